Source: an optimization exercise on an open RTL-to-GDS flow (aim: small area). Production flows keep margins and buffers that such runs may drop. At most, simulation tests tie the RTL to the original design; equivalence was not proved. Order is by start time. A run may have started before the one above it ended, and the first run may already hold edits. Not every run is shown, and edits may drop behaviour that the tests do not exercise. Function not checked in runs 1 and 9 to 11: the RTL went through the layout flow alone. No activity file was given, so power comes from the tool's default toggle rates.

==> flow/design.v <==
`timescale 1ns/1ps
module luxcp_to_lux (
    input  wire [15:0] raw,
    output reg  [31:0] lux
);
    reg [26:0] n;         
    reg [4:0]  len;       
    reg [26:0] nn;        
    reg [31:0] q;         
    reg [23:0] sig;
    reg        rnd;
    reg [24:0] sig_r;     
    reg [8:0]  bexp;
    integer i;
    always @* begin
        n = {11'd0, raw[11:0]} << raw[15:12];
        len = 5'd0;
        for (i = 0; i < 27; i = i + 1)
            if (n[i]) len = i[4:0] + 5'd1;
        nn = n << (5'd27 - len);
        q = {nn, 5'b00000} / 32'd100;
        if (q[25]) begin
            sig  = q[25:2];
            rnd  = q[1];
            bexp = {4'd0, len} + 9'd120;    
        end else begin
            sig  = q[24:1];
            rnd  = q[0];
            bexp = {4'd0, len} + 9'd119;    
        end
        sig_r = {1'b0, sig} + {24'd0, rnd};
        if (sig_r[24]) begin
            sig_r = sig_r >> 1;
            bexp  = bexp + 9'd1;
        end
        if (n == 27'd0)
            lux = 32'h0000_0000;
        else
            lux = {1'b0, bexp[7:0], sig_r[22:0]};
    end
endmodule
module luxcp_from_lux (
    input  wire [31:0] lux,
    output reg  [15:0] raw
);
    wire        sign = lux[31];
    wire [7:0]  bexp = lux[30:23];
    wire [22:0] frac = lux[22:0];
    reg [23:0] sig;
    reg [7:0]  s;         
    reg [31:0] p;         
    reg [31:0] n;         
    reg [4:0]  len;
    reg [4:0]  e;
    reg [31:0] m;
    integer i;
    always @* begin
        if (bexp == 8'd0) begin
            sig = {1'b0, frac};
            s   = 8'd149;
        end else begin
            sig = {1'b1, frac};
            s   = 8'd150 - bexp;
        end
        p = {8'd0, sig} * 32'd100;
        if (s >= 8'd32)
            n = 32'd0;
        else
            n = (p + (32'd1 << (s - 8'd1))) >> s;
        len = 5'd0;
        for (i = 0; i < 32; i = i + 1)
            if (n[i]) len = i[4:0] + 5'd1;
        if (len > 5'd12)
            e = len - 5'd12;
        else
            e = 5'd0;
        if (e > 5'd15)
            e = 5'd15;
        m = n >> e;
        if (m > 32'd4095)
            m = 32'd4095;
        if (bexp == 8'hFF && frac != 23'd0)
            raw = 16'h0000;                  
        else if (sign)
            raw = 16'h0000;                  
        else if (bexp >= 8'd148)
            raw = 16'hFFFF;                  
        else
            raw = {e[3:0], m[11:0]};
    end
endmodule
`timescale 1ns/1ps
module luxcp #(
    parameter [7:0] CMD_RESULT          = 8'h00,
    parameter [7:0] CMD_CONFIG          = 8'h01,
    parameter [7:0] CMD_LOW_LIMIT       = 8'h02,
    parameter [7:0] CMD_HIGH_LIMIT      = 8'h03,
    parameter [7:0] CMD_MANUFACTURER_ID = 8'h7E,
    parameter [7:0] CMD_DEVICE_ID       = 8'h7F,
    parameter [7:0] POLL_MAX_ATTEMPTS   = 8'd250
) (
    input  wire        clk,
    input  wire        rst,
    input  wire [6:0]  cfg_addr,
    input  wire        req_valid,
    output wire        req_ready,
    input  wire [3:0]  req_op,
    input  wire [31:0] req_arg,
    output reg         rsp_valid,
    input  wire        rsp_ready,
    output reg  [31:0] rsp_value,
    output reg  [1:0]  rsp_err_class,
    output reg  [15:0] rsp_err_code,
    output wire        busy,
    output wire [6:0]  st_addr,
    output reg  [31:0] st_result_lux,
    output reg  [31:0] st_high_lux,
    output reg  [31:0] st_low_lux,
    output reg  [17:0] st_result_err,
    output reg  [17:0] st_high_err,
    output reg  [17:0] st_low_err,
    output reg  [15:0] st_config,
    output reg         tp_req,
    output reg  [2:0]  tp_prim,
    output wire [6:0]  tp_addr,
    output reg  [7:0]  tp_wdata,
    input  wire        tp_ack,
    input  wire [7:0]  tp_rdata
);
    localparam [3:0] OP_RD_MANUFACTURER_ID = 4'h1,
                     OP_RD_DEVICE_ID       = 4'h2,
                     OP_RD_CONFIG          = 4'h3,
                     OP_RD_RESULT          = 4'h4,
                     OP_RD_HIGH_LIMIT      = 4'h5,
                     OP_RD_LOW_LIMIT       = 4'h6,
                     OP_WR_CONFIG          = 4'h7,
                     OP_WR_HIGH_LIMIT      = 4'h8,
                     OP_WR_LOW_LIMIT       = 4'h9,
                     OP_CVT_RAW2LUX        = 4'hA,
                     OP_CVT_LUX2RAW        = 4'hB;
    localparam [2:0] P_BEGIN   = 3'd0,
                     P_WRITE   = 3'd1,
                     P_END     = 3'd2,
                     P_REQUEST = 3'd3,
                     P_AVAIL   = 3'd4,
                     P_READ    = 3'd5,
                     P_DELAY   = 3'd6;
    localparam [1:0] E_NONE = 2'd0, E_TIMEOUT = 2'd1, E_TRANSPORT = 2'd2;
    localparam [3:0] S_IDLE    = 4'd0,
                     S_DECODE  = 4'd1,
                     S_BEGIN   = 4'd2,
                     S_CMD     = 4'd3,
                     S_DHI     = 4'd4,
                     S_DLO     = 4'd5,
                     S_END     = 4'd6,
                     S_REQ     = 4'd7,
                     S_AVAIL   = 4'd8,
                     S_DELAY   = 4'd9,
                     S_READ0   = 4'd10,
                     S_READ1   = 4'd11,
                     S_FINISH  = 4'd12,
                     S_DONE    = 4'd13;
    reg [3:0]  state;
    reg [6:0]  addr;
    reg [3:0]  op;
    reg [31:0] arg;
    reg [15:0] raw;
    reg [7:0]  attempt;
    reg [1:0]  err_class;
    reg [15:0] err_code;
    assign req_ready = (state == S_IDLE) && !rst;
    assign busy      = (state != S_IDLE);
    assign st_addr   = addr;
    assign tp_addr   = addr;
    wire op_is_write = (op == OP_WR_CONFIG) || (op == OP_WR_HIGH_LIMIT) ||
                       (op == OP_WR_LOW_LIMIT);
    wire op_is_bus   = (op >= OP_RD_MANUFACTURER_ID) && (op <= OP_WR_LOW_LIMIT);
    reg [7:0] cmd;
    always @* begin
        case (op)
            OP_RD_MANUFACTURER_ID: cmd = CMD_MANUFACTURER_ID;
            OP_RD_DEVICE_ID:       cmd = CMD_DEVICE_ID;
            OP_RD_CONFIG:          cmd = CMD_CONFIG;
            OP_WR_CONFIG:          cmd = CMD_CONFIG;
            OP_RD_RESULT:          cmd = CMD_RESULT;
            OP_RD_HIGH_LIMIT:      cmd = CMD_HIGH_LIMIT;
            OP_WR_HIGH_LIMIT:      cmd = CMD_HIGH_LIMIT;
            OP_RD_LOW_LIMIT:       cmd = CMD_LOW_LIMIT;
            OP_WR_LOW_LIMIT:       cmd = CMD_LOW_LIMIT;
            default:               cmd = 8'h00;
        endcase
    end
    wire [31:0] lux_of_raw;
    wire [15:0] raw_of_lux;
    luxcp_to_lux   u_to_lux   (.raw(raw), .lux(lux_of_raw));
    luxcp_from_lux u_from_lux (.lux(arg), .raw(raw_of_lux));
    wire [15:0] wr_value = (op == OP_WR_CONFIG) ? arg[15:0] : raw_of_lux;
    wire [15:0] status_code = 16'd0 - ({8'd0, tp_rdata} * 16'd10);
    always @* begin
        tp_req   = 1'b0;
        tp_prim  = P_BEGIN;
        tp_wdata = 8'h00;
        case (state)
            S_BEGIN: begin tp_req = 1'b1; tp_prim = P_BEGIN; end
            S_CMD:   begin tp_req = 1'b1; tp_prim = P_WRITE; tp_wdata = cmd; end
            S_DHI:   begin tp_req = 1'b1; tp_prim = P_WRITE; tp_wdata = wr_value[15:8]; end
            S_DLO:   begin tp_req = 1'b1; tp_prim = P_WRITE; tp_wdata = wr_value[7:0]; end
            S_END:   begin tp_req = 1'b1; tp_prim = P_END; end
            S_REQ:   begin tp_req = 1'b1; tp_prim = P_REQUEST; end
            S_AVAIL: begin tp_req = 1'b1; tp_prim = P_AVAIL; end
            S_DELAY: begin tp_req = 1'b1; tp_prim = P_DELAY; end
            S_READ0: begin tp_req = 1'b1; tp_prim = P_READ; end
            S_READ1: begin tp_req = 1'b1; tp_prim = P_READ; end
            default: ;
        endcase
    end
    always @(posedge clk) begin
        if (rst) begin
            state         <= S_IDLE;
            addr          <= cfg_addr;
            rsp_valid     <= 1'b0;
            st_result_lux <= 32'd0;
            st_high_lux   <= 32'd0;
            st_low_lux    <= 32'd0;
            st_result_err <= 18'd0;
            st_high_err   <= 18'd0;
            st_low_err    <= 18'd0;
            st_config     <= 16'd0;
        end else begin
            case (state)
                S_IDLE: begin
                    if (req_valid) begin
                        op    <= req_op;
                        arg   <= req_arg;
                        raw   <= req_arg[15:0];
                        state <= S_DECODE;
                    end
                end
                S_DECODE: begin
                    err_class <= E_NONE;
                    err_code  <= 16'd0;
                    if (op_is_bus)
                        state <= S_BEGIN;
                    else
                        state <= S_FINISH;      
                end
                S_BEGIN: if (tp_ack) state <= S_CMD;
                S_CMD:   if (tp_ack) state <= op_is_write ? S_DHI : S_END;
                S_DHI:   if (tp_ack) state <= S_DLO;
                S_DLO:   if (tp_ack) state <= S_END;
                S_END: begin
                    if (tp_ack) begin
                        if (tp_rdata != 8'd0) begin
                            err_class <= E_TRANSPORT;
                            err_code  <= status_code;
                            raw       <= 16'd0;
                            state     <= S_FINISH;
                        end else if (op_is_write) begin
                            state <= S_FINISH;
                        end else begin
                            state <= S_REQ;
                        end
                    end
                end
                S_REQ: begin
                    if (tp_ack) begin
                        attempt <= 8'd0;
                        state   <= S_AVAIL;
                    end
                end
                S_AVAIL: begin
                    if (tp_ack) begin
                        if (tp_rdata >= 8'd2) begin
                            state <= S_READ0;
                        end else begin
                            attempt <= attempt + 8'd1;
                            state   <= S_DELAY;
                        end
                    end
                end
                S_DELAY: begin
                    if (tp_ack) begin
                        if (attempt == POLL_MAX_ATTEMPTS) begin
                            err_class <= E_TIMEOUT;
                            err_code  <= 16'd0;
                            raw       <= 16'd0;
                            state     <= S_FINISH;
                        end else begin
                            state <= S_AVAIL;
                        end
                    end
                end
                S_READ0: begin
                    if (tp_ack) begin
                        raw[15:8] <= tp_rdata;
                        state     <= S_READ1;
                    end
                end
                S_READ1: begin
                    if (tp_ack) begin
                        raw[7:0] <= tp_rdata;
                        state    <= S_FINISH;
                    end
                end
                S_FINISH: begin
                    rsp_err_class <= err_class;
                    rsp_err_code  <= err_code;
                    rsp_value     <= 32'd0;
                    case (op)
                        OP_RD_MANUFACTURER_ID, OP_RD_DEVICE_ID:
                            rsp_value <= {16'd0, raw};
                        OP_RD_CONFIG: begin
                            rsp_value <= {16'd0, raw};
                            if (err_class == E_NONE)
                                st_config <= raw;
                        end
                        OP_RD_RESULT: begin
                            rsp_value     <= lux_of_raw;
                            st_result_lux <= lux_of_raw;
                            st_result_err <= {err_class, err_code};
                        end
                        OP_RD_HIGH_LIMIT: begin
                            rsp_value   <= lux_of_raw;
                            st_high_lux <= lux_of_raw;
                            st_high_err <= {err_class, err_code};
                        end
                        OP_RD_LOW_LIMIT: begin
                            rsp_value  <= lux_of_raw;
                            st_low_lux <= lux_of_raw;
                            st_low_err <= {err_class, err_code};
                        end
                        OP_CVT_RAW2LUX: rsp_value <= lux_of_raw;
                        OP_CVT_LUX2RAW: rsp_value <= {16'd0, raw_of_lux};
                        default:        rsp_value <= 32'd0;
                    endcase
                    rsp_valid <= 1'b1;
                    state     <= S_DONE;
                end
                S_DONE: begin
                    if (rsp_ready) begin
                        rsp_valid <= 1'b0;
                        state     <= S_IDLE;
                    end
                end
                default: state <= S_IDLE;
            endcase
        end
    end
endmodule
==> flow/run.sh <==
#!/bin/bash
# synth_recipe.tcl (not shown) runs the flow's synth.tcl, then flattens the netlist and writes it again
# the make line also repeats each setting of config.mk as NAME=value (left out here)
make -C /OpenROAD-flow-scripts/flow DESIGN_CONFIG=/design/flow/config.mk WORK_HOME=/design/flow/orfs CLKGATE_MAP_FILE= SYNTH_SCRIPT=/design/flow/synth_recipe.tcl finish
==> flow/config.mk <==
export PLATFORM = sky130hd
export DESIGN_NAME = luxcp
export DESIGN_NICKNAME = luxcp
export VERILOG_FILES = /design/flow/design.v
export SDC_FILE = /design/flow/constraint.sdc
export NUM_CORES = 4
export LEC_CHECK = 0
export CAP_MARGIN = 20
export CORE_MARGIN = 2
export CORE_UTILIZATION = 40
export SLEW_MARGIN = 20
==> flow/constraint.sdc <==
create_clock -name core_clock -period 30.0 [get_ports {clk}]
set_input_delay 6.0000 -clock core_clock [delete_from_list [all_inputs] [get_ports {clk}]]
set_output_delay 6.0000 -clock core_clock [all_outputs]
set_load 0.01 [all_outputs]
==> impl_metrics.yaml, run 1 <==
outcome:
  status: "finished clean"
logic_synthesis:
  yosysMostFrequentCell: "nand2_1"
  synthMuxAreaShare_pct: 7.58
  syn_area_um2: 29900
  yosysTopAreaCellShare_pct: 12.7
  yosysUniqueCellTypes: 150
  synth_fa_ha_area_share_pct: 8.07
  synth_comb_area_leader: "compound AO/OA/AOI/OAI gates"
  synth_area_leader_cell: "edfxtp_1"
  synth_xor_area_share_pct: 3.74
  synth-compound-area-share_pct: 28.1
  synth_top_cells_by_count: "nand2_1 (585), a21oi_1 (360), nor2_1 (348), inv_1 (194), dfxtp_1 (159)"
  synth_edf_count: 126
  synth_top_flop_cell: "dfxtp_1"
  synthTopCellsByArea: "edfxtp_1 (13%), dfxtp_1 (11%), nand2_1 (7.4%), ha_1 (6.5%), a21oi_1 (6.0%)"
  avgSynthCellArea_um2: 7.74
  ys_ff_latch: 285
  synth_warnings: 3
  synthArstFlopShare_pct: 0
  yosysSeqAreaShare_pct: 23.3
  synth-simple-area-share_pct: 22.3
  syn_inst: 3860
timing:
  worst_pin_slew_ns: 1.18
  min_period_over_period_pct: 92.6
  tns_ns: 0
  skew_ns: 0.0218
  finalCriticalPeriod_ns: 27.79
  slew_headroom_pct: 20.9
  slew_violations: 0
  setup_viol: 0
  fmax_mhz: 36.0
  rsz0062_at_grt: "no"
  hold_viol: 0
setup_path:
  cp_max_fo: 32
  rr_worst_depth: 88
  crit_type: "register to register"
  critPathSlowestCell: "edfxtp_1"
  cp_num_buf_inv: 7
  cp-end-kind: "register"
  crit_path_start: "raw[12]"
  max_stage_delay_ns: 0.90
  cp_top_family: "compound AO/OA/AOI/OAI gates"
  r2r_slack_ns: 2.21
  startpoint_type: "register"
  cp_common_cell: "ha_1"
  rr_endpoint: "rsp_value[7]"
  critPathRequiredTime_ns: 30.44
  worstPathArrival_ns: 28.22
  rr_startpoint: "raw[12]"
floorplan:
  start_util_pct: 40.3
  die_area_um2: 76900
  die_x_um: 277
  dieHeight_um: 277
  rows: 100
  io-pin-count: 301
  core_um2: 74200
min_path:
  hold_class: "register to register"
  min_path_cells: 2
  hold_end: "st_result_err[5]"
  min_from: "st_result_err[5]"
global_routing:
  antenna_found_initial: 0
  grt_max_degree: 86
  grt_pass1_wl_mm: 161
  grt_usage_pct: 26.0
  grt_pass1_vias: 27900
  grt_overflow: 0
drt:
  drt_iter0_drc: 2565
  ant_nets: 0
  first_pass_iters: 7
  wl_per_cell_um: 20.9
  via_per_inst: 5.94
  num_vias: 29700
  finalWirelength_mm: 104
  drc: 0
placed_design:
  dp_hpwl_mm: 78.8
  routabilityCongestion: 0.929
  portBuffers: 292
cts:
  cts_root_buffer: "clkbuf_16"
  cts_inserted_buffers: 36
  cts-resized-gates: 0
  clk_latency_ns: 0.57
  cts_tree: "done"
  clk_path_buf_depth: 3
  htree_levels: 2
  cts.reportedPaths.clkPinSlew_ns: 0.06
  hold_buffers: 0
  cts_setup_buffers: 0
  clock-sinks: 285
final_layout:
  drive_above_1_share_pct: 8.38
  syn_to_final_growth_pct: 15.2
  nets: 4237
  antenna_cells: 0
run:
  cap_violations: 0
==> layout make-up <==
class,instances,area [um^2]
clock buffer,49,1040
tap,969,1210
multi-input combinational,3142,21000
timing repair buffer,340,3280
fill,7411,39800
sequential,285,6970
inverter,200,751
clock inverter,17,190
==> cells by family (layout without fill, tap and decap cells) <==
group | after synthesis | after routing
other | 1 | 8
adders and majority gates | 181 | 181
xor gates and xnor gates | 123 | 123
and+or+nand+nor | 1449 | 1449
DFF | 285 | 285
AOI/OAI and AO/OA | 1178 | 1178
muxes | 203 | 203
buffers and inverters | 440 | 606
==> cells in the final DEF (no fill, tap or decap), drive strengths merged, types with 24 or more instances in the layout <==
cell type / netlist / final
clkbuf: 137 / 49
clkdlybuf4s50: 0 / 291
or3: 24 / 24
a211oi: 49 / 49
a31oi: 38 / 38
and3: 38 / 38
a21oi: 371 / 371
inv: 200 / 205
nand3: 103 / 103
o211ai: 55 / 55
mux2: 52 / 52
nand2b: 43 / 43
o21ai: 185 / 185
o21bai: 43 / 43
edfxtp: 126 / 126
mux2i: 141 / 141
nand2: 586 / 586
xnor2: 96 / 96
nor2: 351 / 351
nor3: 100 / 100
ha: 155 / 155
and2: 53 / 53
xor2: 27 / 27
dfxtp: 159 / 159
a21o: 42 / 42
buf: 101 / 49
nor2b: 25 / 25
o21a: 42 / 42
nand4: 27 / 27
or2: 33 / 33
==> flip-flops by register name (all words and copies together) (netlist names), 3 cells and up <==
register and count:
op 4, rsp_err_code 12, st_config 16, raw 16, arg 32, st_low_err 14
st_result_err 14, state 4, cmd 3, st_result_lux 31, err_code 12, attempt 8
addr 7, st_high_err 14, st_high_lux 31, rsp_value 31, st_low_lux 31
==> per-layer routing <==
layer | track usage [%] | vias up | part of all wire, %
li1 | - | 14400 | -
met1 | 34.0 | 14000 | 43
met2 | 40.8 | 1135 | 43
met3 | 7.58 | 187 | 9.6
met4 | 9.00 | 0 | 3.5
met5 | 0 | - | 0
==> worst reg2reg max path: cells and delay by family (launching register included) <==
| family | cells | cell delay [ns] |
|---|---|---|
| AO/OA/AOI/OAI | 47 | 15.51 |
| AND/OR/NAND/NOR | 21 | 5.38 |
| adder cells (fa/ha/maj) | 6 | 1.84 |
| multiplexers | 4 | 1.68 |
| buffers and inverters | 7 | 1.35 |
| XOR/XNOR | 3 | 1.02 |
| flip-flops | 1 | 0.90 |
==> per-stage QoR <==
| step | hold WS (ns) | instances | area [um^2] | utilization [%] | worst slack, ns |
|---|---|---|---|---|---|
| after CTS | 0.454 | 5002 | 34400 | 46.4 | 2.17 |
| after detailed placement | 0.447 | 4936 | 33200 | 44.7 | 2.28 |
| final | 0.451 | 5002 | 34400 | 46.4 | 2.21 |
| after global placement | 0.440 | 4936 | 33200 | 44.7 | 2.78 |
| after floorplan | 0.473 | 3867 | 29900 | - | 7.73 |
| after global routing | 0.465 | 5002 | 34400 | 46.4 | 0.137 |
==> worst max path at each step <==
stage,slack (ns),end,depth (start not counted)
floorplan,7.73,rsp_value[8],95
global placement,2.78,rsp_value[7],88
detailed placement,2.28,rsp_value[7],88
CTS,2.17,rsp_value[7],88
global route,0.14,rsp_value[8],88
finish,2.21,rsp_value[7],88
Power of run 1 is not shown: default switching activity piles up to over one toggle a cycle in this logic, so the estimate is an artifact.
==> inputs of run 2 (changes only) <==
==> flow/design.v (replaced) <==
`timescale 1ns/1ps
`timescale 1ns/1ps
module luxcp #(
    parameter [7:0] CMD_RESULT          = 8'h00,
    parameter [7:0] CMD_CONFIG          = 8'h01,
    parameter [7:0] CMD_LOW_LIMIT       = 8'h02,
    parameter [7:0] CMD_HIGH_LIMIT      = 8'h03,
    parameter [7:0] CMD_MANUFACTURER_ID = 8'h7E,
    parameter [7:0] CMD_DEVICE_ID       = 8'h7F,
    parameter [7:0] POLL_MAX_ATTEMPTS   = 8'd250
) (
    input  wire        clk,
    input  wire        rst,
    input  wire [6:0]  cfg_addr,
    input  wire        req_valid,
    output wire        req_ready,
    input  wire [3:0]  req_op,
    input  wire [31:0] req_arg,
    output reg         rsp_valid,
    input  wire        rsp_ready,
    output wire [31:0] rsp_value,
    output wire [1:0]  rsp_err_class,
    output wire [15:0] rsp_err_code,
    output wire        busy,
    output wire [6:0]  st_addr,
    output wire [31:0] st_result_lux,
    output wire [31:0] st_high_lux,
    output wire [31:0] st_low_lux,
    output wire [17:0] st_result_err,
    output wire [17:0] st_high_err,
    output wire [17:0] st_low_err,
    output reg  [15:0] st_config,
    output wire        tp_req,
    output wire [2:0]  tp_prim,
    output wire [6:0]  tp_addr,
    output wire [7:0]  tp_wdata,
    input  wire        tp_ack,
    input  wire [7:0]  tp_rdata
);
    localparam [4:0] S_IDLE  = 5'd0,
                     S_CLR   = 5'd1,    
                     S_CLR2  = 5'd2,    
                     S_SH8   = 5'd3,    
                     S_TL0   = 5'd4,    
                     S_TLP   = 5'd5,    
                     S_DIV   = 5'd6,    
                     S_FL0   = 5'd7,    
                     S_SHL4  = 5'd8,    
                     S_MUL   = 5'd9,    
                     S_NORM  = 5'd10,   
                     S_NEG   = 5'd11,   
                     S_FIN   = 5'd12,
                     S_RSP   = 5'd13,
                     S_BEGIN = 5'b10000,
                     S_WCMD  = 5'b10001,
                     S_WDAT  = 5'b11001,
                     S_END   = 5'b10010,
                     S_REQ   = 5'b10011,
                     S_AVAIL = 5'b10100,
                     S_RD    = 5'b10101,
                     S_DELAY = 5'b10110;
    reg [4:0]  state;
    reg [31:0] W;
    reg [7:0]  C;        
    reg [5:0]  Y;        
    reg [1:0]  cy;       
    reg        f;        
    reg [3:0]  op;
    reg [1:0]  rc;       
    reg [6:0]  addr;
    reg [30:0] c_res, c_high, c_low;    
    reg [1:0]  k_res, k_high, k_low;
    assign req_ready = (state == S_IDLE) && !rst;
    assign busy      = (state != S_IDLE);
    assign st_addr   = addr;
    assign tp_addr   = addr;
    assign tp_req    = state[4];
    assign tp_prim   = state[2:0];
    wire op_id = (op == 4'd1) || (op == 4'd2);
    wire [7:0] cmd;
    assign cmd[7]   = 1'b0;
    assign cmd[6:2] = {5{op_id}};
    assign cmd[1]   = op_id | (op == 4'd5) | (op == 4'd6) | (op == 4'd8) | (op == 4'd9);
    assign cmd[0]   = (op_id & op[1]) | (op == 4'd3) | (op == 4'd7) | (op == 4'd5) | (op == 4'd8);
    assign tp_wdata = (state == S_WCMD) ? cmd : W[15:8];
    wire op_wr  = (op == 4'd7) || (op == 4'd8) || (op == 4'd9);
    wire op_lux = (op == 4'd4) || (op == 4'd5) || (op == 4'd6);
    assign rsp_value     = {W[31:12], W[11:1] & {11{~rc[1]}}, W[0]};
    assign rsp_err_class = rc;
    assign rsp_err_code  = {{4{rc[1]}}, W[11:1] & {11{rc[1]}}, 1'b0};
    assign st_result_lux = {1'b0, c_res[30], {2{~c_res[30] & c_res[27]}}, c_res[27:12],
                            c_res[11:1] & {11{~k_res[1]}}, c_res[0]};
    assign st_high_lux   = {1'b0, c_high[30], {2{~c_high[30] & c_high[27]}}, c_high[27:12],
                            c_high[11:1] & {11{~k_high[1]}}, c_high[0]};
    assign st_low_lux    = {1'b0, c_low[30], {2{~c_low[30] & c_low[27]}}, c_low[27:12],
                            c_low[11:1] & {11{~k_low[1]}}, c_low[0]};
    assign st_result_err = {k_res,  {4{k_res[1]}},  c_res[11:1]  & {11{k_res[1]}},  1'b0};
    assign st_high_err   = {k_high, {4{k_high[1]}}, c_high[11:1] & {11{k_high[1]}}, 1'b0};
    assign st_low_err    = {k_low,  {4{k_low[1]}},  c_low[11:1]  & {11{k_low[1]}},  1'b0};
    wire lead_hi = ~(W[23] | W[22]);
    wire lead_lo = ~(W[23] | W[22] | W[21] | W[20] | W[19]);
    wire inj     = f & ((W[21] & lead_hi) | ((W[18] | W[17]) & lead_lo));
    wire [7:0] r2  = {C[6:0], W[31] | inj};
    wire       qge = (r2 >= 8'd100);
    wire [7:0] r2s = r2 - 8'd100;
    wire [5:0] e10 = {2'b00, W[15:12]} + 6'd10;
    wire [7:0] bexp = W[30:23];
    wire nan    = (bexp == 8'hFF) && (W[22:0] != 23'd0);
    wire zres   = W[31] | nan | (bexp <= 8'd118);
    wire bigres = (bexp >= 8'd148);
    wire [5:0] nbexp = ~W[28:23];
    wire       g    = C[5] | (C[4] & C[3] & C[2]);
    wire [2:0] msum = {2'b00, W[4] & ~g} + {2'b00, W[1] & ~g} + {2'b00, W[0] & ~g} + {1'b0, cy};
    wire       y44  = (Y == 6'd44);
    wire       mround = ~f & y44;
    wire       mkeep  = f;
    wire [1:0] mcy  = mround ? (msum[2:1] + {1'b0, msum[0]}) : msum[2:1];
    wire [2:0] nsum = {2'b00, ~W[4]} + {2'b00, ~W[2]} + {1'b0, cy};
    wire nbig = (W[27:12] != 16'd0);
    wire avail_ok = (tp_rdata[7:1] != 7'd0);
    always @(posedge clk) begin
        if (rst) begin
            state     <= S_IDLE;
            addr      <= cfg_addr;
            rsp_valid <= 1'b0;
            c_res     <= 31'd0;
            c_high    <= 31'd0;
            c_low     <= 31'd0;
            k_res     <= 2'd0;
            k_high    <= 2'd0;
            k_low     <= 2'd0;
            st_config <= 16'd0;
        end else begin
            case (state)
                S_IDLE: begin
                    if (req_valid) begin
                        op <= req_op;
                        W  <= req_arg;
                        rc <= 2'd0;
                        f  <= 1'b0;
                        C  <= 8'd0;
                        case (req_op)
                            4'd7:        state <= S_BEGIN;
                            4'd8, 4'd9,
                            4'd11:       state <= S_FL0;
                            4'd10:       state <= S_TL0;
                            default:     state <= S_CLR;
                        endcase
                    end
                end
                S_CLR, S_CLR2: begin
                    if (C[5]) begin
                        C <= 8'd0;
                        if (state == S_CLR2) state <= S_END;
                        else if (op == 4'd11) state <= S_FIN;
                        else state <= S_BEGIN;
                    end else begin
                        W <= {W[30:0], (state == S_CLR) & f & C[4]};
                        C <= C + 8'd1;
                    end
                end
                S_SH8: begin
                    if (C[3]) begin
                        C <= 8'd0;
                        state <= op_wr ? S_WDAT : S_RD;
                    end else begin
                        W <= {W[30:0], 1'b0};
                        C <= C + 8'd1;
                    end
                end
                S_SHL4: begin
                    if (C[2]) begin
                        C  <= 8'd0;
                        cy <= {rc[1], 1'b0};
                        f  <= 1'b0;
                        state <= rc[1] ? S_NEG : S_MUL;
                    end else begin
                        W <= {W[30:0], 1'b0};
                        C <= C + 8'd1;
                    end
                end
                S_BEGIN: if (tp_ack) state <= S_WCMD;
                S_WCMD: begin
                    if (tp_ack) begin
                        f <= 1'b0;
                        state <= op_wr ? S_WDAT : S_END;
                    end
                end
                S_WDAT: begin
                    if (tp_ack) begin
                        f <= 1'b1;
                        state <= f ? S_CLR2 : S_SH8;
                    end
                end
                S_END: begin
                    if (tp_ack) begin
                        W[7:0] <= tp_rdata;
                        if (tp_rdata != 8'd0) begin
                            rc <= 2'd2;
                            state <= S_SHL4;
                        end else if (op_wr) begin
                            state <= S_FIN;
                        end else begin
                            state <= S_REQ;
                        end
                    end
                end
                S_REQ: begin
                    if (tp_ack) begin
                        C <= 8'd0;
                        state <= S_AVAIL;
                    end
                end
                S_AVAIL: begin
                    if (tp_ack) begin
                        f <= 1'b0;
                        if (avail_ok) begin
                            C <= 8'd0;
                            state <= S_RD;
                        end else begin
                            C <= C + 8'd1;
                            state <= S_DELAY;
                        end
                    end
                end
                S_DELAY: begin
                    if (tp_ack) begin
                        if (C == POLL_MAX_ATTEMPTS) begin
                            rc <= 2'd1;
                            state <= S_FIN;
                        end else begin
                            state <= S_AVAIL;
                        end
                    end
                end
                S_RD: begin
                    if (tp_ack) begin
                        W[7:0] <= tp_rdata;
                        f <= 1'b1;
                        if (!f) state <= S_SH8;
                        else if (op_lux) state <= S_TL0;
                        else state <= S_FIN;
                    end
                end
                S_TL0: begin
                    Y <= e10;
                    C <= 8'd0;
                    f <= 1'b0;
                    state <= S_TLP;
                end
                S_TLP: begin
                    if (C[4] & C[2]) begin
                        C <= 8'd0;
                        state <= S_DIV;
                    end else begin
                        W <= {W[30:0], 1'b0};
                        C <= C + 8'd1;
                    end
                end
                S_DIV: begin
                    if (f & W[23]) begin
                        W[31:23] <= {1'b0, ~Y[5], Y[5], Y[5], Y[4:0]};
                        state <= S_FIN;
                    end else if (Y == 6'd55) begin
                        state <= S_FIN;           
                    end else begin
                        C <= {1'b0, qge ? r2s[6:0] : r2[6:0]};
                        W <= {W[30:0], qge};
                        if (qge) f <= 1'b1;
                        else if (!f) Y <= Y - 6'd1;
                    end
                end
                S_FL0: begin
                    C <= 8'd0;
                    f <= 1'b0;
                    if (zres | bigres) begin
                        f <= ~zres;
                        state <= S_CLR;
                    end else begin
                        Y <= nbexp;
                        W[31:23] <= 9'h001;
                        state <= S_SHL4;
                    end
                end
                S_MUL: begin
                    if (Y == 6'd11) begin
                        C <= 8'd0;
                        state <= S_NORM;
                    end else begin
                        W  <= {mkeep & msum[0], W[31:1]};
                        cy <= mcy;
                        if (mround) f <= 1'b1;
                        Y <= Y - 6'd1;
                        C <= C + 8'd1;
                    end
                end
                S_NORM: begin
                    if (nbig & (C[3:0] != 4'd15)) begin
                        W <= {1'b0, W[31:1]};
                        C <= C + 8'd1;
                    end else if (nbig) begin
                        f <= 1'b1;
                        C <= 8'd0;
                        state <= S_CLR;
                    end else begin
                        W[15:12] <= C[3:0];
                        C <= 8'd0;
                        state <= (op == 4'd11) ? S_FIN : S_BEGIN;
                    end
                end
                S_NEG: begin
                    if (C[4:0] == 5'd31) begin
                        state <= S_FIN;
                    end else begin
                        W  <= {nsum[0] & (C < 8'd11), W[31:1]};
                        cy <= nsum[2:1];
                        C  <= C + 8'd1;
                    end
                end
                S_FIN: begin
                    rsp_valid <= 1'b1;
                    state <= S_RSP;
                    case (op)
                        4'd3: if (rc == 2'd0) st_config <= W[15:0];
                        4'd4: begin c_res  <= W[30:0]; k_res  <= rc; end
                        4'd5: begin c_high <= W[30:0]; k_high <= rc; end
                        4'd6: begin c_low  <= W[30:0]; k_low  <= rc; end
                        default: ;
                    endcase
                end
                S_RSP: begin
                    if (rsp_ready) begin
                        rsp_valid <= 1'b0;
                        state <= S_IDLE;
                    end
                end
                default: state <= S_IDLE;
            endcase
        end
    end
endmodule
==> run 2 against run 1 <==
Clock skew decreased by 0.0091 ns. Hold slack improved by 0.0026 ns. Count of clock-buffer cells in the layout decreased by 31. Worst setup slack improved by 15 ns. Flip-flop and latch count decreased by 108. Largest cell class unchanged. Still clean. Register-to-register slack improved by 24 ns. Maximum frequency increased by 110%. Critical endpoint is now req_ready. Cell area decreased by 61%. Synthesized cell count decreased by 66%.
==> impl_metrics.yaml, run 2 <==
logic_synthesis:
  avgSynthCellArea_um2: 8.16
  yosysUniqueCellTypes: 75
  synth_top_flop_cell: "dfxtp_1"
  syn_inst: 1297
  yosysSeqAreaShare_pct: 39.4
  ys_ff_latch: 177
  synth-compound-area-share_pct: 16.7
  synth_area_leader_cell: "dfxtp_1"
  yosysTopAreaCellShare_pct: 21.8
  yosysMostFrequentCell: "nand2_1"
  synthArstFlopShare_pct: 0
  synth-simple-area-share_pct: 24.8
  synth_comb_area_leader: "simple AND/OR/NAND/NOR gates"
  synth_top_cells_by_count: "nand2_1 (252), a21oi_1 (141), dfxtp_1 (115), buf_4 (112), nor2_1 (71)"
  syn_area_um2: 10600
  synthMuxAreaShare_pct: 2.00
  synth_xor_area_share_pct: 1.08
  synthTopCellsByArea: "dfxtp_1 (22%), edfxtp_1 (18%), nand2_1 (8.9%), buf_4 (7.9%), a21oi_1 (6.7%)"
  synth_fa_ha_area_share_pct: 2.46
  synth_edf_count: 62
  synth_warnings: 1
timing:
  hold_viol: 0
  worst_pin_slew_ns: 1.06
  skew_ns: 0.0127
  slew_violations: 0
  rsz0062_at_grt: "no"
  slew_headroom_pct: 29.1
  fmax_mhz: 76.8
  finalCriticalPeriod_ns: 13.02
  setup_viol: 0
  tns_ns: 0
  final.setup.worst_slack_ns: 16.98
  min_period_over_period_pct: 43.4
  finalHoldWorstSlack_ns: 0.453
final_layout:
  drive_above_1_share_pct: 4.98
  final_common_cell: "clkdlybuf4s50_1"
  regMostFlops: "W"
  final_cells: 1762
  nets: 1487
  syn_to_final_growth_pct: 26.4
  largest_reg_flops: 32
  mostFrequentLayoutCells: "clkdlybuf4s50_1 (292), nand2_1 (252), a21oi_1 (141)"
min_path:
  hold_class: "register to register"
  hold_end: "c_low[21]"
  min_path_cells: 2
  min_from: "c_low[21]"
cts:
  hold_buffers: 0
  htree_levels: 4
  clk_path_buf_depth: 2
  cts.reportedPaths.clkPinSlew_ns: 0.07
  cts_tree: "done"
  cts_inserted_buffers: 17
  clk_latency_ns: 0.44
  cts_setup_buffers: 0
  cts-resized-gates: 0
  clock-sinks: 177
  cts_root_buffer: "clkbuf_16"
drt:
  finalWirelength_mm: 35.5
  num_vias: 9712
  ant_nets: 0
  first_pass_iters: 12
  via_per_inst: 5.51
  drc: 0
  wl_per_cell_um: 20.2
  drt_iter0_drc: 1037
setup_path:
  startpoint_type: "primary input"
  rr_endpoint: "W[0]"
  r2r_slack_ns: 26.50
  rr_startpoint: "state[1]"
  cp_max_fo: 35
  crit_type: "primary input to output pin"
  worstPathArrival_ns: 7.02
  critPathRequiredTime_ns: 24.00
  crit_path_start: "rst"
  cp-end-kind: "output pin"
  rr_worst_depth: 8
floorplan:
  die_area_um2: 27800
  die_x_um: 167
  rows: 59
  core_um2: 26000
  start_util_pct: 40.7
  io-pin-count: 301
  dieHeight_um: 167
power_and_ir_drop:
  leakagePower_uw: 0.00483
  p_per_area_nw_per_um2: 76.0
  ir_drop_uv: 39.8
global_routing:
  grt_pass1_vias: 8963
  grt_pass1_wl_mm: 54.5
  grt_overflow: 0
  grt_max_degree: 92
  antenna_found_initial: 2
  grt_usage_pct: 24.9
run:
  cap_violations: 0
placed_design:
  portBuffers: 293
  dpl.cell_count: 1728
  pre_cts_ws_ns: 17.01
  dp_hpwl_mm: 25.5
  routabilityCongestion: 0.929
outcome:
  status: "finished clean"
## run 2: through the flow
step	power, uW	instance area, um^2	util [%]
after global placement	782	12800	49.1
after CTS	1020	13400	51.4
after global routing	1070	13400	51.5
after floorplan	623	10600	-
final	1020	13400	51.5
after detailed placement	785	12800	49.1
## run 2: cells by family after synthesis
kind of cell / Yosys count
compound gates: 272
xor+xnor: 13
fa+ha+maj: 19
buf+inv: 250
flops: 177
mux: 21
other cells: 1
simple gates: 544
## run 2: final cells by class
| type | count | area [um^2] |
|---|---|---|
| flip-flops and latches | 177 | 4160 |
| clock inverters | 14 | 156 |
| well taps | 335 | 419 |
| repair buffers | 307 | 3040 |
| inverters | 33 | 124 |
| clock buffers | 18 | 450 |
| diodes | 2 | 5.00 |
| multi-input cells | 876 | 5020 |
| fillers | 2499 | 12600 |
## run 2: power breakdown
part | internal (uW) | total (uW) | switching (uW)
Sequential | 302 | 404 | 101
Combinational | 168 | 383 | 215
Clock | 118 | 230 | 112
## run 2: worst max-delay path by stage
stage	to	slack [ns]	cells past startpoint
4_1_cts	req_ready	16.99	3
5_1_grt	req_ready	16.94	3
3_3_place_gp	req_ready	16.99	3
3_5_place_dp	req_ready	17.01	3
6_report	req_ready	16.98	3
2_1_floorplan	req_ready	17.62	2
## run 2: metal layers
| metal | vias to the layer above | wire length, um | track usage, % |
|---|---|---|---|
| met5 | - | 0 | 0 |
| li1 | 4604 | - | - |
| met4 | 0 | 817 | 6.78 |
| met1 | 4621 | 15400 | 34.0 |
| met2 | 438 | 17000 | 41.3 |
| met3 | 49 | 2360 | 3.85 |
## run 2: worst max-delay path, stage by stage
cell	delay (ns)
buf_4	0.36
nor2_1	0.12
clkdlybuf4s50_1	0.50
==> inputs of run 3 (changes only) <==
==> flow/flow/run.sh (new file) <==
#!/bin/bash
set -euo pipefail
export BUFFER_PORTS_ARGS="-buffer_cell sky130_fd_sc_hd__buf_1"
export REMOVE_ABC_BUFFERS=1
bash standard.sh > standard_flow.log 2>&1
==> flow/standard.sh (new file) <==
#!/bin/bash
# synth_recipe.tcl (not shown) runs the flow's synth.tcl, then flattens the netlist and writes it again
# the make line also repeats each setting of config.mk as NAME=value (left out here)
make -C /OpenROAD-flow-scripts/flow DESIGN_CONFIG=/design/flow/config.mk WORK_HOME=/design/flow/orfs CLKGATE_MAP_FILE= SYNTH_SCRIPT=/design/flow/synth_recipe.tcl "${@:-finish}"
removed: flow/run.sh
==> run 3 against run 2 <==
Still clean on timing, DRC and antenna. First-iteration DRC count rose by 28%. Cell area down 13%. Count of clock-buffer cells in the layout fell by 1. Power down 5.6%. Hold slack improved by 0.0037 ns. Combinational power decreased by 12%. Clock power about the same. Sequential power fell by 3%. Largest power group unchanged.
==> impl_metrics.yaml, run 3 <==
outcome:
  status: "finished clean"
cts:
  cts_tree: "done"
  cts_inserted_buffers: 17
  cts_setup_buffers: 0
  cts.reportedPaths.clkPinSlew_ns: 0.08
  clk_path_buf_depth: 2
  cts_root_buffer: "clkbuf_16"
  cts-resized-gates: 0
  htree_levels: 4
  clock-sinks: 177
  clk_latency_ns: 0.44
  hold_buffers: 0
drt:
  via_per_inst: 5.51
  drc: 0
  wl_per_cell_um: 19.4
  drt_iter0_drc: 1323
  ant_nets: 0
  finalWirelength_mm: 34.2
  first_pass_iters: 9
  num_vias: 9726
setup_path:
  crit_type: "primary input to output pin"
  path_cells: "clkbuf_4 > nor2_1 > buf_1"
  rr_startpoint: "state[1]"
  startpoint_type: "primary input"
  cp_max_fo: 3
  worstPathArrival_ns: 6.50
  max_stage_delay_ns: 0.18
  cp-end-kind: "output pin"
  critPathSlowestCell: "clkbuf_4"
  critPathRequiredTime_ns: 24.00
  crit_path_start: "rst"
  rr_worst_depth: 8
floorplan:
  start_util_pct: 40.7
  rows: 59
  die_x_um: 167
  die_area_um2: 27800
  core_um2: 26000
  io-pin-count: 301
  dieHeight_um: 167
run:
  cap_violations: 0
timing:
  finalCriticalPeriod_ns: 12.50
  worst_pin_slew_ns: 1.08
  fmax_mhz: 80.0
  min_period_over_period_pct: 41.7
  slew_violations: 0
  slew_headroom_pct: 28.0
  tns_ns: 0
  skew_ns: 0.0141
  rsz0062_at_grt: "no"
  hold_viol: 0
  setup_viol: 0
final_layout:
  final_util_pct: 44.6
  largest_reg_flops: 32
  regMostFlops: "W"
  syn_to_final_growth_pct: 9.58
  nets: 1491
  nFillCells: 2635
  antenna_cells: 0
  drive_above_1_share_pct: 5.11
  mostFrequentLayoutCells: "buf_1 (292), nand2_1 (252), a21oi_1 (141)"
  final_common_cell: "buf_1"
min_path:
  min_from: "c_high[19]"
  hold_class: "register to register"
  min_path_cells: 2
global_routing:
  grt_pass1_wl_mm: 52.5
  antenna_found_initial: 0
  grt_max_degree: 68
  grt_usage_pct: 24.0
  grt_pass1_vias: 8884
  grt_overflow: 0
power_and_ir_drop:
  p_comb_share_pct: 35.1
  swShare_pct: 44.0
  p_per_area_nw_per_um2: 82.8
  seqPwrFrac_pct: 40.8
  power.internal_uw: 538
  power_switching_uw: 422
  leakagePower_uw: 0.00414
  ir_drop_uv: 48.2
  p_clk_share_pct: 24.1
logic_synthesis:
  synth_top_cells_by_count: "nand2_1 (252), a21oi_1 (141), dfxtp_1 (115), buf_4 (112), nor2_1 (71)"
  yosysMostFrequentCell: "nand2_1"
  yosysTopAreaCellShare_pct: 21.8
  yosysSeqAreaShare_pct: 39.4
  synthTopCellsByArea: "dfxtp_1 (22%), edfxtp_1 (18%), nand2_1 (8.9%), buf_4 (7.9%), a21oi_1 (6.7%)"
  synth_edf_count: 62
  yosysUniqueCellTypes: 75
  syn_area_um2: 10600
  avgSynthCellArea_um2: 8.16
  synth_area_leader_cell: "dfxtp_1"
  synth_top_flop_cell: "dfxtp_1"
  ys_ff_latch: 177
  syn_inst: 1297
  synth_warnings: 1
  synthArstFlopShare_pct: 0
placed_design:
  routabilityCongestion: 0.973
  dp_hpwl_mm: 24.5
  portBuffers: 293
## run 3: cell counts after synthesis
Identical to the previous run, type by type.
## run 3: layout make-up
class | count | area, um^2 | share of cell area [%]
Sequential cell | 177 | 4160 | 35.9
Clock inverter | 15 | 203 | 1.75
Timing Repair Buffer | 311 | 1240 | 10.7
Inverter | 33 | 124 | 1.07
Tap cell | 335 | 419 | 3.62
Clock buffer | 17 | 425 | 3.67
Multi-Input combinational cell | 876 | 5020 | 43.3
## run 3: cells by family (layout without fill, tap and decap cells)
logic type / after synthesis / after routing / share of synthesized area, %
buf+inv: 250 / 376 / 13.6
other cells: 1 / 7 / 0.0354
fa+ha+maj: 19 / 19 / 2.46
simple gates: 544 / 544 / 24.8
xor+xnor: 13 / 13 / 1.08
compound gates: 272 / 272 / 16.7
mux: 21 / 21 / 2.00
flops: 177 / 177 / 39.4
## run 3: worst max-delay path: cells and delay by family
family	cells	cell delay (ns)
buffers and inverters	2	0.34
and+or+nand+nor	1	0.15
## run 3: stage by stage
step	total power, uW	setup WS, ns	cells	area (um^2)	hold WS, ns
after CTS	960	17.50	1764	11600	0.458
final	960	17.50	1764	11600	0.457
after global placement	723	17.48	1732	11000	0.442
after floorplan	579	17.81	1086	9290	0.434
after global routing	1020	17.46	1764	11600	0.476
after detailed placement	728	17.50	1732	11000	0.446
## run 3: worst paths after layout
kind                            slack (ns)    endpoint
worst max-delay path                 17.50   req_ready
worst min-delay path                  0.46  c_high[19]
worst min register to register        0.46  c_high[19]
worst max register to register       26.41        W[7]
## run 3: power by group through the flow
stage	Combinational (uW)	Clock [uW]	Sequential (uW)
after floorplan	203	0	376
after global placement	327	0	396
after detailed placement	331	0	397
after CTS	333	236	392
after global routing	371	245	400
final	336	232	391
## run 3: metal layers
layer	part of all wire, %	routed length, um	global-route usage [%]
met5	0	0	0
met4	2.6	889	7.27
met3	7.0	2410	4.11
met2	50	17000	41.0
met1	41	14000	31.1
==> inputs of run 4 (changes only) <==
==> flow/flow/run.sh (replaced) <==
#!/bin/bash
set -euo pipefail
export BUFFER_PORTS_ARGS="-buffer_cell sky130_fd_sc_hd__buf_1"
export REMOVE_ABC_BUFFERS=1
export CTS_ARGS="-sink_clustering_enable -repair_clock_nets -dont_use_dummy_load -buf_list sky130_fd_sc_hd__clkbuf_8 -sink_clustering_size 30 -sink_clustering_max_diameter 100"
bash standard.sh > standard_flow.log 2>&1
--- a/flow/config.mk
+++ b/flow/config.mk
@@ -5,7 +5,7 @@
 export SDC_FILE = /design/flow/constraint.sdc
 export NUM_CORES = 4
 export LEC_CHECK = 0
-export CAP_MARGIN = 20
+export CAP_MARGIN = 0
 export CORE_MARGIN = 2
 export CORE_UTILIZATION = 40
-export SLEW_MARGIN = 20
+export SLEW_MARGIN = 0
==> run 4 against run 3 <==
Sequential share of layout area rose by 1.3 points. Clock power fell by 45%. Final cell count fell by 0.85%. Via count fell by 0.54%. Power fell by 11%. Synthesized area did not move. Critical path depth did not move. Utilization fell by 1.5 points. Highest routed layer unchanged.
==> impl_metrics.yaml, run 4 <==
setup_path:
  cp_num_buf_inv: 2
  worstPathArrival_ns: 6.50
  critPathSlowestCell: "clkbuf_4"
  cp-end-kind: "output pin"
  startpoint_type: "primary input"
  crit_type: "primary input to output pin"
  critPathRequiredTime_ns: 24.00
  cp_max_fo: 3
  path_cells: "clkbuf_4 > nor2_1 > buf_1"
  max_stage_delay_ns: 0.18
  cp_top_family: "buffers and inverters"
global_routing:
  grt_pass1_wl_mm: 52.4
  grt_usage_pct: 23.9
  grt_overflow: 0
  grt_max_degree: 68
  grt_pass1_vias: 8828
  antenna_found_initial: 0
drt:
  num_vias: 9673
  first_pass_iters: 9
  finalWirelength_mm: 34.2
  drc: 0
  wl_per_cell_um: 19.6
  drt_iter0_drc: 1209
  via_per_inst: 5.53
  ant_nets: 0
timing:
  finalHoldWorstSlack_ns: 0.458
  rsz0062_at_grt: "no"
  min_period_over_period_pct: 41.7
  finalCriticalPeriod_ns: 12.50
  setup_viol: 0
  skew_ns: 0.0541
  fmax_mhz: 80.0
  slew_violations: 0
  hold_viol: 0
  slew_headroom_pct: 26.4
  worst_pin_slew_ns: 1.10
  tns_ns: 0
power_and_ir_drop:
  leakagePower_uw: 0.00396
  p_per_area_nw_per_um2: 76.3
  ir_drop_uv: 32.9
logic_synthesis:
  synthArstFlopShare_pct: 0
  synth_area_leader_cell: "dfxtp_1"
  yosysUniqueCellTypes: 75
  syn_inst: 1297
  synth_warnings: 1
  yosysSeqAreaShare_pct: 39.4
  yosysTopAreaCellShare_pct: 21.8
  avgSynthCellArea_um2: 8.16
  syn_area_um2: 10600
  yosysMostFrequentCell: "nand2_1"
  synthTopCellsByArea: "dfxtp_1 (22%), edfxtp_1 (18%), nand2_1 (8.9%), buf_4 (7.9%), a21oi_1 (6.7%)"
  synth_top_cells_by_count: "nand2_1 (252), a21oi_1 (141), dfxtp_1 (115), buf_4 (112), nor2_1 (71)"
  synth_top_flop_cell: "dfxtp_1"
  synth_edf_count: 62
  ys_ff_latch: 177
cts:
  clk_latency_ns: 0.48
  clock-sinks: 177
  clk_path_buf_depth: 2
  cts_inserted_buffers: 17
  cts_setup_buffers: 0
  cts.reportedPaths.clkPinSlew_ns: 0.07
  hold_buffers: 0
  cts_root_buffer: "clkbuf_8"
  htree_levels: 4
  cts_tree: "done"
  cts-resized-gates: 0
outcome:
  status: "finished clean"
placed_design:
  portBuffers: 293
  placed_area_um2: 11000
  dp_hpwl_mm: 24.5
  routabilityCongestion: 0.973
min_path:
  hold_class: "register to register"
floorplan:
  core_um2: 26000
  die_area_um2: 27800
  io-pin-count: 301
  die_x_um: 167
  dieHeight_um: 167
  rows: 59
  start_util_pct: 40.7
final_layout:
  fin_area_um2: 11200
  final_common_cell: "buf_1"
  nets: 1491
  antenna_cells: 0
  mostFrequentLayoutCells: "buf_1 (292), nand2_1 (252), a21oi_1 (141)"
  final_util_pct: 43.1
  syn_to_final_growth_pct: 5.85
  largest_reg_flops: 32
  drive_above_1_share_pct: 4.10
  regMostFlops: "W"
run:
  cap_violations: 0
-- run 4: metrics by stage --
step | total power [uW] | worst slack (ns) | cells
6_report | 854 | 17.50 | 1749
2_1_floorplan | 579 | 17.81 | 1086
3_3_place_gp | 723 | 17.48 | 1732
3_5_place_dp | 728 | 17.50 | 1732
5_1_grt | 911 | 17.46 | 1749
4_1_cts | 855 | 17.50 | 1749
-- run 4: per-layer routing --
metal / routed length [um] / track usage, % / part of all wire (%)
met3: 2420 / 4.02 / 7.1
met4: 807 / 7.35 / 2.4
met5: 0 / 0 / 0
met1: 14100 / 31.1 / 41
met2: 16900 / 40.8 / 49
-- run 4: where the power goes --
group,switching (uW),total (uW),leakage [uW],internal [uW]
registers,89.6,392,0.00151,302
clock network,76.5,127,0.000122,50.3
logic,215,336,0.00233,120
-- run 4: cells by family after synthesis --
logic type / count (synthesis) / synth area share (%)
AND/OR/NAND/NOR: 544 / 24.8
adder cells (fa/ha/maj): 19 / 2.46
AO/OA/AOI/OAI: 272 / 16.7
multiplexers: 21 / 2.00
buffers and inverters: 250 / 13.6
XOR/XNOR: 13 / 1.08
other: 1 / 0.0354
flip-flops: 177 / 39.4
-- run 4: final timing paths --
path                            cells after the start       from  slack, ns   endpoint
worst max register to register                      8   state[1]      26.45       W[7]
worst min-delay path                                2  c_low[14]       0.46  c_low[14]
worst min register to register                      2  c_low[14]       0.46  c_low[14]
worst max-delay path                                3        rst      17.50  req_ready
-- run 4: cell type report --
type | instances | area (um^2)
Sequential cell | 177 | 4160
Tap cell | 335 | 419
Inverter | 33 | 124
Fill cell | 2681 | 14800
Clock buffer | 17 | 234
Timing Repair Buffer | 311 | 1240
Multi-Input combinational cell | 876 | 5020
-- run 4: worst min-delay path, stage by stage, from the launching register on --
cell and delay, ns:
dfxtp_1 0.31, nand2_1 0.05, a21oi_1 0.05
==> inputs of run 5 (changes only) <==
==> flow/flow/run.sh (replaced) <==
#!/bin/bash
set -euo pipefail
export BUFFER_PORTS_ARGS="-buffer_cell sky130_fd_sc_hd__buf_1"
export REMOVE_ABC_BUFFERS=1
export CTS_ARGS="-sink_clustering_enable -repair_clock_nets -dont_use_dummy_load -buf_list sky130_fd_sc_hd__clkbuf_16 -sink_clustering_size 40 -sink_clustering_max_diameter 150"
bash standard.sh > standard_flow.log 2>&1
--- a/flow/config.mk
+++ b/flow/config.mk
@@ -8,4 +8,5 @@
 export CAP_MARGIN = 0
 export CORE_MARGIN = 2
 export CORE_UTILIZATION = 40
+export GPL_TIMING_DRIVEN = 0
 export SLEW_MARGIN = 0
==> run 5 against run 4 <==
Largest power group unchanged. Utilization is 0.73 points higher. Highest routed layer unchanged. Global-route usage is 0.27 points lower. Sequential share of layout area is 0.62 points lower. Wire length is 0.85% lower.
==> impl_metrics.yaml, run 5 <==
outcome:
  status: "finished clean"
setup_path:
  startpoint_type: "primary input"
  crit_type: "primary input to output pin"
  cp_num_buf_inv: 3
  cp-end-kind: "output pin"
  worstPathArrival_ns: 7.07
  critPathSlowestCell: "buf_2"
  critPathRequiredTime_ns: 24.00
  path_cells: "buf_2 > buf_12 > nor2_1 > buf_1"
  max_stage_delay_ns: 0.48
  cp_top_family: "buffers and inverters"
  cp_max_fo: 50
final_layout:
  syn_to_final_growth_pct: 7.64
  largest_reg_flops: 32
  final_common_cell: "buf_1"
  mostFrequentLayoutCells: "buf_1 (292), nand2_1 (252), a21oi_1 (141)"
  regMostFlops: "W"
  drive_above_1_share_pct: 3.49
  nets: 1480
  nFillCells: 2683
drt:
  wl_per_cell_um: 19.5
  first_pass_iters: 7
  drc: 0
  num_vias: 9581
  via_per_inst: 5.51
  drt_iter0_drc: 1208
  finalWirelength_mm: 33.9
  ant_nets: 0
cts:
  cts_setup_buffers: 0
  hold_buffers: 0
  cts_inserted_buffers: 17
  cts-resized-gates: 0
  cts_tree: "done"
  cts_root_buffer: "clkbuf_16"
  cts.reportedPaths.clkPinSlew_ns: 0.05
  clk_path_buf_depth: 2
  clock-sinks: 177
  htree_levels: 4
  clk_latency_ns: 0.44
logic_synthesis:
  synth_top_cells_by_count: "nand2_1 (252), a21oi_1 (141), dfxtp_1 (115), buf_4 (112), nor2_1 (71)"
  synth_edf_count: 62
  syn_inst: 1297
  syn_area_um2: 10600
  synth_top_flop_cell: "dfxtp_1"
  ys_ff_latch: 177
  synthTopCellsByArea: "dfxtp_1 (22%), edfxtp_1 (18%), nand2_1 (8.9%), buf_4 (7.9%), a21oi_1 (6.7%)"
  synth_area_leader_cell: "dfxtp_1"
  synth_warnings: 1
  yosysSeqAreaShare_pct: 39.4
  yosysTopAreaCellShare_pct: 21.8
  avgSynthCellArea_um2: 8.16
  yosysMostFrequentCell: "nand2_1"
  synthArstFlopShare_pct: 0
  yosysUniqueCellTypes: 75
power_and_ir_drop:
  ir_drop_uv: 47.3
  p_per_area_nw_per_um2: 80.0
  leakagePower_uw: 0.00402
floorplan:
  start_util_pct: 40.7
  io-pin-count: 301
  die_area_um2: 27800
  rows: 59
  dieHeight_um: 167
  die_x_um: 167
  core_um2: 26000
placed_design:
  pre_cts_ws_ns: 16.96
  routabilityCongestion: 0.939
  dp_hpwl_mm: 24.5
  portBuffers: 293
min_path:
  hold_class: "register to register"
timing:
  skew_ns: 0.0328
  fmax_mhz: 76.5
  rsz0062_at_grt: "no"
  slew_violations: 0
  hold_viol: 0
  setup_viol: 0
  final.setup.worst_slack_ns: 16.93
  slew_headroom_pct: 11.0
  worst_pin_slew_ns: 1.33
  min_period_over_period_pct: 43.6
  tns_ns: 0
  finalHoldWorstSlack_ns: 0.454
  finalCriticalPeriod_ns: 13.07
global_routing:
  antenna_found_initial: 1
  grt_pass1_vias: 8726
  grt_usage_pct: 23.7
  grt_pass1_wl_mm: 51.9
  grt_max_degree: 51
  grt_overflow: 0
run:
  cap_violations: 0
==> run 5: cells by family after synthesis <==
kind of cell	share of synthesized area [%]
xor+xnor	1.08
flops	39.4
buf+inv	13.6
mux	2.00
compound gates	16.7
simple gates	24.8
fa+ha+maj	2.46
other cells	0.0354
==> run 5: power breakdown <==
part	switching (uW)	internal (uW)
clock	84.1	98.5
sequential	113	303
combinational	193	120
==> run 5: worst register-to-register path: stages, from the launching register on <==
cell	delay [ns]
dfxtp_1	1.17
or2_1	0.48
nor2_1	0.15
inv_2	0.16
nor2_2	0.10
a2111oi_2	0.47
nand3b_1	0.31
a2111oi_2	1.02
==> run 5: area by class of cell <==
type | count | area [um^2] | area share (%)
Tap cell | 335 | 419 | 3.68
Antenna cell | 1 | 2.50 | 0.0220
Inverter | 33 | 124 | 1.09
Clock buffer | 17 | 425 | 3.74
Multi-Input combinational cell | 876 | 5030 | 44.2
Timing Repair Buffer | 300 | 1220 | 10.7
Sequential cell | 177 | 4160 | 36.6
==> run 5: final timing paths <==
kind,cells after the start,to,slack [ns],startpoint
max,4,req_ready,16.93,rst
min reg2reg,2,c_high[25],0.45,c_high[25]
max reg2reg,7,W[7],25.73,state[1]
min,2,c_high[25],0.45,c_high[25]
==> run 5: metrics by stage <==
step	instance area [um^2]	util, %	instances	total power [uW]
2_1_floorplan	9290	-	1086	579
3_3_place_gp	10800	41.6	1714	718
3_5_place_dp	11000	42.2	1721	728
4_1_cts	11400	43.8	1738	911
5_1_grt	11400	43.8	1738	964
6_report	11400	43.8	1739	911
==> run 5: metal layers <==
layer	vias to the layer above	track usage [%]	share of wire, %
met5	-	0	0
li1	4563	-	-
met3	53	3.52	6.4
met1	4552	31.2	42
met4	0	7.12	2.4
met2	413	40.2	49
==> inputs of run 6 (changes only) <==
==> flow/flow/run.sh (replaced) <==
#!/bin/bash
set -euo pipefail
export BUFFER_PORTS_ARGS="-buffer_cell sky130_fd_sc_hd__buf_1"
export REMOVE_ABC_BUFFERS=1
export CTS_ARGS="-sink_clustering_enable -repair_clock_nets -dont_use_dummy_load -buf_list sky130_fd_sc_hd__clkbuf_8 -sink_clustering_size 20 -sink_clustering_max_diameter 60"
bash standard.sh > standard_flow.log 2>&1
==> run 6 against run 5 <==
Still clean on timing, DRC and antenna. Die area did not move. Wire length barely moved. Sequential power about the same. Critical path type unchanged. Largest power group unchanged.
==> impl_metrics.yaml, run 6 <==
floorplan:
  core_um2: 26000
  io-pin-count: 301
  start_util_pct: 40.7
  dieHeight_um: 167
  die_area_um2: 27800
  die_x_um: 167
  rows: 59
setup_path:
  cp_num_buf_inv: 3
  path_cells: "buf_2 > buf_12 > nor2_1 > buf_1"
  critPathSlowestCell: "buf_2"
  rr_startpoint: "state[1]"
  cp-end-kind: "output pin"
  worstPathArrival_ns: 7.06
  cp_max_fo: 50
  cp_top_family: "buffers and inverters"
  max_stage_delay_ns: 0.48
  crit_type: "primary input to output pin"
  crit_path_start: "rst"
  startpoint_type: "primary input"
  critPathRequiredTime_ns: 24.00
timing:
  rsz0062_at_grt: "no"
  finalCriticalPeriod_ns: 13.06
  worst_pin_slew_ns: 1.34
  skew_ns: 0.0490
  setup_viol: 0
  slew_headroom_pct: 10.9
  tns_ns: 0
  final.setup.worst_slack_ns: 16.94
  hold_viol: 0
  min_period_over_period_pct: 43.5
  slew_violations: 0
  fmax_mhz: 76.6
outcome:
  status: "finished clean"
cts:
  clock-sinks: 177
  cts.reportedPaths.clkPinSlew_ns: 0.06
  clk_latency_ns: 0.47
  cts_root_buffer: "clkbuf_8"
  cts_setup_buffers: 0
  clk_path_buf_depth: 2
  cts_tree: "done"
  htree_levels: 4
  cts-resized-gates: 0
  hold_buffers: 0
  cts_inserted_buffers: 17
placed_design:
  dp_hpwl_mm: 24.5
  dpl.cell_count: 1721
  routabilityCongestion: 0.939
  pre_cts_ws_ns: 16.96
  portBuffers: 293
drt:
  drt_iter0_drc: 1340
  first_pass_iters: 6
  ant_nets: 0
  via_per_inst: 5.49
  wl_per_cell_um: 19.5
  num_vias: 9550
  finalWirelength_mm: 33.9
  drc: 0
global_routing:
  grt_pass1_wl_mm: 51.9
  grt_pass1_vias: 8722
  grt_max_degree: 51
  grt_overflow: 0
  grt_usage_pct: 23.6
  antenna_found_initial: 1
logic_synthesis:
  synthArstFlopShare_pct: 0
  yosysTopAreaCellShare_pct: 21.8
  synth_top_flop_cell: "dfxtp_1"
  synthTopCellsByArea: "dfxtp_1 (22%), edfxtp_1 (18%), nand2_1 (8.9%), buf_4 (7.9%), a21oi_1 (6.7%)"
  synth_top_cells_by_count: "nand2_1 (252), a21oi_1 (141), dfxtp_1 (115), buf_4 (112), nor2_1 (71)"
  syn_inst: 1297
  synth_area_leader_cell: "dfxtp_1"
  yosysSeqAreaShare_pct: 39.4
  yosysUniqueCellTypes: 75
  synth_edf_count: 62
  syn_area_um2: 10600
  yosysMostFrequentCell: "nand2_1"
  ys_ff_latch: 177
  synth_warnings: 1
  avgSynthCellArea_um2: 8.16
min_path:
  hold_class: "register to register"
  min_from: "c_high[25]"
final_layout:
  drive_above_1_share_pct: 3.49
  final_cells: 1739
  regMostFlops: "W"
  final_common_cell: "buf_1"
  nets: 1480
  mostFrequentLayoutCells: "buf_1 (292), nand2_1 (252), a21oi_1 (141)"
  largest_reg_flops: 32
  syn_to_final_growth_pct: 5.83
power_and_ir_drop:
  ir_drop_uv: 30.2
  p_per_area_nw_per_um2: 76.4
  leakagePower_uw: 0.00393
  p_total_uw: 855
run:
  cap_violations: 0
[run 6: logic make-up after synthesis]
logic type / share of synthesized area [%]
adders and majority gates: 2.46
DFF: 39.4
AOI/OAI and AO/OA: 16.7
xor gates and xnor gates: 1.08
other: 0.0354
muxes: 2.00
buffers and inverters: 13.6
and+or+nand+nor: 24.8
[run 6: power by group]
part           switching, uW  internal [uW]
sequential               113            302
clock                   77.4           50.3
combinational            193            120
total                    383            473
[run 6: cell type report]
| type | count | area [um^2] |
|---|---|---|
| inverter | 33 | 124 |
| fill | 2700 | 14800 |
| timing repair buffer | 300 | 1220 |
| clock buffer | 17 | 234 |
| multi-input combinational | 876 | 5030 |
| antenna | 1 | 2.50 |
| tap | 335 | 419 |
| sequential | 177 | 4160 |
[run 6: tightest hold or removal path, delay by kind of cell (launching register included)]
family | cells | cell delay, ns
AOI/OAI and AO/OA | 1 | 0.05
DFF | 1 | 0.30
and+or+nand+nor | 1 | 0.05
[run 6: routing by layer]
metal	vias to the layer above	GRT usage (%)	wire length (um)
li1	4558	-	-
met1	4539	31.2	14400
met2	409	40.0	16500
met3	44	3.73	2200
met4	0	7.12	796
met5	-	0	0
[run 6: final timing paths]
| kind | to | cells after the start | slack [ns] |
|---|---|---|---|
| hold reg to reg | c_high[25] | 2 | 0.46 |
| hold / removal | c_high[25] | 2 | 0.46 |
| setup / recovery | req_ready | 4 | 16.94 |
| setup reg to reg | W[7] | 7 | 25.77 |
[run 6: through the flow]
stage                     util (%)  hold slack, ns  instance area, um^2
final                         43.1           0.456                11200
after CTS                     43.1           0.455                11200
after detailed placement      42.2           0.446                11000
after floorplan                  -           0.434                 9290
after global routing          43.1           0.471                11200
after global placement        41.6           0.442                10800
==> inputs of run 7 (changes only) <==
--- a/flow/design.v
+++ b/flow/design.v
@@ -29,7 +29,7 @@
     output wire [17:0] st_result_err,
     output wire [17:0] st_high_err,
     output wire [17:0] st_low_err,
-    output reg  [15:0] st_config,
+    output wire [15:0] st_config,
     output wire        tp_req,
     output wire [2:0]  tp_prim,
     output wire [6:0]  tp_addr,
@@ -69,7 +69,8 @@
     reg [1:0]  rc;       
     reg [6:0]  addr;
     reg [30:0] c_res, c_high, c_low;    
-    reg [1:0]  k_res, k_high, k_low;
+    reg [15:0] c_cfg;                   
+    assign st_config = {c_cfg[15:12], ~c_cfg[11:1], c_cfg[0]};
     assign req_ready = (state == S_IDLE) && !rst;
     assign busy      = (state != S_IDLE);
     assign st_addr   = addr;
@@ -88,15 +89,20 @@
     assign rsp_value     = {W[31:12], W[11:1] & {11{~rc[1]}}, W[0]};
     assign rsp_err_class = rc;
     assign rsp_err_code  = {{4{rc[1]}}, W[11:1] & {11{rc[1]}}, 1'b0};
-    assign st_result_lux = {1'b0, c_res[30], {2{~c_res[30] & c_res[27]}}, c_res[27:12],
-                            c_res[11:1] & {11{~k_res[1]}}, c_res[0]};
-    assign st_high_lux   = {1'b0, c_high[30], {2{~c_high[30] & c_high[27]}}, c_high[27:12],
-                            c_high[11:1] & {11{~k_high[1]}}, c_high[0]};
-    assign st_low_lux    = {1'b0, c_low[30], {2{~c_low[30] & c_low[27]}}, c_low[27:12],
-                            c_low[11:1] & {11{~k_low[1]}}, c_low[0]};
-    assign st_result_err = {k_res,  {4{k_res[1]}},  c_res[11:1]  & {11{k_res[1]}},  1'b0};
-    assign st_high_err   = {k_high, {4{k_high[1]}}, c_high[11:1] & {11{k_high[1]}}, 1'b0};
-    assign st_low_err    = {k_low,  {4{k_low[1]}},  c_low[11:1]  & {11{k_low[1]}},  1'b0};
+    function [49:0] cache_out(input [30:0] c);
+        reg ez, k0, k1;
+        begin
+            ez = ~(c[30] | c[27]);
+            k0 = ez & c[13];
+            k1 = ez & c[12];
+            cache_out = {1'b0, c[30], {2{~c[30] & c[27]}}, c[27:14],
+                         c[13] & ~ez, c[12] & ~ez, ~(c[11:1] | {11{k1}}), c[0],
+                         k1, k0, {4{k1}}, ~(c[11:1] | {11{~k1}}), 1'b0};
+        end
+    endfunction
+    assign {st_result_lux, st_result_err} = cache_out(c_res);
+    assign {st_high_lux,   st_high_err}   = cache_out(c_high);
+    assign {st_low_lux,    st_low_err}    = cache_out(c_low);
     wire lead_hi = ~(W[23] | W[22]);
     wire lead_lo = ~(W[23] | W[22] | W[21] | W[20] | W[19]);
     wire inj     = f & ((W[21] & lead_hi) | ((W[18] | W[17]) & lead_lo));
@@ -118,18 +124,24 @@
     wire [2:0] nsum = {2'b00, ~W[4]} + {2'b00, ~W[2]} + {1'b0, cy};
     wire nbig = (W[27:12] != 16'd0);
     wire avail_ok = (tp_rdata[7:1] != 7'd0);
+    wire        fin  = (state == S_FIN);
+    wire [30:0] Wz   = rst ? {19'd0, 11'h7FF, 1'b0} :
+                       {W[30:14], W[13] | rc[0], W[12] | rc[1], ~W[11:1], W[0]};
+    wire en_cfg  = rst | (fin & (op == 4'd3) & (rc == 2'd0));
+    wire en_res  = rst | (fin & (op == 4'd4));
+    wire en_high = rst | (fin & (op == 4'd5));
+    wire en_low  = rst | (fin & (op == 4'd6));
+    always @(posedge clk) begin
+        if (en_cfg)  c_cfg <= Wz[15:0];
+        if (en_res)  c_res  <= Wz;
+        if (en_high) c_high <= Wz;
+        if (en_low)  c_low  <= Wz;
+    end
     always @(posedge clk) begin
         if (rst) begin
             state     <= S_IDLE;
             addr      <= cfg_addr;
             rsp_valid <= 1'b0;
-            c_res     <= 31'd0;
-            c_high    <= 31'd0;
-            c_low     <= 31'd0;
-            k_res     <= 2'd0;
-            k_high    <= 2'd0;
-            k_low     <= 2'd0;
-            st_config <= 16'd0;
         end else begin
             case (state)
                 S_IDLE: begin
@@ -161,8 +173,7 @@
                 end
                 S_SH8: begin
                     if (C[3]) begin
-                        C <= 8'd0;
-                        state <= op_wr ? S_WDAT : S_RD;
+                        state <= op_wr ? S_WDAT : S_RD;    
                     end else begin
                         W <= {W[30:0], 1'b0};
                         C <= C + 8'd1;
@@ -182,14 +193,12 @@
                 S_BEGIN: if (tp_ack) state <= S_WCMD;
                 S_WCMD: begin
                     if (tp_ack) begin
-                        f <= 1'b0;
                         state <= op_wr ? S_WDAT : S_END;
                     end
                 end
                 S_WDAT: begin
                     if (tp_ack) begin
-                        f <= 1'b1;
-                        state <= f ? S_CLR2 : S_SH8;
+                        state <= C[3] ? S_CLR2 : S_SH8;    
                     end
                 end
                 S_END: begin
@@ -213,7 +222,6 @@
                 end
                 S_AVAIL: begin
                     if (tp_ack) begin
-                        f <= 1'b0;
                         if (avail_ok) begin
                             C <= 8'd0;
                             state <= S_RD;
@@ -236,8 +244,7 @@
                 S_RD: begin
                     if (tp_ack) begin
                         W[7:0] <= tp_rdata;
-                        f <= 1'b1;
-                        if (!f) state <= S_SH8;
+                        if (!C[3]) state <= S_SH8;
                         else if (op_lux) state <= S_TL0;
                         else state <= S_FIN;
                     end
@@ -320,13 +327,6 @@
                 S_FIN: begin
                     rsp_valid <= 1'b1;
                     state <= S_RSP;
-                    case (op)
-                        4'd3: if (rc == 2'd0) st_config <= W[15:0];
-                        4'd4: begin c_res  <= W[30:0]; k_res  <= rc; end
-                        4'd5: begin c_high <= W[30:0]; k_high <= rc; end
-                        4'd6: begin c_low  <= W[30:0]; k_low  <= rc; end
-                        default: ;
-                    endcase
                 end
                 S_RSP: begin
                     if (rsp_ready) begin
==> flow/flow/run.sh (replaced) <==
#!/bin/bash
set -euo pipefail
export BUFFER_PORTS_ARGS="-buffer_cell sky130_fd_sc_hd__buf_1"
export REMOVE_ABC_BUFFERS=1
export CTS_ARGS="-sink_clustering_enable -repair_clock_nets -dont_use_dummy_load -buf_list sky130_fd_sc_hd__clkbuf_16 -sink_clustering_size 50 -sink_clustering_max_diameter 200"
bash standard.sh > standard_flow.log 2>&1
==> run 7 against run 6 <==
First-iteration DRC count decreased by 40%. Global-route usage decreased by 0.82 points. Cell area decreased by 0.85%. Register-to-register slack improved by 0.25 ns. Wire length decreased by 8.5%. Via count decreased by 14%. Clock power increased by 39%. Worst setup slack improved by 0.11 ns.
==> impl_metrics.yaml, run 7 <==
setup_path:
  crit_type: "primary input to output pin"
  startpoint_type: "primary input"
  r2r_slack_ns: 26.02
  rr_worst_depth: 6
  critPathRequiredTime_ns: 24.00
  rr_startpoint: "state[4]"
  critPathSlowestCell: "buf_2"
  max_stage_delay_ns: 0.63
  path_cells: "buf_2 > nor2_1 > buf_1"
  cp-end-kind: "output pin"
  worstPathArrival_ns: 6.95
  rr_endpoint: "W[24]"
  cp_max_fo: 31
timing:
  min_period_over_period_pct: 43.2
  fmax_mhz: 77.2
  final.setup.worst_slack_ns: 17.05
  finalHoldWorstSlack_ns: 0.565
  finalCriticalPeriod_ns: 12.95
  slew_violations: 0
  hold_viol: 0
  slew_headroom_pct: 8.77
  skew_ns: 0.0230
  tns_ns: 0
  rsz0062_at_grt: "no"
  worst_pin_slew_ns: 1.36
  setup_viol: 0
final_layout:
  drive_above_1_share_pct: 4.23
  syn_to_final_growth_pct: 10.1
  nets: 1236
  final_common_cell: "buf_1"
  final_cells: 1489
  antenna_cells: 0
  nFillCells: 2430
  largest_reg_flops: 32
  ff_latch_area_um2: 5080
  multi_input_area_um2: 3810
  mostFrequentLayoutCells: "buf_1 (292), edfxtp_1 (165), nor2_1 (138)"
  regMostFlops: "W"
  final_util_pct: 44.5
global_routing:
  grt_pass1_wl_mm: 45.2
  grt_usage_pct: 22.8
  grt_pass1_vias: 7701
  grt_overflow: 0
  antenna_found_initial: 0
  grt_max_degree: 46
floorplan:
  die_area_um2: 26500
  core_um2: 25000
  die_x_um: 163
  io-pin-count: 301
  start_util_pct: 40.4
  rows: 58
  dieHeight_um: 163
logic_synthesis:
  yosysSeqAreaShare_pct: 50.3
  synthTopCellsByArea: "edfxtp_1 (49%), buf_4 (8.6%), nor2_1 (5.1%), nor2b_1 (3.0%), nand2_1 (2.7%)"
  yosysUniqueCellTypes: 79
  syn_inst: 998
  yosysTopAreaCellShare_pct: 49.1
  syn_area_um2: 10100
  ys_ff_latch: 171
  synthArstFlopShare_pct: 0
  synth_warnings: 1
  yosysMostFrequentCell: "edfxtp_1"
  synth_area_leader_cell: "edfxtp_1"
  avgSynthCellArea_um2: 10.1
  synth_top_cells_by_count: "edfxtp_1 (165), nor2_1 (138), buf_4 (116), nand2_1 (73), inv_1 (53)"
  synth_edf_count: 165
  synth_top_flop_cell: "edfxtp_1"
power_and_ir_drop:
  leakagePower_uw: 0.00389
  p_per_area_nw_per_um2: 92.6
  ir_drop_uv: 39.3
drt:
  wl_per_cell_um: 20.8
  first_pass_iters: 8
  drt_iter0_drc: 806
  finalWirelength_mm: 31.0
  drc: 0
  ant_nets: 0
  num_vias: 8234
  via_per_inst: 5.53
cts:
  cts_root_buffer: "clkbuf_16"
  clock-sinks: 171
  cts-resized-gates: 0
  clk_path_buf_depth: 2
  hold_buffers: 0
  cts_tree: "done"
  cts.reportedPaths.clkPinSlew_ns: 0.05
  clk_latency_ns: 0.42
  cts_setup_buffers: 0
  htree_levels: 4
  cts_inserted_buffers: 17
min_path:
  hold_end: "rsp_valid"
  min_path_cells: 2
  hold_class: "register to register"
  min_from: "rsp_valid"
run:
  cap_violations: 0
placed_design:
  dp_hpwl_mm: 23.1
  pre_cts_ws_ns: 17.03
  portBuffers: 293
  routabilityCongestion: 0.927
  dpl.cell_count: 1472
outcome:
  status: "finished clean"
run 7: cell count changes in the layout (fill, tap and decap cells not counted), moves of 21 or more:
cell	before	now
nand2_1	252	73
dfxtp_1	115	5
edfxtp_1	62	165
a21oi_1	141	44
nor2_1	68	138
and2_1	56	22
inv_1	32	53
run 7: critical path: cells and delay by family:
kind / cells / cell delay [ns]
and+or+nand+nor: 1 / 0.14
buffers and inverters: 2 / 0.79
run 7: layout make-up:
type                       instances  area share (%)
clock buffer                      17            3.83
timing repair buffer             298            10.6
sequential                       171            45.7
tap                              330            3.72
inverter                          55            1.86
multi-input combinational        618            34.3
run 7: power by group:
group	leakage (uW)	internal [uW]	switching [uW]
clock	0.000209	98.5	80.0
combinational	0.00205	141	248
sequential	0.00163	352	109
total	0.00389	592	436
run 7: how the worst max path moves through the flow:
| stage | startpoint | end | cells past startpoint |
|---|---|---|---|
| global route | rst | req_ready | 3 |
| floorplan | rst | req_ready | 1 |
| detailed placement | rst | req_ready | 3 |
| finish | rst | req_ready | 3 |
| CTS | rst | req_ready | 3 |
| global placement | rst | req_ready | 3 |
run 7: kinds of logic after synthesis:
kind of cell | after synthesis | synth area share (%)
AND/OR/NAND/NOR | 396 | 20.1
buffers and inverters | 215 | 12.6
AO/OA/AOI/OAI | 183 | 13.2
flip-flops | 171 | 50.3
adder cells (fa/ha/maj) | 19 | 2.58
XOR/XNOR | 12 | 1.04
other | 1 | 0.0372
multiplexers | 1 | 0.0993
run 7: per-layer routing:
layer	share of wire (%)	global-route usage (%)	routed length, um
met1	39	27.1	12000
met2	50	39.2	15400
met3	7.0	4.61	2160
met4	4.7	11.6	1460
met5	0	0	0
run 7: stage by stage:
stage | area, um^2 | total power, uW
finish | 11100 | 1030
global route | 11100 | 1090
CTS | 11100 | 1030
detailed placement | 10700 | 850
global placement | 10600 | 845
floorplan | 9040 | 674
==> inputs of run 8 (changes only) <==
==> flow/flow/run.sh (replaced) <==
#!/bin/bash
set -euo pipefail
export BUFFER_PORTS_ARGS="-buffer_cell sky130_fd_sc_hd__buf_1"
export REMOVE_ABC_BUFFERS=1
export CTS_ARGS="-sink_clustering_enable -repair_clock_nets -dont_use_dummy_load -buf_list sky130_fd_sc_hd__clkbuf_8 -sink_clustering_size 20 -sink_clustering_max_diameter 60"
bash standard.sh > standard_flow.log 2>&1
==> run 8 against run 7 <==
Non-clock buffer count unchanged. First-iteration DRC count up 10%. Flip-flop and latch count unchanged. Synthesized area unchanged. Clock power down about 30%. Still clean. Sequential share of layout area up 0.80 points. Utilization down 0.77 points. Die area unchanged. Worst setup slack worse by 0.00090 ns. Combinational power about the same. Maximum frequency about the same. Largest power group unchanged. Sequential power about the same.
==> impl_metrics.yaml, run 8 <==
timing:
  slew_violations: 0
  finalCriticalPeriod_ns: 12.95
  slew_headroom_pct: 11.1
  setup_viol: 0
  final.setup.worst_slack_ns: 17.05
  fmax_mhz: 77.2
  skew_ns: 0.0370
  min_period_over_period_pct: 43.2
  rsz0062_at_grt: "no"
  worst_pin_slew_ns: 1.32
  hold_viol: 0
  finalHoldWorstSlack_ns: 0.567
  tns_ns: 0
logic_synthesis:
  yosysSeqAreaShare_pct: 50.3
  synthArstFlopShare_pct: 0
  yosysTopAreaCellShare_pct: 49.1
  synthTopCellsByArea: "edfxtp_1 (49%), buf_4 (8.6%), nor2_1 (5.1%), nor2b_1 (3.0%), nand2_1 (2.7%)"
  avgSynthCellArea_um2: 10.1
  syn_inst: 998
  syn_area_um2: 10100
  yosysMostFrequentCell: "edfxtp_1"
  ys_ff_latch: 171
  yosysUniqueCellTypes: 79
  synth_edf_count: 165
  synth_area_leader_cell: "edfxtp_1"
  synth_warnings: 1
  synth_top_cells_by_count: "edfxtp_1 (165), nor2_1 (138), buf_4 (116), nand2_1 (73), inv_1 (53)"
  synth_top_flop_cell: "edfxtp_1"
power_and_ir_drop:
  power.internal_uw: 543
  leakagePower_uw: 0.00380
  p_clk_share_pct: 12.7
  p_comb_share_pct: 40.0
  p_per_area_nw_per_um2: 89.2
  swShare_pct: 44.2
  ir_drop_uv: 30.3
  seqPwrFrac_pct: 47.3
  power_switching_uw: 430
cts:
  cts_root_buffer: "clkbuf_8"
  clk_latency_ns: 0.46
  cts_setup_buffers: 0
  cts_tree: "done"
  clk_path_buf_depth: 2
  cts-resized-gates: 0
  cts.reportedPaths.clkPinSlew_ns: 0.07
  cts_inserted_buffers: 17
  htree_levels: 4
  hold_buffers: 0
  clock-sinks: 171
run:
  cap_violations: 0
drt:
  first_pass_iters: 6
  num_vias: 8228
  ant_nets: 0
  finalWirelength_mm: 31.0
  drc: 0
  drt_iter0_drc: 889
  via_per_inst: 5.53
  wl_per_cell_um: 20.8
setup_path:
  critPathSlowestCell: "buf_2"
  crit_type: "primary input to output pin"
  cp_top_family: "buffers and inverters"
  startpoint_type: "primary input"
  max_stage_delay_ns: 0.62
  worstPathArrival_ns: 6.95
  cp_max_fo: 31
  path_cells: "buf_2 > nor2_1 > buf_1"
  cp_num_buf_inv: 2
  critPathRequiredTime_ns: 24.00
  cp-end-kind: "output pin"
global_routing:
  antenna_found_initial: 0
  grt_pass1_vias: 7700
  grt_overflow: 0
  grt_max_degree: 46
  grt_pass1_wl_mm: 45.1
  grt_usage_pct: 22.8
placed_design:
  dp_hpwl_mm: 23.1
  dpl.cell_count: 1472
  portBuffers: 293
  pre_cts_ws_ns: 17.03
  routabilityCongestion: 0.927
final_layout:
  mostFrequentLayoutCells: "buf_1 (292), edfxtp_1 (165), nor2_1 (138)"
  antenna_cells: 0
  syn_to_final_growth_pct: 8.22
  final_common_cell: "buf_1"
  drive_above_1_share_pct: 4.23
  nets: 1236
  regMostFlops: "W"
  largest_reg_flops: 32
  final_cells: 1489
  final_util_pct: 43.7
floorplan:
  rows: 58
  start_util_pct: 40.4
  io-pin-count: 301
  die_x_um: 163
  dieHeight_um: 163
  die_area_um2: 26500
  core_um2: 25000
outcome:
  status: "finished clean"
min_path:
  hold_class: "register to register"
run 8: cell counts after synthesis:
No cell type changed its count.
run 8: path summary, 6_finish.rpt:
| path | start | endpoint | slack (ns) | depth (start not counted) |
|---|---|---|---|---|
| setup / recovery | rst | req_ready | 17.05 | 3 |
| hold / removal | rsp_valid | rsp_valid | 0.57 | 2 |
| setup reg to reg | state[4] | W[24] | 26.05 | 6 |
| hold reg to reg | rsp_valid | rsp_valid | 0.57 | 2 |
run 8: cell families after synthesis:
family,synth area share [%]
mux,0.0993
compound gates,13.2
buf+inv,12.6
flops,50.3
xor+xnor,1.04
simple gates,20.1
other cells,0.0372
fa+ha+maj,2.58
run 8: final cells by class:
class,count,area [um^2]
flip-flops and latches,171,5080
multi-input cells,618,3810
fillers,2456,14100
clock buffers,17,234
well taps,330,413
inverters,55,206
repair buffers,298,1170
run 8: worst min-delay path: cells and delay by family, from the launching register on:
| family | cells | cell delay, ns |
|---|---|---|
| simple gates | 1 | 0.13 |
| flops | 1 | 0.33 |
| compound gates | 1 | 0.06 |
run 8: routing by layer:
metal  part of all wire [%]  global-route usage (%)  vias up  wire length [um]
met5                      0                       0        -                 0
met4                    4.7                    12.0        0              1440
met3                    7.1                    4.35       70              2190
met2                     50                    39.0      414             15400
met1                     38                    27.1     3961             11900
li1                       -                       -     3783                 -
run 8: power groups by stage:
| stage | combinational (uW) | clock, uW | sequential [uW] |
|---|---|---|---|
| 2_1_floorplan | 243 | 0 | 431 |
| 3_3_place_gp | 381 | 0 | 464 |
| 3_5_place_dp | 385 | 0 | 465 |
| 4_1_cts | 387 | 125 | 459 |
| 5_1_grt | 430 | 133 | 470 |
| 6_report | 389 | 124 | 460 |
run 8: through the flow:
stage	total power, uW	cell area, um^2
floorplan	674	9040
global route	1030	10900
finish	973	10900
global placement	845	10600
detailed placement	850	10700
CTS	972	10900
==> inputs of run 9 (changes only) <==
--- a/flow/design.v
+++ b/flow/design.v
@@ -16,7 +16,7 @@
     output wire        req_ready,
     input  wire [3:0]  req_op,
     input  wire [31:0] req_arg,
-    output reg         rsp_valid,
+    output wire        rsp_valid,
     input  wire        rsp_ready,
     output wire [31:0] rsp_value,
     output wire [1:0]  rsp_err_class,
@@ -38,19 +38,19 @@
     input  wire [7:0]  tp_rdata
 );
     localparam [4:0] S_IDLE  = 5'd0,
-                     S_CLR   = 5'd1,    
-                     S_CLR2  = 5'd2,    
-                     S_SH8   = 5'd3,    
-                     S_TL0   = 5'd4,    
-                     S_TLP   = 5'd5,    
-                     S_DIV   = 5'd6,    
-                     S_FL0   = 5'd7,    
-                     S_SHL4  = 5'd8,    
-                     S_MUL   = 5'd9,    
-                     S_NORM  = 5'd10,   
-                     S_NEG   = 5'd11,   
-                     S_FIN   = 5'd12,
-                     S_RSP   = 5'd13,
+                     S_CLR   = 5'd8,    
+                     S_CLR2  = 5'd9,    
+                     S_SH8   = 5'd10,    
+                     S_TL0   = 5'd3,    
+                     S_TLP   = 5'd12,    
+                     S_DIV   = 5'd5,    
+                     S_FL0   = 5'd4,    
+                     S_SHL4  = 5'd11,    
+                     S_MUL   = 5'd13,    
+                     S_NORM  = 5'd14,   
+                     S_NEG   = 5'd15,   
+                     S_FIN   = 5'd1,
+                     S_RSP   = 5'd2,
                      S_BEGIN = 5'b10000,
                      S_WCMD  = 5'b10001,
                      S_WDAT  = 5'b11001,
@@ -73,6 +73,7 @@
     assign st_config = {c_cfg[15:12], ~c_cfg[11:1], c_cfg[0]};
     assign req_ready = (state == S_IDLE) && !rst;
     assign busy      = (state != S_IDLE);
+    assign rsp_valid = (state == S_RSP);
     assign st_addr   = addr;
     assign tp_addr   = addr;
     assign tp_req    = state[4];
@@ -141,7 +142,6 @@
         if (rst) begin
             state     <= S_IDLE;
             addr      <= cfg_addr;
-            rsp_valid <= 1'b0;
         end else begin
             case (state)
                 S_IDLE: begin
@@ -325,12 +325,10 @@
                     end
                 end
                 S_FIN: begin
-                    rsp_valid <= 1'b1;
                     state <= S_RSP;
                 end
                 S_RSP: begin
                     if (rsp_ready) begin
-                        rsp_valid <= 1'b0;
                         state <= S_IDLE;
                     end
                 end
==> run 9 against run 8 <==
Still clean. Wire length increased by 4.3%. Sequential share of layout area increased by 0.27 points. Die area decreased by 1.4%. Register-to-register slack got worse by 0.25 ns. Via count decreased by 0.21%. Critical path depth unchanged. Count of clock-buffer cells in the layout unchanged. Combinational power decreased by 4%. Utilization increased by 0.72 points. Highest routed layer unchanged.
==> impl_metrics.yaml, run 9 <==
logic_synthesis:
  yosysMostFrequentCell: "edfxtp_1"
  synthArstFlopShare_pct: 0
  synthTopCellsByArea: "edfxtp_1 (50%), buf_4 (8.6%), nor2_1 (4.7%), nand2_1 (4.2%), nor2b_1 (3.0%)"
  syn_inst: 989
  yosysUniqueCellTypes: 72
  synth_edf_count: 165
  ys_ff_latch: 170
  synth_top_cells_by_count: "edfxtp_1 (165), nor2_1 (125), buf_4 (114), nand2_1 (111), nor2b_1 (47)"
  avgSynthCellArea_um2: 10.0
  synth_top_flop_cell: "edfxtp_1"
  synth_warnings: 1
  yosysTopAreaCellShare_pct: 49.9
  yosysSeqAreaShare_pct: 50.9
  synth_area_leader_cell: "edfxtp_1"
  syn_area_um2: 9930
timing:
  finalCriticalPeriod_ns: 12.98
  worst_pin_slew_ns: 1.38
  setup_viol: 0
  skew_ns: 0.0341
  rsz0062_at_grt: "no"
  min_period_over_period_pct: 43.3
  tns_ns: 0
  slew_violations: 0
  fmax_mhz: 77.1
  hold_viol: 0
  slew_headroom_pct: 7.58
final_layout:
  multi_input_area_um2: 3740
  regMostFlops: "W"
  final_cells: 1477
  fin_area_um2: 10800
  final_common_cell: "buf_1"
  final_util_pct: 44.4
  mostFrequentLayoutCells: "buf_1 (292), edfxtp_1 (165), nor2_1 (125)"
  nFillCells: 2411
  ff_latch_area_um2: 5050
  largest_reg_flops: 32
  syn_to_final_growth_pct: 8.74
  nets: 1228
  drive_above_1_share_pct: 4.17
setup_path:
  cp-end-kind: "output pin"
  rr_worst_depth: 5
  max_stage_delay_ns: 0.66
  critPathSlowestCell: "buf_2"
  worstPathArrival_ns: 6.98
  crit_type: "primary input to output pin"
  rr_startpoint: "state[4]"
  cp_max_fo: 37
  r2r_slack_ns: 25.80
  rr_endpoint: "C[2]"
  critPathRequiredTime_ns: 24.00
  startpoint_type: "primary input"
  path_cells: "buf_2 > nor2_1 > buf_1"
cts:
  cts_tree: "done"
  cts_inserted_buffers: 17
  htree_levels: 4
  hold_buffers: 0
  clk_path_buf_depth: 2
  cts_setup_buffers: 0
  clk_latency_ns: 0.46
  cts-resized-gates: 0
  cts_root_buffer: "clkbuf_8"
  cts.reportedPaths.clkPinSlew_ns: 0.07
  clock-sinks: 170
min_path:
  min_path_cells: 1
  hold_end: "C[7]"
  hold_class: "register to register"
  min_from: "C[7]"
drt:
  finalWirelength_mm: 32.3
  ant_nets: 0
  via_per_inst: 5.56
  drc: 0
  wl_per_cell_um: 21.9
  first_pass_iters: 5
  drt_iter0_drc: 891
  num_vias: 8211
placed_design:
  portBuffers: 293
  placed_area_um2: 10600
  dp_hpwl_mm: 24.3
  dpl.cell_count: 1458
  routabilityCongestion: 0.990
global_routing:
  grt_overflow: 0
  antenna_found_initial: 2
  grt_pass1_vias: 7455
  grt_pass1_wl_mm: 46.2
  grt_usage_pct: 23.8
  grt_max_degree: 38
floorplan:
  core_um2: 24300
  dieHeight_um: 162
  start_util_pct: 40.8
  rows: 57
  die_area_um2: 26100
  io-pin-count: 301
  die_x_um: 162
power_and_ir_drop:
  leakagePower_uw: 0.00372
  p_per_area_nw_per_um2: 88.9
  ir_drop_uv: 42.0
  p_total_uw: 961
outcome:
  status: "finished clean"
run:
  cap_violations: 0
run 9: cell types whose count changed after synthesis, moves of 6 or more:
cell / delta
nand2_1: +38
a21oi_1: -25
a22oi_1: +14
inv_1: -13
nor2_1: -13
a222oi_1: -11
nand2b_1: -10
nor3_1: +6
o32ai_1: +6
run 9: metal layers:
layer  part of all wire [%]  wire length (um)  global-route usage [%]  vias to the layer above
met5                      0                 0                       0                        -
met4                    2.9               952                    9.05                        0
met3                    6.9              2230                    3.31                       45
met2                     49             15700                    39.9                      440
met1                     41             13400                    31.5                     3968
li1                       -                 -                       -                     3758
run 9: worst max path at each step:
stage | start | to | slack [ns] | depth (start not counted)
after floorplan | rst | req_ready | 17.81 | 1
after global placement | rst | req_ready | 16.11 | 3
after detailed placement | rst | req_ready | 17.00 | 3
after CTS | rst | req_ready | 17.00 | 3
after global routing | rst | req_ready | 16.92 | 3
final | rst | req_ready | 17.02 | 3
run 9: cells by family after synthesis:
logic type / Yosys count / share of synthesized area, %
other: 1 / 0.0378
multiplexers: 3 / 0.327
adder cells (fa/ha/maj): 19 / 2.62
AO/OA/AOI/OAI: 165 / 12.1
buffers and inverters: 199 / 12.1
XOR/XNOR: 11 / 0.970
AND/OR/NAND/NOR: 421 / 20.9
flip-flops: 170 / 50.9
run 9: area by class of cell:
type / instances / area share, %
clock buffers: 17 / 2.17
flip-flops and latches: 170 / 46.8
diodes: 2 / 0.0463
inverters: 40 / 1.39
well taps: 324 / 3.75
multi-input cells: 626 / 34.6
repair buffers: 298 / 11.2
run 9: power breakdown:
group | total [uW] | internal, uW | switching, uW
clock network | 124 | 50.1 | 74.2
logic | 372 | 132 | 240
registers | 465 | 347 | 118
total | 961 | 529 | 432
run 9: critical path, delay by kind of cell:
kind	cells	cell delay [ns]
buffers and inverters	2	0.82
and+or+nand+nor	1	0.13
run 9: through the flow:
step	hold WS, ns	setup WS (ns)
after detailed placement	0.650	17.00
after global placement	0.634	16.11
after floorplan	0.591	17.81
final	0.667	17.02
after global routing	0.700	16.92
after CTS	0.661	17.00
==> inputs of run 10 (changes only) <==
--- a/flow/config.mk
+++ b/flow/config.mk
@@ -5,6 +5,7 @@
 export SDC_FILE = /design/flow/constraint.sdc
 export NUM_CORES = 4
 export LEC_CHECK = 0
+export ABC_AREA = 1
 export CAP_MARGIN = 0
 export CORE_MARGIN = 2
 export CORE_UTILIZATION = 40
==> run 10 against run 9 <==
Global-route usage fell by 1.0 points. Flip-flop and latch count did not move. Wire length fell by 3.7%. Largest cell class unchanged. Combinational power rose by 3%. Clock power barely moved. Maximum frequency rose by 0.34%. Hold slack got worse by 0.050 ns. Register-to-register slack improved by 0.65 ns. Cell area rose by 2.3%. Critical path depth did not move. Count of clock-buffer cells in the layout did not move. Utilization fell by 0.14 points.
==> impl_metrics.yaml, run 10 <==
logic_synthesis:
  synth_warnings: 1
  syn_area_um2: 10100
  synth_top_flop_cell: "edfxtp_1"
  avgSynthCellArea_um2: 8.76
  synth_edf_count: 165
  synthTopCellsByArea: "edfxtp_1 (49%), buf_4 (8.3%), nor2_1 (8.0%), nand2_1 (7.7%), inv_1 (5.1%)"
  synthArstFlopShare_pct: 0
  yosysSeqAreaShare_pct: 50.0
  yosysUniqueCellTypes: 48
  yosysTopAreaCellShare_pct: 49.0
  synth_top_cells_by_count: "nor2_1 (216), nand2_1 (208), edfxtp_1 (165), inv_1 (136), buf_4 (112)"
  ys_ff_latch: 170
  yosysMostFrequentCell: "nor2_1"
  syn_inst: 1154
  synth_area_leader_cell: "edfxtp_1"
final_layout:
  antenna_cells: 0
  nets: 1415
  ff_latch_area_um2: 5050
  nFillCells: 2541
  largest_reg_flops: 32
  regMostFlops: "W"
  mostFrequentLayoutCells: "buf_1 (292), nor2_1 (216), nand2_1 (208)"
  multi_input_area_um2: 3600
  final_common_cell: "buf_1"
  syn_to_final_growth_pct: 9.33
  final_util_pct: 44.3
  drive_above_1_share_pct: 5.83
setup_path:
  crit_type: "primary input to output pin"
  cp_max_fo: 34
  worstPathArrival_ns: 6.93
  cp-end-kind: "output pin"
  critPathRequiredTime_ns: 24.00
  startpoint_type: "primary input"
floorplan:
  io-pin-count: 301
  die_x_um: 163
  rows: 58
  die_area_um2: 26600
  start_util_pct: 40.5
  dieHeight_um: 163
  core_um2: 25000
timing:
  worst_pin_slew_ns: 1.24
  finalHoldWorstSlack_ns: 0.617
  slew_headroom_pct: 17.4
  tns_ns: 0
  skew_ns: 0.0455
  fmax_mhz: 77.3
  setup_viol: 0
  finalCriticalPeriod_ns: 12.93
  min_period_over_period_pct: 43.1
  slew_violations: 0
  hold_viol: 0
  rsz0062_at_grt: "no"
drt:
  finalWirelength_mm: 31.1
  ant_nets: 0
  num_vias: 8414
  first_pass_iters: 7
  drc: 0
  drt_iter0_drc: 688
  via_per_inst: 5.04
  wl_per_cell_um: 18.6
cts:
  cts.reportedPaths.clkPinSlew_ns: 0.07
  cts_inserted_buffers: 17
  htree_levels: 4
  cts_setup_buffers: 0
  cts_root_buffer: "clkbuf_8"
  hold_buffers: 0
  cts_tree: "done"
  clock-sinks: 170
  cts-resized-gates: 0
  clk_path_buf_depth: 2
  clk_latency_ns: 0.47
global_routing:
  grt_max_degree: 35
  grt_usage_pct: 22.8
  antenna_found_initial: 0
  grt_pass1_wl_mm: 45.2
  grt_pass1_vias: 7653
  grt_overflow: 0
power_and_ir_drop:
  leakagePower_uw: 0.00444
  ir_drop_uv: 37.4
  p_per_area_nw_per_um2: 84.3
min_path:
  hold_class: "register to register"
outcome:
  status: "finished clean"
run:
  cap_violations: 0
placed_design:
  portBuffers: 293
  dp_hpwl_mm: 24.4
  routabilityCongestion: 0.954
run 10: final cells by class:
class                           count  share of cell area [%]
Inverter                          155                    5.31
Clock buffer                       17                    2.12
Multi-Input combinational cell    700                    32.6
Tap cell                          330                    3.74
Sequential cell                   170                    45.7
Timing Repair Buffer              296                    10.5
run 10: power by group:
| part | internal, uW | total [uW] | switching (uW) |
|---|---|---|---|
| Clock | 50.2 | 125 | 74.5 |
| Combinational | 112 | 384 | 273 |
| Sequential | 346 | 422 | 76.6 |
run 10: critical path, cell delays in order:
cell and delay (ns):
buf_2 0.66, nor2_1 0.11, buf_1 0.16
run 10: path summary, 6_finish.rpt:
path,from,endpoint,slack [ns],depth (start not counted)
setup / recovery,rst,req_ready,17.07,3
hold / removal,state[1],state[1],0.62,2
setup reg to reg,C[3],cy[0],26.45,11
hold reg to reg,state[1],state[1],0.62,2
run 10: kinds of logic after synthesis:
logic type / Yosys count / share of synthesized area (%)
flops: 170 / 50.0
xor+xnor: 8 / 0.693
fa+ha+maj: 19 / 2.57
buf+inv: 290 / 15.1
other cells: 1 / 0.0371
simple gates: 538 / 23.3
compound gates: 128 / 8.31
run 10: per-stage QoR:
stage               worst slack, ns  instances  cell area (um^2)  total power, uW
floorplan                     17.83       1025              9190              643
detailed placement            17.02       1651             10800              810
global route                  16.96       1668             11100              993
CTS                           17.02       1668             11100              933
global placement              16.12       1648             10700              806
finish                        17.07       1668             11100              931
run 10: per-layer routing:
layer,up-vias,track usage [%],wire length [um]
li1,4042,-,-
met1,3979,28.6,12700
met2,351,40.9,15800
met3,42,3.08,1780
met4,0,7.04,716
met5,-,0,0
==> inputs of run 11 (changes only) <==
--- a/flow/design.v
+++ b/flow/design.v
@@ -161,33 +161,29 @@
                     end
                 end
                 S_CLR, S_CLR2: begin
-                    if (C[5]) begin
+                    W <= {W[30:0], (state == S_CLR) & f & C[4]};
+                    C <= C + 8'd1;
+                    if (C[4:0] == 5'd31) begin
                         C <= 8'd0;
                         if (state == S_CLR2) state <= S_END;
                         else if (op == 4'd11) state <= S_FIN;
                         else state <= S_BEGIN;
-                    end else begin
-                        W <= {W[30:0], (state == S_CLR) & f & C[4]};
-                        C <= C + 8'd1;
                     end
                 end
                 S_SH8: begin
-                    if (C[3]) begin
+                    W <= {W[30:0], 1'b0};
+                    C <= C + 8'd1;
+                    if (C[2:0] == 3'd7)
                         state <= op_wr ? S_WDAT : S_RD;    
-                    end else begin
-                        W <= {W[30:0], 1'b0};
-                        C <= C + 8'd1;
-                    end
                 end
                 S_SHL4: begin
-                    if (C[2]) begin
+                    W <= {W[30:0], 1'b0};
+                    C <= C + 8'd1;
+                    if (C[1:0] == 2'd3) begin
                         C  <= 8'd0;
                         cy <= {rc[1], 1'b0};
                         f  <= 1'b0;
                         state <= rc[1] ? S_NEG : S_MUL;
-                    end else begin
-                        W <= {W[30:0], 1'b0};
-                        C <= C + 8'd1;
                     end
                 end
                 S_BEGIN: if (tp_ack) state <= S_WCMD;
@@ -256,12 +252,11 @@
                     state <= S_TLP;
                 end
                 S_TLP: begin
-                    if (C[4] & C[2]) begin
+                    W <= {W[30:0], 1'b0};
+                    C <= C + 8'd1;
+                    if (C[4] & C[1] & C[0]) begin       
                         C <= 8'd0;
                         state <= S_DIV;
-                    end else begin
-                        W <= {W[30:0], 1'b0};
-                        C <= C + 8'd1;
                     end
                 end
                 S_DIV: begin
@@ -290,15 +285,14 @@
                     end
                 end
                 S_MUL: begin
-                    if (Y == 6'd11) begin
+                    W  <= {mkeep & msum[0], W[31:1]};
+                    cy <= mcy;
+                    if (mround) f <= 1'b1;
+                    Y <= Y - 6'd1;
+                    C <= C + 8'd1;
+                    if (Y == 6'd12) begin               
                         C <= 8'd0;
                         state <= S_NORM;
-                    end else begin
-                        W  <= {mkeep & msum[0], W[31:1]};
-                        cy <= mcy;
-                        if (mround) f <= 1'b1;
-                        Y <= Y - 6'd1;
-                        C <= C + 8'd1;
                     end
                 end
                 S_NORM: begin
@@ -316,13 +310,11 @@
                     end
                 end
                 S_NEG: begin
-                    if (C[4:0] == 5'd31) begin
+                    W  <= {nsum[0] & (C < 8'd11), W[31:1]};
+                    cy <= nsum[2:1];
+                    C  <= C + 8'd1;
+                    if (C[4:1] == 4'd15)                  
                         state <= S_FIN;
-                    end else begin
-                        W  <= {nsum[0] & (C < 8'd11), W[31:1]};
-                        cy <= nsum[2:1];
-                        C  <= C + 8'd1;
-                    end
                 end
                 S_FIN: begin
                     state <= S_RSP;
--- a/flow/config.mk
+++ b/flow/config.mk
@@ -5,7 +5,6 @@
 export SDC_FILE = /design/flow/constraint.sdc
 export NUM_CORES = 4
 export LEC_CHECK = 0
-export ABC_AREA = 1
 export CAP_MARGIN = 0
 export CORE_MARGIN = 2
 export CORE_UTILIZATION = 40
==> run 11 against run 10 <==
Synthesized cell count shrank 14%. Sequential share of layout area is 1.1 points higher. Final cell count shrank 12%. Non-clock buffer count is 2 higher. Hold slack gained 0.067 ns. Clock skew decreased by 0.0021 ns. Largest power group unchanged. Cell area is 2.3% lower. Global-route usage down 0.18 points. Largest cell class unchanged.
==> impl_metrics.yaml, run 11 <==
final_layout:
  final_util_pct: 44.2
  ff_latch_area_um2: 5050
  largest_reg_flops: 32
  regMostFlops: "W"
  nFillCells: 2378
  mostFrequentLayoutCells: "buf_1 (292), edfxtp_1 (165), nor2_1 (123)"
  nets: 1217
  final_common_cell: "buf_1"
  syn_to_final_growth_pct: 7.79
  drive_above_1_share_pct: 4.47
  multi_input_area_um2: 3740
  antenna_cells: 0
cts:
  cts_inserted_buffers: 17
  clk_latency_ns: 0.47
  clock-sinks: 170
  htree_levels: 4
  cts_root_buffer: "clkbuf_8"
  cts-resized-gates: 0
  clk_path_buf_depth: 2
  cts.reportedPaths.clkPinSlew_ns: 0.07
  hold_buffers: 0
  cts_tree: "done"
  cts_setup_buffers: 0
drt:
  finalWirelength_mm: 31.0
  wirelength_met1_mm: 12.1
  first_pass_iters: 8
  via_per_inst: 5.57
  drt_iter0_drc: 944
  routed.top_layer: "met5"
  num_vias: 8161
  ant_nets: 0
  wl_per_cell_um: 21.1
  wl_met2_mm: 15.8
  drc: 0
  met3WireLength_mm: 2.24
global_routing:
  grt_max_degree: 38
  antenna_found_initial: 1
  grt_overflow: 0
  grt_usage_pct: 22.7
  grt_pass1_wl_mm: 44.7
  grt_pass1_vias: 7483
floorplan:
  io-pin-count: 301
  start_util_pct: 41.0
  die_area_um2: 26300
  dieHeight_um: 162
  core_um2: 24500
  die_x_um: 162
  rows: 57
timing:
  slew_headroom_pct: 12.0
  skew_ns: 0.0434
  setup_viol: 0
  finalCriticalPeriod_ns: 12.93
  hold_viol: 0
  tns_ns: 0
  rsz0062_at_grt: "no"
  worst_pin_slew_ns: 1.32
  fmax_mhz: 77.4
  min_period_over_period_pct: 43.1
  slew_violations: 0
min_path:
  min_path_cells: 2
  hold_class: "register to register"
logic_synthesis:
  synth_warnings: 1
  yosysTopAreaCellShare_pct: 49.4
  syn_inst: 988
  synth_top_cells_by_count: "edfxtp_1 (165), nor2_1 (124), buf_4 (113), nand2_1 (75), inv_1 (46)"
  synthArstFlopShare_pct: 0
  synth_area_leader_cell: "edfxtp_1"
  synthTopCellsByArea: "edfxtp_1 (49%), buf_4 (8.5%), nor2_1 (4.6%), nand2_1 (2.8%), nor2b_1 (2.7%)"
  yosysMostFrequentCell: "edfxtp_1"
  syn_area_um2: 10000
  avgSynthCellArea_um2: 10.1
  yosysUniqueCellTypes: 85
  yosysSeqAreaShare_pct: 50.4
  synth_edf_count: 165
  synth_top_flop_cell: "edfxtp_1"
  ys_ff_latch: 170
power_and_ir_drop:
  ir_drop_uv: 26.5
  leakagePower_uw: 0.00371
  p_per_area_nw_per_um2: 81.5
  p_total_uw: 881
setup_path:
  critPathRequiredTime_ns: 24.00
  rr_worst_depth: 6
  cp-end-kind: "output pin"
  cp_max_fo: 33
  startpoint_type: "primary input"
  crit_type: "primary input to output pin"
  worstPathArrival_ns: 6.93
placed_design:
  routabilityCongestion: 0.975
  portBuffers: 293
  dp_hpwl_mm: 23.1
run:
  cap_violations: 0
outcome:
  status: "finished clean"
-- run 11: area by class of cell --
cell class	count	area share, %
Sequential cell	170	46.8
Timing Repair Buffer	298	11.0
Tap cell	324	3.75
Multi-Input combinational cell	611	34.7
Inverter	46	1.60
Clock buffer	17	2.17
-- run 11: power breakdown --
group / total [uW] / leakage, uW / switching, uW / internal (uW)
logic: 335 / 0.00197 / 213 / 123
registers: 421 / 0.00162 / 88.5 / 333
clock network: 124 / 0.000122 / 73.7 / 50.2
-- run 11: path summary, 6_finish.rpt --
path	start	slack [ns]	endpoint
setup / recovery	rst	17.07	req_ready
hold / removal	W[21]	0.68	W[22]
setup reg to reg	state[0]	25.10	W[8]
hold reg to reg	W[21]	0.68	W[22]
-- run 11: critical path: stages --
cell and delay, ns:
buf_2 0.66, nor2_1 0.10, buf_1 0.16
-- run 11: kinds of logic (layout without fill, tap and decap cells) --
group / Yosys count / count (layout) / synth area share (%)
AOI/OAI and AO/OA: 185 / 185 / 13.6
xor gates and xnor gates: 11 / 11 / 0.961
adders and majority gates: 17 / 17 / 2.35
buffers and inverters: 213 / 361 / 12.9
DFF: 170 / 170 / 50.4
muxes: 4 / 4 / 0.412
other: 1 / 7 / 0.0374
and+or+nand+nor: 387 / 387 / 19.4
-- run 11: routing by layer --
metal	vias to the layer above	global-route usage, %
met4	2	8.21
met3	64	4.90
li1	3753	-
met1	3903	27.5
met5	-	0
met2	439	39.7
-- run 11: through the flow --
stage	hold slack [ns]	cell area [um^2]	setup slack (ns)	cells
6_report	0.684	10800	17.07	1466
2_1_floorplan	0.604	8930	17.83	827
3_3_place_gp	0.653	10400	16.27	1444
5_1_grt	0.717	10800	17.00	1466
4_1_cts	0.687	10800	17.08	1465
3_5_place_dp	0.671	10600	17.09	1448
==> inputs of run 12 (changes only) <==
--- a/flow/design.v
+++ b/flow/design.v
@@ -60,10 +60,10 @@
                      S_RD    = 5'b10101,
                      S_DELAY = 5'b10110;
     reg [4:0]  state;
-    reg [31:0] W;
+    reg [30:0] W;        
     reg [7:0]  C;        
     reg [5:0]  Y;        
-    reg [1:0]  cy;       
+    wire [1:0] cy = C[7:6];    
     reg        f;        
     reg [3:0]  op;
     reg [1:0]  rc;       
@@ -87,7 +87,7 @@
     assign tp_wdata = (state == S_WCMD) ? cmd : W[15:8];
     wire op_wr  = (op == 4'd7) || (op == 4'd8) || (op == 4'd9);
     wire op_lux = (op == 4'd4) || (op == 4'd5) || (op == 4'd6);
-    assign rsp_value     = {W[31:12], W[11:1] & {11{~rc[1]}}, W[0]};
+    assign rsp_value     = {1'b0, W[30:12], W[11:1] & {11{~rc[1]}}, W[0]};
     assign rsp_err_class = rc;
     assign rsp_err_code  = {{4{rc[1]}}, W[11:1] & {11{rc[1]}}, 1'b0};
     function [49:0] cache_out(input [30:0] c);
@@ -107,13 +107,13 @@
     wire lead_hi = ~(W[23] | W[22]);
     wire lead_lo = ~(W[23] | W[22] | W[21] | W[20] | W[19]);
     wire inj     = f & ((W[21] & lead_hi) | ((W[18] | W[17]) & lead_lo));
-    wire [7:0] r2  = {C[6:0], W[31] | inj};
+    wire [7:0] r2  = {C[6:0], W[30] | inj};
     wire       qge = (r2 >= 8'd100);
     wire [7:0] r2s = r2 - 8'd100;
     wire [5:0] e10 = {2'b00, W[15:12]} + 6'd10;
     wire [7:0] bexp = W[30:23];
     wire nan    = (bexp == 8'hFF) && (W[22:0] != 23'd0);
-    wire zres   = W[31] | nan | (bexp <= 8'd118);
+    wire zres   = f | nan | (bexp <= 8'd118);    
     wire bigres = (bexp >= 8'd148);
     wire [5:0] nbexp = ~W[28:23];
     wire       g    = C[5] | (C[4] & C[3] & C[2]);
@@ -147,9 +147,9 @@
                 S_IDLE: begin
                     if (req_valid) begin
                         op <= req_op;
-                        W  <= req_arg;
+                        W  <= req_arg[30:0];
                         rc <= 2'd0;
-                        f  <= 1'b0;
+                        f  <= req_arg[31] & ((req_op == 4'd8) | (req_op == 4'd9) | (req_op == 4'd11));
                         C  <= 8'd0;
                         case (req_op)
                             4'd7:        state <= S_BEGIN;
@@ -161,7 +161,7 @@
                     end
                 end
                 S_CLR, S_CLR2: begin
-                    W <= {W[30:0], (state == S_CLR) & f & C[4]};
+                    W <= {W[29:0], (state == S_CLR) & f & C[4]};
                     C <= C + 8'd1;
                     if (C[4:0] == 5'd31) begin
                         C <= 8'd0;
@@ -171,17 +171,16 @@
                     end
                 end
                 S_SH8: begin
-                    W <= {W[30:0], 1'b0};
+                    W <= {W[29:0], 1'b0};
                     C <= C + 8'd1;
                     if (C[2:0] == 3'd7)
                         state <= op_wr ? S_WDAT : S_RD;    
                 end
                 S_SHL4: begin
-                    W <= {W[30:0], 1'b0};
+                    W <= {W[29:0], 1'b0};
                     C <= C + 8'd1;
                     if (C[1:0] == 2'd3) begin
-                        C  <= 8'd0;
-                        cy <= {rc[1], 1'b0};
+                        C  <= {rc[1], 7'd0};            
                         f  <= 1'b0;
                         state <= rc[1] ? S_NEG : S_MUL;
                     end
@@ -252,22 +251,22 @@
                     state <= S_TLP;
                 end
                 S_TLP: begin
-                    W <= {W[30:0], 1'b0};
+                    W <= {W[29:0], 1'b0};
                     C <= C + 8'd1;
-                    if (C[4] & C[1] & C[0]) begin       
+                    if (C[4] & C[1]) begin              
                         C <= 8'd0;
                         state <= S_DIV;
                     end
                 end
                 S_DIV: begin
                     if (f & W[23]) begin
-                        W[31:23] <= {1'b0, ~Y[5], Y[5], Y[5], Y[4:0]};
+                        W[30:23] <= {~Y[5], Y[5], Y[5], Y[4:0]};
                         state <= S_FIN;
                     end else if (Y == 6'd55) begin
                         state <= S_FIN;           
                     end else begin
                         C <= {1'b0, qge ? r2s[6:0] : r2[6:0]};
-                        W <= {W[30:0], qge};
+                        W <= {W[29:0], qge};
                         if (qge) f <= 1'b1;
                         else if (!f) Y <= Y - 6'd1;
                     end
@@ -280,24 +279,23 @@
                         state <= S_CLR;
                     end else begin
                         Y <= nbexp;
-                        W[31:23] <= 9'h001;
+                        W[30:23] <= 8'h01;
                         state <= S_SHL4;
                     end
                 end
                 S_MUL: begin
-                    W  <= {mkeep & msum[0], W[31:1]};
-                    cy <= mcy;
+                    W  <= {mkeep & msum[0], W[30:1]};
                     if (mround) f <= 1'b1;
                     Y <= Y - 6'd1;
-                    C <= C + 8'd1;
-                    if (Y == 6'd12) begin               
+                    C <= {mcy, C[5:0] + 6'd1};
+                    if (Y == 6'd13) begin               
                         C <= 8'd0;
                         state <= S_NORM;
                     end
                 end
                 S_NORM: begin
                     if (nbig & (C[3:0] != 4'd15)) begin
-                        W <= {1'b0, W[31:1]};
+                        W <= {1'b0, W[30:1]};
                         C <= C + 8'd1;
                     end else if (nbig) begin
                         f <= 1'b1;
@@ -310,10 +308,9 @@
                     end
                 end
                 S_NEG: begin
-                    W  <= {nsum[0] & (C < 8'd11), W[31:1]};
-                    cy <= nsum[2:1];
-                    C  <= C + 8'd1;
-                    if (C[4:1] == 4'd15)                  
+                    W  <= {nsum[0] & (C[5:0] < 6'd11), W[30:1]};
+                    C  <= {nsum[2:1], C[5:0] + 6'd1};
+                    if (C[4] & C[3] & C[2] & C[0])        
                         state <= S_FIN;
                 end
                 S_FIN: begin
==> flow/flow/run.sh (replaced) <==
#!/bin/bash
set -euo pipefail
export BUFFER_PORTS_ARGS="-buffer_cell sky130_fd_sc_hd__buf_1"
export REMOVE_ABC_BUFFERS=1
export CTS_ARGS="-repair_clock_nets -dont_use_dummy_load -buf_list sky130_fd_sc_hd__clkbuf_8"
bash standard.sh > standard_flow.log 2>&1
==> run 12 against run 11 <==
Global-route usage down 0.20 points. Synthesized area down 1.2%. Cell area down 0.22%. Wire length down 2.3%. Maximum frequency down 0.53%. First-iteration DRC count down 19%. Utilization up 0.16 points. Sequential power up 7.4%. Flip-flop and latch count down 3. Via count down 1.5%. Highest routed layer is now met4. Register-to-register slack better by 0.77 ns. Largest power group unchanged. Combinational power up 22%.
==> impl_metrics.yaml, run 12 <==
logic_synthesis:
  syn_area_um2: 9900
  syn_inst: 985
  yosysSeqAreaShare_pct: 50.1
  synth_top_flop_cell: "edfxtp_1"
  synth_edf_count: 162
  ys_ff_latch: 167
  yosysMostFrequentCell: "edfxtp_1"
  yosysUniqueCellTypes: 85
  avgSynthCellArea_um2: 10.1
  synth_top_cells_by_count: "edfxtp_1 (162), nor2_1 (139), buf_4 (110), nand2_1 (65), inv_1 (50)"
  yosysTopAreaCellShare_pct: 49.1
  synth_warnings: 1
  synthArstFlopShare_pct: 0
  synthTopCellsByArea: "edfxtp_1 (49%), buf_4 (8.3%), nor2_1 (5.3%), nor2b_1 (3.0%), nand2_1 (2.5%)"
  synth_area_leader_cell: "edfxtp_1"
setup_path:
  cp_num_buf_inv: 2
  max_stage_delay_ns: 0.67
  rr_worst_depth: 8
  path_cells: "buf_2 > nor2_1 > buf_1"
  critical_path_depth: 3
  critPathRequiredTime_ns: 24.00
  cp_top_family: "buffers and inverters"
  worstPathArrival_ns: 7.00
  cp_max_fo: 34
  cp-end-kind: "output pin"
  critPathSlowestCell: "buf_2"
  crit_type: "primary input to output pin"
  startpoint_type: "primary input"
global_routing:
  met1_usage_pct: 29.3
  grtUsageMet2_pct: 38.8
  grt_usage_pct: 22.5
  grt_max_degree: 52
  grt_pass1_wl_mm: 44.1
  gr-max-usage-layer: "met2"
  grt_pass1_vias: 7287
  met3_usage_pct: 3.42
  grt_overflow: 0
  antenna_found_initial: 0
cts:
  clk_path_buf_depth: 2
  cts-resized-gates: 0
  hold_buffers: 0
  cts_setup_buffers: 0
  cts_root_buffer: "clkbuf_8"
  htree_levels: 4
  clock-sinks: 167
  cts_tree: "done"
  clk_latency_ns: 0.45
  cts.reportedPaths.clkPinSlew_ns: 0.09
  cts_inserted_buffers: 17
timing:
  slew_violations: 0
  setup_viol: 0
  rsz0062_at_grt: "no"
  skew_ns: 0.0329
  fmax_mhz: 76.9
  hold_viol: 0
  tns_ns: 0
  slew_headroom_pct: 8.46
  min_period_over_period_pct: 43.3
  worst_pin_slew_ns: 1.37
  finalCriticalPeriod_ns: 13.00
final_layout:
  antenna_cells: 0
  regMostFlops: "W"
  nets: 1223
  final_cells: 1470
  drive_above_1_share_pct: 4.80
  final_common_cell: "buf_1"
  syn_to_final_growth_pct: 8.84
  mostFrequentLayoutCells: "buf_1 (291), edfxtp_1 (162), nor2_1 (138)"
  largest_reg_flops: 31
floorplan:
  io-pin-count: 301
  die_x_um: 161
  core_um2: 24300
  start_util_pct: 40.7
  dieHeight_um: 161
  rows: 57
  die_area_um2: 26000
power_and_ir_drop:
  p_total_uw: 986
  ir_drop_uv: 58.5
  p_per_area_nw_per_um2: 91.4
  leakagePower_uw: 0.00373
drt:
  wl_per_cell_um: 20.6
  drt_iter0_drc: 763
  via_per_inst: 5.47
  drc: 0
  first_pass_iters: 7
  num_vias: 8035
  finalWirelength_mm: 30.3
  ant_nets: 0
min_path:
  hold_class: "register to register"
  min_path_cells: 2
placed_design:
  routabilityCongestion: 0.947
  dpl.cell_count: 1453
  dp_hpwl_mm: 22.5
  portBuffers: 292
outcome:
  status: "finished clean"
run:
  cap_violations: 0
run 12: logic make-up (layout without fill, tap and decap cells):
| kind of cell | Yosys count | after routing | share of synthesized area [%] |
|---|---|---|---|
| compound gates | 198 | 198 | 14.4 |
| other cells | 1 | 8 | 0.0379 |
| xor+xnor | 10 | 10 | 0.884 |
| simple gates | 376 | 376 | 19.1 |
| fa+ha+maj | 19 | 19 | 2.63 |
| mux | 1 | 1 | 0.101 |
| buf+inv | 213 | 367 | 12.7 |
| flops | 167 | 167 | 50.1 |
run 12: final timing paths:
path	startpoint	endpoint	slack, ns
min reg2reg	W[17]	W[16]	0.70
min	W[17]	W[16]	0.70
max reg2reg	state[0]	W[24]	25.87
max	rst	req_ready	17.00
run 12: area by class of cell:
cell class                 instances  area [um^2]
sequential                       167         4970
fill                            2412        13500
tap                              324          405
clock buffer                      17          234
timing repair buffer             300         1220
multi-input combinational        612         3760
inverter                          50          188
run 12: through the flow:
stage | setup WS [ns] | util, % | cell area, um^2 | hold slack [ns]
finish | 17.00 | 44.3 | 10800 | 0.705
global route | 16.95 | 44.3 | 10800 | 0.716
CTS | 16.99 | 44.3 | 10800 | 0.703
detailed placement | 17.00 | 43.4 | 10500 | 0.683
global placement | 16.07 | 42.6 | 10400 | 0.674
floorplan | 17.81 | - | 8860 | 0.622
run 12: metal layers:
| layer | vias to the layer above | part of all wire (%) |
|---|---|---|
| met5 | - | 0 |
| met4 | 0 | 2.1 |
| met3 | 34 | 6.3 |
| met2 | 364 | 50 |
| met1 | 3896 | 41 |
| li1 | 3741 | - |
run 12: worst min-delay path: cells and delay by family, from the launching register on:
family / cells / cell delay (ns)
AOI/OAI and AO/OA: 1 / 0.10
buffers and inverters: 1 / 0.05
DFF: 1 / 0.46
run 12: where the power goes:
| group | switching [uW] | leakage [uW] | total, uW | internal, uW |
|---|---|---|---|---|
| registers | 111 | 0.00159 | 452 | 342 |
| logic | 258 | 0.00202 | 410 | 152 |
| clock network | 73.5 | 0.000122 | 124 | 50.2 |
==> inputs of run 13 (changes only) <==
==> flow/flow/run.sh (replaced) <==
#!/bin/bash
set -euo pipefail
export BUFFER_PORTS_ARGS="-buffer_cell sky130_fd_sc_hd__buf_1"
export REMOVE_ABC_BUFFERS=1
export CTS_ARGS="-sink_clustering_enable -repair_clock_nets -dont_use_dummy_load -buf_list sky130_fd_sc_hd__clkbuf_8 -sink_clustering_size 20 -sink_clustering_max_diameter 60"
bash standard.sh > standard_flow.log 2>&1
==> run 13 against run 12 <==
Combinational power about the same. Clock power about the same. Non-clock buffer count stayed put. Clock skew unchanged. Via count stayed put. Utilization stayed put. First-iteration DRC count stayed put. Die area is the same. Synthesized cell count unchanged. Synthesized area is the same.
==> impl_metrics.yaml, run 13 <==
floorplan:
  die_area_um2: 26000
  start_util_pct: 40.7
  core_um2: 24300
  io-pin-count: 301
  rows: 57
  die_x_um: 161
  dieHeight_um: 161
placed_design:
  placed_area_um2: 10500
  portBuffers: 292
  routabilityCongestion: 0.947
  pre_cts_ws_ns: 17.00
  dp_hpwl_mm: 22.5
setup_path:
  cp_max_fo: 34
  cp_top_family: "buffers and inverters"
  cp_num_buf_inv: 2
  r2r_slack_ns: 25.87
  rr_startpoint: "state[0]"
  cp-end-kind: "output pin"
  max_stage_delay_ns: 0.67
  startpoint_type: "primary input"
  critPathSlowestCell: "buf_2"
  crit_path_start: "rst"
  worstPathArrival_ns: 7.00
  critPathRequiredTime_ns: 24.00
  crit_type: "primary input to output pin"
  path_cells: "buf_2 > nor2_1 > buf_1"
logic_synthesis:
  synth_area_leader_cell: "edfxtp_1"
  synth_top_flop_cell: "edfxtp_1"
  synth_top_cells_by_count: "edfxtp_1 (162), nor2_1 (139), buf_4 (110), nand2_1 (65), inv_1 (50)"
  synthArstFlopShare_pct: 0
  ys_ff_latch: 167
  synth_warnings: 1
  syn_inst: 985
  synth_edf_count: 162
  yosysSeqAreaShare_pct: 50.1
  synthTopCellsByArea: "edfxtp_1 (49%), buf_4 (8.3%), nor2_1 (5.3%), nor2b_1 (3.0%), nand2_1 (2.5%)"
  yosysTopAreaCellShare_pct: 49.1
  avgSynthCellArea_um2: 10.1
  syn_area_um2: 9900
  yosysMostFrequentCell: "edfxtp_1"
  yosysUniqueCellTypes: 85
global_routing:
  grt_usage_pct: 22.5
  grt_overflow: 0
  antenna_found_initial: 0
  grt_max_degree: 52
  grt_pass1_wl_mm: 44.1
  grt_pass1_vias: 7287
timing:
  fmax_mhz: 76.9
  min_period_over_period_pct: 43.3
  final.setup.worst_slack_ns: 17.00
  tns_ns: 0
  hold_viol: 0
  finalHoldWorstSlack_ns: 0.705
  slew_headroom_pct: 8.46
  finalCriticalPeriod_ns: 13.00
  worst_pin_slew_ns: 1.37
  rsz0062_at_grt: "no"
  skew_ns: 0.0329
  slew_violations: 0
  setup_viol: 0
drt:
  ant_nets: 0
  wl_per_cell_um: 20.6
  drt_iter0_drc: 763
  finalWirelength_mm: 30.3
  drc: 0
  via_per_inst: 5.47
  num_vias: 8035
  first_pass_iters: 7
final_layout:
  syn_to_final_growth_pct: 8.84
  largest_reg_flops: 31
  nets: 1223
  regMostFlops: "W"
  mostFrequentLayoutCells: "buf_1 (291), edfxtp_1 (162), nor2_1 (138)"
  multi_input_area_um2: 3760
  drive_above_1_share_pct: 4.80
  ff_latch_area_um2: 4970
  nFillCells: 2412
  final_common_cell: "buf_1"
  fin_area_um2: 10800
  antenna_cells: 0
power_and_ir_drop:
  leakagePower_uw: 0.00373
  ir_drop_uv: 58.5
  p_per_area_nw_per_um2: 91.4
  p_total_uw: 986
cts:
  clk_latency_ns: 0.45
  cts_setup_buffers: 0
  cts_tree: "done"
  clk_path_buf_depth: 2
  cts_inserted_buffers: 17
  cts-resized-gates: 0
  cts.reportedPaths.clkPinSlew_ns: 0.09
  hold_buffers: 0
  clock-sinks: 167
  htree_levels: 4
  cts_root_buffer: "clkbuf_8"
min_path:
  hold_class: "register to register"
  min_from: "W[17]"
outcome:
  status: "finished clean"
run:
  cap_violations: 0
[run 13: cell counts after synthesis]
No cell type changed its count.
[run 13: power breakdown]
group	switching (uW)	total [uW]	leakage, uW	internal [uW]
Sequential	111	452	0.00159	342
Combinational	258	410	0.00202	152
Clock	73.5	124	0.000122	50.2
[run 13: cell families after synthesis]
| family | Yosys count | synth area share (%) |
|---|---|---|
| AO/OA/AOI/OAI | 198 | 14.4 |
| adder cells (fa/ha/maj) | 19 | 2.63 |
| buffers and inverters | 213 | 12.7 |
| flip-flops | 167 | 50.1 |
| multiplexers | 1 | 0.101 |
| other | 1 | 0.0379 |
| AND/OR/NAND/NOR | 376 | 19.1 |
| XOR/XNOR | 10 | 0.884 |
[run 13: final cells by class]
class                      instances  share of cell area [%]
sequential                       167                    46.1
inverter                          50                    1.74
timing repair buffer             300                    11.3
clock buffer                      17                    2.17
multi-input combinational        612                    34.9
tap                              324                    3.76
[run 13: metal layers]
metal | track usage (%) | wire length, um
met1 | 29.3 | 12500
met2 | 38.8 | 15300
met3 | 3.42 | 1900
met4 | 6.37 | 629
met5 | 0 | 0
[run 13: tightest hold or removal path, cell delays in order (launching register included)]
cell and delay [ns]:
edfxtp_1 0.46, a222oi_1 0.10, inv_1 0.05
[run 13: worst paths after layout]
| check | endpoint | cells past startpoint |
|---|---|---|
| setup / recovery | req_ready | 3 |
| hold / removal | W[16] | 2 |
| setup reg to reg | W[24] | 8 |
| hold reg to reg | W[16] | 2 |
[run 13: metrics by stage]
step,instances,util [%]
finish,1470,44.3
global route,1470,44.3
CTS,1470,44.3
detailed placement,1453,43.4
global placement,1445,42.6
floorplan,829,-
==> inputs of run 14 (changes only) <==
==> flow/flow/run.sh (replaced) <==
#!/bin/bash
set -euo pipefail
export BUFFER_PORTS_ARGS="-buffer_cell sky130_fd_sc_hd__buf_1"
export REMOVE_ABC_BUFFERS=1
export RECOVER_POWER=100
export CTS_ARGS="-sink_clustering_enable -repair_clock_nets -dont_use_dummy_load -buf_list sky130_fd_sc_hd__clkbuf_8 -sink_clustering_size 20 -sink_clustering_max_diameter 60"
bash standard.sh > standard_flow.log 2>&1
==> run 14 against run 13 <==
Now fails the layout checks on capacitance limit, slew limit. Power shrank 1.2%. Critical path depth unchanged. Sequential power about the same. Clock power about the same. Synthesized cell count did not move. Sequential share of layout area is 0.78 points higher. Synthesized area did not move. Highest routed layer unchanged.
==> impl_metrics.yaml, run 14 <==
logic_synthesis:
  synth_edf_count: 162
  synthArstFlopShare_pct: 0
  synth-compound-area-share_pct: 14.4
  synth_area_leader_cell: "edfxtp_1"
  yosysUniqueCellTypes: 85
  synth_xor_area_share_pct: 0.885
  yosysTopAreaCellShare_pct: 49.1
  synthTopCellsByArea: "edfxtp_1 (49%), buf_4 (8.3%), nor2_1 (5.3%), nor2b_1 (3.0%), nand2_1 (2.5%)"
  avgSynthCellArea_um2: 10.1
  synth_fa_ha_area_share_pct: 2.63
  syn_inst: 985
  syn_area_um2: 9900
  yosysMostFrequentCell: "edfxtp_1"
  ys_ff_latch: 167
  yosysSeqAreaShare_pct: 50.1
  synth_top_cells_by_count: "edfxtp_1 (162), nor2_1 (139), buf_4 (110), nand2_1 (65), inv_1 (50)"
  synth-simple-area-share_pct: 19.1
  synthMuxAreaShare_pct: 0.101
  synth_comb_area_leader: "simple AND/OR/NAND/NOR gates"
  synth_warnings: 1
  synth_top_flop_cell: "edfxtp_1"
global_routing:
  grt_usage_pct: 22.5
  grt_overflow: 0
  grt_pass1_vias: 7287
  grt_max_degree: 52
  antenna_found_initial: 0
  grt_pass1_wl_mm: 44.1
setup_path:
  startpoint_type: "primary input"
  cp-end-kind: "output pin"
  r2r_slack_ns: 25.23
  rr_startpoint: "state[0]"
  crit_path_start: "rst"
  worstPathArrival_ns: 7.86
  cp-endpoint: "req_ready"
  critPathRequiredTime_ns: 24.00
  rr_endpoint: "c_res[24]"
  rr_worst_depth: 5
  cp_max_fo: 34
  crit_type: "primary input to output pin"
run:
  cap_violations: 3
timing:
  skew_ns: 0.0322
  fmax_mhz: 72.1
  worst_pin_slew_ns: 2.07
  slew_violations: 101
  slew_headroom_pct: -38.3
  min_period_over_period_pct: 46.2
  final.setup.worst_slack_ns: 16.14
  rsz0062_at_grt: "no"
  tns_ns: 0
  hold_viol: 0
  setup_viol: 0
  finalCriticalPeriod_ns: 13.86
final_layout:
  nets: 1223
  ff_latch_area_um2: 4960
  antenna_cells: 0
  regMostFlops: "W"
  final_common_cell: "buf_1"
  multi_input_area_um2: 3660
  largest_reg_flops: 31
  syn_to_final_growth_pct: 6.98
  drive_above_1_share_pct: 2.79
  mostFrequentLayoutCells: "buf_1 (291), edfxtp_1 (162), nor2_1 (139)"
  nFillCells: 2438
cts:
  cts_tree: "done"
  hold_buffers: 0
  clock-sinks: 167
  cts.reportedPaths.clkPinSlew_ns: 0.09
  cts-resized-gates: 0
  cts_setup_buffers: 0
  clk_path_buf_depth: 2
  htree_levels: 4
  clk_latency_ns: 0.46
  cts_inserted_buffers: 17
  cts_root_buffer: "clkbuf_8"
drt:
  drt_iter0_drc: 710
  ant_nets: 0
  via_per_inst: 5.47
  num_vias: 8047
  drc: 0
  wl_per_cell_um: 20.7
  finalWirelength_mm: 30.4
  first_pass_iters: 8
power_and_ir_drop:
  p_per_area_nw_per_um2: 91.9
  ir_drop_uv: 52.5
  leakagePower_uw: 0.00365
floorplan:
  dieHeight_um: 161
  die_area_um2: 26000
  core_um2: 24300
  rows: 57
  io-pin-count: 301
  start_util_pct: 40.7
  die_x_um: 161
placed_design:
  dp_hpwl_mm: 22.5
  pre_cts_ws_ns: 17.00
  routabilityCongestion: 0.947
  portBuffers: 292
outcome:
  status: "finished with violations"
  violatedChecks: "capacitance limit, slew limit"
min_path:
  hold_class: "register to register"
  min_path_cells: 2
  min_from: "W[17]"
## run 14: worst max-delay path, stage by stage
cell      delay [ns]
clkbuf_1        1.46
nor2_1          0.19
buf_1           0.21
## run 14: logic make-up (layout without fill, tap and decap cells)
logic type,count (synthesis),in the layout
simple gates,376,376
buf+inv,213,367
compound gates,198,198
flops,167,167
fa+ha+maj,19,19
xor+xnor,10,10
other cells,1,8
mux,1,1
## run 14: final cells by class
type                    instances  area share, %
clock buffers                  17           2.21
multi-input cells             612           34.6
flip-flops and latches        167           46.9
well taps                     324           3.83
inverters                      50           1.77
repair buffers                300           10.7
## run 14: worst min path at each step
stage	endpoint	slack, ns
6_report	W[16]	0.71
5_1_grt	W[30]	0.72
4_1_cts	W[16]	0.70
3_5_place_dp	W[17]	0.68
3_3_place_gp	W[30]	0.67
2_1_floorplan	W[8]	0.62
## run 14: layer usage
metal | global-route usage, % | share of wire, %
met1 | 29.3 | 41
met2 | 38.8 | 50
met3 | 3.42 | 6.2
met4 | 6.37 | 2.1
met5 | 0 | 0
## run 14: power breakdown
part / internal [uW] / total [uW] / switching, uW
Sequential: 342 / 452 / 110
Combinational: 144 / 398 / 254
Clock: 50.2 / 124 / 73.3
## run 14: through the flow
| step | total power (uW) | utilization [%] | hold WS, ns | instances | area (um^2) |
|---|---|---|---|---|---|
| after floorplan | 676 | - | 0.622 | 829 | 8860 |
| after global placement | 853 | 42.6 | 0.674 | 1445 | 10400 |
| after detailed placement | 863 | 43.4 | 0.683 | 1453 | 10500 |
| after CTS | 987 | 44.3 | 0.703 | 1470 | 10800 |
| after global routing | 1030 | 43.6 | 0.716 | 1470 | 10600 |
| final | 974 | 43.6 | 0.707 | 1470 | 10600 |
==> inputs of run 15 (changes only) <==
==> flow/flow/run.sh (replaced) <==
#!/bin/bash
set -euo pipefail
export BUFFER_PORTS_ARGS="-buffer_cell sky130_fd_sc_hd__buf_1"
export REMOVE_ABC_BUFFERS=1
export CTS_ARGS="-sink_clustering_enable -repair_clock_nets -dont_use_dummy_load -buf_list sky130_fd_sc_hd__clkbuf_8 -sink_clustering_size 20 -sink_clustering_max_diameter 60"
bash standard.sh > standard_flow.log 2>&1
--- a/flow/config.mk
+++ b/flow/config.mk
@@ -5,6 +5,7 @@
 export SDC_FILE = /design/flow/constraint.sdc
 export NUM_CORES = 4
 export LEC_CHECK = 0
+export ABC_CLOCK_PERIOD_IN_PS = 200000
 export CAP_MARGIN = 0
 export CORE_MARGIN = 2
 export CORE_UTILIZATION = 40
==> run 15 against run 14 <==
Now clean on timing, DRC and antenna. Combinational power is 3% higher. Synthesized cell count stayed put. Synthesized area stayed put. Flip-flop and latch count stayed put. Via count is 0.15% lower. Clock skew is 0.00067 ns higher. Critical endpoint unchanged. Sequential share of layout area is 0.78 points lower.
==> impl_metrics.yaml, run 15 <==
floorplan:
  core_um2: 24300
  die_area_um2: 26000
  dieHeight_um: 161
  start_util_pct: 40.7
  rows: 57
  die_x_um: 161
  io-pin-count: 301
drt:
  drt_iter0_drc: 763
  wl_per_cell_um: 20.6
  first_pass_iters: 7
  num_vias: 8035
  ant_nets: 0
  finalWirelength_mm: 30.3
  drc: 0
  via_per_inst: 5.47
timing:
  setup_viol: 0
  slew_headroom_pct: 8.46
  min_period_over_period_pct: 43.3
  hold_viol: 0
  worst_pin_slew_ns: 1.37
  tns_ns: 0
  slew_violations: 0
  finalCriticalPeriod_ns: 13.00
  fmax_mhz: 76.9
  rsz0062_at_grt: "no"
  skew_ns: 0.0329
setup_path:
  crit_type: "primary input to output pin"
  cp_max_fo: 34
  startpoint_type: "primary input"
  rr_startpoint: "state[0]"
  critPathRequiredTime_ns: 24.00
  cp-end-kind: "output pin"
  worstPathArrival_ns: 7.00
  rr_endpoint: "W[24]"
  r2r_slack_ns: 25.87
  rr_worst_depth: 8
logic_synthesis:
  syn_inst: 985
  yosysTopAreaCellShare_pct: 49.1
  syn_area_um2: 9900
  synth_edf_count: 162
  synth_top_flop_cell: "edfxtp_1"
  synthTopCellsByArea: "edfxtp_1 (49%), buf_4 (8.3%), nor2_1 (5.3%), nor2b_1 (3.0%), nand2_1 (2.5%)"
  ys_ff_latch: 167
  avgSynthCellArea_um2: 10.1
  synth_top_cells_by_count: "edfxtp_1 (162), nor2_1 (139), buf_4 (110), nand2_1 (65), inv_1 (50)"
  yosysSeqAreaShare_pct: 50.1
  synth_area_leader_cell: "edfxtp_1"
  yosysMostFrequentCell: "edfxtp_1"
  synthArstFlopShare_pct: 0
  yosysUniqueCellTypes: 85
  synth_warnings: 1
placed_design:
  portBuffers: 292
  routabilityCongestion: 0.947
  dp_hpwl_mm: 22.5
min_path:
  hold_class: "register to register"
  min_path_cells: 2
  hold_end: "W[16]"
  min_from: "W[17]"
final_layout:
  antenna_cells: 0
  syn_to_final_growth_pct: 8.84
  largest_reg_flops: 31
  final_common_cell: "buf_1"
  regMostFlops: "W"
  drive_above_1_share_pct: 4.80
  mostFrequentLayoutCells: "buf_1 (291), edfxtp_1 (162), nor2_1 (138)"
  nets: 1223
  final_util_pct: 44.3
global_routing:
  grtUsageMet2_pct: 38.8
  grt_max_degree: 52
  grt_pass1_wl_mm: 44.1
  antenna_found_initial: 0
  grt_pass1_vias: 7287
  met3_usage_pct: 3.42
  grt_overflow: 0
  gr-max-usage-layer: "met2"
  met1_usage_pct: 29.3
  grt_usage_pct: 22.5
power_and_ir_drop:
  p_comb_share_pct: 41.6
  swShare_pct: 44.9
  ir_drop_uv: 58.5
  p_per_area_nw_per_um2: 91.4
  p_clk_share_pct: 12.5
  power_switching_uw: 442
  leakagePower_uw: 0.00373
  power.internal_uw: 543
  seqPwrFrac_pct: 45.9
  p_total_uw: 986
cts:
  htree_levels: 4
  hold_buffers: 0
  clk_latency_ns: 0.45
  cts_tree: "done"
  cts.reportedPaths.clkPinSlew_ns: 0.09
  clk_path_buf_depth: 2
  cts_root_buffer: "clkbuf_8"
  cts_inserted_buffers: 17
  cts_setup_buffers: 0
  cts-resized-gates: 0
  clock-sinks: 167
outcome:
  status: "finished clean"
run:
  cap_violations: 0
run 15: logic make-up after synthesis:
| family | count (synthesis) | share of synthesized area [%] |
|---|---|---|
| buf+inv | 213 | 12.7 |
| compound gates | 198 | 14.4 |
| simple gates | 376 | 19.1 |
| mux | 1 | 0.101 |
| flops | 167 | 50.1 |
| other cells | 1 | 0.0379 |
| xor+xnor | 10 | 0.884 |
| fa+ha+maj | 19 | 2.63 |
run 15: per-layer routing:
layer / part of all wire [%] / vias up
li1: - / 3741
met1: 41 / 3896
met5: 0 / -
met4: 2.1 / 0
met3: 6.3 / 34
met2: 50 / 364
run 15: final cells by class:
type	count	area, um^2
Fill cell	2412	13500
Multi-Input combinational cell	612	3760
Timing Repair Buffer	300	1220
Sequential cell	167	4970
Clock buffer	17	234
Inverter	50	188
Tap cell	324	405
run 15: worst max path at each step:
stage	to	from	slack [ns]
after floorplan	req_ready	rst	17.81
after global placement	req_ready	rst	16.07
after detailed placement	req_ready	rst	17.00
after CTS	req_ready	rst	16.99
after global routing	req_ready	rst	16.95
final	req_ready	rst	17.00
run 15: power groups by stage:
stage,clock [uW],sequential (uW),combinational [uW]
after floorplan,0,424,252
after global placement,0,457,396
after detailed placement,0,456,407
after CTS,126,451,409
after global routing,134,463,448
final,124,452,410
run 15: critical path, stage by stage:
cell	delay, ns
buf_2	0.67
nor2_1	0.15
buf_1	0.17
run 15: through the flow:
stage               std cells  hold slack [ns]  setup WS, ns  area, um^2
floorplan                 829            0.622         17.81        8860
detailed placement       1453            0.683         17.00       10500
global route             1470            0.716         16.95       10800
CTS                      1470            0.703         16.99       10800
finish                   1470            0.705         17.00       10800
global placement         1445            0.674         16.07       10400
==> inputs of run 16 (changes only) <==
==> flow/flow/run.sh (replaced) <==
#!/bin/bash
set -euo pipefail
export BUFFER_PORTS_ARGS="-buffer_cell sky130_fd_sc_hd__buf_1"
export REMOVE_ABC_BUFFERS=1
export RECOVER_POWER=100
export POST_GLOBAL_ROUTE_TCL="$PWD/flow/post_grt.tcl"
export CTS_ARGS="-sink_clustering_enable -repair_clock_nets -dont_use_dummy_load -buf_list sky130_fd_sc_hd__clkbuf_8 -sink_clustering_size 20 -sink_clustering_max_diameter 60"
bash standard.sh > standard_flow.log 2>&1
==> flow/flow/post_grt.tcl (new file) <==
# Sourced by ORFS at the end of global route (POST_GLOBAL_ROUTE_TCL).
# Power recovery (RECOVER_POWER) downsizes non-critical gates; repair the
# max-slew and max-capacitance violations that this can leave, then
# legalize and reroute the changed nets.
global_route -start_incremental
repair_design_helper
detailed_placement
global_route -end_incremental
estimate_parasitics -global_routing
report_design_area
--- a/flow/config.mk
+++ b/flow/config.mk
@@ -5,7 +5,6 @@
 export SDC_FILE = /design/flow/constraint.sdc
 export NUM_CORES = 4
 export LEC_CHECK = 0
-export ABC_CLOCK_PERIOD_IN_PS = 200000
 export CAP_MARGIN = 0
 export CORE_MARGIN = 2
 export CORE_UTILIZATION = 40
==> run 16 against run 15 <==
Still clean on timing, DRC and antenna. Via count down 0.25%. Global-route usage unchanged. Worst setup slack lost 0.044 ns. Critical path depth is the same. Count of clock-buffer cells in the layout stayed put. Largest power group unchanged. Highest routed layer unchanged.
==> impl_metrics.yaml, run 16 <==
cts:
  hold_buffers: 0
  cts_inserted_buffers: 17
  cts-resized-gates: 0
  cts_setup_buffers: 0
  cts.reportedPaths.clkPinSlew_ns: 0.08
  cts_tree: "done"
  htree_levels: 4
  clk_latency_ns: 0.46
  clock-sinks: 167
  clk_path_buf_depth: 2
  cts_root_buffer: "clkbuf_8"
logic_synthesis:
  yosysMostFrequentCell: "edfxtp_1"
  yosysSeqAreaShare_pct: 50.1
  synth_area_leader_cell: "edfxtp_1"
  ys_ff_latch: 167
  synth_top_flop_cell: "edfxtp_1"
  yosysUniqueCellTypes: 85
  synth_edf_count: 162
  synth_warnings: 1
  synth_top_cells_by_count: "edfxtp_1 (162), nor2_1 (139), buf_4 (110), nand2_1 (65), inv_1 (50)"
  syn_inst: 985
  yosysTopAreaCellShare_pct: 49.1
  synthTopCellsByArea: "edfxtp_1 (49%), buf_4 (8.3%), nor2_1 (5.3%), nor2b_1 (3.0%), nand2_1 (2.5%)"
  avgSynthCellArea_um2: 10.1
  synthArstFlopShare_pct: 0
  syn_area_um2: 9900
timing:
  hold_viol: 0
  finalCriticalPeriod_ns: 13.04
  slew_headroom_pct: 9.27
  worst_pin_slew_ns: 1.36
  slew_violations: 0
  min_period_over_period_pct: 43.5
  fmax_mhz: 76.7
  setup_viol: 0
  finalHoldWorstSlack_ns: 0.704
  final.setup.worst_slack_ns: 16.96
  skew_ns: 0.0333
  tns_ns: 0
min_path:
  min_path_cells: 2
  hold_end: "W[17]"
  hold_class: "register to register"
  min_from: "W[18]"
setup_path:
  startpoint_type: "primary input"
  rr_startpoint: "state[0]"
  rr_endpoint: "W[24]"
  cp-end-kind: "output pin"
  critPathRequiredTime_ns: 24.00
  worstPathArrival_ns: 7.04
  cp_max_fo: 34
  r2r_slack_ns: 25.51
  crit_type: "primary input to output pin"
  rr_worst_depth: 8
floorplan:
  die_area_um2: 26000
  die_x_um: 161
  core_um2: 24300
  start_util_pct: 40.7
  rows: 57
  io-pin-count: 301
  dieHeight_um: 161
drt:
  drc: 0
  via_per_inst: 5.45
  drt_iter0_drc: 738
  finalWirelength_mm: 30.4
  wl_per_cell_um: 20.7
  first_pass_iters: 6
  num_vias: 8015
  ant_nets: 0
global_routing:
  grt_max_degree: 52
  grt_pass1_vias: 7287
  grt_overflow: 0
  grt_usage_pct: 22.5
  grt_pass1_wl_mm: 44.1
  antenna_found_initial: 0
run:
  cap_violations: 0
power_and_ir_drop:
  p_clk_share_pct: 12.7
  power.internal_uw: 536
  ir_drop_uv: 54.5
  p_per_area_nw_per_um2: 91.8
  seqPwrFrac_pct: 46.4
  p_comb_share_pct: 40.9
  swShare_pct: 45.0
  power_switching_uw: 439
  leakagePower_uw: 0.00367
final_layout:
  largest_reg_flops: 31
  final_util_pct: 43.7
  nets: 1224
  regMostFlops: "W"
  nFillCells: 2436
  drive_above_1_share_pct: 3.40
  mostFrequentLayoutCells: "buf_1 (291), edfxtp_1 (162), nor2_1 (139)"
  syn_to_final_growth_pct: 7.25
  antenna_cells: 0
  final_cells: 1471
  final_common_cell: "buf_1"
outcome:
  status: "finished clean"
placed_design:
  routabilityCongestion: 0.947
  portBuffers: 292
  dpl.cell_count: 1453
  dp_hpwl_mm: 22.5
  pre_cts_ws_ns: 17.00
-- run 16: cell types whose count changed in the layout (fill, tap and decap cells not counted), moves of 2 or more --
| cell | previous run | this run |
|---|---|---|
| a2111oi_0 | 1 | 3 |
| and2_0 | 0 | 8 |
| and2_1 | 21 | 13 |
| buf_8 | 5 | 1 |
| clkbuf_1 | 0 | 7 |
| o21ai_0 | 32 | 35 |
| o21ai_1 | 3 | 0 |
| o31ai_2 | 0 | 2 |
| o31ai_4 | 3 | 0 |
-- run 16: final cells by class --
type / count / area, um^2 / share of cell area [%]
sequential: 167 / 4970 / 46.8
multi-input combinational: 612 / 3680 / 34.6
timing repair buffer: 301 / 1150 / 10.8
tap: 324 / 405 / 3.82
clock buffer: 17 / 234 / 2.20
inverter: 50 / 188 / 1.77
-- run 16: critical path, cell delays in order --
cell	delay (ns)
clkbuf_2	0.71
nor2_1	0.15
buf_1	0.17
-- run 16: logic make-up (layout without fill, tap and decap cells) --
| kind of cell | Yosys count | in the layout | share of synthesized area, % |
|---|---|---|---|
| compound gates | 198 | 198 | 14.4 |
| xor+xnor | 10 | 10 | 0.884 |
| simple gates | 376 | 376 | 19.1 |
| buf+inv | 213 | 368 | 12.7 |
| flops | 167 | 167 | 50.1 |
| mux | 1 | 1 | 0.101 |
| fa+ha+maj | 19 | 19 | 2.63 |
| other cells | 1 | 8 | 0.0379 |
-- run 16: worst max-delay path by stage --
stage	start	endpoint	cells after the start
after global placement	rst	req_ready	3
final	rst	req_ready	3
after detailed placement	rst	req_ready	3
after CTS	rst	req_ready	3
after floorplan	rst	req_ready	1
-- run 16: stage by stage --
| step | total power [uW] | cell area [um^2] |
|---|---|---|
| CTS | 987 | 10800 |
| global placement | 853 | 10400 |
| detailed placement | 863 | 10500 |
| floorplan | 676 | 8860 |
| finish | 975 | 10600 |
-- run 16: routing by layer --
| metal | global-route usage (%) | vias up | routed length (um) |
|---|---|---|---|
| met1 | 29.3 | 3859 | 12500 |
| met4 | 6.37 | 0 | 657 |
| met3 | 3.42 | 39 | 1910 |
| met2 | 38.8 | 383 | 15300 |
| li1 | - | 3734 | - |
| met5 | 0 | - | 0 |
-- run 16: power by group through the flow --
stage                     registers [uW]  logic (uW)  clock network (uW)
after floorplan                      424         252                   0
after global placement               457         396                   0
after detailed placement             456         407                   0
after CTS                            451         409                 126
final                                452         399                 124
==> inputs of run 17 (changes only) <==
--- a/flow/config.mk
+++ b/flow/config.mk
@@ -7,6 +7,6 @@
 export LEC_CHECK = 0
 export CAP_MARGIN = 0
 export CORE_MARGIN = 2
-export CORE_UTILIZATION = 40
+export CORE_UTILIZATION = 60
 export GPL_TIMING_DRIVEN = 0
 export SLEW_MARGIN = 0
==> run 17 against run 16 <==
Wire length is 7.1% lower. Non-clock buffer count is 3 lower. Sequential power is 0.9% lower. Maximum frequency is 0.61% lower. Hold slack worse by 0.0095 ns. Synthesized cell count stayed put. Clock skew is 0.00080 ns lower. Final cell count is 7.5% lower. Still clean.
==> impl_metrics.yaml, run 17 <==
outcome:
  status: "finished clean"
power_and_ir_drop:
  ir_drop_uv: 58.4
  p_clk_share_pct: 12.5
  p_total_uw: 965
  power.internal_uw: 536
  p_per_area_nw_per_um2: 91.9
  leakagePower_uw: 0.00367
  swShare_pct: 44.4
  power_switching_uw: 429
  p_comb_share_pct: 41.1
  seqPwrFrac_pct: 46.4
logic_synthesis:
  syn_area_um2: 9900
  yosysSeqAreaShare_pct: 50.1
  synth_edf_count: 162
  synth-simple-area-share_pct: 19.1
  synth_top_flop_cell: "edfxtp_1"
  synth-compound-area-share_pct: 14.4
  synth_fa_ha_area_share_pct: 2.63
  synthTopCellsByArea: "edfxtp_1 (49%), buf_4 (8.3%), nor2_1 (5.3%), nor2b_1 (3.0%), nand2_1 (2.5%)"
  avgSynthCellArea_um2: 10.1
  yosysUniqueCellTypes: 85
  yosysMostFrequentCell: "edfxtp_1"
  synth_top_cells_by_count: "edfxtp_1 (162), nor2_1 (139), buf_4 (110), nand2_1 (65), inv_1 (50)"
  yosysTopAreaCellShare_pct: 49.1
  synthArstFlopShare_pct: 0
  syn_inst: 985
  synth_area_leader_cell: "edfxtp_1"
  synth_xor_area_share_pct: 0.885
  synth_comb_area_leader: "simple AND/OR/NAND/NOR gates"
  synth_warnings: 1
  synthMuxAreaShare_pct: 0.101
  ys_ff_latch: 167
setup_path:
  cp_max_fo: 34
  startpoint_type: "primary input"
  critPathSlowestCell: "clkbuf_2"
  worstPathArrival_ns: 7.12
  crit_type: "primary input to output pin"
  path_cells: "clkbuf_2 > nor2_1 > buf_1"
  cp_top_family: "buffers and inverters"
  rr_endpoint: "W[24]"
  max_stage_delay_ns: 0.50
  critical_path_depth: 3
  r2r_slack_ns: 25.49
  cp_num_buf_inv: 2
  rr_worst_depth: 7
  cp-end-kind: "output pin"
  rr_startpoint: "state[0]"
  critPathRequiredTime_ns: 24.00
timing:
  skew_ns: 0.0325
  tns_ns: 0
  slew_violations: 0
  finalHoldWorstSlack_ns: 0.695
  slew_headroom_pct: 8.40
  final.setup.worst_slack_ns: 16.88
  setup_viol: 0
  hold_viol: 0
  fmax_mhz: 76.2
  finalCriticalPeriod_ns: 13.12
  worst_pin_slew_ns: 1.37
  min_period_over_period_pct: 43.7
placed_design:
  routabilityCongestion: 0.950
  pre_cts_ws_ns: 17.01
  placed_area_um2: 10400
  portBuffers: 292
  dp_hpwl_mm: 20.6
run:
  cap_violations: 0
final_layout:
  fin_area_um2: 10500
  nFillCells: 1369
  syn_to_final_growth_pct: 6.08
  drive_above_1_share_pct: 3.58
  largest_reg_flops: 31
  antenna_cells: 0
  mostFrequentLayoutCells: "buf_1 (291), edfxtp_1 (162), nor2_1 (139)"
  final_common_cell: "buf_1"
  nets: 1221
  regMostFlops: "W"
min_path:
  min_from: "W[21]"
  min_path_cells: 2
  hold_end: "W[20]"
  hold_class: "register to register"
floorplan:
  core_um2: 16000
  io-pin-count: 301
  die_x_um: 132
  rows: 46
  die_area_um2: 17500
  dieHeight_um: 132
  start_util_pct: 61.9
cts:
  cts_tree: "done"
  htree_levels: 4
  cts-resized-gates: 0
  hold_buffers: 0
  cts.reportedPaths.clkPinSlew_ns: 0.07
  cts_root_buffer: "clkbuf_8"
  cts_setup_buffers: 0
  clock-sinks: 167
  clk_path_buf_depth: 2
  cts_inserted_buffers: 17
  clk_latency_ns: 0.46
drt:
  finalWirelength_mm: 28.2
  first_pass_iters: 6
  drc: 0
  drt_iter0_drc: 781
  wl_met2_mm: 14.2
  num_vias: 8152
  wl_per_cell_um: 20.8
  ant_nets: 0
  routed.top_layer: "met4"
  wirelength_met1_mm: 11.0
  met3WireLength_mm: 2.14
  via_per_inst: 5.99
global_routing:
  antenna_found_initial: 0
  grt_max_degree: 52
  grt_overflow: 0
  grt_pass1_vias: 7362
  grt_pass1_wl_mm: 42.5
  grt_usage_pct: 31.2
[run 17: cell counts after synthesis]
No cell type changed its count.
[run 17: cells by family after synthesis]
logic type               Yosys count
AO/OA/AOI/OAI                    198
buffers and inverters            213
flip-flops                       167
AND/OR/NAND/NOR                  376
XOR/XNOR                          10
other                              1
multiplexers                       1
adder cells (fa/ha/maj)           19
[run 17: how the worst max path moves through the flow]
stage	slack (ns)	start	endpoint
after floorplan	17.81	rst	req_ready
after CTS	17.01	rst	req_ready
final	16.88	rst	req_ready
after detailed placement	17.01	rst	req_ready
after global placement	16.21	rst	req_ready
[run 17: stage by stage]
| step | utilization [%] | std cells |
|---|---|---|
| floorplan | - | 829 |
| global placement | 63.9 | 1337 |
| detailed placement | 64.8 | 1341 |
| CTS | 66.2 | 1358 |
| finish | 65.6 | 1360 |
[run 17: worst min-delay path: cells and delay by family (launching register included)]
| kind | cells | cell delay, ns |
|---|---|---|
| DFF | 1 | 0.45 |
| AOI/OAI and AO/OA | 1 | 0.10 |
| buffers and inverters | 1 | 0.05 |
[run 17: final cells by class]
type,instances,area [um^2],area share (%)
clock buffers,17,234,2.23
flip-flops and latches,167,4970,47.3
well taps,216,270,2.57
inverters,50,188,1.79
repair buffers,298,1140,10.8
multi-input cells,612,3710,35.3
[run 17: power by group through the flow]
stage / clock [uW] / sequential [uW] / combinational, uW
after floorplan: 0 / 424 / 252
after global placement: 0 / 450 / 387
after detailed placement: 0 / 450 / 397
after CTS: 122 / 445 / 399
final: 120 / 448 / 397
[run 17: metal layers]
| layer | vias up | GRT usage (%) |
|---|---|---|
| met5 | - | 0 |
| met4 | 0 | 12.5 |
| met3 | 63 | 4.48 |
| met2 | 457 | 53.1 |
| met1 | 3904 | 40.6 |
| li1 | 3728 | - |
==> inputs of run 18 (changes only) <==
--- a/flow/design.v
+++ b/flow/design.v
@@ -48,7 +48,6 @@
                      S_SHL4  = 5'd11,    
                      S_MUL   = 5'd13,    
                      S_NORM  = 5'd14,   
-                     S_NEG   = 5'd15,   
                      S_FIN   = 5'd1,
                      S_RSP   = 5'd2,
                      S_BEGIN = 5'b10000,
@@ -112,18 +111,22 @@
     wire [7:0] r2s = r2 - 8'd100;
     wire [5:0] e10 = {2'b00, W[15:12]} + 6'd10;
     wire [7:0] bexp = W[30:23];
-    wire nan    = (bexp == 8'hFF) && (W[22:0] != 23'd0);
+    wire or_mid = (W[22:12] != 11'd0);
+    wire nbig   = (W[27:23] != 5'd0) | or_mid;           
+    wire nan    = (bexp == 8'hFF) & (or_mid | (W[11:0] != 12'd0));
     wire zres   = f | nan | (bexp <= 8'd118);    
     wire bigres = (bexp >= 8'd148);
     wire [5:0] nbexp = ~W[28:23];
+    wire       neg  = rc[1];
     wire       g    = C[5] | (C[4] & C[3] & C[2]);
-    wire [2:0] msum = {2'b00, W[4] & ~g} + {2'b00, W[1] & ~g} + {2'b00, W[0] & ~g} + {1'b0, cy};
+    wire       t4   = (W[4] ^ neg) & ~g;
+    wire       t1   = (neg ? ~W[2] : W[1]) & ~g;
+    wire       t0   = W[0] & ~g & ~neg;
+    wire [2:0] msum = {2'b00, t4} + {2'b00, t1} + {2'b00, t0} + {1'b0, cy};
     wire       y44  = (Y == 6'd44);
-    wire       mround = ~f & y44;
-    wire       mkeep  = f;
+    wire       mround = ~neg & ~f & y44;
     wire [1:0] mcy  = mround ? (msum[2:1] + {1'b0, msum[0]}) : msum[2:1];
-    wire [2:0] nsum = {2'b00, ~W[4]} + {2'b00, ~W[2]} + {1'b0, cy};
-    wire nbig = (W[27:12] != 16'd0);
+    wire       mins = msum[0] & (neg ? (C[5:0] < 6'd11) : f);
     wire avail_ok = (tp_rdata[7:1] != 7'd0);
     wire        fin  = (state == S_FIN);
     wire [30:0] Wz   = rst ? {19'd0, 11'h7FF, 1'b0} :
@@ -182,7 +185,7 @@
                     if (C[1:0] == 2'd3) begin
                         C  <= {rc[1], 7'd0};            
                         f  <= 1'b0;
-                        state <= rc[1] ? S_NEG : S_MUL;
+                        state <= S_MUL;
                     end
                 end
                 S_BEGIN: if (tp_ack) state <= S_WCMD;
@@ -284,11 +287,14 @@
                     end
                 end
                 S_MUL: begin
-                    W  <= {mkeep & msum[0], W[30:1]};
+                    W  <= {mins, W[30:1]};
                     if (mround) f <= 1'b1;
                     Y <= Y - 6'd1;
                     C <= {mcy, C[5:0] + 6'd1};
-                    if (Y == 6'd13) begin               
+                    if (neg) begin
+                        if (C[4] & C[3] & C[2] & C[0])    
+                            state <= S_FIN;
+                    end else if (Y == 6'd13) begin      
                         C <= 8'd0;
                         state <= S_NORM;
                     end
@@ -307,12 +313,6 @@
                         state <= (op == 4'd11) ? S_FIN : S_BEGIN;
                     end
                 end
-                S_NEG: begin
-                    W  <= {nsum[0] & (C[5:0] < 6'd11), W[30:1]};
-                    C  <= {nsum[2:1], C[5:0] + 6'd1};
-                    if (C[4] & C[3] & C[2] & C[0])        
-                        state <= S_FIN;
-                end
                 S_FIN: begin
                     state <= S_RSP;
                 end
--- a/flow/config.mk
+++ b/flow/config.mk
@@ -7,6 +7,6 @@
 export LEC_CHECK = 0
 export CAP_MARGIN = 0
 export CORE_MARGIN = 2
-export CORE_UTILIZATION = 60
+export CORE_UTILIZATION = 40
 export GPL_TIMING_DRIVEN = 0
 export SLEW_MARGIN = 0
==> run 18 against run 17 <==
Via count shrank 0.43%. Clock power hardly changed. Flip-flop and latch count did not move. Hold slack better by 0.027 ns. Final cell count up 7.1%. Wire length increased by 11%. Sequential share of layout area down 0.46 points. Critical path type unchanged. Largest power group unchanged. Register-to-register slack improved by 0.18 ns. Combinational power about the same. Synthesized cell count fell by 1.7%. Count of clock-buffer cells in the layout unchanged. Still clean on timing, DRC and antenna.
==> impl_metrics.yaml, run 18 <==
floorplan:
  die_x_um: 161
  dieHeight_um: 161
  rows: 57
  die_area_um2: 26100
  io-pin-count: 301
  core_um2: 24300
  start_util_pct: 40.8
drt:
  num_vias: 8117
  ant_nets: 0
  via_per_inst: 5.57
  finalWirelength_mm: 31.3
  drc: 0
  drt_iter0_drc: 855
  wl_per_cell_um: 21.5
  first_pass_iters: 9
logic_synthesis:
  yosysTopAreaCellShare_pct: 49.1
  synth_area_leader_cell: "edfxtp_1"
  avgSynthCellArea_um2: 10.2
  yosysUniqueCellTypes: 90
  yosysSeqAreaShare_pct: 50.1
  ys_ff_latch: 167
  synth_warnings: 1
  syn_inst: 968
  yosysMostFrequentCell: "edfxtp_1"
  synth_edf_count: 162
  syn_area_um2: 9910
  synth_top_flop_cell: "edfxtp_1"
  synthArstFlopShare_pct: 0
  synthTopCellsByArea: "edfxtp_1 (49%), buf_4 (8.7%), nor2_1 (5.0%), nor2b_1 (2.8%), nand2_1 (2.7%)"
  synth_top_cells_by_count: "edfxtp_1 (162), nor2_1 (133), buf_4 (115), nand2_1 (71), inv_1 (51)"
final_layout:
  largest_reg_flops: 31
  nets: 1210
  final_cells: 1457
  antenna_cells: 0
  regMostFlops: "W"
  drive_above_1_share_pct: 3.80
  nFillCells: 2436
  syn_to_final_growth_pct: 6.95
  final_common_cell: "buf_1"
  mostFrequentLayoutCells: "buf_1 (291), edfxtp_1 (162), nor2_1 (133)"
setup_path:
  rr_worst_depth: 5
  worstPathArrival_ns: 6.99
  path_cells: "clkbuf_2 > nor2_1 > buf_1"
  crit_type: "primary input to output pin"
  startpoint_type: "primary input"
  r2r_slack_ns: 25.67
  cp_max_fo: 36
  cp_top_family: "buffers and inverters"
  critPathRequiredTime_ns: 24.00
  max_stage_delay_ns: 0.70
  critPathSlowestCell: "clkbuf_2"
  cp-end-kind: "output pin"
  critical_path_depth: 3
  cp_num_buf_inv: 2
placed_design:
  dp_hpwl_mm: 23.6
  dpl.cell_count: 1437
  routabilityCongestion: 0.982
  portBuffers: 292
timing:
  fmax_mhz: 77.0
  min_period_over_period_pct: 43.3
  worst_pin_slew_ns: 1.33
  setup_viol: 0
  slew_violations: 0
  tns_ns: 0
  finalCriticalPeriod_ns: 12.99
  hold_viol: 0
  slew_headroom_pct: 10.7
  skew_ns: 0.0471
global_routing:
  grt_pass1_vias: 7553
  antenna_found_initial: 0
  grt_max_degree: 37
  grt_pass1_wl_mm: 45.3
  grt_usage_pct: 23.0
  grt_overflow: 0
cts:
  htree_levels: 4
  clk_path_buf_depth: 2
  cts_root_buffer: "clkbuf_8"
  cts.reportedPaths.clkPinSlew_ns: 0.07
  cts_setup_buffers: 0
  cts_inserted_buffers: 17
  clock-sinks: 167
  clk_latency_ns: 0.47
  cts-resized-gates: 0
  cts_tree: "done"
  hold_buffers: 0
min_path:
  min_path_cells: 2
  hold_class: "register to register"
outcome:
  status: "finished clean"
run:
  cap_violations: 0
power_and_ir_drop:
  leakagePower_uw: 0.00368
  ir_drop_uv: 27.2
  p_per_area_nw_per_um2: 91.2
-- run 18: metrics by stage --
stage          setup slack, ns  instance area [um^2]  hold slack [ns]  power (uW)  utilization (%)
6_report                 17.01                 10600            0.721         967             43.6
4_1_cts                  17.04                 10700            0.712         974             44.1
3_5_place_dp             17.04                 10500            0.679         855             43.1
3_3_place_gp             16.20                 10400            0.650         844             42.6
2_1_floorplan            17.83                  8850            0.615         667                -
-- run 18: power breakdown --
group	leakage [uW]	switching (uW)	internal, uW	total (uW)
combinational	0.00197	260	138	398
clock	0.000122	71.7	50.1	122
sequential	0.00159	107	341	448
total	0.00368	439	529	967
-- run 18: path summary, 6_finish.rpt --
check            from   endpoint
max               rst  req_ready
max reg2reg  state[0]       W[8]
min             W[21]      W[20]
min reg2reg     W[21]      W[20]
-- run 18: worst register-to-register path, delay by kind of cell (launching register included) --
| family | cells | cell delay, ns |
|---|---|---|
| DFF | 1 | 1.07 |
| buffers and inverters | 1 | 0.34 |
| and+or+nand+nor | 3 | 1.79 |
| AOI/OAI and AO/OA | 1 | 0.80 |
-- run 18: layout make-up --
| type | instances | area, um^2 | share of cell area, % |
|---|---|---|---|
| Sequential cell | 167 | 4960 | 46.8 |
| Multi-Input combinational cell | 594 | 3660 | 34.5 |
| Timing Repair Buffer | 301 | 1140 | 10.7 |
| Tap cell | 324 | 405 | 3.82 |
| Clock buffer | 17 | 234 | 2.21 |
| Inverter | 54 | 203 | 1.91 |
-- run 18: layer usage --
metal	share of wire, %	up-vias	GRT usage [%]
met3	7.3	57	4.06
met1	40	3916	28.4
met4	1.9	0	6.33
met2	51	446	41.2
met5	0	-	0
li1	-	3698	-
-- run 18: logic make-up after synthesis --
logic type,share of synthesized area [%]
AO/OA/AOI/OAI,13.9
adder cells (fa/ha/maj),2.55
multiplexers,0.101
other,0.0378
XOR/XNOR,1.24
flip-flops,50.1
buffers and inverters,13.0
AND/OR/NAND/NOR,19.1

==> what the ideal ports hide <==
No port has a modelled driver above. Below, the same layouts with a new extraction and two added sets of constraints. Step 1 sets driving cells, clkbuf_16 on the clock port and buf_2 on the other inputs (assumed; they add their load-dependent delay and slew). Step 2, shift: input delay + t, output delay - t, t = (earliest + latest rising clock arrival at the registers) / 2. This alone moves slack from input paths to output paths. Slacks: no drivers / after step 1 / after step 2; pairs: no drivers / after step 1.
run	shift t [ns]	setup WS [ns]	worst setup path at the end
run 1	0.634	2.215 / 2.215 / 2.215	register to register
run 2	0.484	16.981 / 16.922 / 16.922	input to output
run 3	0.482	17.502 / 17.472 / 17.472	input to output
run 4	0.496	17.502 / 17.472 / 17.472	input to output
run 5	0.473	16.929 / 16.903 / 16.903	input to output
run 6	0.494	16.939 / 16.912 / 16.912	input to output
run 7	0.465	17.048 / 17.026 / 17.026	input to output
run 8	0.488	17.047 / 17.025 / 17.025	input to output
run 9	0.491	17.022 / 16.999 / 16.999	input to output
run 10	0.488	17.066 / 17.043 / 17.043	input to output
run 11	0.492	17.072 / 17.046 / 17.046	input to output
run 12	0.486	17.003 / 16.980 / 16.980	input to output
run 13	0.486	17.003 / 16.980 / 16.980	input to output
run 14	0.486	16.140 / 16.102 / 16.102	input to output
run 15	0.486	17.003 / 16.980 / 16.980	input to output
run 16	0.485	16.959 / 16.939 / 16.939	input to output
run 17	0.483	16.879 / 16.858 / 16.858	input to output
run 18	0.492	17.008 / 16.985 / 16.985	input to output
For run 2, which loses most, drivers alone change the setup slack by -0.059 ns; drivers and shift together by -0.059 ns.
